Source: an optimization exercise on an open RTL-to-GDS flow (aim: small area, a short achievable clock period and few clock cycles). Production flows keep margins and buffers that such runs may drop.
The RTL was checked by simulation tests, not by an equivalence proof against the original design.
The runs stand in the order in which they began. Some may have run side by side, so a run need not build on the results above it, and the first need not be the original design.
Some runs may be left out. An edit can pass the tests and still lose a function that they never use.
No activity file was given, so power comes from the tool's default toggle rates.

==> design.v <==
module vs_tap_rom (
    input  wire [7:0]  phase,
    output reg  [47:0] row
);
  always @(*) begin
    case (phase)
      8'd0: row = {12'sd0, 12'sd1024, 12'sd0, 12'sd0};
      8'd1: row = {-12'sd2, 12'sd1024, 12'sd2, 12'sd0};
      8'd2: row = {-12'sd4, 12'sd1024, 12'sd4, 12'sd0};
      8'd3: row = {-12'sd6, 12'sd1024, 12'sd6, 12'sd0};
      8'd4: row = {-12'sd8, 12'sd1024, 12'sd8, 12'sd0};
      8'd5: row = {-12'sd10, 12'sd1023, 12'sd11, 12'sd0};
      8'd6: row = {-12'sd11, 12'sd1022, 12'sd13, 12'sd0};
      8'd7: row = {-12'sd13, 12'sd1022, 12'sd15, 12'sd0};
      8'd8: row = {-12'sd15, 12'sd1021, 12'sd18, 12'sd0};
      8'd9: row = {-12'sd17, 12'sd1022, 12'sd20, -12'sd1};
      8'd10: row = {-12'sd18, 12'sd1020, 12'sd23, -12'sd1};
      8'd11: row = {-12'sd20, 12'sd1019, 12'sd26, -12'sd1};
      8'd12: row = {-12'sd22, 12'sd1019, 12'sd28, -12'sd1};
      8'd13: row = {-12'sd23, 12'sd1017, 12'sd31, -12'sd1};
      8'd14: row = {-12'sd25, 12'sd1016, 12'sd34, -12'sd1};
      8'd15: row = {-12'sd27, 12'sd1016, 12'sd37, -12'sd2};
      8'd16: row = {-12'sd28, 12'sd1014, 12'sd40, -12'sd2};
      8'd17: row = {-12'sd30, 12'sd1013, 12'sd43, -12'sd2};
      8'd18: row = {-12'sd31, 12'sd1011, 12'sd46, -12'sd2};
      8'd19: row = {-12'sd33, 12'sd1011, 12'sd49, -12'sd3};
      8'd20: row = {-12'sd34, 12'sd1009, 12'sd52, -12'sd3};
      8'd21: row = {-12'sd35, 12'sd1007, 12'sd55, -12'sd3};
      8'd22: row = {-12'sd37, 12'sd1006, 12'sd58, -12'sd3};
      8'd23: row = {-12'sd38, 12'sd1005, 12'sd61, -12'sd4};
      8'd24: row = {-12'sd39, 12'sd1002, 12'sd65, -12'sd4};
      8'd25: row = {-12'sd41, 12'sd1001, 12'sd68, -12'sd4};
      8'd26: row = {-12'sd42, 12'sd999, 12'sd72, -12'sd5};
      8'd27: row = {-12'sd43, 12'sd997, 12'sd75, -12'sd5};
      8'd28: row = {-12'sd44, 12'sd995, 12'sd78, -12'sd5};
      8'd29: row = {-12'sd46, 12'sd994, 12'sd82, -12'sd6};
      8'd30: row = {-12'sd47, 12'sd991, 12'sd86, -12'sd6};
      8'd31: row = {-12'sd48, 12'sd990, 12'sd89, -12'sd7};
      8'd32: row = {-12'sd49, 12'sd987, 12'sd93, -12'sd7};
      8'd33: row = {-12'sd50, 12'sd984, 12'sd97, -12'sd7};
      8'd34: row = {-12'sd51, 12'sd982, 12'sd101, -12'sd8};
      8'd35: row = {-12'sd52, 12'sd980, 12'sd104, -12'sd8};
      8'd36: row = {-12'sd53, 12'sd978, 12'sd108, -12'sd9};
      8'd37: row = {-12'sd54, 12'sd975, 12'sd112, -12'sd9};
      8'd38: row = {-12'sd55, 12'sd973, 12'sd116, -12'sd10};
      8'd39: row = {-12'sd56, 12'sd970, 12'sd120, -12'sd10};
      8'd40: row = {-12'sd57, 12'sd968, 12'sd124, -12'sd11};
      8'd41: row = {-12'sd58, 12'sd965, 12'sd128, -12'sd11};
      8'd42: row = {-12'sd59, 12'sd963, 12'sd132, -12'sd12};
      8'd43: row = {-12'sd60, 12'sd959, 12'sd137, -12'sd12};
      8'd44: row = {-12'sd60, 12'sd956, 12'sd141, -12'sd13};
      8'd45: row = {-12'sd61, 12'sd953, 12'sd145, -12'sd13};
      8'd46: row = {-12'sd62, 12'sd951, 12'sd149, -12'sd14};
      8'd47: row = {-12'sd63, 12'sd947, 12'sd154, -12'sd14};
      8'd48: row = {-12'sd63, 12'sd944, 12'sd158, -12'sd15};
      8'd49: row = {-12'sd64, 12'sd941, 12'sd162, -12'sd15};
      8'd50: row = {-12'sd65, 12'sd938, 12'sd167, -12'sd16};
      8'd51: row = {-12'sd65, 12'sd934, 12'sd171, -12'sd16};
      8'd52: row = {-12'sd66, 12'sd931, 12'sd176, -12'sd17};
      8'd53: row = {-12'sd67, 12'sd928, 12'sd180, -12'sd17};
      8'd54: row = {-12'sd67, 12'sd924, 12'sd185, -12'sd18};
      8'd55: row = {-12'sd68, 12'sd922, 12'sd189, -12'sd19};
      8'd56: row = {-12'sd68, 12'sd917, 12'sd194, -12'sd19};
      8'd57: row = {-12'sd69, 12'sd914, 12'sd199, -12'sd20};
      8'd58: row = {-12'sd69, 12'sd910, 12'sd203, -12'sd20};
      8'd59: row = {-12'sd70, 12'sd907, 12'sd208, -12'sd21};
      8'd60: row = {-12'sd70, 12'sd903, 12'sd213, -12'sd22};
      8'd61: row = {-12'sd71, 12'sd899, 12'sd218, -12'sd22};
      8'd62: row = {-12'sd71, 12'sd896, 12'sd222, -12'sd23};
      8'd63: row = {-12'sd72, 12'sd892, 12'sd227, -12'sd23};
      8'd64: row = {-12'sd72, 12'sd888, 12'sd232, -12'sd24};
      8'd65: row = {-12'sd72, 12'sd884, 12'sd237, -12'sd25};
      8'd66: row = {-12'sd73, 12'sd880, 12'sd242, -12'sd25};
      8'd67: row = {-12'sd73, 12'sd876, 12'sd247, -12'sd26};
      8'd68: row = {-12'sd73, 12'sd872, 12'sd252, -12'sd27};
      8'd69: row = {-12'sd74, 12'sd868, 12'sd257, -12'sd27};
      8'd70: row = {-12'sd74, 12'sd864, 12'sd262, -12'sd28};
      8'd71: row = {-12'sd74, 12'sd859, 12'sd267, -12'sd28};
      8'd72: row = {-12'sd74, 12'sd855, 12'sd272, -12'sd29};
      8'd73: row = {-12'sd75, 12'sd852, 12'sd277, -12'sd30};
      8'd74: row = {-12'sd75, 12'sd847, 12'sd282, -12'sd30};
      8'd75: row = {-12'sd75, 12'sd843, 12'sd287, -12'sd31};
      8'd76: row = {-12'sd75, 12'sd839, 12'sd292, -12'sd32};
      8'd77: row = {-12'sd75, 12'sd834, 12'sd297, -12'sd32};
      8'd78: row = {-12'sd75, 12'sd829, 12'sd303, -12'sd33};
      8'd79: row = {-12'sd76, 12'sd826, 12'sd308, -12'sd34};
      8'd80: row = {-12'sd76, 12'sd821, 12'sd313, -12'sd34};
      8'd81: row = {-12'sd76, 12'sd817, 12'sd318, -12'sd35};
      8'd82: row = {-12'sd76, 12'sd812, 12'sd324, -12'sd36};
      8'd83: row = {-12'sd76, 12'sd807, 12'sd329, -12'sd36};
      8'd84: row = {-12'sd76, 12'sd803, 12'sd334, -12'sd37};
      8'd85: row = {-12'sd76, 12'sd798, 12'sd340, -12'sd38};
      8'd86: row = {-12'sd76, 12'sd793, 12'sd345, -12'sd38};
      8'd87: row = {-12'sd76, 12'sd789, 12'sd350, -12'sd39};
      8'd88: row = {-12'sd76, 12'sd784, 12'sd356, -12'sd40};
      8'd89: row = {-12'sd76, 12'sd779, 12'sd361, -12'sd40};
      8'd90: row = {-12'sd76, 12'sd775, 12'sd366, -12'sd41};
      8'd91: row = {-12'sd76, 12'sd770, 12'sd372, -12'sd42};
      8'd92: row = {-12'sd76, 12'sd765, 12'sd377, -12'sd42};
      8'd93: row = {-12'sd75, 12'sd759, 12'sd383, -12'sd43};
      8'd94: row = {-12'sd75, 12'sd755, 12'sd388, -12'sd44};
      8'd95: row = {-12'sd75, 12'sd749, 12'sd394, -12'sd44};
      8'd96: row = {-12'sd75, 12'sd745, 12'sd399, -12'sd45};
      8'd97: row = {-12'sd75, 12'sd741, 12'sd404, -12'sd46};
      8'd98: row = {-12'sd75, 12'sd735, 12'sd410, -12'sd46};
      8'd99: row = {-12'sd74, 12'sd730, 12'sd415, -12'sd47};
      8'd100: row = {-12'sd74, 12'sd725, 12'sd421, -12'sd48};
      8'd101: row = {-12'sd74, 12'sd720, 12'sd426, -12'sd48};
      8'd102: row = {-12'sd74, 12'sd715, 12'sd432, -12'sd49};
      8'd103: row = {-12'sd74, 12'sd711, 12'sd437, -12'sd50};
      8'd104: row = {-12'sd73, 12'sd704, 12'sd443, -12'sd50};
      8'd105: row = {-12'sd73, 12'sd699, 12'sd449, -12'sd51};
      8'd106: row = {-12'sd73, 12'sd694, 12'sd454, -12'sd51};
      8'd107: row = {-12'sd72, 12'sd688, 12'sd460, -12'sd52};
      8'd108: row = {-12'sd72, 12'sd684, 12'sd465, -12'sd53};
      8'd109: row = {-12'sd72, 12'sd678, 12'sd471, -12'sd53};
      8'd110: row = {-12'sd72, 12'sd674, 12'sd476, -12'sd54};
      8'd111: row = {-12'sd71, 12'sd668, 12'sd482, -12'sd55};
      8'd112: row = {-12'sd71, 12'sd663, 12'sd487, -12'sd55};
      8'd113: row = {-12'sd71, 12'sd658, 12'sd493, -12'sd56};
      8'd114: row = {-12'sd70, 12'sd652, 12'sd498, -12'sd56};
      8'd115: row = {-12'sd70, 12'sd647, 12'sd504, -12'sd57};
      8'd116: row = {-12'sd69, 12'sd640, 12'sd510, -12'sd57};
      8'd117: row = {-12'sd69, 12'sd636, 12'sd515, -12'sd58};
      8'd118: row = {-12'sd69, 12'sd631, 12'sd521, -12'sd59};
      8'd119: row = {-12'sd68, 12'sd625, 12'sd526, -12'sd59};
      8'd120: row = {-12'sd68, 12'sd620, 12'sd532, -12'sd60};
      8'd121: row = {-12'sd67, 12'sd614, 12'sd537, -12'sd60};
      8'd122: row = {-12'sd67, 12'sd609, 12'sd543, -12'sd61};
      8'd123: row = {-12'sd66, 12'sd603, 12'sd548, -12'sd61};
      8'd124: row = {-12'sd66, 12'sd598, 12'sd554, -12'sd62};
      8'd125: row = {-12'sd65, 12'sd592, 12'sd559, -12'sd62};
      8'd126: row = {-12'sd65, 12'sd587, 12'sd565, -12'sd63};
      8'd127: row = {-12'sd64, 12'sd581, 12'sd570, -12'sd63};
      8'd128: row = {-12'sd64, 12'sd576, 12'sd576, -12'sd64};
      8'd129: row = {-12'sd63, 12'sd570, 12'sd581, -12'sd64};
      8'd130: row = {-12'sd63, 12'sd565, 12'sd587, -12'sd65};
      8'd131: row = {-12'sd62, 12'sd559, 12'sd592, -12'sd65};
      8'd132: row = {-12'sd62, 12'sd554, 12'sd598, -12'sd66};
      8'd133: row = {-12'sd61, 12'sd548, 12'sd603, -12'sd66};
      8'd134: row = {-12'sd61, 12'sd543, 12'sd609, -12'sd67};
      8'd135: row = {-12'sd60, 12'sd537, 12'sd614, -12'sd67};
      8'd136: row = {-12'sd60, 12'sd532, 12'sd620, -12'sd68};
      8'd137: row = {-12'sd59, 12'sd526, 12'sd625, -12'sd68};
      8'd138: row = {-12'sd59, 12'sd521, 12'sd631, -12'sd69};
      8'd139: row = {-12'sd58, 12'sd515, 12'sd636, -12'sd69};
      8'd140: row = {-12'sd57, 12'sd509, 12'sd641, -12'sd69};
      8'd141: row = {-12'sd57, 12'sd504, 12'sd647, -12'sd70};
      8'd142: row = {-12'sd56, 12'sd498, 12'sd652, -12'sd70};
      8'd143: row = {-12'sd56, 12'sd494, 12'sd657, -12'sd71};
      8'd144: row = {-12'sd55, 12'sd487, 12'sd663, -12'sd71};
      8'd145: row = {-12'sd55, 12'sd482, 12'sd668, -12'sd71};
      8'd146: row = {-12'sd54, 12'sd477, 12'sd673, -12'sd72};
      8'd147: row = {-12'sd53, 12'sd471, 12'sd678, -12'sd72};
      8'd148: row = {-12'sd53, 12'sd465, 12'sd684, -12'sd72};
      8'd149: row = {-12'sd52, 12'sd459, 12'sd689, -12'sd72};
      8'd150: row = {-12'sd51, 12'sd454, 12'sd694, -12'sd73};
      8'd151: row = {-12'sd51, 12'sd449, 12'sd699, -12'sd73};
      8'd152: row = {-12'sd50, 12'sd443, 12'sd704, -12'sd73};
      8'd153: row = {-12'sd50, 12'sd438, 12'sd710, -12'sd74};
      8'd154: row = {-12'sd49, 12'sd432, 12'sd715, -12'sd74};
      8'd155: row = {-12'sd48, 12'sd426, 12'sd720, -12'sd74};
      8'd156: row = {-12'sd48, 12'sd421, 12'sd725, -12'sd74};
      8'd157: row = {-12'sd47, 12'sd415, 12'sd730, -12'sd74};
      8'd158: row = {-12'sd46, 12'sd410, 12'sd735, -12'sd75};
      8'd159: row = {-12'sd46, 12'sd405, 12'sd740, -12'sd75};
      8'd160: row = {-12'sd45, 12'sd399, 12'sd745, -12'sd75};
      8'd161: row = {-12'sd44, 12'sd393, 12'sd750, -12'sd75};
      8'd162: row = {-12'sd44, 12'sd388, 12'sd755, -12'sd75};
      8'd163: row = {-12'sd43, 12'sd382, 12'sd760, -12'sd75};
      8'd164: row = {-12'sd42, 12'sd377, 12'sd765, -12'sd76};
      8'd165: row = {-12'sd42, 12'sd372, 12'sd770, -12'sd76};
      8'd166: row = {-12'sd41, 12'sd367, 12'sd774, -12'sd76};
      8'd167: row = {-12'sd40, 12'sd361, 12'sd779, -12'sd76};
      8'd168: row = {-12'sd40, 12'sd356, 12'sd784, -12'sd76};
      8'd169: row = {-12'sd39, 12'sd350, 12'sd789, -12'sd76};
      8'd170: row = {-12'sd38, 12'sd345, 12'sd793, -12'sd76};
      8'd171: row = {-12'sd38, 12'sd340, 12'sd798, -12'sd76};
      8'd172: row = {-12'sd37, 12'sd334, 12'sd803, -12'sd76};
      8'd173: row = {-12'sd36, 12'sd329, 12'sd807, -12'sd76};
      8'd174: row = {-12'sd36, 12'sd324, 12'sd812, -12'sd76};
      8'd175: row = {-12'sd35, 12'sd319, 12'sd816, -12'sd76};
      8'd176: row = {-12'sd34, 12'sd313, 12'sd821, -12'sd76};
      8'd177: row = {-12'sd34, 12'sd309, 12'sd825, -12'sd76};
      8'd178: row = {-12'sd33, 12'sd302, 12'sd830, -12'sd75};
      8'd179: row = {-12'sd32, 12'sd297, 12'sd834, -12'sd75};
      8'd180: row = {-12'sd32, 12'sd292, 12'sd839, -12'sd75};
      8'd181: row = {-12'sd31, 12'sd287, 12'sd843, -12'sd75};
      8'd182: row = {-12'sd30, 12'sd282, 12'sd847, -12'sd75};
      8'd183: row = {-12'sd30, 12'sd278, 12'sd851, -12'sd75};
      8'd184: row = {-12'sd29, 12'sd271, 12'sd856, -12'sd74};
      8'd185: row = {-12'sd28, 12'sd266, 12'sd860, -12'sd74};
      8'd186: row = {-12'sd28, 12'sd262, 12'sd864, -12'sd74};
      8'd187: row = {-12'sd27, 12'sd257, 12'sd868, -12'sd74};
      8'd188: row = {-12'sd27, 12'sd252, 12'sd872, -12'sd73};
      8'd189: row = {-12'sd26, 12'sd247, 12'sd876, -12'sd73};
      8'd190: row = {-12'sd25, 12'sd242, 12'sd880, -12'sd73};
      8'd191: row = {-12'sd25, 12'sd237, 12'sd884, -12'sd72};
      8'd192: row = {-12'sd24, 12'sd232, 12'sd888, -12'sd72};
      8'd193: row = {-12'sd23, 12'sd227, 12'sd892, -12'sd72};
      8'd194: row = {-12'sd23, 12'sd222, 12'sd896, -12'sd71};
      8'd195: row = {-12'sd22, 12'sd218, 12'sd899, -12'sd71};
      8'd196: row = {-12'sd22, 12'sd213, 12'sd903, -12'sd70};
      8'd197: row = {-12'sd21, 12'sd208, 12'sd907, -12'sd70};
      8'd198: row = {-12'sd20, 12'sd203, 12'sd910, -12'sd69};
      8'd199: row = {-12'sd20, 12'sd199, 12'sd914, -12'sd69};
      8'd200: row = {-12'sd19, 12'sd193, 12'sd918, -12'sd68};
      8'd201: row = {-12'sd19, 12'sd190, 12'sd921, -12'sd68};
      8'd202: row = {-12'sd18, 12'sd184, 12'sd925, -12'sd67};
      8'd203: row = {-12'sd17, 12'sd180, 12'sd928, -12'sd67};
      8'd204: row = {-12'sd17, 12'sd176, 12'sd931, -12'sd66};
      8'd205: row = {-12'sd16, 12'sd170, 12'sd935, -12'sd65};
      8'd206: row = {-12'sd16, 12'sd167, 12'sd938, -12'sd65};
      8'd207: row = {-12'sd15, 12'sd162, 12'sd941, -12'sd64};
      8'd208: row = {-12'sd15, 12'sd158, 12'sd944, -12'sd63};
      8'd209: row = {-12'sd14, 12'sd154, 12'sd947, -12'sd63};
      8'd210: row = {-12'sd14, 12'sd150, 12'sd950, -12'sd62};
      8'd211: row = {-12'sd13, 12'sd145, 12'sd953, -12'sd61};
      8'd212: row = {-12'sd13, 12'sd141, 12'sd956, -12'sd60};
      8'd213: row = {-12'sd12, 12'sd137, 12'sd959, -12'sd60};
      8'd214: row = {-12'sd12, 12'sd133, 12'sd962, -12'sd59};
      8'd215: row = {-12'sd11, 12'sd128, 12'sd965, -12'sd58};
      8'd216: row = {-12'sd11, 12'sd125, 12'sd967, -12'sd57};
      8'd217: row = {-12'sd10, 12'sd120, 12'sd970, -12'sd56};
      8'd218: row = {-12'sd10, 12'sd116, 12'sd973, -12'sd55};
      8'd219: row = {-12'sd9, 12'sd112, 12'sd975, -12'sd54};
      8'd220: row = {-12'sd9, 12'sd108, 12'sd978, -12'sd53};
      8'd221: row = {-12'sd8, 12'sd104, 12'sd980, -12'sd52};
      8'd222: row = {-12'sd8, 12'sd101, 12'sd982, -12'sd51};
      8'd223: row = {-12'sd7, 12'sd96, 12'sd985, -12'sd50};
      8'd224: row = {-12'sd7, 12'sd93, 12'sd987, -12'sd49};
      8'd225: row = {-12'sd7, 12'sd90, 12'sd989, -12'sd48};
      8'd226: row = {-12'sd6, 12'sd86, 12'sd991, -12'sd47};
      8'd227: row = {-12'sd6, 12'sd83, 12'sd993, -12'sd46};
      8'd228: row = {-12'sd5, 12'sd78, 12'sd995, -12'sd44};
      8'd229: row = {-12'sd5, 12'sd75, 12'sd997, -12'sd43};
      8'd230: row = {-12'sd5, 12'sd72, 12'sd999, -12'sd42};
      8'd231: row = {-12'sd4, 12'sd68, 12'sd1001, -12'sd41};
      8'd232: row = {-12'sd4, 12'sd64, 12'sd1003, -12'sd39};
      8'd233: row = {-12'sd4, 12'sd62, 12'sd1004, -12'sd38};
      8'd234: row = {-12'sd3, 12'sd58, 12'sd1006, -12'sd37};
      8'd235: row = {-12'sd3, 12'sd54, 12'sd1008, -12'sd35};
      8'd236: row = {-12'sd3, 12'sd52, 12'sd1009, -12'sd34};
      8'd237: row = {-12'sd3, 12'sd49, 12'sd1011, -12'sd33};
      8'd238: row = {-12'sd2, 12'sd45, 12'sd1012, -12'sd31};
      8'd239: row = {-12'sd2, 12'sd43, 12'sd1013, -12'sd30};
      8'd240: row = {-12'sd2, 12'sd40, 12'sd1014, -12'sd28};
      8'd241: row = {-12'sd2, 12'sd37, 12'sd1016, -12'sd27};
      8'd242: row = {-12'sd1, 12'sd33, 12'sd1017, -12'sd25};
      8'd243: row = {-12'sd1, 12'sd30, 12'sd1018, -12'sd23};
      8'd244: row = {-12'sd1, 12'sd28, 12'sd1019, -12'sd22};
      8'd245: row = {-12'sd1, 12'sd26, 12'sd1019, -12'sd20};
      8'd246: row = {-12'sd1, 12'sd23, 12'sd1020, -12'sd18};
      8'd247: row = {-12'sd1, 12'sd21, 12'sd1021, -12'sd17};
      8'd248: row = {12'sd0, 12'sd17, 12'sd1022, -12'sd15};
      8'd249: row = {12'sd0, 12'sd15, 12'sd1022, -12'sd13};
      8'd250: row = {12'sd0, 12'sd12, 12'sd1023, -12'sd11};
      8'd251: row = {12'sd0, 12'sd11, 12'sd1023, -12'sd10};
      8'd252: row = {12'sd0, 12'sd9, 12'sd1023, -12'sd8};
      8'd253: row = {12'sd0, 12'sd6, 12'sd1024, -12'sd6};
      8'd254: row = {12'sd0, 12'sd4, 12'sd1024, -12'sd4};
      8'd255: row = {12'sd0, 12'sd2, 12'sd1024, -12'sd2};
      default: row = 48'd0;
    endcase
  end
endmodule
module vs_divider #(
    parameter NW = 46,
    parameter DW = 15
) (
    input  wire          clk,
    input  wire          rst,
    input  wire          start,
    input  wire [NW-1:0] num,
    input  wire [DW-1:0] den,
    output reg  [NW-1:0] quo,
    output reg           done
);
  reg [NW-1:0] dividend;
  reg [DW:0]   rem;
  reg [DW-1:0] divisor;
  reg [6:0]    count;
  reg          running;
  wire [DW:0] rem_shift = {rem[DW-1:0], dividend[NW-1]};
  wire        fits      = rem_shift >= {1'b0, divisor};
  always @(posedge clk) begin
    if (rst) begin
      running <= 1'b0;
      done    <= 1'b0;
    end else begin
      done <= 1'b0;
      if (start) begin
        dividend <= num;
        divisor  <= den;
        rem      <= {(DW+1){1'b0}};
        quo      <= {NW{1'b0}};
        count    <= NW[6:0];
        running  <= 1'b1;
      end else if (running) begin
        rem      <= fits ? rem_shift - {1'b0, divisor} : rem_shift;
        quo      <= {quo[NW-2:0], fits};
        dividend <= {dividend[NW-2:0], 1'b0};
        count    <= count - 7'd1;
        if (count == 7'd1) begin
          running <= 1'b0;
          done    <= 1'b1;
        end
      end
    end
  end
endmodule
module vs_resampler (
    input  wire        clk,
    input  wire        rst,
    input  wire        start,
    input  wire [1:0]  method,        
    input  wire [14:0] src_w,
    input  wire [14:0] src_h,
    input  wire [14:0] dst_w,
    input  wire [14:0] dst_h,
    input  wire [31:0] src_base,
    input  wire [15:0] src_stride,
    input  wire [31:0] dst_base,
    input  wire [15:0] dst_stride,
    output wire        done,
    output wire        err,
    output wire        rd_en,
    output wire [31:0] rd_addr,
    input  wire [7:0]  rd_data,
    output wire        wr_en,
    output wire [31:0] wr_addr,
    output wire [7:0]  wr_data
);
  localparam M_NEAREST  = 2'd0;
  localparam M_BILINEAR = 2'd1;
  localparam M_4TAP     = 2'd2;
  localparam S_IDLE    = 4'd0;
  localparam S_YDIV_GO = 4'd1;
  localparam S_YDIV    = 4'd2;
  localparam S_XDIV_GO = 4'd3;
  localparam S_XDIV    = 4'd4;
  localparam S_FETCH   = 4'd5;
  localparam S_LAST1   = 4'd6;
  localparam S_LAST2   = 4'd7;
  localparam S_WRITE   = 4'd8;
  localparam S_FLUSH   = 4'd9;
  localparam S_DONE    = 4'd10;
  reg [3:0] state;
  reg       err_r;
  wire [1:0] meth = (method == M_4TAP && src_h < 15'd4) ? M_BILINEAR : method;
  wire [2:0] ntaps = (meth == M_4TAP) ? 3'd4 : (meth == M_BILINEAR) ? 3'd2 : 3'd1;
  wire       off_m1 = (meth == M_4TAP);
  wire [4:0] shift  = (meth == M_4TAP) ? 5'd10 : (meth == M_BILINEAR) ? 5'd16 : 5'd0;
  wire [31:0] rnd   = (meth == M_4TAP) ? 32'd512 : (meth == M_BILINEAR) ? 32'd32768 : 32'd0;
  reg [14:0] dx, dy;
  reg [14:0] ix, jy;
  reg [15:0] fx, gy;
  wire        ydiv = (state == S_YDIV_GO);
  wire [45:0] div_num = ydiv ? {({15'd0, dy} * {15'd0, src_h}), 16'd0}
                             : {({15'd0, dx} * {15'd0, src_w}), 16'd0};
  wire [14:0] div_den = ydiv ? dst_h : dst_w;
  wire        div_start = (state == S_YDIV_GO) || (state == S_XDIV_GO);
  wire [45:0] div_quo;
  wire        div_done;
  vs_divider #(.NW(46), .DW(15)) u_div (
      .clk(clk), .rst(rst), .start(div_start),
      .num(div_num), .den(div_den), .quo(div_quo), .done(div_done));
  wire [47:0] xrow, yrow;
  vs_tap_rom u_xtaps (.phase(fx[15:8]), .row(xrow));
  vs_tap_rom u_ytaps (.phase(gy[15:8]), .row(yrow));
  function [17:0] weight;
    input [1:0]  m;
    input [15:0] frac;
    input [47:0] row;
    input [1:0]  k;
    begin
      case (m)
        M_4TAP: begin
          case (k)
            2'd0: weight = {{6{row[47]}}, row[47:36]};
            2'd1: weight = {{6{row[35]}}, row[35:24]};
            2'd2: weight = {{6{row[23]}}, row[23:12]};
            default: weight = {{6{row[11]}}, row[11:0]};
          endcase
        end
        M_BILINEAR: begin
          case (k)
            2'd0: weight = 18'd65536 - {2'b00, frac};
            2'd1: weight = {2'b00, frac};
            default: weight = 18'd0;
          endcase
        end
        default: weight = (k == 2'd0) ? 18'd1 : 18'd0;
      endcase
    end
  endfunction
  function [14:0] clampi;
    input signed [16:0] v;
    input [14:0]        n;
    begin
      if (v < 0)
        clampi = 15'd0;
      else if (v >= $signed({2'b00, n}))
        clampi = n - 15'd1;
      else
        clampi = v[14:0];
    end
  endfunction
  function [7:0] sat8;
    input signed [31:0] v;
    begin
      if (v < 0)
        sat8 = 8'd0;
      else if (v > 255)
        sat8 = 8'd255;
      else
        sat8 = v[7:0];
    end
  endfunction
  reg [1:0] kr, kc;
  wire [2:0] kr_next = {1'b0, kr} + 3'd1;
  wire [2:0] kc_next = {1'b0, kc} + 3'd1;
  wire       last_col = (kc_next == ntaps);
  wire       last_tap = last_col && (kr_next == ntaps);
  wire signed [16:0] col_raw = $signed({2'b00, ix}) + $signed({15'd0, kc}) - (off_m1 ? 17'sd1 : 17'sd0);
  wire signed [16:0] row_raw = $signed({2'b00, jy}) + $signed({15'd0, kr}) - (off_m1 ? 17'sd1 : 17'sd0);
  wire [14:0] src_col = clampi(col_raw, src_w);
  wire [14:0] src_row = clampi(row_raw, src_h);
  reg        rd_en_r;
  reg [31:0] rd_addr_r;
  assign rd_en   = rd_en_r;
  assign rd_addr = rd_addr_r;
  always @(posedge clk) begin
    if (rst) begin
      rd_en_r <= 1'b0;
    end else begin
      rd_en_r <= (state == S_FETCH);
    end
    rd_addr_r <= src_base + ({17'd0, src_row} * {16'd0, src_stride}) + {17'd0, src_col};
  end
  reg        q_valid, p_valid;
  reg [1:0]  q_kr, q_kc, p_kr, p_kc;
  reg        q_last_col, p_last_col;
  reg signed [31:0] hacc;
  reg [7:0]  hval0, hval1, hval2, hval3;
  wire [17:0] wx = weight(meth, fx, xrow, p_kc);
  wire signed [31:0] hprod = $signed({24'd0, rd_data}) * $signed({{14{wx[17]}}, wx});
  wire signed [31:0] hsum  = hacc + hprod;
  wire [7:0]  hres = sat8((hsum + $signed(rnd)) >>> shift);
  always @(posedge clk) begin
    if (rst) begin
      q_valid <= 1'b0;
      p_valid <= 1'b0;
      hacc    <= 32'sd0;
    end else begin
      q_valid    <= (state == S_FETCH);
      q_kr       <= kr;
      q_kc       <= kc;
      q_last_col <= last_col;
      p_valid    <= q_valid;
      p_kr       <= q_kr;
      p_kc       <= q_kc;
      p_last_col <= q_last_col;
      if (p_valid) begin
        if (p_last_col) begin
          hacc <= 32'sd0;
          case (p_kr)
            2'd0: hval0 <= hres;
            2'd1: hval1 <= hres;
            2'd2: hval2 <= hres;
            default: hval3 <= hres;
          endcase
        end else begin
          hacc <= hsum;
        end
      end
    end
  end
  wire [17:0] wy0 = weight(meth, gy, yrow, 2'd0);
  wire [17:0] wy1 = weight(meth, gy, yrow, 2'd1);
  wire [17:0] wy2 = weight(meth, gy, yrow, 2'd2);
  wire [17:0] wy3 = weight(meth, gy, yrow, 2'd3);
  wire signed [31:0] vsum =
      $signed({24'd0, hval0}) * $signed({{14{wy0[17]}}, wy0}) +
      $signed({24'd0, hval1}) * $signed({{14{wy1[17]}}, wy1}) +
      $signed({24'd0, hval2}) * $signed({{14{wy2[17]}}, wy2}) +
      $signed({24'd0, hval3}) * $signed({{14{wy3[17]}}, wy3});
  wire [7:0] vres = sat8((vsum + $signed(rnd)) >>> shift);
  reg        wr_en_r;
  reg [31:0] wr_addr_r;
  reg [7:0]  wr_data_r;
  assign wr_en   = wr_en_r;
  assign wr_addr = wr_addr_r;
  assign wr_data = wr_data_r;
  always @(posedge clk) begin
    if (rst) begin
      wr_en_r <= 1'b0;
    end else begin
      wr_en_r <= (state == S_WRITE);
    end
    wr_addr_r <= dst_base + ({17'd0, dy} * {16'd0, dst_stride}) + {17'd0, dx};
    wr_data_r <= vres;
  end
  assign done = (state == S_DONE);
  assign err  = (state == S_DONE) && err_r;
  always @(posedge clk) begin
    if (rst) begin
      state <= S_IDLE;
      err_r <= 1'b0;
    end else begin
      case (state)
        S_IDLE, S_DONE: begin
          if (start) begin
            dx <= 15'd0;
            dy <= 15'd0;
            if (method == 2'd3) begin
              err_r <= 1'b1;
              state <= S_DONE;
            end else begin
              err_r <= 1'b0;
              state <= S_YDIV_GO;
            end
          end else begin
            state <= S_IDLE;
          end
        end
        S_YDIV_GO: state <= S_YDIV;
        S_YDIV: begin
          if (div_done) begin
            jy    <= div_quo[30:16];
            gy    <= div_quo[15:0];
            state <= S_XDIV_GO;
          end
        end
        S_XDIV_GO: state <= S_XDIV;
        S_XDIV: begin
          if (div_done) begin
            ix    <= div_quo[30:16];
            fx    <= div_quo[15:0];
            kr    <= 2'd0;
            kc    <= 2'd0;
            state <= S_FETCH;
          end
        end
        S_FETCH: begin
          if (last_tap) begin
            state <= S_LAST1;
          end else if (last_col) begin
            kc <= 2'd0;
            kr <= kr + 2'd1;
          end else begin
            kc <= kc + 2'd1;
          end
        end
        S_LAST1: state <= S_LAST2;
        S_LAST2: state <= S_WRITE;
        S_FLUSH: state <= S_DONE;
        S_WRITE: begin
          if (dx == dst_w - 15'd1) begin
            dx <= 15'd0;
            if (dy == dst_h - 15'd1) begin
              state <= S_FLUSH;
            end else begin
              dy    <= dy + 15'd1;
              state <= S_YDIV_GO;
            end
          end else begin
            dx    <= dx + 15'd1;
            state <= S_XDIV_GO;
          end
        end
        default: state <= S_IDLE;
      endcase
    end
  end
endmodule
==> run.sh <==
#!/bin/bash
# synth_recipe.tcl (not shown) runs the flow's synth.tcl, then flattens the netlist and writes it again
# the make line also repeats each setting of config.mk as NAME=value (left out here)
make -C /OpenROAD-flow-scripts/flow DESIGN_CONFIG=/design/flow/config.mk WORK_HOME=/design/flow/orfs CLKGATE_MAP_FILE= SYNTH_SCRIPT=/design/flow/synth_recipe.tcl finish
==> config.mk <==
export PLATFORM = sky130hd
export DESIGN_NAME = vs_resampler
export DESIGN_NICKNAME = vs_resampler
export VERILOG_FILES = /design/flow/design.v
export SDC_FILE = /design/flow/constraint.sdc
export NUM_CORES = 4
export LEC_CHECK = 0
export CAP_MARGIN = 20
export CORE_MARGIN = 2
export CORE_UTILIZATION = 35
export SLEW_MARGIN = 20
export SYNTH_MEMORY_MAX_BITS = 65536
==> constraint.sdc <==
create_clock -name core_clock -period 16.0 [get_ports {clk}]
set_input_delay 3.2000 -clock core_clock [delete_from_list [all_inputs] [get_ports {clk}]]
set_output_delay 3.2000 -clock core_clock [all_outputs]
set_load 0.01 [all_outputs]
==> out/qor.csv, run 1 <==
stage,metric,value,unit
power,power,16.5,mW
placed_design,place_inst,14200,
synthesis,syn_avg_cell_area,8.33,µm²
detailed_routing,vias,78800,
cts,ctsHoldBuffers,0,
power,ir_drop,367,µV
setup_path,cp_max_fo,7,
detailed_routing,vias_per_cell,5.52,
cells_and_area,layout_common_cells,"1856 x inv_1, 1382 x fa_1, 1189 x nand2_1",
sta,slew_viol_final,0,
setup_path,cp.arrival,15.53,ns
grt,grt_usage,22.4,%
die,io_pins,245,
die,core_region_area,0.259,mm²
setup_path,critPathMaxStageDelay,0.56,ns
cts,cts-root-buf,clkbuf_16,
grt,grt_pass1_vias,79500,
cells_and_area,instances_no_fill,14300,
cts,clk_latency,0.73,ns
detailed_routing,first_pass_iters,12,
detailed_routing,antenna_left,0,
setup_path,critPathCaptureType,register,
power,p_leak,46.0,nW
cells_and_area,drive_gt1_share,4.54,%
cells_and_area,multiInputGateArea,0.0708,mm²
sta,fin_crit,14.94,ns
cells_and_area,fillers,26600,
die,start_util,35.1,%
synthesis,ys.flop_type,edfxtp_1,
cts,cts_resized,0,
grt,antenna_found_initial,15,
cts,post_cts_buffers,0,
grt,grt_pass1_wl,469000,µm
cells_and_area,final_util,38.3,%
synthesis,ys_types,108,
setup_path,worstPathRequired,16.59,ns
detailed_routing,routed_wl,299000,µm
placed_design,portBuffers,244,
cells_and_area,regArea,0.0109,mm²
synthesis,syn_inst,10900,
grt,overflow,0,
cts,max-clock-path-buffers,3,
cells_and_area,nets,13200,
synthesis,synth_edf_count,236,
sta,setup_viol,0,
placed_design,placed_area,0.0975,mm²
sta,fmax,66.9,MHz
cts,path_clk_slew,0.06,ns
die,die-area,0.264,mm²
placed_design,gp_congestion,0.999,
cts,cts_sinks,426,
synthesis,yosys_register_bits,426,
sta,rsz0062_at_grt,false,
die,die_x,514,µm
sta,setup_slack,1.06,ns
cts,numCtsBuffers,55,
min_path,hold_path_class,reg2reg,
setup_path,crit_type,in2reg,
sta,worst_slew_pin_slew,1.15,ns
sta,relSlewSlack,23.3,%
run_status,outcome,timing/DRC/antenna clean,
grt,grt_max_degree,94,
cells_and_area,final_cell_area,0.0994,mm²
synthesis,syn-num-nets,13300,
die,die_h,514,µm
cells_and_area,syn_to_final_growth,9.06,%
sta,min_period_over_period,93.4,%
cells_and_area,layout_commonest_cell,inv_1,
synthesis,syn-cell-area,0.0911,mm²
cts,tritoncts,done,
sta,setup_tns,0,ns
placed_design,place_ws,0.374,ns
detailed_routing,drc,0,
sta,finalHoldViolCount,0,
die,rows,187,
synthesis,ys_warn_count,3,
setup_path,critPathLaunchType,input pin,
synthesis,ys_seq_area_share,12.0,%
detailed_routing,wl_per_cell,20.9,µm
synthesis,async_flop_share,0,%
sta,fin_skew,0.0677,ns
sta,whs,0.414,ns
detailed_routing,drtIter0Drc,8612,
power,p_per_area,166,mW/mm²
job,drv_cap,0,
placed_design,dpl.hpwl,232000,µm
cts,htreeDepth,2,
setup_path,crit_slowest_cell,clkdlybuf4s50_1,
==> layer usage <==
metal | share of wire, % | global-route usage (%) | routed length [µm]
met5 | 0.046 | 0 | 138
met4 | 4.1 | 7.98 | 12300
met3 | 8.2 | 4.03 | 24500
met2 | 46 | 37.0 | 139000
met1 | 41 | 29.3 | 123000
==> flip-flops by register name, indices dropped and copies added, names as in the netlist, 15 cells and up <==
register and flops:
jy 15, u_div.quo 31, rd_addr_r 32, ix 15, fx 16, xrow 38, u_div.rem 15, u_div.dividend 30
u_div.divisor 15, yrow 38, wr_addr_r 32, dx 15, dy 15, hacc 32, gy 16
==> path summary, 6_finish.rpt <==
kind                   startpoint  slack (ns)  cells past startpoint                     to
max                      src_h[4]        1.06                     52  rd_addr_r[31]$_DFF_P_
min          q_last_col$_DFFE_PN_        0.41                      0   p_last_col$_DFFE_PN_
max reg2reg   kr[0]$_SDFFCE_PN0P_        4.09                     47  rd_addr_r[31]$_DFF_P_
min reg2reg  q_last_col$_DFFE_PN_        0.41                      0   p_last_col$_DFFE_PN_
==> final cells by class <==
type                       count  area share (%)
timing repair buffer         524            4.60
multi-input combinational   7945            71.2
antenna                        5          0.0126
clock buffer                  65            1.43
sequential                   426            11.0
clock inverter                35           0.419
tap                         3402            4.28
inverter                    1874            7.08
==> worst max-delay path, delay by kind of cell <==
kind	cells	cell delay, ns
AOI/OAI and AO/OA	23	4.43
xor gates and xnor gates	2	0.36
adders and majority gates	12	4.59
buffers and inverters	8	1.18
and+or+nand+nor	7	1.77
==> cell families (layout without fill, tap and decap cells) <==
family | after synthesis | in the layout | synth area share [%]
AO/OA/AOI/OAI | 2151 | 2151 | 15.3
XOR/XNOR | 350 | 350 | 3.38
adder cells (fa/ha/maj) | 2163 | 2163 | 41.1
buffers and inverters | 2561 | 2498 | 10.6
flip-flops | 426 | 426 | 12.0
multiplexers | 83 | 83 | 1.08
other | 0 | 5 | 0
AND/OR/NAND/NOR | 3198 | 3198 | 16.6
==> Yosys cell counts (45+ instances only) <==
master	count	area (µm²)
a22oi_1	46	345
ha_1	781	9770
o31ai_1	92	691
nor2_1	650	2440
o221ai_1	50	438
fa_1	1382	27700
mux2i_1	45	450
nand2b_1	53	332
a21oi_1	538	2690
nor3_1	171	856
nor2b_1	47	294
edfxtp_1	236	7090
and2_1	421	2630
and3_1	174	1090
dfxtp_1	190	3800
a211oi_1	123	923
buf_1	103	387
o211ai_1	102	766
nand3_1	206	1030
nand4_1	91	569
xor2_1	101	885
o22ai_1	73	457
inv_1	1858	6970
a31oi_1	125	782
o21ai_0	467	2340
xnor2_1	247	2160
nand2_1	1191	4470
clkbuf_1	544	2040
a21o_1	133	998
==> power by group <==
group,switching (mW),internal [mW]
clock network,0.571,0.739
registers,0.0842,1.44
logic,7.75,5.90
total,8.40,8.08
Testbench counts, summed over its fixed seeds: cycles 4,382,737.
==> run 2: changes to the inputs <==
==> design.v (replaced) <==
module vs_tap_t0 (
    input  wire [7:0] phase,
    output reg  [6:0] tap
);
  always @(*) begin
    case (phase)
      8'd0: tap = 7'd0;
      8'd1: tap = 7'd2;
      8'd2: tap = 7'd4;
      8'd3: tap = 7'd6;
      8'd4: tap = 7'd8;
      8'd5: tap = 7'd10;
      8'd6: tap = 7'd11;
      8'd7: tap = 7'd13;
      8'd8: tap = 7'd15;
      8'd9: tap = 7'd17;
      8'd10: tap = 7'd18;
      8'd11: tap = 7'd20;
      8'd12: tap = 7'd22;
      8'd13: tap = 7'd23;
      8'd14: tap = 7'd25;
      8'd15: tap = 7'd27;
      8'd16: tap = 7'd28;
      8'd17: tap = 7'd30;
      8'd18: tap = 7'd31;
      8'd19: tap = 7'd33;
      8'd20: tap = 7'd34;
      8'd21: tap = 7'd35;
      8'd22: tap = 7'd37;
      8'd23: tap = 7'd38;
      8'd24: tap = 7'd39;
      8'd25: tap = 7'd41;
      8'd26: tap = 7'd42;
      8'd27: tap = 7'd43;
      8'd28: tap = 7'd44;
      8'd29: tap = 7'd46;
      8'd30: tap = 7'd47;
      8'd31: tap = 7'd48;
      8'd32: tap = 7'd49;
      8'd33: tap = 7'd50;
      8'd34: tap = 7'd51;
      8'd35: tap = 7'd52;
      8'd36: tap = 7'd53;
      8'd37: tap = 7'd54;
      8'd38: tap = 7'd55;
      8'd39: tap = 7'd56;
      8'd40: tap = 7'd57;
      8'd41: tap = 7'd58;
      8'd42: tap = 7'd59;
      8'd43: tap = 7'd60;
      8'd44: tap = 7'd60;
      8'd45: tap = 7'd61;
      8'd46: tap = 7'd62;
      8'd47: tap = 7'd63;
      8'd48: tap = 7'd63;
      8'd49: tap = 7'd64;
      8'd50: tap = 7'd65;
      8'd51: tap = 7'd65;
      8'd52: tap = 7'd66;
      8'd53: tap = 7'd67;
      8'd54: tap = 7'd67;
      8'd55: tap = 7'd68;
      8'd56: tap = 7'd68;
      8'd57: tap = 7'd69;
      8'd58: tap = 7'd69;
      8'd59: tap = 7'd70;
      8'd60: tap = 7'd70;
      8'd61: tap = 7'd71;
      8'd62: tap = 7'd71;
      8'd63: tap = 7'd72;
      8'd64: tap = 7'd72;
      8'd65: tap = 7'd72;
      8'd66: tap = 7'd73;
      8'd67: tap = 7'd73;
      8'd68: tap = 7'd73;
      8'd69: tap = 7'd74;
      8'd70: tap = 7'd74;
      8'd71: tap = 7'd74;
      8'd72: tap = 7'd74;
      8'd73: tap = 7'd75;
      8'd74: tap = 7'd75;
      8'd75: tap = 7'd75;
      8'd76: tap = 7'd75;
      8'd77: tap = 7'd75;
      8'd78: tap = 7'd75;
      8'd79: tap = 7'd76;
      8'd80: tap = 7'd76;
      8'd81: tap = 7'd76;
      8'd82: tap = 7'd76;
      8'd83: tap = 7'd76;
      8'd84: tap = 7'd76;
      8'd85: tap = 7'd76;
      8'd86: tap = 7'd76;
      8'd87: tap = 7'd76;
      8'd88: tap = 7'd76;
      8'd89: tap = 7'd76;
      8'd90: tap = 7'd76;
      8'd91: tap = 7'd76;
      8'd92: tap = 7'd76;
      8'd93: tap = 7'd75;
      8'd94: tap = 7'd75;
      8'd95: tap = 7'd75;
      8'd96: tap = 7'd75;
      8'd97: tap = 7'd75;
      8'd98: tap = 7'd75;
      8'd99: tap = 7'd74;
      8'd100: tap = 7'd74;
      8'd101: tap = 7'd74;
      8'd102: tap = 7'd74;
      8'd103: tap = 7'd74;
      8'd104: tap = 7'd73;
      8'd105: tap = 7'd73;
      8'd106: tap = 7'd73;
      8'd107: tap = 7'd72;
      8'd108: tap = 7'd72;
      8'd109: tap = 7'd72;
      8'd110: tap = 7'd72;
      8'd111: tap = 7'd71;
      8'd112: tap = 7'd71;
      8'd113: tap = 7'd71;
      8'd114: tap = 7'd70;
      8'd115: tap = 7'd70;
      8'd116: tap = 7'd69;
      8'd117: tap = 7'd69;
      8'd118: tap = 7'd69;
      8'd119: tap = 7'd68;
      8'd120: tap = 7'd68;
      8'd121: tap = 7'd67;
      8'd122: tap = 7'd67;
      8'd123: tap = 7'd66;
      8'd124: tap = 7'd66;
      8'd125: tap = 7'd65;
      8'd126: tap = 7'd65;
      8'd127: tap = 7'd64;
      8'd128: tap = 7'd64;
      8'd129: tap = 7'd63;
      8'd130: tap = 7'd63;
      8'd131: tap = 7'd62;
      8'd132: tap = 7'd62;
      8'd133: tap = 7'd61;
      8'd134: tap = 7'd61;
      8'd135: tap = 7'd60;
      8'd136: tap = 7'd60;
      8'd137: tap = 7'd59;
      8'd138: tap = 7'd59;
      8'd139: tap = 7'd58;
      8'd140: tap = 7'd57;
      8'd141: tap = 7'd57;
      8'd142: tap = 7'd56;
      8'd143: tap = 7'd56;
      8'd144: tap = 7'd55;
      8'd145: tap = 7'd55;
      8'd146: tap = 7'd54;
      8'd147: tap = 7'd53;
      8'd148: tap = 7'd53;
      8'd149: tap = 7'd52;
      8'd150: tap = 7'd51;
      8'd151: tap = 7'd51;
      8'd152: tap = 7'd50;
      8'd153: tap = 7'd50;
      8'd154: tap = 7'd49;
      8'd155: tap = 7'd48;
      8'd156: tap = 7'd48;
      8'd157: tap = 7'd47;
      8'd158: tap = 7'd46;
      8'd159: tap = 7'd46;
      8'd160: tap = 7'd45;
      8'd161: tap = 7'd44;
      8'd162: tap = 7'd44;
      8'd163: tap = 7'd43;
      8'd164: tap = 7'd42;
      8'd165: tap = 7'd42;
      8'd166: tap = 7'd41;
      8'd167: tap = 7'd40;
      8'd168: tap = 7'd40;
      8'd169: tap = 7'd39;
      8'd170: tap = 7'd38;
      8'd171: tap = 7'd38;
      8'd172: tap = 7'd37;
      8'd173: tap = 7'd36;
      8'd174: tap = 7'd36;
      8'd175: tap = 7'd35;
      8'd176: tap = 7'd34;
      8'd177: tap = 7'd34;
      8'd178: tap = 7'd33;
      8'd179: tap = 7'd32;
      8'd180: tap = 7'd32;
      8'd181: tap = 7'd31;
      8'd182: tap = 7'd30;
      8'd183: tap = 7'd30;
      8'd184: tap = 7'd29;
      8'd185: tap = 7'd28;
      8'd186: tap = 7'd28;
      8'd187: tap = 7'd27;
      8'd188: tap = 7'd27;
      8'd189: tap = 7'd26;
      8'd190: tap = 7'd25;
      8'd191: tap = 7'd25;
      8'd192: tap = 7'd24;
      8'd193: tap = 7'd23;
      8'd194: tap = 7'd23;
      8'd195: tap = 7'd22;
      8'd196: tap = 7'd22;
      8'd197: tap = 7'd21;
      8'd198: tap = 7'd20;
      8'd199: tap = 7'd20;
      8'd200: tap = 7'd19;
      8'd201: tap = 7'd19;
      8'd202: tap = 7'd18;
      8'd203: tap = 7'd17;
      8'd204: tap = 7'd17;
      8'd205: tap = 7'd16;
      8'd206: tap = 7'd16;
      8'd207: tap = 7'd15;
      8'd208: tap = 7'd15;
      8'd209: tap = 7'd14;
      8'd210: tap = 7'd14;
      8'd211: tap = 7'd13;
      8'd212: tap = 7'd13;
      8'd213: tap = 7'd12;
      8'd214: tap = 7'd12;
      8'd215: tap = 7'd11;
      8'd216: tap = 7'd11;
      8'd217: tap = 7'd10;
      8'd218: tap = 7'd10;
      8'd219: tap = 7'd9;
      8'd220: tap = 7'd9;
      8'd221: tap = 7'd8;
      8'd222: tap = 7'd8;
      8'd223: tap = 7'd7;
      8'd224: tap = 7'd7;
      8'd225: tap = 7'd7;
      8'd226: tap = 7'd6;
      8'd227: tap = 7'd6;
      8'd228: tap = 7'd5;
      8'd229: tap = 7'd5;
      8'd230: tap = 7'd5;
      8'd231: tap = 7'd4;
      8'd232: tap = 7'd4;
      8'd233: tap = 7'd4;
      8'd234: tap = 7'd3;
      8'd235: tap = 7'd3;
      8'd236: tap = 7'd3;
      8'd237: tap = 7'd3;
      8'd238: tap = 7'd2;
      8'd239: tap = 7'd2;
      8'd240: tap = 7'd2;
      8'd241: tap = 7'd2;
      8'd242: tap = 7'd1;
      8'd243: tap = 7'd1;
      8'd244: tap = 7'd1;
      8'd245: tap = 7'd1;
      8'd246: tap = 7'd1;
      8'd247: tap = 7'd1;
      8'd248: tap = 7'd0;
      8'd249: tap = 7'd0;
      8'd250: tap = 7'd0;
      8'd251: tap = 7'd0;
      8'd252: tap = 7'd0;
      8'd253: tap = 7'd0;
      8'd254: tap = 7'd0;
      8'd255: tap = 7'd0;
      default: tap = 7'd0;
    endcase
  end
endmodule
module vs_tap_t1 (
    input  wire [7:0] phase,
    output reg  [10:0] tap
);
  always @(*) begin
    case (phase)
      8'd0: tap = 11'd1024;
      8'd1: tap = 11'd1024;
      8'd2: tap = 11'd1024;
      8'd3: tap = 11'd1024;
      8'd4: tap = 11'd1024;
      8'd5: tap = 11'd1023;
      8'd6: tap = 11'd1022;
      8'd7: tap = 11'd1022;
      8'd8: tap = 11'd1021;
      8'd9: tap = 11'd1022;
      8'd10: tap = 11'd1020;
      8'd11: tap = 11'd1019;
      8'd12: tap = 11'd1019;
      8'd13: tap = 11'd1017;
      8'd14: tap = 11'd1016;
      8'd15: tap = 11'd1016;
      8'd16: tap = 11'd1014;
      8'd17: tap = 11'd1013;
      8'd18: tap = 11'd1011;
      8'd19: tap = 11'd1011;
      8'd20: tap = 11'd1009;
      8'd21: tap = 11'd1007;
      8'd22: tap = 11'd1006;
      8'd23: tap = 11'd1005;
      8'd24: tap = 11'd1002;
      8'd25: tap = 11'd1001;
      8'd26: tap = 11'd999;
      8'd27: tap = 11'd997;
      8'd28: tap = 11'd995;
      8'd29: tap = 11'd994;
      8'd30: tap = 11'd991;
      8'd31: tap = 11'd990;
      8'd32: tap = 11'd987;
      8'd33: tap = 11'd984;
      8'd34: tap = 11'd982;
      8'd35: tap = 11'd980;
      8'd36: tap = 11'd978;
      8'd37: tap = 11'd975;
      8'd38: tap = 11'd973;
      8'd39: tap = 11'd970;
      8'd40: tap = 11'd968;
      8'd41: tap = 11'd965;
      8'd42: tap = 11'd963;
      8'd43: tap = 11'd959;
      8'd44: tap = 11'd956;
      8'd45: tap = 11'd953;
      8'd46: tap = 11'd951;
      8'd47: tap = 11'd947;
      8'd48: tap = 11'd944;
      8'd49: tap = 11'd941;
      8'd50: tap = 11'd938;
      8'd51: tap = 11'd934;
      8'd52: tap = 11'd931;
      8'd53: tap = 11'd928;
      8'd54: tap = 11'd924;
      8'd55: tap = 11'd922;
      8'd56: tap = 11'd917;
      8'd57: tap = 11'd914;
      8'd58: tap = 11'd910;
      8'd59: tap = 11'd907;
      8'd60: tap = 11'd903;
      8'd61: tap = 11'd899;
      8'd62: tap = 11'd896;
      8'd63: tap = 11'd892;
      8'd64: tap = 11'd888;
      8'd65: tap = 11'd884;
      8'd66: tap = 11'd880;
      8'd67: tap = 11'd876;
      8'd68: tap = 11'd872;
      8'd69: tap = 11'd868;
      8'd70: tap = 11'd864;
      8'd71: tap = 11'd859;
      8'd72: tap = 11'd855;
      8'd73: tap = 11'd852;
      8'd74: tap = 11'd847;
      8'd75: tap = 11'd843;
      8'd76: tap = 11'd839;
      8'd77: tap = 11'd834;
      8'd78: tap = 11'd829;
      8'd79: tap = 11'd826;
      8'd80: tap = 11'd821;
      8'd81: tap = 11'd817;
      8'd82: tap = 11'd812;
      8'd83: tap = 11'd807;
      8'd84: tap = 11'd803;
      8'd85: tap = 11'd798;
      8'd86: tap = 11'd793;
      8'd87: tap = 11'd789;
      8'd88: tap = 11'd784;
      8'd89: tap = 11'd779;
      8'd90: tap = 11'd775;
      8'd91: tap = 11'd770;
      8'd92: tap = 11'd765;
      8'd93: tap = 11'd759;
      8'd94: tap = 11'd755;
      8'd95: tap = 11'd749;
      8'd96: tap = 11'd745;
      8'd97: tap = 11'd741;
      8'd98: tap = 11'd735;
      8'd99: tap = 11'd730;
      8'd100: tap = 11'd725;
      8'd101: tap = 11'd720;
      8'd102: tap = 11'd715;
      8'd103: tap = 11'd711;
      8'd104: tap = 11'd704;
      8'd105: tap = 11'd699;
      8'd106: tap = 11'd694;
      8'd107: tap = 11'd688;
      8'd108: tap = 11'd684;
      8'd109: tap = 11'd678;
      8'd110: tap = 11'd674;
      8'd111: tap = 11'd668;
      8'd112: tap = 11'd663;
      8'd113: tap = 11'd658;
      8'd114: tap = 11'd652;
      8'd115: tap = 11'd647;
      8'd116: tap = 11'd640;
      8'd117: tap = 11'd636;
      8'd118: tap = 11'd631;
      8'd119: tap = 11'd625;
      8'd120: tap = 11'd620;
      8'd121: tap = 11'd614;
      8'd122: tap = 11'd609;
      8'd123: tap = 11'd603;
      8'd124: tap = 11'd598;
      8'd125: tap = 11'd592;
      8'd126: tap = 11'd587;
      8'd127: tap = 11'd581;
      8'd128: tap = 11'd576;
      8'd129: tap = 11'd570;
      8'd130: tap = 11'd565;
      8'd131: tap = 11'd559;
      8'd132: tap = 11'd554;
      8'd133: tap = 11'd548;
      8'd134: tap = 11'd543;
      8'd135: tap = 11'd537;
      8'd136: tap = 11'd532;
      8'd137: tap = 11'd526;
      8'd138: tap = 11'd521;
      8'd139: tap = 11'd515;
      8'd140: tap = 11'd509;
      8'd141: tap = 11'd504;
      8'd142: tap = 11'd498;
      8'd143: tap = 11'd494;
      8'd144: tap = 11'd487;
      8'd145: tap = 11'd482;
      8'd146: tap = 11'd477;
      8'd147: tap = 11'd471;
      8'd148: tap = 11'd465;
      8'd149: tap = 11'd459;
      8'd150: tap = 11'd454;
      8'd151: tap = 11'd449;
      8'd152: tap = 11'd443;
      8'd153: tap = 11'd438;
      8'd154: tap = 11'd432;
      8'd155: tap = 11'd426;
      8'd156: tap = 11'd421;
      8'd157: tap = 11'd415;
      8'd158: tap = 11'd410;
      8'd159: tap = 11'd405;
      8'd160: tap = 11'd399;
      8'd161: tap = 11'd393;
      8'd162: tap = 11'd388;
      8'd163: tap = 11'd382;
      8'd164: tap = 11'd377;
      8'd165: tap = 11'd372;
      8'd166: tap = 11'd367;
      8'd167: tap = 11'd361;
      8'd168: tap = 11'd356;
      8'd169: tap = 11'd350;
      8'd170: tap = 11'd345;
      8'd171: tap = 11'd340;
      8'd172: tap = 11'd334;
      8'd173: tap = 11'd329;
      8'd174: tap = 11'd324;
      8'd175: tap = 11'd319;
      8'd176: tap = 11'd313;
      8'd177: tap = 11'd309;
      8'd178: tap = 11'd302;
      8'd179: tap = 11'd297;
      8'd180: tap = 11'd292;
      8'd181: tap = 11'd287;
      8'd182: tap = 11'd282;
      8'd183: tap = 11'd278;
      8'd184: tap = 11'd271;
      8'd185: tap = 11'd266;
      8'd186: tap = 11'd262;
      8'd187: tap = 11'd257;
      8'd188: tap = 11'd252;
      8'd189: tap = 11'd247;
      8'd190: tap = 11'd242;
      8'd191: tap = 11'd237;
      8'd192: tap = 11'd232;
      8'd193: tap = 11'd227;
      8'd194: tap = 11'd222;
      8'd195: tap = 11'd218;
      8'd196: tap = 11'd213;
      8'd197: tap = 11'd208;
      8'd198: tap = 11'd203;
      8'd199: tap = 11'd199;
      8'd200: tap = 11'd193;
      8'd201: tap = 11'd190;
      8'd202: tap = 11'd184;
      8'd203: tap = 11'd180;
      8'd204: tap = 11'd176;
      8'd205: tap = 11'd170;
      8'd206: tap = 11'd167;
      8'd207: tap = 11'd162;
      8'd208: tap = 11'd158;
      8'd209: tap = 11'd154;
      8'd210: tap = 11'd150;
      8'd211: tap = 11'd145;
      8'd212: tap = 11'd141;
      8'd213: tap = 11'd137;
      8'd214: tap = 11'd133;
      8'd215: tap = 11'd128;
      8'd216: tap = 11'd125;
      8'd217: tap = 11'd120;
      8'd218: tap = 11'd116;
      8'd219: tap = 11'd112;
      8'd220: tap = 11'd108;
      8'd221: tap = 11'd104;
      8'd222: tap = 11'd101;
      8'd223: tap = 11'd96;
      8'd224: tap = 11'd93;
      8'd225: tap = 11'd90;
      8'd226: tap = 11'd86;
      8'd227: tap = 11'd83;
      8'd228: tap = 11'd78;
      8'd229: tap = 11'd75;
      8'd230: tap = 11'd72;
      8'd231: tap = 11'd68;
      8'd232: tap = 11'd64;
      8'd233: tap = 11'd62;
      8'd234: tap = 11'd58;
      8'd235: tap = 11'd54;
      8'd236: tap = 11'd52;
      8'd237: tap = 11'd49;
      8'd238: tap = 11'd45;
      8'd239: tap = 11'd43;
      8'd240: tap = 11'd40;
      8'd241: tap = 11'd37;
      8'd242: tap = 11'd33;
      8'd243: tap = 11'd30;
      8'd244: tap = 11'd28;
      8'd245: tap = 11'd26;
      8'd246: tap = 11'd23;
      8'd247: tap = 11'd21;
      8'd248: tap = 11'd17;
      8'd249: tap = 11'd15;
      8'd250: tap = 11'd12;
      8'd251: tap = 11'd11;
      8'd252: tap = 11'd9;
      8'd253: tap = 11'd6;
      8'd254: tap = 11'd4;
      8'd255: tap = 11'd2;
      default: tap = 11'd0;
    endcase
  end
endmodule
module vs_tap_t2 (
    input  wire [7:0] phase,
    output reg  [10:0] tap
);
  always @(*) begin
    case (phase)
      8'd0: tap = 11'd0;
      8'd1: tap = 11'd2;
      8'd2: tap = 11'd4;
      8'd3: tap = 11'd6;
      8'd4: tap = 11'd8;
      8'd5: tap = 11'd11;
      8'd6: tap = 11'd13;
      8'd7: tap = 11'd15;
      8'd8: tap = 11'd18;
      8'd9: tap = 11'd20;
      8'd10: tap = 11'd23;
      8'd11: tap = 11'd26;
      8'd12: tap = 11'd28;
      8'd13: tap = 11'd31;
      8'd14: tap = 11'd34;
      8'd15: tap = 11'd37;
      8'd16: tap = 11'd40;
      8'd17: tap = 11'd43;
      8'd18: tap = 11'd46;
      8'd19: tap = 11'd49;
      8'd20: tap = 11'd52;
      8'd21: tap = 11'd55;
      8'd22: tap = 11'd58;
      8'd23: tap = 11'd61;
      8'd24: tap = 11'd65;
      8'd25: tap = 11'd68;
      8'd26: tap = 11'd72;
      8'd27: tap = 11'd75;
      8'd28: tap = 11'd78;
      8'd29: tap = 11'd82;
      8'd30: tap = 11'd86;
      8'd31: tap = 11'd89;
      8'd32: tap = 11'd93;
      8'd33: tap = 11'd97;
      8'd34: tap = 11'd101;
      8'd35: tap = 11'd104;
      8'd36: tap = 11'd108;
      8'd37: tap = 11'd112;
      8'd38: tap = 11'd116;
      8'd39: tap = 11'd120;
      8'd40: tap = 11'd124;
      8'd41: tap = 11'd128;
      8'd42: tap = 11'd132;
      8'd43: tap = 11'd137;
      8'd44: tap = 11'd141;
      8'd45: tap = 11'd145;
      8'd46: tap = 11'd149;
      8'd47: tap = 11'd154;
      8'd48: tap = 11'd158;
      8'd49: tap = 11'd162;
      8'd50: tap = 11'd167;
      8'd51: tap = 11'd171;
      8'd52: tap = 11'd176;
      8'd53: tap = 11'd180;
      8'd54: tap = 11'd185;
      8'd55: tap = 11'd189;
      8'd56: tap = 11'd194;
      8'd57: tap = 11'd199;
      8'd58: tap = 11'd203;
      8'd59: tap = 11'd208;
      8'd60: tap = 11'd213;
      8'd61: tap = 11'd218;
      8'd62: tap = 11'd222;
      8'd63: tap = 11'd227;
      8'd64: tap = 11'd232;
      8'd65: tap = 11'd237;
      8'd66: tap = 11'd242;
      8'd67: tap = 11'd247;
      8'd68: tap = 11'd252;
      8'd69: tap = 11'd257;
      8'd70: tap = 11'd262;
      8'd71: tap = 11'd267;
      8'd72: tap = 11'd272;
      8'd73: tap = 11'd277;
      8'd74: tap = 11'd282;
      8'd75: tap = 11'd287;
      8'd76: tap = 11'd292;
      8'd77: tap = 11'd297;
      8'd78: tap = 11'd303;
      8'd79: tap = 11'd308;
      8'd80: tap = 11'd313;
      8'd81: tap = 11'd318;
      8'd82: tap = 11'd324;
      8'd83: tap = 11'd329;
      8'd84: tap = 11'd334;
      8'd85: tap = 11'd340;
      8'd86: tap = 11'd345;
      8'd87: tap = 11'd350;
      8'd88: tap = 11'd356;
      8'd89: tap = 11'd361;
      8'd90: tap = 11'd366;
      8'd91: tap = 11'd372;
      8'd92: tap = 11'd377;
      8'd93: tap = 11'd383;
      8'd94: tap = 11'd388;
      8'd95: tap = 11'd394;
      8'd96: tap = 11'd399;
      8'd97: tap = 11'd404;
      8'd98: tap = 11'd410;
      8'd99: tap = 11'd415;
      8'd100: tap = 11'd421;
      8'd101: tap = 11'd426;
      8'd102: tap = 11'd432;
      8'd103: tap = 11'd437;
      8'd104: tap = 11'd443;
      8'd105: tap = 11'd449;
      8'd106: tap = 11'd454;
      8'd107: tap = 11'd460;
      8'd108: tap = 11'd465;
      8'd109: tap = 11'd471;
      8'd110: tap = 11'd476;
      8'd111: tap = 11'd482;
      8'd112: tap = 11'd487;
      8'd113: tap = 11'd493;
      8'd114: tap = 11'd498;
      8'd115: tap = 11'd504;
      8'd116: tap = 11'd510;
      8'd117: tap = 11'd515;
      8'd118: tap = 11'd521;
      8'd119: tap = 11'd526;
      8'd120: tap = 11'd532;
      8'd121: tap = 11'd537;
      8'd122: tap = 11'd543;
      8'd123: tap = 11'd548;
      8'd124: tap = 11'd554;
      8'd125: tap = 11'd559;
      8'd126: tap = 11'd565;
      8'd127: tap = 11'd570;
      8'd128: tap = 11'd576;
      8'd129: tap = 11'd581;
      8'd130: tap = 11'd587;
      8'd131: tap = 11'd592;
      8'd132: tap = 11'd598;
      8'd133: tap = 11'd603;
      8'd134: tap = 11'd609;
      8'd135: tap = 11'd614;
      8'd136: tap = 11'd620;
      8'd137: tap = 11'd625;
      8'd138: tap = 11'd631;
      8'd139: tap = 11'd636;
      8'd140: tap = 11'd641;
      8'd141: tap = 11'd647;
      8'd142: tap = 11'd652;
      8'd143: tap = 11'd657;
      8'd144: tap = 11'd663;
      8'd145: tap = 11'd668;
      8'd146: tap = 11'd673;
      8'd147: tap = 11'd678;
      8'd148: tap = 11'd684;
      8'd149: tap = 11'd689;
      8'd150: tap = 11'd694;
      8'd151: tap = 11'd699;
      8'd152: tap = 11'd704;
      8'd153: tap = 11'd710;
      8'd154: tap = 11'd715;
      8'd155: tap = 11'd720;
      8'd156: tap = 11'd725;
      8'd157: tap = 11'd730;
      8'd158: tap = 11'd735;
      8'd159: tap = 11'd740;
      8'd160: tap = 11'd745;
      8'd161: tap = 11'd750;
      8'd162: tap = 11'd755;
      8'd163: tap = 11'd760;
      8'd164: tap = 11'd765;
      8'd165: tap = 11'd770;
      8'd166: tap = 11'd774;
      8'd167: tap = 11'd779;
      8'd168: tap = 11'd784;
      8'd169: tap = 11'd789;
      8'd170: tap = 11'd793;
      8'd171: tap = 11'd798;
      8'd172: tap = 11'd803;
      8'd173: tap = 11'd807;
      8'd174: tap = 11'd812;
      8'd175: tap = 11'd816;
      8'd176: tap = 11'd821;
      8'd177: tap = 11'd825;
      8'd178: tap = 11'd830;
      8'd179: tap = 11'd834;
      8'd180: tap = 11'd839;
      8'd181: tap = 11'd843;
      8'd182: tap = 11'd847;
      8'd183: tap = 11'd851;
      8'd184: tap = 11'd856;
      8'd185: tap = 11'd860;
      8'd186: tap = 11'd864;
      8'd187: tap = 11'd868;
      8'd188: tap = 11'd872;
      8'd189: tap = 11'd876;
      8'd190: tap = 11'd880;
      8'd191: tap = 11'd884;
      8'd192: tap = 11'd888;
      8'd193: tap = 11'd892;
      8'd194: tap = 11'd896;
      8'd195: tap = 11'd899;
      8'd196: tap = 11'd903;
      8'd197: tap = 11'd907;
      8'd198: tap = 11'd910;
      8'd199: tap = 11'd914;
      8'd200: tap = 11'd918;
      8'd201: tap = 11'd921;
      8'd202: tap = 11'd925;
      8'd203: tap = 11'd928;
      8'd204: tap = 11'd931;
      8'd205: tap = 11'd935;
      8'd206: tap = 11'd938;
      8'd207: tap = 11'd941;
      8'd208: tap = 11'd944;
      8'd209: tap = 11'd947;
      8'd210: tap = 11'd950;
      8'd211: tap = 11'd953;
      8'd212: tap = 11'd956;
      8'd213: tap = 11'd959;
      8'd214: tap = 11'd962;
      8'd215: tap = 11'd965;
      8'd216: tap = 11'd967;
      8'd217: tap = 11'd970;
      8'd218: tap = 11'd973;
      8'd219: tap = 11'd975;
      8'd220: tap = 11'd978;
      8'd221: tap = 11'd980;
      8'd222: tap = 11'd982;
      8'd223: tap = 11'd985;
      8'd224: tap = 11'd987;
      8'd225: tap = 11'd989;
      8'd226: tap = 11'd991;
      8'd227: tap = 11'd993;
      8'd228: tap = 11'd995;
      8'd229: tap = 11'd997;
      8'd230: tap = 11'd999;
      8'd231: tap = 11'd1001;
      8'd232: tap = 11'd1003;
      8'd233: tap = 11'd1004;
      8'd234: tap = 11'd1006;
      8'd235: tap = 11'd1008;
      8'd236: tap = 11'd1009;
      8'd237: tap = 11'd1011;
      8'd238: tap = 11'd1012;
      8'd239: tap = 11'd1013;
      8'd240: tap = 11'd1014;
      8'd241: tap = 11'd1016;
      8'd242: tap = 11'd1017;
      8'd243: tap = 11'd1018;
      8'd244: tap = 11'd1019;
      8'd245: tap = 11'd1019;
      8'd246: tap = 11'd1020;
      8'd247: tap = 11'd1021;
      8'd248: tap = 11'd1022;
      8'd249: tap = 11'd1022;
      8'd250: tap = 11'd1023;
      8'd251: tap = 11'd1023;
      8'd252: tap = 11'd1023;
      8'd253: tap = 11'd1024;
      8'd254: tap = 11'd1024;
      8'd255: tap = 11'd1024;
      default: tap = 11'd0;
    endcase
  end
endmodule
module vs_divider (
    input  wire [14:0] rem,
    input  wire        nbit,
    input  wire        fin,
    input  wire [14:0] den,
    output wire [14:0] rem_next,
    output wire        qbit,
    output wire [15:0] diff
);
  wire [15:0] a = fin ? {1'b0, rem} : {rem, nbit};
  wire [16:0] d = {1'b0, a} - {2'b00, den};
  assign qbit     = ~d[16];
  assign rem_next = qbit ? d[14:0] : a[14:0];
  assign diff     = d[15:0];
endmodule
module vs_resampler (
    input  wire        clk,
    input  wire        rst,
    input  wire        start,
    input  wire [1:0]  method,        
    input  wire [14:0] src_w,
    input  wire [14:0] src_h,
    input  wire [14:0] dst_w,
    input  wire [14:0] dst_h,
    input  wire [31:0] src_base,
    input  wire [15:0] src_stride,
    input  wire [31:0] dst_base,
    input  wire [15:0] dst_stride,
    output wire        done,
    output wire        err,
    output wire        rd_en,
    output wire [31:0] rd_addr,
    input  wire [7:0]  rd_data,
    output wire        wr_en,
    output wire [31:0] wr_addr,
    output wire [7:0]  wr_data
);
  localparam S_IDLE = 2'd0;
  localparam S_DIV  = 2'd1;
  localparam S_RUN  = 2'd2;
  localparam S_FIN  = 2'd3;
  reg [1:0] st;
  reg       err_r;
  reg       m4, mb, mn;
  wire start_ok = start && (st == S_IDLE || st == S_FIN);
  reg  [4:0]  cnt;
  reg  [14:0] rx, ry;         
  reg  [30:0] qx, qy;         
  reg  [15:0] rdx, rdy;       
  reg  [15:0] k0, k1;         
  wire        div_fin = (cnt == 5'd31);
  wire        nbx = (cnt < 5'd15) ? src_w[5'd14 - cnt] : 1'b0;
  wire        nby = (cnt < 5'd15) ? src_h[5'd14 - cnt] : 1'b0;
  wire [14:0] rx_n, ry_n;
  wire        qbx, qby;
  wire [15:0] dfx, dfy;
  vs_divider u_divx (.rem(rx), .nbit(nbx), .fin(div_fin), .den(dst_w),
                     .rem_next(rx_n), .qbit(qbx), .diff(dfx));
  vs_divider u_divy (.rem(ry), .nbit(nby), .fin(div_fin), .den(dst_h),
                     .rem_next(ry_n), .qbit(qby), .diff(dfy));
  wire [15:0] k_a   = (cnt == 5'd15) ? k0 : {k0[14:0], 1'b0};
  wire [15:0] k_sum = k_a + (((cnt == 5'd15) || qby) ? src_stride : 16'd0);
  reg  [30:0] xpos;           
  reg  [14:0] ex;             
  reg  [14:0] xrem;           
  reg  [15:0] fx_c;           
  reg  [14:0] c0_c;           
  reg         toff1, toff3a;  
  reg  [1:0]  toff2, toff3;
  wire        last_col = (xrem == 15'd0);
  wire [14:0] ixn   = xpos[30:16];
  wire [15:0] xcs   = {1'b0, ex} + rdx;
  wire        cx    = ~xcs[15] && (st == S_RUN);
  wire [14:0] c0_n  = (m4 && ixn != 15'd0) ? ixn - 15'd1 : ixn;
  wire [15:0] ixn1  = {1'b0, ixn} + 16'd1;
  wire [15:0] ixn2  = {1'b0, ixn} + 16'd2;
  wire        inc1  = m4 ? (ixn != 15'd0) : (ixn1 < {1'b0, src_w});
  wire        inc2  = ixn1 < {1'b0, src_w};
  wire        inc3  = ixn2 < {1'b0, src_w};
  reg         r_live;         
  reg  [14:0] jy_r;
  reg  [15:0] gy_r;
  reg  [14:0] ey;
  reg  [15:0] off_r;          
  reg  [14:0] yrem;           
  reg         first_r;
  wire        last_r = (yrem == 15'd0);
  wire [15:0] ycs = {1'b0, ey} + rdy;
  wire        cy  = ~ycs[15];
  wire [16:0] gy_sum = {1'b0, gy_r} + {1'b0, qy[15:0]} + {16'd0, cy};
  reg  signed [16:0] rf;      
  reg  [15:0] wo;             
  reg  [1:0]  kt;             
  wire [1:0]  klast = m4 ? 2'd3 : mb ? 2'd1 : 2'd0;
  wire signed [16:0] jy_s   = $signed({2'b00, jy_r});
  wire signed [16:0] need_r = jy_s + (m4 ? 17'sd2 : mb ? 17'sd1 : 17'sd0);
  wire        rows_pend = (rf <= need_r);
  wire        jmp       = (kt == 2'd0) && (rf < (jy_s - (m4 ? 17'sd1 : 17'sd0)));
  wire        jump4     = rows_pend && jmp && m4;
  reg         t_valid;
  reg  [15:0] gy_t;
  reg         tfirst, tlast;
  reg         thr;            
  wire        tok_emit = t_valid && !(m4 && thr);
  wire        t_free   = !t_valid || tok_emit;
  wire        running = (st == S_RUN) && r_live;
  wire        is_last_tap = (kt == klast);
  wire        do_read = running && rows_pend && !jump4 && (!is_last_tap || t_free);
  wire signed [16:0] cur_row = jmp ? jy_s : rf;
  wire [15:0] cur_off = jmp ? off_r : wo;
  wire        r_adv = running && (rows_pend ? (do_read && is_last_tap && (cur_row == need_r))
                                            : t_free);
  wire        phys_adv = (cur_row >= 17'sd0) && ((cur_row + 17'sd1) < $signed({2'b00, src_h}));
  wire [1:0]  toff_k = (kt == 2'd0) ? 2'd0 : (kt == 2'd1) ? {1'b0, toff1} : (kt == 2'd2) ? toff2 : toff3;
  wire [15:0] rd_off = cur_off + {14'd0, toff_k};
  wire        col_load = (st == S_DIV && div_fin) || (r_adv && last_r && !last_col);
  wire [7:0]  hp = fx_c[15:8];
  wire [6:0]  h_t0;
  wire [10:0] h_t1, h_t2;
  vs_tap_t0 u_ht0 (.phase((kt == 2'd3) ? (8'd0 - hp) : hp), .tap(h_t0));
  vs_tap_t1 u_ht1 (.phase(hp), .tap(h_t1));
  vs_tap_t2 u_ht2 (.phase(hp), .tap(h_t2));
  wire [15:0] cmag = m4 ? ((kt == 2'd1) ? {5'd0, h_t1} : (kt == 2'd2) ? {5'd0, h_t2} : {9'd0, h_t0})
                        : mb ? fx_c : 16'd1;
  wire        cneg = m4 ? (kt == 2'd0 || kt == 2'd3) : (mb && kt == 2'd0);
  reg         rd_en_r;
  reg  [31:0] rd_addr_r;
  assign rd_en   = rd_en_r;
  assign rd_addr = rd_addr_r;
  reg         p1v, p2v, p3v;
  reg         p1f, p2f, p3f;      
  reg         p1l, p2l, p3l;      
  reg         p1n, p2n, p3n;      
  reg  [15:0] p1c, p2c, p3c;      
  reg  [7:0]  din;
  reg  signed [25:0] acc;
  reg         hl;                 
  reg  [7:0]  w0, w1, w2, w3;     
  wire [23:0] hprod = din * p3c;
  wire signed [25:0] hinit = mb ? $signed({2'b00, din, 16'h8000}) : m4 ? 26'sd512 : 26'sd0;
  wire signed [25:0] hbase = p3f ? hinit : acc;
  wire signed [25:0] hsum  = p3n ? hbase - $signed({2'b00, hprod}) : hbase + $signed({2'b00, hprod});
  wire signed [15:0] hsh = acc[25:10];
  wire [7:0]  hres = mn ? acc[7:0] : mb ? acc[23:16]
                   : (hsh < 16'sd0) ? 8'd0 : (hsh > 16'sd255) ? 8'd255 : hsh[7:0];
  reg         v1, v2, v3, v4;
  reg  [15:0] g1, g2, g3, g4;
  reg         f1, f2, f3, f4;
  reg         l1, l2, l3, l4;
  reg         vphB;
  reg  [7:0]  sh2, sh3;
  reg  signed [25:0] vsum;
  reg         vres_v, vres_l;
  wire [7:0]  vp = g4[15:8];
  wire [6:0]  v_t0;
  wire [10:0] v_t1, v_t2;
  vs_tap_t0 u_vt0 (.phase(vphB ? (8'd0 - vp) : vp), .tap(v_t0));
  vs_tap_t1 u_vt1 (.phase(vp), .tap(v_t1));
  vs_tap_t2 u_vt2 (.phase(vp), .tap(v_t2));
  wire [7:0]  ma0 = m4 ? (vphB ? sh2 : w0) : w2;
  wire [7:0]  ma1 = m4 ? (vphB ? sh3 : w1) : w3;
  wire [15:0] mb0 = m4 ? (vphB ? {5'd0, v_t2} : {9'd0, v_t0}) : g4;
  wire [15:0] mb1 = m4 ? (vphB ? {9'd0, v_t0} : {5'd0, v_t1}) : g4;
  wire [23:0] vm0 = ma0 * mb0;
  wire [23:0] vm1 = ma1 * mb1;
  wire signed [25:0] vbase = vphB ? vsum : m4 ? 26'sd512 : $signed({2'b00, w2, 16'h8000});
  wire signed [25:0] vdiff = vphB ? ($signed({2'b00, vm0}) - $signed({2'b00, vm1}))
                                  : ($signed({2'b00, vm1}) - $signed({2'b00, vm0}));
  wire        vA = v4 && !mn;
  wire        vfin = (v4 && !m4) || vphB;
  wire signed [15:0] vsh = vsum[25:10];
  wire [7:0]  vres = mn ? vsum[7:0] : mb ? vsum[23:16]
                   : (vsh < 16'sd0) ? 8'd0 : (vsh > 16'sd255) ? 8'd255 : vsh[7:0];
  reg  [14:0] wcol;
  reg  [15:0] woff;
  reg         wr_en_r, wlast;
  reg  [31:0] wr_addr_r;
  reg  [7:0]  wr_data_r;
  assign wr_en   = wr_en_r;
  assign wr_addr = wr_addr_r;
  assign wr_data = wr_data_r;
  assign done = (st == S_FIN);
  assign err  = (st == S_FIN) && err_r;
  always @(posedge clk) begin
    if (rst) begin
      st      <= S_IDLE;
      err_r   <= 1'b0;
      r_live  <= 1'b0;
      t_valid <= 1'b0;
      thr     <= 1'b0;
    end else begin
      if (st == S_FIN || st == S_IDLE) st <= S_IDLE;
      if (start_ok) begin
        if (method == 2'd3) begin
          err_r <= 1'b1;
          st    <= S_FIN;
        end else begin
          err_r <= 1'b0;
          st    <= S_DIV;
        end
      end
      if (st == S_DIV && div_fin) begin
        st     <= S_RUN;
        r_live <= 1'b1;
      end
      if (st == S_RUN && wlast) st <= S_FIN;
      if (r_adv && last_r && last_col) r_live <= 1'b0;
      thr <= tok_emit && m4;
      if (r_adv)
        t_valid <= 1'b1;
      else if (tok_emit)
        t_valid <= 1'b0;
    end
  end
  always @(posedge clk) begin
    if (start_ok) begin
      m4   <= (method == 2'd2) && (src_h >= 15'd4);
      mb   <= (method == 2'd1) || ((method == 2'd2) && (src_h < 15'd4));
      mn   <= (method == 2'd0);
      cnt  <= 5'd0;
      rx   <= 15'd0;
      ry   <= 15'd0;
      k0   <= 16'd0;
      xpos <= 31'd0;
      ex   <= 15'd0;
      xrem <= dst_w - 15'd1;
    end else if (st == S_DIV) begin
      cnt <= cnt + 5'd1;
      if (div_fin) begin
        rdx <= dfx;
        rdy <= dfy;
      end else begin
        rx <= rx_n;
        ry <= ry_n;
        qx <= {qx[29:0], qbx};
        qy <= {qy[29:0], qby};
      end
      if (cnt < 5'd15) k0 <= k_sum;
      if (cnt == 5'd15) k1 <= k_sum;
    end
    if (col_load) begin
      fx_c  <= xpos[15:0];
      c0_c  <= c0_n;
      toff1 <= inc1;
      toff2 <= {1'b0, inc1} + {1'b0, inc2};
      toff3 <= {1'b0, inc1} + {1'b0, inc2} + {1'b0, inc3};
      xpos  <= xpos + qx + {30'd0, cx};
      ex    <= cx ? xcs[14:0] : ex + rx;
      if (st == S_RUN) xrem <= xrem - 15'd1;
      jy_r    <= 15'd0;
      gy_r    <= 16'd0;
      ey      <= 15'd0;
      off_r   <= {1'b0, c0_n};
      yrem    <= dst_h - 15'd1;
      first_r <= 1'b1;
      rf      <= m4 ? -17'sd1 : 17'sd0;
      wo      <= {1'b0, c0_n};
      kt      <= 2'd0;
    end else begin
      if (r_adv) begin
        gy_r    <= gy_sum[15:0];
        jy_r    <= jy_r + qy[30:16] + {14'd0, gy_sum[16]};
        ey      <= cy ? ycs[14:0] : ey + ry;
        off_r   <= off_r + (gy_sum[16] ? k1 : k0);
        yrem    <= yrem - 15'd1;
        first_r <= 1'b0;
      end
      if (jump4) begin
        rf <= jy_s - 17'sd1;
        wo <= off_r - src_stride;
      end else if (do_read) begin
        if (is_last_tap) begin
          kt <= 2'd0;
          rf <= cur_row + 17'sd1;
          wo <= cur_off + (phys_adv ? src_stride : 16'd0);
        end else begin
          kt <= kt + 2'd1;
          rf <= cur_row;
          wo <= cur_off;
        end
      end
    end
    if (r_adv) begin
      gy_t   <= gy_r;
      tfirst <= first_r;
      tlast  <= last_r && last_col;
    end
  end
  always @(posedge clk) begin
    if (rst) begin
      rd_en_r <= 1'b0;
      p1v <= 1'b0;
      p2v <= 1'b0;
      p3v <= 1'b0;
      hl  <= 1'b0;
    end else begin
      rd_en_r <= do_read;
      p1v <= do_read;
      p2v <= p1v;
      p3v <= p2v;
      hl  <= p3v && p3l;
    end
    rd_addr_r <= src_base + {16'd0, rd_off};
    p1f <= (kt == 2'd0);
    p1l <= is_last_tap;
    p1n <= cneg;
    p1c <= cmag;
    p2f <= p1f; p2l <= p1l; p2n <= p1n; p2c <= p1c;
    p3f <= p2f; p3l <= p2l; p3n <= p2n; p3c <= p2c;
    din <= rd_data;
    if (p3v) acc <= hsum;
    if (hl) begin
      w0 <= w1;
      w1 <= w2;
      w2 <= w3;
      w3 <= hres;
    end
  end
  always @(posedge clk) begin
    if (rst) begin
      v1 <= 1'b0;
      v2 <= 1'b0;
      v3 <= 1'b0;
      v4 <= 1'b0;
      vphB <= 1'b0;
      vres_v <= 1'b0;
      wr_en_r <= 1'b0;
      wlast <= 1'b0;
    end else begin
      v1 <= tok_emit;
      v2 <= v1;
      v3 <= v2;
      v4 <= v3;
      vphB <= v4 && m4;
      vres_v <= vfin;
      wr_en_r <= vres_v;
      wlast <= vres_v && vres_l;
    end
    if (start_ok) wcol <= 15'h7fff;
    if (tok_emit) begin
      g1 <= gy_t; f1 <= tfirst; l1 <= tlast;
    end
    if (v1) begin g2 <= g1; f2 <= f1; l2 <= l1; end
    if (v2) begin g3 <= g2; f3 <= f2; l3 <= l2; end
    if (v3) begin g4 <= g3; f4 <= f3; l4 <= l3; end
    if (v4 && m4) begin
      sh2 <= w2;
      sh3 <= w3;
    end
    if (vA || vphB) vsum <= vbase + vdiff;
    else if (v4) vsum <= {18'd0, w3};
    if (vfin) begin
      vres_l <= l4;
      if (f4) begin
        wcol <= wcol + 15'd1;
        woff <= {1'b0, wcol + 15'd1};
      end else begin
        woff <= woff + dst_stride;
      end
    end
    wr_data_r <= vres;
    wr_addr_r <= dst_base + {16'd0, woff};
  end
endmodule
==> run 2 against run 1 <==
  * Sequential cell count grew 354
  * Setup slack gained 2.5 ns
  * Synthesized area shrank 19%
  * Cell area shrank 17%
  * Cell count shrank 18%
  * Critical path depth shrank 2
  * Power shrank 42%
  * Synthesized cell count shrank 19%
  * Largest power group unchanged
==> out/qor.csv, run 2 <==
stage,metric,value,unit,change
grt,grt_use_met3,3.13,%,-0.89 points
die,io_pins,245,,unchanged
synthesis,ys_warn_count,4,,+1
synthesis,synthTopCellsByCount,"946 x nor2_1, 794 x nand2_1, 677 x inv_1",,
grt,grt_usage,21.5,%,-0.88 points
cells_and_area,drive_gt1_share,5.66,%,+1.1 points
die,die_h,464,µm,-9.7%
sta,finalHoldViolCount,0,,unchanged
sta,fin_skew,0.0436,ns,-0.0241 ns
cts,ctsHoldBuffers,0,,unchanged
synthesis,syn_avg_cell_area,8.35,µm²,+0.24%
detailed_routing,drtIter0Drc,6297,,-27%
cells_and_area,syn_to_final_growth,11.4,%,
synthesis,yosysMostFrequentCell,nor2_1,,
setup_path,crit_slowest_cell,ha_1,,
sta,setup_viol,0,,unchanged
setup_path,critPathLaunchType,register,,
cells_and_area,fillers,21100,,-21%
placed_design,place_inst,11600,,-18%
cts,cts-root-buf,clkbuf_16,,
detailed_routing,vias,67000,,-15%
sta,min_period_over_period,78.0,%,-15 points
placed_design,portBuffers,244,,unchanged
sta,slew_viol_final,0,,unchanged
setup_path,cp_top_family,compound AO/OA/AOI/OAI gates,,
cts,path_clk_slew,0.06,ns,about the same
cells_and_area,layout_common_cells,"942 x nor2_1, 793 x nand2_1, 673 x inv_1",,
grt,overflow,0,,unchanged
sta,worst_slew_pin_slew,1.16,ns,+0.0178 ns
synthesis,synth_largest_area_cell,edfxtp_1,,
cts,max-clock-path-buffers,3,,unchanged
grt,gr-max-usage-layer,met2,,
cts,cts_sinks,780,,+83%
cts,numCtsBuffers,93,,+69%
cts,clk_latency,0.75,ns,+0.02 ns
synthesis,async_flop_share,0,%,unchanged
setup_path,crit_top_cell,a21oi_1,,
die,rows,168,,-10%
synthesis,synth_area_leaders,"edfxtp_1 18%, ha_1 11%, dfxtp_1 8.9%",,
synthesis,ys.flop_type,edfxtp_1,,
die,core_region_area,0.210,mm²,-19%
detailed_routing,wl_per_cell,20.5,µm,-1.8%
grt,grt_pass1_wl,374000,µm,-20%
die,start_util,35.3,%,+0.16 points
grt,grt_pass1_vias,65100,,-18%
setup_path,cp_max_fo,26,,+19
sta,fin_crit,12.47,ns,-2.46 ns
synthesis,ys_seq_area_share,27.1,%,+15 points
synthesis,syn_inst,8875,,-19%
cts,cts_resized,0,,unchanged
min_path,hold_path_class,reg2reg,,
setup_path,critPathCaptureType,register,,
setup_path,critPathBufInv,5,,-3
synthesis,syn-num-nets,9955,,-25%
detailed_routing,routed_wl,241000,µm,-19%
sta,setup_tns,0,ns,unchanged
detailed_routing,first_pass_iters,6,,-6
cells_and_area,nets,9942,,-24%
detailed_routing,antenna_left,0,,unchanged
setup_path,crit_type,reg2reg,,
sta,fmax,80.2,MHz,+20%
run_status,outcome,timing/DRC/antenna clean,,
cells_and_area,layout_commonest_cell,nor2_1,,
cells_and_area,instances_no_fill,11800,,-18%
synthesis,synth_edf_count,449,,+90%
power,p_per_area,117,mW/mm²,-30%
setup_path,critPathMaxStageDelay,0.68,ns,+0.12 ns
grt,grt_use_met2,34.8,%,-2.2 points
die,die-area,0.216,mm²,-18%
detailed_routing,vias_per_cell,5.70,,+3.3%
synthesis,synth_top_area_share,18.2,%,-12 points
die,die_x,464,µm,-9.7%
setup_path,cp.arrival,12.98,ns,-2.55 ns
grt,antenna_found_initial,12,,-3
placed_design,gp_congestion,0.969,,-3.0%
cts,htreeDepth,3,,+1
power,ir_drop,243,µV,-34%
placed_design,dpl.hpwl,177000,µm,-24%
grt,grt.met1_usage,29.0,%,-0.28 points
synthesis,syn-cell-area,0.0741,mm²,-19%
power,p_leak,33.6,nW,-27%
cts,post_cts_buffers,0,,unchanged
setup_path,worstPathRequired,16.50,ns,-0.09 ns
grt,grt_max_degree,93,,-1.1%
synthesis,yosys_register_bits,780,,+83%
cts,tritoncts,done,,
sta,rsz0062_at_grt,false,,
synthesis,ys_types,112,,+3.7%
job,drv_cap,0,,unchanged
detailed_routing,drc,0,,unchanged
sta,relSlewSlack,20.2,%,-3.1 points
## run 2: area by class of cell
type                    count  area, µm²  area share [%]
diodes                      4       10.0          0.0121
clock buffers             125       2680            3.24
clock inverters            49        504           0.610
inverters                 687       2590            3.14
multi-input cells        6917      49700            60.2
flip-flops and latches    780      20100            24.3
well taps                2805       3510            4.25
repair buffers            383       3500            4.23
## run 2: where the power goes
part | switching (mW) | leakage [nW] | internal, mW
clock | 0.943 | 1.56 | 1.27
combinational | 2.90 | 25.2 | 2.19
sequential | 0.0924 | 6.81 | 2.25
total | 3.93 | 33.6 | 5.71
## run 2: cells by family (layout without fill, tap and decap cells)
| kind of cell | count (synthesis) | in the layout | synth area share, % |
|---|---|---|---|
| xor gates and xnor gates | 570 | 570 | 6.77 |
| muxes | 243 | 243 | 3.58 |
| other | 0 | 4 | 0 |
| DFF | 780 | 780 | 27.1 |
| adders and majority gates | 912 | 912 | 18.2 |
| AOI/OAI and AO/OA | 2406 | 2406 | 20.8 |
| buffers and inverters | 1178 | 1244 | 6.19 |
| and+or+nand+nor | 2786 | 2786 | 17.3 |
## run 2: final timing paths
path | start | end | slack, ns | depth (start not counted)
worst max-delay path | g4[8]$_DFFE_PP_ | vsum[23]$_SDFFCE_PP0P_ | 3.53 | 50
worst min-delay path | p1c[9]$_DFF_P_ | p2c[9]$_DFF_P_ | 0.32 | 0
worst max register to register | g4[8]$_DFFE_PP_ | vsum[23]$_SDFFCE_PP0P_ | 3.53 | 50
worst min register to register | p1c[9]$_DFF_P_ | p2c[9]$_DFF_P_ | 0.32 | 0
## run 2: stage by stage
stage / worst slack (ns) / cell area (µm²) / power, mW / hold WS (ns) / utilization (%)
floorplan: 5.54 / 74100 / 6.31 / 0.310 / -
global placement: 3.80 / 79400 / 7.35 / 0.312 / 37.8
detailed placement: 3.59 / 79400 / 7.43 / 0.312 / 37.8
CTS: 3.52 / 82600 / 9.70 / 0.322 / 39.3
global route: 2.63 / 82600 / 10.4 / 0.307 / 39.3
finish: 3.53 / 82600 / 9.64 / 0.317 / 39.3
## run 2: routing by layer
layer / routed length, µm / up-vias
met3: 16600 / 520
met1: 105000 / 32300
met5: 53 / -
li1: - / 31500
met2: 110000 / 2666
met4: 8940 / 8
Testbench counts for the RTL of run 2, summed over its fixed seeds: cycles 179,808.
==> run 3: changes to the inputs <==
--- a/design.v
+++ b/design.v
@@ -847,22 +847,22 @@
   reg  [15:0] rdx, rdy;       
   reg  [15:0] k0, k1;         
+  reg  [14:0] sw_r, sh_r, dw_r, dh_r;
   wire        div_fin = (cnt == 5'd31);
-  wire        nbx = (cnt < 5'd15) ? src_w[5'd14 - cnt] : 1'b0;
-  wire        nby = (cnt < 5'd15) ? src_h[5'd14 - cnt] : 1'b0;
+  wire        nbx = qx[30];
+  wire        nby = qy[30];
   wire [14:0] rx_n, ry_n;
   wire        qbx, qby;
   wire [15:0] dfx, dfy;
-  vs_divider u_divx (.rem(rx), .nbit(nbx), .fin(div_fin), .den(dst_w),
+  vs_divider u_divx (.rem(rx), .nbit(nbx), .fin(div_fin), .den(dw_r),
                      .rem_next(rx_n), .qbit(qbx), .diff(dfx));
-  vs_divider u_divy (.rem(ry), .nbit(nby), .fin(div_fin), .den(dst_h),
+  vs_divider u_divy (.rem(ry), .nbit(nby), .fin(div_fin), .den(dh_r),
                      .rem_next(ry_n), .qbit(qby), .diff(dfy));
-  wire [15:0] k_a   = (cnt == 5'd15) ? k0 : {k0[14:0], 1'b0};
-  wire [15:0] k_sum = k_a + (((cnt == 5'd15) || qby) ? src_stride : 16'd0);
+  wire [15:0] k_a   = (cnt == 5'd16) ? k0 : {k0[14:0], 1'b0};
+  wire [15:0] k_sum = k_a + (((cnt == 5'd16) || qy[0]) ? src_stride : 16'd0);
   reg  [30:0] xpos;           
   reg  [14:0] ex;             
   reg  [14:0] xrem;           
   reg  [15:0] fx_c;           
-  reg  [14:0] c0_c;           
-  reg         toff1, toff3a;  
+  reg         toff1;          
   reg  [1:0]  toff2, toff3;
   wire        last_col = (xrem == 15'd0);
@@ -873,44 +873,60 @@
   wire [15:0] ixn1  = {1'b0, ixn} + 16'd1;
   wire [15:0] ixn2  = {1'b0, ixn} + 16'd2;
-  wire        inc1  = m4 ? (ixn != 15'd0) : (ixn1 < {1'b0, src_w});
-  wire        inc2  = ixn1 < {1'b0, src_w};
-  wire        inc3  = ixn2 < {1'b0, src_w};
-  reg         r_live;         
-  reg  [14:0] jy_r;
-  reg  [15:0] gy_r;
-  reg  [14:0] ey;
-  reg  [15:0] off_r;          
-  reg  [14:0] yrem;           
-  reg         first_r;
-  wire        last_r = (yrem == 15'd0);
-  wire [15:0] ycs = {1'b0, ey} + rdy;
-  wire        cy  = ~ycs[15];
-  wire [16:0] gy_sum = {1'b0, gy_r} + {1'b0, qy[15:0]} + {16'd0, cy};
+  wire        inc1  = m4 ? (ixn != 15'd0) : (ixn1 < {1'b0, sw_r});
+  wire        inc2  = ixn1 < {1'b0, sw_r};
+  wire        inc3  = ixn2 < {1'b0, sw_r};
+  wire signed [16:0] n1 = m4 ? 17'sd3 : mb ? 17'sd1 : 17'sd0;
+  wire signed [16:0] oo = m4 ? 17'sd1 : 17'sd0;
+  wire signed [16:0] ee = n1 - oo;           
+  wire signed [16:0] sh_s = $signed({2'b00, sh_r});
+  reg         p_live;
+  reg  signed [16:0] hi_p;
+  reg  [15:0] gy_p;
+  reg  [15:0] off_p;          
+  reg         first_p, last_p;
+  reg         p_read;         
+  reg         q_live, q_stale;
+  reg  signed [16:0] hi_q;
+  reg  [15:0] gy_q;
+  reg  [14:0] ey_q;
+  reg  [15:0] off_q;
+  reg  [14:0] yrem_q;         
+  reg         cy_q;           
+  wire [15:0] ycs    = {1'b0, ey_q} + rdy;
+  wire [16:0] gy_sum = {1'b0, gy_q} + {1'b0, qy[15:0]} + {16'd0, cy_q};
+  wire signed [16:0] hi_step = hi_q + $signed({2'b00, qy[30:16]}) + $signed({16'd0, gy_sum[16]});
+  wire [15:0] off_k0   = off_q + k0;
+  wire [15:0] off_k1   = off_q + k1;
+  wire [15:0] off_step = gy_sum[16] ? off_k1 : off_k0;
+  wire [14:0] ey_step  = cy_q ? ycs[14:0] : ey_q + ry;
+  wire [15:0] ycs_nx   = {1'b0, ey_step} + rdy;
   reg  signed [16:0] rf;      
+  reg  signed [16:0] rfn;     
   reg  [15:0] wo;             
   reg  [1:0]  kt;             
-  wire [1:0]  klast = m4 ? 2'd3 : mb ? 2'd1 : 2'd0;
-  wire signed [16:0] jy_s   = $signed({2'b00, jy_r});
-  wire signed [16:0] need_r = jy_s + (m4 ? 17'sd2 : mb ? 17'sd1 : 17'sd0);
-  wire        rows_pend = (rf <= need_r);
-  wire        jmp       = (kt == 2'd0) && (rf < (jy_s - (m4 ? 17'sd1 : 17'sd0)));
-  wire        jump4     = rows_pend && jmp && m4;
-  reg         t_valid;
-  reg  [15:0] gy_t;
-  reg         tfirst, tlast;
+  reg         pa;             
+  reg         dupf;           
+  reg         ltsh;           
   reg         thr;            
-  wire        tok_emit = t_valid && !(m4 && thr);
-  wire        t_free   = !t_valid || tok_emit;
-  wire        running = (st == S_RUN) && r_live;
-  wire        is_last_tap = (kt == klast);
-  wire        do_read = running && rows_pend && !jump4 && (!is_last_tap || t_free);
-  wire signed [16:0] cur_row = jmp ? jy_s : rf;
-  wire [15:0] cur_off = jmp ? off_r : wo;
-  wire        r_adv = running && (rows_pend ? (do_read && is_last_tap && (cur_row == need_r))
-                                            : t_free);
-  wire        phys_adv = (cur_row >= 17'sd0) && ((cur_row + 17'sd1) < $signed({2'b00, src_h}));
+  wire [1:0]  klast   = n1[1:0];
+  wire        running = (st == S_RUN) && p_live;
+  wire        p_pend  = (rf <= hi_p);              
+  wire        jmp_p   = (rfn < hi_p);              
+  wire        jmp_q   = (rfn < hi_q);
+  wire        need_q  = (rf <= hi_q);
+  wire        dup_now = (kt == 2'd0) && dupf;
+  wire        lastop  = dup_now || (kt == klast);
+  wire        emit    = running && (mn ? p_read : (!p_pend && !(m4 && thr)));
+  wire        do_jump = running && !mn && p_pend && jmp_p;
+  wire        op_p    = running && !mn && p_pend && !jmp_p;
+  wire        op_q    = running && !mn && !p_pend && q_live && !q_stale && !jmp_q &&
+                        (lastop ? (emit && need_q) : ltsh);
+  wire        do_op   = op_p || op_q;
+  wire        op_n    = running && mn && (!p_read || (emit && q_live && !q_stale));
   wire [1:0]  toff_k = (kt == 2'd0) ? 2'd0 : (kt == 2'd1) ? {1'b0, toff1} : (kt == 2'd2) ? toff2 : toff3;
-  wire [15:0] rd_off = cur_off + {14'd0, toff_k};
-  wire        col_load = (st == S_DIV && div_fin) || (r_adv && last_r && !last_col);
+  wire [15:0] rd_off = mn ? (p_read ? off_q : off_p) : (wo + {14'd0, toff_k});
+  wire        col_load = (st == S_RUN && !p_live && !last_col) || (emit && last_p && !last_col);
+  wire signed [16:0] rf1  = rf + 17'sd1;
+  wire signed [16:0] lo_p = hi_p - n1;
   wire [7:0]  hp = fx_c[15:8];
   wire [6:0]  h_t0;
@@ -929,42 +945,49 @@
   reg         p1f, p2f, p3f;      
   reg         p1l, p2l, p3l;      
+  reg         p1d, p2d, p3d, hd;  
   reg         p1n, p2n, p3n;      
   reg  [15:0] p1c, p2c, p3c;      
-  reg  [7:0]  din;
+  reg  [7:0]  din, din4;
+  reg         p4v, p4f, p4l, p4d, p4n;
+  reg  [23:0] hprod_r;
   reg  signed [25:0] acc;
   reg         hl;                 
   reg  [7:0]  w0, w1, w2, w3;     
   wire [23:0] hprod = din * p3c;
-  wire signed [25:0] hinit = mb ? $signed({2'b00, din, 16'h8000}) : m4 ? 26'sd512 : 26'sd0;
-  wire signed [25:0] hbase = p3f ? hinit : acc;
-  wire signed [25:0] hsum  = p3n ? hbase - $signed({2'b00, hprod}) : hbase + $signed({2'b00, hprod});
+  wire signed [25:0] hinit = mb ? $signed({2'b00, din4, 16'h8000}) : m4 ? 26'sd512 : 26'sd0;
+  wire signed [25:0] hbase = p4f ? hinit : acc;
+  wire signed [25:0] hsum  = p4n ? hbase - $signed({2'b00, hprod_r}) : hbase + $signed({2'b00, hprod_r});
   wire signed [15:0] hsh = acc[25:10];
   wire [7:0]  hres = mn ? acc[7:0] : mb ? acc[23:16]
                    : (hsh < 16'sd0) ? 8'd0 : (hsh > 16'sd255) ? 8'd255 : hsh[7:0];
-  reg         v1, v2, v3, v4;
-  reg  [15:0] g1, g2, g3, g4;
-  reg         f1, f2, f3, f4;
-  reg         l1, l2, l3, l4;
+  reg         v1, v2, v3, v4, v5;
+  reg  [15:0] g1, g2, g3, g4, g5;
+  reg         f1, f2, f3, f4, f5;
+  reg         l1, l2, l3, l4, l5;
+  reg  [23:0] pm0, pm1;
+  reg         sA, sB, sBil, sNear, sf, sl;
+  reg  [7:0]  sw8;
   reg         vphB;
   reg  [7:0]  sh2, sh3;
+  reg  [10:0] vc0, vc1;           
   reg  signed [25:0] vsum;
   reg         vres_v, vres_l;
-  wire [7:0]  vp = g4[15:8];
+  wire        vlook_b = v5 && m4;
+  wire [7:0]  vp = vlook_b ? g5[15:8] : g4[15:8];
   wire [6:0]  v_t0;
   wire [10:0] v_t1, v_t2;
-  vs_tap_t0 u_vt0 (.phase(vphB ? (8'd0 - vp) : vp), .tap(v_t0));
+  vs_tap_t0 u_vt0 (.phase(vlook_b ? (8'd0 - vp) : vp), .tap(v_t0));
   vs_tap_t1 u_vt1 (.phase(vp), .tap(v_t1));
   vs_tap_t2 u_vt2 (.phase(vp), .tap(v_t2));
   wire [7:0]  ma0 = m4 ? (vphB ? sh2 : w0) : w2;
   wire [7:0]  ma1 = m4 ? (vphB ? sh3 : w1) : w3;
-  wire [15:0] mb0 = m4 ? (vphB ? {5'd0, v_t2} : {9'd0, v_t0}) : g4;
-  wire [15:0] mb1 = m4 ? (vphB ? {9'd0, v_t0} : {5'd0, v_t1}) : g4;
+  wire [15:0] mb0 = m4 ? {5'd0, vc0} : g5;
+  wire [15:0] mb1 = m4 ? {5'd0, vc1} : g5;
   wire [23:0] vm0 = ma0 * mb0;
   wire [23:0] vm1 = ma1 * mb1;
-  wire signed [25:0] vbase = vphB ? vsum : m4 ? 26'sd512 : $signed({2'b00, w2, 16'h8000});
-  wire signed [25:0] vdiff = vphB ? ($signed({2'b00, vm0}) - $signed({2'b00, vm1}))
-                                  : ($signed({2'b00, vm1}) - $signed({2'b00, vm0}));
-  wire        vA = v4 && !mn;
-  wire        vfin = (v4 && !m4) || vphB;
+  wire signed [25:0] vbase = sB ? vsum : sA ? 26'sd512 : $signed({2'b00, sw8, 16'h8000});
+  wire signed [25:0] vdiff = sB ? ($signed({2'b00, pm0}) - $signed({2'b00, pm1}))
+                                : ($signed({2'b00, pm1}) - $signed({2'b00, pm0}));
+  wire        vfin = sB || sBil || sNear;
   wire signed [15:0] vsh = vsum[25:10];
   wire [7:0]  vres = mn ? vsum[7:0] : mb ? vsum[23:16]
@@ -984,6 +1007,5 @@
       st      <= S_IDLE;
       err_r   <= 1'b0;
-      r_live  <= 1'b0;
-      t_valid <= 1'b0;
+      p_live  <= 1'b0;
       thr     <= 1'b0;
     end else begin
@@ -998,15 +1020,9 @@
         end
       end
-      if (st == S_DIV && div_fin) begin
-        st     <= S_RUN;
-        r_live <= 1'b1;
-      end
+      if (st == S_DIV && div_fin) st <= S_RUN;
       if (st == S_RUN && wlast) st <= S_FIN;
-      if (r_adv && last_r && last_col) r_live <= 1'b0;
-      thr <= tok_emit && m4;
-      if (r_adv)
-        t_valid <= 1'b1;
-      else if (tok_emit)
-        t_valid <= 1'b0;
+      if (col_load) p_live <= 1'b1;
+      else if (emit && last_p) p_live <= 1'b0;
+      thr <= emit && m4;
     end
   end
@@ -1019,8 +1035,14 @@
       rx   <= 15'd0;
       ry   <= 15'd0;
+      qx   <= {src_w, 16'd0};
+      qy   <= {src_h, 16'd0};
+      sw_r <= src_w;
+      sh_r <= src_h;
+      dw_r <= dst_w;
+      dh_r <= dst_h;
       k0   <= 16'd0;
       xpos <= 31'd0;
       ex   <= 15'd0;
-      xrem <= dst_w - 15'd1;
+      xrem <= dst_w;
     end else if (st == S_DIV) begin
       cnt <= cnt + 5'd1;
@@ -1034,10 +1056,9 @@
         qy <= {qy[29:0], qby};
       end
-      if (cnt < 5'd15) k0 <= k_sum;
-      if (cnt == 5'd15) k1 <= k_sum;
+      if (cnt >= 5'd1 && cnt <= 5'd15) k0 <= k_sum;
+      if (cnt == 5'd16) k1 <= k_sum;
     end
     if (col_load) begin
       fx_c  <= xpos[15:0];
-      c0_c  <= c0_n;
       toff1 <= inc1;
       toff2 <= {1'b0, inc1} + {1'b0, inc2};
@@ -1045,43 +1066,70 @@
       xpos  <= xpos + qx + {30'd0, cx};
       ex    <= cx ? xcs[14:0] : ex + rx;
-      if (st == S_RUN) xrem <= xrem - 15'd1;
-      jy_r    <= 15'd0;
-      gy_r    <= 16'd0;
-      ey      <= 15'd0;
-      off_r   <= {1'b0, c0_n};
-      yrem    <= dst_h - 15'd1;
-      first_r <= 1'b1;
-      rf      <= m4 ? -17'sd1 : 17'sd0;
+      xrem  <= xrem - 15'd1;
+      hi_p    <= ee;
+      gy_p    <= 16'd0;
+      off_p   <= {1'b0, c0_n};
+      first_p <= 1'b1;
+      last_p  <= (dh_r == 15'd1);
+      p_read  <= 1'b0;
+      q_live  <= (dh_r != 15'd1);
+      q_stale <= 1'b1;
+      hi_q    <= ee;
+      gy_q    <= 16'd0;
+      ey_q    <= 15'd0;
+      cy_q    <= 1'b0;
+      off_q   <= {1'b0, c0_n};
+      yrem_q  <= dh_r - 15'd1;
+      rf      <= -oo;
+      rfn     <= ee;
       wo      <= {1'b0, c0_n};
       kt      <= 2'd0;
+      pa      <= !m4 && (sh_r > 15'd1);
+      dupf    <= 1'b0;
+      ltsh    <= 1'b1;
     end else begin
-      if (r_adv) begin
-        gy_r    <= gy_sum[15:0];
-        jy_r    <= jy_r + qy[30:16] + {14'd0, gy_sum[16]};
-        ey      <= cy ? ycs[14:0] : ey + ry;
-        off_r   <= off_r + (gy_sum[16] ? k1 : k0);
-        yrem    <= yrem - 15'd1;
-        first_r <= 1'b0;
+      if (emit) begin
+        hi_p    <= hi_q;
+        gy_p    <= gy_q;
+        off_p   <= off_q;
+        first_p <= 1'b0;
+        last_p  <= (yrem_q == 15'd0);
+        q_live  <= (yrem_q != 15'd0);
+      end
+      if (emit || q_stale) begin
+        q_stale <= 1'b0;
+        hi_q    <= hi_step;
+        gy_q    <= gy_sum[15:0];
+        ey_q    <= ey_step;
+        cy_q    <= ~ycs_nx[15];
+        off_q   <= off_step;
+        yrem_q  <= yrem_q - 15'd1;
       end
-      if (jump4) begin
-        rf <= jy_s - 17'sd1;
-        wo <= off_r - src_stride;
-      end else if (do_read) begin
-        if (is_last_tap) begin
-          kt <= 2'd0;
-          rf <= cur_row + 17'sd1;
-          wo <= cur_off + (phys_adv ? src_stride : 16'd0);
+      if (mn) begin
+        if (op_n) p_read <= 1'b1;
+        else if (emit) p_read <= 1'b0;
+      end
+      if (do_jump) begin
+        kt   <= 2'd0;
+        rf   <= lo_p;
+        rfn  <= hi_p;
+        wo   <= off_p - (m4 ? src_stride : 16'd0);
+        pa   <= (lo_p + 17'sd1) < sh_s;
+        dupf <= 1'b0;
+        ltsh <= 1'b1;
+      end else if (do_op) begin
+        if (lastop) begin
+          kt   <= 2'd0;
+          rf   <= rf1;
+          rfn  <= rfn + 17'sd1;
+          wo   <= pa ? wo + src_stride : wo;
+          pa   <= (rf1 >= 17'sd0) && ((rf + 17'sd2) < sh_s);
+          dupf <= (m4 && rf1 == 17'sd0) || (rf1 >= sh_s);
+          ltsh <= rf1 < sh_s;
         end else begin
           kt <= kt + 2'd1;
-          rf <= cur_row;
-          wo <= cur_off;
         end
       end
     end
-    if (r_adv) begin
-      gy_t   <= gy_r;
-      tfirst <= first_r;
-      tlast  <= last_r && last_col;
-    end
   end
   always @(posedge clk) begin
@@ -1091,15 +1139,22 @@
       p2v <= 1'b0;
       p3v <= 1'b0;
+      p4v <= 1'b0;
       hl  <= 1'b0;
     end else begin
-      rd_en_r <= do_read;
-      p1v <= do_read;
+      rd_en_r <= (do_op && !dup_now) || op_n;
+      p1v <= do_op || op_n;
       p2v <= p1v;
       p3v <= p2v;
-      hl  <= p3v && p3l;
+      p4v <= p3v;
+      hl  <= p4v && p4l;
     end
     rd_addr_r <= src_base + {16'd0, rd_off};
-    p1f <= (kt == 2'd0);
-    p1l <= is_last_tap;
+    p1f <= mn || (kt == 2'd0);
+    p1l <= mn || lastop;
+    p1d <= !mn && dup_now;
+    p2d <= p1d;
+    p3d <= p2d;
+    p4d <= p3d;
+    hd  <= p4d;
     p1n <= cneg;
     p1c <= cmag;
@@ -1107,10 +1162,13 @@
     p3f <= p2f; p3l <= p2l; p3n <= p2n; p3c <= p2c;
     din <= rd_data;
-    if (p3v) acc <= hsum;
+    din4 <= din;
+    hprod_r <= hprod;
+    p4f <= p3f; p4l <= p3l; p4n <= p3n;
+    if (p4v && !p4d) acc <= hsum;
     if (hl) begin
       w0 <= w1;
       w1 <= w2;
       w2 <= w3;
-      w3 <= hres;
+      w3 <= hd ? w3 : hres;
     end
   end
@@ -1121,14 +1179,24 @@
       v3 <= 1'b0;
       v4 <= 1'b0;
+      v5 <= 1'b0;
       vphB <= 1'b0;
+      sA <= 1'b0;
+      sB <= 1'b0;
+      sBil <= 1'b0;
+      sNear <= 1'b0;
       vres_v <= 1'b0;
       wr_en_r <= 1'b0;
       wlast <= 1'b0;
     end else begin
-      v1 <= tok_emit;
+      v1 <= emit;
       v2 <= v1;
       v3 <= v2;
       v4 <= v3;
-      vphB <= v4 && m4;
+      v5 <= v4;
+      vphB <= v5 && m4;
+      sA <= v5 && m4;
+      sB <= vphB;
+      sBil <= v5 && mb;
+      sNear <= v5 && mn;
       vres_v <= vfin;
       wr_en_r <= vres_v;
@@ -1136,19 +1204,27 @@
     end
     if (start_ok) wcol <= 15'h7fff;
-    if (tok_emit) begin
-      g1 <= gy_t; f1 <= tfirst; l1 <= tlast;
+    if (emit) begin
+      g1 <= gy_p; f1 <= first_p; l1 <= last_p && last_col;
     end
     if (v1) begin g2 <= g1; f2 <= f1; l2 <= l1; end
     if (v2) begin g3 <= g2; f3 <= f2; l3 <= l2; end
     if (v3) begin g4 <= g3; f4 <= f3; l4 <= l3; end
-    if (v4 && m4) begin
+    if (v4) begin g5 <= g4; f5 <= f4; l5 <= l4; end
+    vc0 <= vlook_b ? v_t2 : {4'd0, v_t0};
+    vc1 <= vlook_b ? {4'd0, v_t0} : v_t1;
+    if (v5 && m4) begin
       sh2 <= w2;
       sh3 <= w3;
     end
-    if (vA || vphB) vsum <= vbase + vdiff;
-    else if (v4) vsum <= {18'd0, w3};
+    pm0 <= vm0;
+    pm1 <= vm1;
+    sw8 <= mn ? w3 : w2;
+    sf  <= f5;
+    sl  <= l5;
+    if (sA || sB || sBil) vsum <= vbase + vdiff;
+    else if (sNear) vsum <= {18'd0, sw8};
     if (vfin) begin
-      vres_l <= l4;
-      if (f4) begin
+      vres_l <= sl;
+      if (sf) begin
         wcol <= wcol + 15'd1;
         woff <= {1'b0, wcol + 15'd1};
--- a/config.mk
+++ b/config.mk
@@ -6,7 +6,9 @@
 export NUM_CORES = 4
 export LEC_CHECK = 0
+export ABC_CLOCK_PERIOD_IN_PS = 6000
 export CAP_MARGIN = 20
 export CORE_MARGIN = 2
-export CORE_UTILIZATION = 35
+export CORE_UTILIZATION = 50
+export SETUP_SLACK_MARGIN = 5
 export SLEW_MARGIN = 20
 export SYNTH_MEMORY_MAX_BITS = 65536
==> run 3 against run 2 <==
  * Sequential power is 36% higher
  * Sequential share of layout area is 4.4 points higher
  * First-iteration DRC count is 1.9% higher
  * Non-clock buffer count is 2 higher
  * Cell area is 9.4% higher
  * Global-route usage is 8.8 points higher
  * Via count is 5.7% higher
  * Critical path depth is 24 lower
  * Routed wire length is 8.0% higher
  * Critical path type unchanged
  * Still clean on timing, DRC and antenna
  * Maximum frequency is 69% higher
  * Register-to-register slack better by 5.1 ns
==> out/qor.csv, run 3 <==
stage,metric,value,unit,change
setup_path,cp_max_fo,17,,-35%
detailed_routing,vias_per_cell,6.10,,+7.0%
synthesis,syn-cell-area,0.0817,mm²,+10%
synthesis,yosysMostFrequentCell,nand2_1,,
cells_and_area,drive_gt1_share,6.03,%,+0.37 points
synthesis,synth_top_area_share,20.6,%,+2.4 points
setup_path,critPathMaxStageDelay,0.85,ns,+0.17 ns
sta,finalHoldViolCount,0,,unchanged
sta,whs,0.311,ns,-0.00623 ns
grt,grt_pass1_vias,68800,,+5.7%
detailed_routing,drtIter0Drc,6414,,+1.9%
synthesis,ys_warn_count,4,,unchanged
run_status,outcome,timing/DRC/antenna clean,,
cts,path_clk_slew,0.06,ns,about the same
cts,clk_latency,0.77,ns,+0.02 ns
die,io_pins,245,,unchanged
detailed_routing,wl_per_cell,22.5,µm,+9.4%
setup_path,cp.arrival,7.83,ns,-5.15 ns
synthesis,yosys_register_bits,1019,,+31%
sta,rsz0062_at_grt,false,,
die,start_util,50.3,%,+15 points
detailed_routing,vias,70800,,+5.7%
detailed_routing,antenna_left,0,,unchanged
cts,numCtsBuffers,118,,+27%
setup_path,critPathCaptureType,register,,
sta,fin_skew,0.0496,ns,+0.00604 ns
placed_design,portBuffers,244,,unchanged
detailed_routing,first_pass_iters,7,,+1
cells_and_area,layout_commonest_cell,nand2_1,,
synthesis,synth_largest_area_cell,edfxtp_1,,
die,die-area,0.167,mm²,-23%
cts,htreeDepth,3,,unchanged
grt,overflow,0,,unchanged
cts,cts-root-buf,clkbuf_16,,
sta,relSlewSlack,20.1,%,-0.062 points
synthesis,ys_seq_area_share,31.8,%,+4.7 points
synthesis,async_flop_share,0,%,unchanged
die,die_h,408,µm,-12%
min_path,hold_path_class,reg2reg,,
cts,cts_sinks,1019,,+31%
synthesis,synthTopCellsByCount,"898 x nand2_1, 879 x nor2_1, 702 x ha_1",,
grt,grt_pass1_wl,403000,µm,+7.8%
grt,grt_usage,30.4,%,+8.8 points
cts,post_cts_buffers,0,,unchanged
cells_and_area,nets,10500,,+5.3%
setup_path,critPathLaunchType,register,,
sta,setup_tns,0,ns,unchanged
synthesis,syn-num-nets,10500,,+5.0%
detailed_routing,drc,0,,unchanged
die,core_region_area,0.163,mm²,-23%
sta,min_period_over_period,46.1,%,-32 points
cts,cts_resized,0,,unchanged
grt,antenna_found_initial,8,,-4
sta,fmax,136,MHz,+69%
grt,grt_max_degree,138,,+48%
sta,setup_viol,0,,unchanged
synthesis,syn_inst,9303,,+4.8%
setup_path,crit_slowest_cell,dfxtp_1,,
sta,slew_viol_final,0,,unchanged
synthesis,ys_types,103,,-8.0%
setup_path,crit_type,reg2reg,,
placed_design,gp_congestion,0.969,,about the same
cells_and_area,fillers,15100,,-28%
job,drv_cap,0,,unchanged
placed_design,placed_area,0.0863,mm²,+8.7%
sta,worst_slew_pin_slew,1.19,ns,+0.0272 ns
power,p_leak,37.0,nW,+10%
die,rows,148,,-12%
cts,max-clock-path-buffers,3,,unchanged
die,die_x,408,µm,-12%
cts,tritoncts,done,,
power,p_per_area,104,mW/mm²,-10%
synthesis,syn_avg_cell_area,8.79,µm²,+5.2%
synthesis,ys.flop_type,edfxtp_1,,
cells_and_area,layout_common_cells,"893 x nand2_1, 872 x nor2_1, 701 x ha_1",,
cts,ctsHoldBuffers,0,,unchanged
synthesis,synth_area_leaders,"edfxtp_1 21%, dfxtp_1 11%, ha_1 11%",,
power,ir_drop,103,µV,-58%
sta,fin_crit,7.37,ns,-5.11 ns
cells_and_area,syn_to_final_growth,10.6,%,
detailed_routing,routed_wl,261000,µm,+8.0%
synthesis,synth_edf_count,561,,+25%
power,power,9.44,mW,-2.1%
setup_path,worstPathRequired,16.46,ns,-0.04 ns
cells_and_area,final_cell_area,0.0904,mm²,+9.4%
placed_design,dpl.hpwl,191000,µm,+7.6%
-- run 3: cell count changes in the layout (fill, tap and decap cells not counted), moves of 57 or more --
cell,change
a22o_1,+57
dfxtp_1,+128
edfxtp_1,+112
ha_1,+69
inv_1,-76
nand2_1,+100
nor2_1,-70
-- run 3: critical path: cells and delay by family (launching register included) --
family	cells	cell delay, ns
simple gates	3	0.34
buf+inv	2	0.27
fa+ha+maj	4	1.28
compound gates	15	3.71
mux	1	0.43
flops	1	0.85
xor+xnor	1	0.16
-- run 3: cell families after synthesis --
| group | after synthesis | synth area share (%) |
|---|---|---|
| AND/OR/NAND/NOR | 2987 | 16.9 |
| multiplexers | 269 | 3.55 |
| adder cells (fa/ha/maj) | 981 | 17.6 |
| AO/OA/AOI/OAI | 2401 | 19.1 |
| flip-flops | 1019 | 31.8 |
| XOR/XNOR | 554 | 5.94 |
| buffers and inverters | 1092 | 5.14 |
-- run 3: path summary, 6_finish.rpt --
kind                                       endpoint  slack [ns]               from  cells after the start
worst min register to register          p3n$_DFF_P_        0.31        p2n$_DFF_P_                      0
worst min-delay path                    p3n$_DFF_P_        0.31        p2n$_DFF_P_                      0
worst max register to register  off_q[14]$_DFFE_PP_        8.63  cy_q$_SDFFE_PP0P_                     26
worst max-delay path            off_q[14]$_DFFE_PP_        8.63  cy_q$_SDFFE_PP0P_                     26
-- run 3: area by class of cell --
type                    instances  area (µm²)  area share (%)
repair buffers                385        3530            3.90
diodes                          1        2.50         0.00277
inverters                     606        2280            2.53
multi-input cells            7192       51800            57.3
clock buffers                 167        3410            3.78
flip-flops and latches       1019       26000            28.8
clock inverters                57         676           0.747
well taps                    2175        2720            3.01
-- run 3: per-stage QoR --
stage	utilization [%]	setup slack, ns	instances
floorplan	-	8.51	9303
global placement	53.1	8.75	11400
detailed placement	53.1	8.66	11400
CTS	55.6	8.61	11600
global route	55.6	8.04	11600
finish	55.6	8.63	11600
-- run 3: power by group --
| group | switching, mW | internal (mW) | leakage (nW) |
|---|---|---|---|
| Clock | 1.16 | 1.66 | 1.99 |
| Combinational | 1.95 | 1.48 | 26.0 |
| Sequential | 0.176 | 3.01 | 8.99 |
-- run 3: layer usage --
layer  global-route usage, %  part of all wire (%)
met1                    41.4                    44
met4                    11.6                   3.9
met2                    48.8                    46
met5                       0                 0.010
met3                    4.36                   6.5
Testbench counts for the RTL of run 3, summed over its fixed seeds: cycles 160,649.
==> run 4: changes to the inputs <==
--- a/design.v
+++ b/design.v
@@ -868,6 +868,8 @@
   wire        last_col = (xrem == 15'd0);
   wire [14:0] ixn   = xpos[30:16];
+  reg         cx_r;           
   wire [15:0] xcs   = {1'b0, ex} + rdx;
-  wire        cx    = ~xcs[15] && (st == S_RUN);
+  wire [14:0] ex_step = cx_r ? xcs[14:0] : ex + rx;
+  wire [15:0] xcs_nx  = {1'b0, ex_step} + rdx;
   wire [14:0] c0_n  = (m4 && ixn != 15'd0) ? ixn - 15'd1 : ixn;
   wire [15:0] ixn1  = {1'b0, ixn} + 16'd1;
@@ -893,12 +895,13 @@
   reg  [14:0] yrem_q;         
   reg         cy_q;           
+  reg         c16_q;          
   wire [15:0] ycs    = {1'b0, ey_q} + rdy;
   wire [16:0] gy_sum = {1'b0, gy_q} + {1'b0, qy[15:0]} + {16'd0, cy_q};
-  wire signed [16:0] hi_step = hi_q + $signed({2'b00, qy[30:16]}) + $signed({16'd0, gy_sum[16]});
-  wire [15:0] off_k0   = off_q + k0;
-  wire [15:0] off_k1   = off_q + k1;
-  wire [15:0] off_step = gy_sum[16] ? off_k1 : off_k0;
+  wire signed [16:0] hi_step = hi_q + $signed({2'b00, qy[30:16]}) + $signed({16'd0, c16_q});
+  wire [15:0] off_step = off_q + (c16_q ? k1 : k0);
   wire [14:0] ey_step  = cy_q ? ycs[14:0] : ey_q + ry;
   wire [15:0] ycs_nx   = {1'b0, ey_step} + rdy;
+  wire        cy_nx    = ~ycs_nx[15];
+  wire [16:0] gy_nx    = {1'b0, gy_sum[15:0]} + {1'b0, qy[15:0]} + {16'd0, cy_nx};
   reg  signed [16:0] rf;      
   reg  signed [16:0] rfn;     
@@ -908,4 +911,5 @@
   reg         dupf;           
   reg         ltsh;           
+  reg         rtop;           
   reg         thr;            
   wire [1:0]  klast   = n1[1:0];
@@ -946,4 +950,5 @@
   reg         p1l, p2l, p3l;      
   reg         p1d, p2d, p3d, hd;  
+  reg         p1t, p2t, p3t, p4t, ht;  
   reg         p1n, p2n, p3n;      
   reg  [15:0] p1c, p2c, p3c;      
@@ -962,17 +967,16 @@
                    : (hsh < 16'sd0) ? 8'd0 : (hsh > 16'sd255) ? 8'd255 : hsh[7:0];
   reg         v1, v2, v3, v4, v5;
-  reg  [15:0] g1, g2, g3, g4, g5;
-  reg         f1, f2, f3, f4, f5;
-  reg         l1, l2, l3, l4, l5;
+  reg  [15:0] g1, g2, g3, g4, g5, g6;
+  reg         f1, f2, f3, f4, f5, f6, f7, f8;
+  reg         l1, l2, l3, l4, l5, l6, l7, l8;
+  reg         mA, mB, mBil, mN;       
+  reg         sA, sB, sBil, sN;       
+  reg  [7:0]  op0, op1, sh2, sh3, sw8;
+  reg  [15:0] vc0, vc1;               
   reg  [23:0] pm0, pm1;
-  reg         sA, sB, sBil, sNear, sf, sl;
-  reg  [7:0]  sw8;
-  reg         vphB;
-  reg  [7:0]  sh2, sh3;
-  reg  [10:0] vc0, vc1;           
   reg  signed [25:0] vsum;
   reg         vres_v, vres_l;
-  wire        vlook_b = v5 && m4;
-  wire [7:0]  vp = vlook_b ? g5[15:8] : g4[15:8];
+  wire        vlook_b = mA;
+  wire [7:0]  vp = vlook_b ? g6[15:8] : g5[15:8];
   wire [6:0]  v_t0;
   wire [10:0] v_t1, v_t2;
@@ -980,14 +984,12 @@
   vs_tap_t1 u_vt1 (.phase(vp), .tap(v_t1));
   vs_tap_t2 u_vt2 (.phase(vp), .tap(v_t2));
-  wire [7:0]  ma0 = m4 ? (vphB ? sh2 : w0) : w2;
-  wire [7:0]  ma1 = m4 ? (vphB ? sh3 : w1) : w3;
-  wire [15:0] mb0 = m4 ? {5'd0, vc0} : g5;
-  wire [15:0] mb1 = m4 ? {5'd0, vc1} : g5;
-  wire [23:0] vm0 = ma0 * mb0;
-  wire [23:0] vm1 = ma1 * mb1;
+  wire [23:0] vm0 = op0 * vc0;
+  wire [23:0] vm1 = op1 * vc1;
   wire signed [25:0] vbase = sB ? vsum : sA ? 26'sd512 : $signed({2'b00, sw8, 16'h8000});
   wire signed [25:0] vdiff = sB ? ($signed({2'b00, pm0}) - $signed({2'b00, pm1}))
                                 : ($signed({2'b00, pm1}) - $signed({2'b00, pm0}));
-  wire        vfin = sB || sBil || sNear;
+  wire        vfin = sB || sBil || sN;
+  wire        vf_first = m4 ? f8 : f7;
+  wire        vf_last  = m4 ? l8 : l7;
   wire signed [15:0] vsh = vsum[25:10];
   wire [7:0]  vres = mn ? vsum[7:0] : mb ? vsum[23:16]
@@ -1044,4 +1046,5 @@
       xpos <= 31'd0;
       ex   <= 15'd0;
+      cx_r <= 1'b0;
       xrem <= dst_w;
     end else if (st == S_DIV) begin
@@ -1064,6 +1067,7 @@
       toff2 <= {1'b0, inc1} + {1'b0, inc2};
       toff3 <= {1'b0, inc1} + {1'b0, inc2} + {1'b0, inc3};
-      xpos  <= xpos + qx + {30'd0, cx};
-      ex    <= cx ? xcs[14:0] : ex + rx;
+      xpos  <= xpos + qx + {30'd0, cx_r};
+      ex    <= ex_step;
+      cx_r  <= ~xcs_nx[15];
       xrem  <= xrem - 15'd1;
       hi_p    <= ee;
@@ -1079,4 +1083,5 @@
       ey_q    <= 15'd0;
       cy_q    <= 1'b0;
+      c16_q   <= 1'b0;
       off_q   <= {1'b0, c0_n};
       yrem_q  <= dh_r - 15'd1;
@@ -1088,4 +1093,5 @@
       dupf    <= 1'b0;
       ltsh    <= 1'b1;
+      rtop    <= m4;
     end else begin
       if (emit) begin
@@ -1102,5 +1108,6 @@
         gy_q    <= gy_sum[15:0];
         ey_q    <= ey_step;
-        cy_q    <= ~ycs_nx[15];
+        cy_q    <= cy_nx;
+        c16_q   <= gy_nx[16];
         off_q   <= off_step;
         yrem_q  <= yrem_q - 15'd1;
@@ -1118,6 +1125,16 @@
         dupf <= 1'b0;
         ltsh <= 1'b1;
+        rtop <= 1'b0;
       end else if (do_op) begin
-        if (lastop) begin
+        if (lastop && rtop) begin
+          kt   <= 2'd0;
+          rf   <= 17'sd1;
+          rfn  <= rfn + 17'sd2;
+          wo   <= wo + src_stride;
+          pa   <= 1'b1;
+          dupf <= 1'b0;
+          ltsh <= 1'b1;
+          rtop <= 1'b0;
+        end else if (lastop) begin
           kt   <= 2'd0;
           rf   <= rf1;
@@ -1125,5 +1142,5 @@
           wo   <= pa ? wo + src_stride : wo;
           pa   <= (rf1 >= 17'sd0) && ((rf + 17'sd2) < sh_s);
-          dupf <= (m4 && rf1 == 17'sd0) || (rf1 >= sh_s);
+          dupf <= (rf1 >= sh_s);
           ltsh <= rf1 < sh_s;
         end else begin
@@ -1157,4 +1174,9 @@
     p4d <= p3d;
     hd  <= p4d;
+    p1t <= rtop && lastop;
+    p2t <= p1t;
+    p3t <= p2t;
+    p4t <= p3t;
+    ht  <= p4t;
     p1n <= cneg;
     p1c <= cmag;
@@ -1167,7 +1189,7 @@
     if (p4v && !p4d) acc <= hsum;
     if (hl) begin
-      w0 <= w1;
-      w1 <= w2;
-      w2 <= w3;
+      w0 <= ht ? w2 : w1;
+      w1 <= ht ? w3 : w2;
+      w2 <= ht ? hres : w3;
       w3 <= hd ? w3 : hres;
     end
@@ -1180,9 +1202,12 @@
       v4 <= 1'b0;
       v5 <= 1'b0;
-      vphB <= 1'b0;
+      mA <= 1'b0;
+      mB <= 1'b0;
+      mBil <= 1'b0;
+      mN <= 1'b0;
       sA <= 1'b0;
       sB <= 1'b0;
       sBil <= 1'b0;
-      sNear <= 1'b0;
+      sN <= 1'b0;
       vres_v <= 1'b0;
       wr_en_r <= 1'b0;
@@ -1194,9 +1219,12 @@
       v4 <= v3;
       v5 <= v4;
-      vphB <= v5 && m4;
-      sA <= v5 && m4;
-      sB <= vphB;
-      sBil <= v5 && mb;
-      sNear <= v5 && mn;
+      mA <= v5 && m4;
+      mB <= mA;
+      mBil <= v5 && mb;
+      mN <= v5 && mn;
+      sA <= mA;
+      sB <= mB;
+      sBil <= mBil;
+      sN <= mN;
       vres_v <= vfin;
       wr_en_r <= vres_v;
@@ -1204,27 +1232,33 @@
     end
     if (start_ok) wcol <= 15'h7fff;
-    if (emit) begin
-      g1 <= gy_p; f1 <= first_p; l1 <= last_p && last_col;
-    end
-    if (v1) begin g2 <= g1; f2 <= f1; l2 <= l1; end
-    if (v2) begin g3 <= g2; f3 <= f2; l3 <= l2; end
-    if (v3) begin g4 <= g3; f4 <= f3; l4 <= l3; end
-    if (v4) begin g5 <= g4; f5 <= f4; l5 <= l4; end
-    vc0 <= vlook_b ? v_t2 : {4'd0, v_t0};
-    vc1 <= vlook_b ? {4'd0, v_t0} : v_t1;
-    if (v5 && m4) begin
+    g1 <= gy_p; f1 <= first_p; l1 <= last_p && last_col;
+    g2 <= g1; f2 <= f1; l2 <= l1;
+    g3 <= g2; f3 <= f2; l3 <= l2;
+    g4 <= g3; f4 <= f3; l4 <= l3;
+    g5 <= g4; f5 <= f4; l5 <= l4;
+    g6 <= g5; f6 <= f5; l6 <= l5;
+    f7 <= f6; l7 <= l6;
+    f8 <= f7; l8 <= l7;
+    if (v5) begin
+      op0 <= mn ? w3 : m4 ? w0 : w2;
+      op1 <= m4 ? w1 : w3;
+      vc0 <= m4 ? {9'd0, v_t0} : mb ? g5 : 16'd1;
+      vc1 <= m4 ? {5'd0, v_t1} : g5;
       sh2 <= w2;
       sh3 <= w3;
+    end else if (mA) begin
+      op0 <= sh2;
+      op1 <= sh3;
+      vc0 <= {5'd0, v_t2};
+      vc1 <= {9'd0, v_t0};
     end
     pm0 <= vm0;
     pm1 <= vm1;
-    sw8 <= mn ? w3 : w2;
-    sf  <= f5;
-    sl  <= l5;
+    sw8 <= op0;
     if (sA || sB || sBil) vsum <= vbase + vdiff;
-    else if (sNear) vsum <= {18'd0, sw8};
+    else if (sN) vsum <= {2'b00, pm0};
     if (vfin) begin
-      vres_l <= sl;
-      if (sf) begin
+      vres_l <= vf_last;
+      if (vf_first) begin
         wcol <= wcol + 15'd1;
         woff <= {1'b0, wcol + 15'd1};
==> run 4 against run 3 <==
  * Still clean on timing, DRC and antenna
  * Synthesized cell count rose by 0.85%
  * Non-clock buffer count fell by 4
  * Critical path depth fell by 7
  * Via count rose by 0.76%
  * Synthesized area rose by 0.95%
==> out/qor.csv, run 4 <==
stage,metric,value,unit,change
detailed_routing,vias_per_cell,6.10,,about the same
detailed_routing,first_pass_iters,7,,unchanged
cells_and_area,syn_to_final_growth,10.6,%,about the same
cells_and_area,nets,10600,,+0.88%
cts,post_cts_buffers,0,,unchanged
cts,ctsHoldBuffers,0,,unchanged
cells_and_area,layout_commonest_cell,nand2_1,,
cells_and_area,fillers,15100,,+0.13%
cts,tritoncts,done,,
detailed_routing,drc,0,,unchanged
detailed_routing,vias,71300,,+0.76%
power,pwr-share-clk,37.2,%,+7.3 points
setup_path,crit_chain,inv_1 -> ha_1 -> nand4_1 -> nor4_2 -> a2111oi_2 -> a211o_2 -> o31ai_4 -> buf_4 -> nand2_8 -> inv_8 -> mux2i_4 -> ha_1 -> buf_4 -> nor3_2 -> nor2_1 -> a311o_1 -> o311ai_0 -> a31oi_1 -> or4_1,,
setup_path,critPathCaptureType,register,,
grt,grt_pass1_vias,69800,,+1.4%
cts,cts_resized,0,,unchanged
setup_path,cp.arrival,7.64,ns,-0.19 ns
synthesis,ys_types,107,,+3.9%
power,power_frac_seq,41.2,%,+7.4 points
synthesis,ys_warn_count,4,,unchanged
power,power,7.80,mW,-17%
detailed_routing,drtIter0Drc,6858,,+6.9%
cells_and_area,drive_gt1_share,6.29,%,+0.26 points
cts,htreeDepth,3,,unchanged
power,p_sw,2.35,mW,-29%
placed_design,place_ws,8.24,ns,-0.419 ns
sta,fmax,144,MHz,+5.8%
synthesis,yosys_register_bits,1068,,+4.8%
synthesis,ys.flop_type,dfxtp_1,,
synthesis,syn_inst,9382,,+0.85%
die,die_x,410,µm,+0.47%
sta,worst_slew_pin_slew,1.11,ns,-0.0860 ns
setup_path,critPathLaunchType,register,,
grt,overflow,0,,unchanged
detailed_routing,routed_wl,269000,µm,+3.3%
sta,setup_slack,9.03,ns,+0.402 ns
detailed_routing,wl_per_cell,23.0,µm,+2.4%
die,rows,149,,+0.68%
sta,slew_viol_final,0,,unchanged
placed_design,gp_congestion,0.973,,+0.41%
synthesis,syn_avg_cell_area,8.80,µm²,+0.10%
grt,grt_pass1_wl,414000,µm,+2.7%
synthesis,synth_area_leaders,"edfxtp_1 19%, dfxtp_1 13%, ha_1 11%",,
synthesis,synth_largest_area_cell,edfxtp_1,,
min_path,hold_depth,0,,unchanged
die,core_region_area,0.164,mm²,+1.1%
synthesis,synth_top_area_share,19.0,%,-1.7 points
synthesis,async_flop_share,0,%,unchanged
placed_design,dpl.hpwl,199000,µm,+4.3%
min_path,hold_path_class,reg2reg,,
synthesis,ys_seq_area_share,32.2,%,+0.40 points
setup_path,critPathMaxStageDelay,0.69,ns,-0.16 ns
die,io_pins,245,,unchanged
power,sw_frac_of_total,30.1,%,-4.8 points
grt,antenna_found_initial,14,,+6
synthesis,syn-num-nets,10500,,+0.87%
sta,relSlewSlack,25.9,%,+5.8 points
grt,grt_usage,31.3,%,+0.94 points
cells_and_area,layout_common_cells,"950 x nand2_1, 784 x nor2_1, 714 x ha_1",,
cells_and_area,multiInputGateArea,0.0518,mm²,+0.19%
grt,grt_max_degree,87,,-37%
setup_path,crit_slowest_cell,mux2i_4,,
sta,setup_viol,0,,unchanged
power,p_per_area,85.5,mW/mm²,-18%
power,ir_drop,109,µV,+6.4%
sta,setup_tns,0,ns,unchanged
cts,numCtsBuffers,119,,+0.85%
die,start_util,50.2,%,-0.090 points
die,die-area,0.168,mm²,+0.95%
power,p_int,5.46,mW,-11%
cts,cts-root-buf,clkbuf_16,,
sta,finalHoldViolCount,0,,unchanged
sta,rsz0062_at_grt,false,,
setup_path,crit_type,reg2reg,,
sta,fin_crit,6.97,ns,-0.402 ns
placed_design,portBuffers,244,,unchanged
sta,fin_skew,0.0643,ns,+0.0146 ns
cts,clk_latency,0.81,ns,+0.04 ns
power,combPwrFrac,21.5,%,-15 points
die,die_h,410,µm,+0.47%
cts,cts_sinks,1068,,+4.8%
run_status,outcome,timing/DRC/antenna clean,,
synthesis,synthTopCellsByCount,"951 x nand2_1, 788 x nor2_1, 715 x ha_1",,
sta,whs,0.321,ns,+0.0107 ns
power,p_leak,38.1,nW,+3.0%
cts,path_clk_slew,0.07,ns,about the same
sta,min_period_over_period,43.5,%,-2.5 points
synthesis,yosysMostFrequentCell,nand2_1,,
setup_path,worstPathRequired,16.68,ns,+0.22 ns
job,drv_cap,0,,unchanged
cts,max-clock-path-buffers,3,,unchanged
setup_path,cp_max_fo,86,,+69
detailed_routing,antenna_left,0,,unchanged
cells_and_area,regArea,0.0266,mm²,+2.2%
synthesis,synth_edf_count,521,,-7.1%
setup_path,reg2reg_depth,19,,-27%
synthesis,syn-cell-area,0.0825,mm²,+0.95%
## run 4: power by group through the flow
stage	Clock, mW	Sequential [mW]	Combinational, mW
5_1_grt	3.06	3.23	1.87
3_3_place_gp	0	3.27	1.63
4_1_cts	2.97	3.22	1.68
2_1_floorplan	0	3.20	1.21
3_5_place_dp	0	3.27	1.66
6_report	2.91	3.22	1.68
## run 4: area by class of cell
type,instances,area share (%)
Sequential cell,1068,29.1
Clock buffer,164,3.88
Timing Repair Buffer,381,3.82
Inverter,637,2.63
Antenna cell,3,0.00822
Multi-Input combinational cell,7195,56.8
Clock inverter,63,0.711
Tap cell,2189,3.00
## run 4: kinds of logic after synthesis
group                      count (synthesis)  share of synthesized area, %
and+or+nand+nor                         2945                          16.5
DFF                                     1068                          32.2
xor gates and xnor gates                 556                          5.90
AOI/OAI and AO/OA                       2439                          19.1
buffers and inverters                   1119                          5.21
adders and majority gates                992                          17.5
muxes                                    263                          3.49
## run 4: final timing paths
kind	from	end	slack, ns
worst max-delay path	hi_p[7]$_DFFE_PP_	h_t1[3]$_DFF_P_	9.03
worst min-delay path	p1c[11]$_SDFF_PP0_	p2c[11]$_DFF_P_	0.32
worst max register to register	hi_p[7]$_DFFE_PP_	h_t1[3]$_DFF_P_	9.03
worst min register to register	p1c[11]$_SDFF_PP0_	p2c[11]$_DFF_P_	0.32
## run 4: routing by layer
metal	global-route usage, %	part of all wire [%]	vias to the layer above
met3	5.39	7.5	603
met5	0	0.042	-
li1	-	-	33500
met2	49.8	45	2699
met1	41.9	43	34500
met4	13.6	4.5	18
## run 4: metrics by stage
stage | cells | instance area, µm² | utilization [%]
floorplan | 9382 | 82500 | -
global placement | 11500 | 87000 | 52.9
detailed placement | 11500 | 87000 | 52.9
CTS | 11700 | 91200 | 55.5
global route | 11700 | 91300 | 55.5
finish | 11700 | 91300 | 55.5
## run 4: critical path: cells and delay by family (launching register included)
kind	cells	cell delay (ns)
and+or+nand+nor	6	2.08
AOI/OAI and AO/OA	6	1.43
buffers and inverters	4	1.32
adders and majority gates	2	0.73
muxes	1	0.69
DFF	1	0.47
Testbench counts for the RTL of run 4, summed over its fixed seeds: cycles 159,765.
==> run 5: changes to the inputs <==
--- a/design.v
+++ b/design.v
@@ -847,5 +847,8 @@
   reg  [15:0] rdx, rdy;       
   reg  [15:0] k0, k1;         
-  reg  [14:0] sw_r, sh_r, dw_r, dh_r;
+  wire [14:0] sw_r = src_w;
+  wire [14:0] sh_r = src_h;
+  wire [14:0] dw_r = dst_w;
+  wire [14:0] dh_r = dst_h;
   wire        div_fin = (cnt == 5'd31);
   wire        nbx = qx[30];
@@ -972,7 +975,10 @@
   reg         mA, mB, mBil, mN;       
   reg         sA, sB, sBil, sN;       
-  reg  [7:0]  op0, op1, sh2, sh3, sw8;
-  reg  [15:0] vc0, vc1;               
-  reg  [23:0] pm0, pm1;
+  reg  signed [8:0] op0;
+  reg  [7:0]  op1, sh2, sh3, sw8;
+  reg  [15:0] vc0;
+  reg  [6:0]  vc1;
+  reg  signed [24:0] pm0;
+  reg  [14:0] pm1;
   reg  signed [25:0] vsum;
   reg         vres_v, vres_l;
@@ -984,9 +990,8 @@
   vs_tap_t1 u_vt1 (.phase(vp), .tap(v_t1));
   vs_tap_t2 u_vt2 (.phase(vp), .tap(v_t2));
-  wire [23:0] vm0 = op0 * vc0;
-  wire [23:0] vm1 = op1 * vc1;
-  wire signed [25:0] vbase = sB ? vsum : sA ? 26'sd512 : $signed({2'b00, sw8, 16'h8000});
-  wire signed [25:0] vdiff = sB ? ($signed({2'b00, pm0}) - $signed({2'b00, pm1}))
-                                : ($signed({2'b00, pm1}) - $signed({2'b00, pm0}));
+  wire signed [24:0] vm0 = op0 * $signed({1'b0, vc0});
+  wire [14:0] vm1 = op1 * vc1;
+  wire signed [25:0] vbase = sB ? vsum : sA ? 26'sd512 : sBil ? $signed({2'b00, sw8, 16'h8000}) : 26'sd0;
+  wire signed [25:0] vdiff = $signed({pm0[24], pm0}) - $signed({11'd0, pm1});
   wire        vfin = sB || sBil || sN;
   wire        vf_first = m4 ? f8 : f7;
@@ -1039,8 +1044,4 @@
       qx   <= {src_w, 16'd0};
       qy   <= {src_h, 16'd0};
-      sw_r <= src_w;
-      sh_r <= src_h;
-      dw_r <= dst_w;
-      dh_r <= dst_h;
       k0   <= 16'd0;
       xpos <= 31'd0;
@@ -1241,21 +1242,20 @@
     f8 <= f7; l8 <= l7;
     if (v5) begin
-      op0 <= mn ? w3 : m4 ? w0 : w2;
-      op1 <= m4 ? w1 : w3;
-      vc0 <= m4 ? {9'd0, v_t0} : mb ? g5 : 16'd1;
-      vc1 <= m4 ? {5'd0, v_t1} : g5;
+      op0 <= mn ? $signed({1'b0, w3}) : m4 ? $signed({1'b0, w1}) : ($signed({1'b0, w3}) - $signed({1'b0, w2}));
+      op1 <= m4 ? w0 : 8'd0;
+      vc0 <= m4 ? {5'd0, v_t1} : mb ? g5 : 16'd1;
+      vc1 <= v_t0;
       sh2 <= w2;
       sh3 <= w3;
     end else if (mA) begin
-      op0 <= sh2;
+      op0 <= $signed({1'b0, sh2});
       op1 <= sh3;
       vc0 <= {5'd0, v_t2};
-      vc1 <= {9'd0, v_t0};
+      vc1 <= v_t0;
     end
     pm0 <= vm0;
     pm1 <= vm1;
-    sw8 <= op0;
-    if (sA || sB || sBil) vsum <= vbase + vdiff;
-    else if (sN) vsum <= {2'b00, pm0};
+    sw8 <= sh2;
+    if (sA || sB || sBil || sN) vsum <= vbase + vdiff;
     if (vfin) begin
       vres_l <= vf_last;
==> run 5 against run 4 <==
  * Sequential power fell by 8.1%
  * Cell area fell by 7.0%
  * Critical endpoint is now h_t2[2]$_DFF_P_
  * Still clean
  * Sequential cell count is 76 lower
==> out/qor.csv, run 5 <==
stage,metric,value,unit,change
run_status,outcome,timing/DRC/antenna clean,,
synthesis,syn_inst,8853,,-5.6%
cells_and_area,final_cell_area,0.0849,mm²,-7.0%
sta,slew_viol_final,0,,unchanged
sta,finalHoldViolCount,0,,unchanged
synthesis,async_flop_share,0,%,unchanged
placed_design,portBuffers,244,,unchanged
cells_and_area,nets,9991,,-5.4%
power,p_per_area,84.5,mW/mm²,-1.1%
cts,max-clock-path-buffers,3,,unchanged
cts,cts_sinks,992,,-7.1%
detailed_routing,antenna_left,0,,unchanged
placed_design,placed_area,0.0810,mm²,-6.9%
die,start_util,50.4,%,+0.23 points
synthesis,synth_area_leaders,"edfxtp_1 18%, dfxtp_1 14%, ha_1 11%",,
grt,overflow,0,,unchanged
cts,tritoncts,done,,
min_path,hold_path_class,reg2reg,,
setup_path,critPathBufInv,2,,-2
die,core_region_area,0.152,mm²,-7.5%
setup_path,critPathMaxStageDelay,0.65,ns,-0.04 ns
detailed_routing,vias,67100,,-5.9%
cts,cts-root-buf,clkbuf_16,,
die,die_h,396,µm,-3.6%
sta,worst_slew_pin_slew,1.24,ns,+0.134 ns
detailed_routing,vias_per_cell,6.10,,about the same
detailed_routing,first_pass_iters,7,,unchanged
synthesis,yosys_register_bits,992,,-7.1%
cts,path_clk_slew,0.06,ns,about the same
synthesis,syn-cell-area,0.0767,mm²,-7.1%
sta,setup_viol,0,,unchanged
synthesis,ys_seq_area_share,31.8,%,-0.42 points
setup_path,cp_max_fo,60,,-30%
grt,antenna_found_initial,13,,-1
die,die_x,396,µm,-3.6%
sta,setup_tns,0,ns,unchanged
synthesis,yosysMostFrequentCell,nand2_1,,
cts,ctsHoldBuffers,0,,unchanged
cells_and_area,final_util,55.8,%,+0.29 points
sta,relSlewSlack,16.3,%,-9.5 points
die,die-area,0.157,mm²,-7.0%
cells_and_area,drive_gt1_share,5.85,%,-0.44 points
cells_and_area,regArea,0.0244,mm²,-8.3%
min_path,hold_depth,0,,unchanged
synthesis,syn_avg_cell_area,8.66,µm²,-1.5%
setup_path,critPathLaunchType,register,,
sta,min_period_over_period,41.1,%,-2.5 points
cells_and_area,syn_to_final_growth,10.7,%,about the same
placed_design,gp_congestion,1.00,,+3.1%
sta,fmax,152,MHz,+6.1%
setup_path,critPathCaptureType,register,,
setup_path,crit_type,reg2reg,,
cts,post_cts_buffers,0,,unchanged
detailed_routing,routed_wl,245000,µm,-9.1%
synthesis,ys.flop_type,dfxtp_1,,
placed_design,dpl.hpwl,178000,µm,-10%
synthesis,synth_top_area_share,17.7,%,-1.2 points
setup_path,worstPathRequired,16.64,ns,-0.04 ns
sta,rsz0062_at_grt,false,,
setup_path,reg2reg_depth,15,,-4
setup_path,crit_chain,ha_1 -> nand3_1 -> nor3_1 -> a21oi_1 -> and4_1 -> a21oi_1 -> o21ai_1 -> nand2_2 -> buf_4 -> buf_4 -> o21ai_0 -> mux2_2 -> a2111oi_0 -> o21ai_0 -> nand3_1,,
setup_path,critical_path_depth,15,,-4
sta,fin_skew,0.0589,ns,-0.00542 ns
synthesis,syn-num-nets,9967,,-5.5%
die,rows,143,,-4.0%
die,io_pins,245,,unchanged
grt,grt_pass1_wl,379000,µm,-8.4%
synthesis,ys_types,94,,-12%
cts,cts_resized,0,,unchanged
detailed_routing,wl_per_cell,22.2,µm,-3.4%
synthesis,ys_warn_count,4,,unchanged
setup_path,crit_slowest_cell,buf_4,,
setup_path,cp.arrival,7.21,ns,-0.43 ns
cells_and_area,multiInputGateArea,0.0483,mm²,-6.8%
cts,clk_latency,0.75,ns,-0.06 ns
grt,grt_usage,30.6,%,-0.77 points
grt,grt_max_degree,82,,-5.7%
synthesis,synth_largest_area_cell,edfxtp_1,,
power,p_leak,35.7,nW,-6.2%
setup_path,cp_top_family,compound AO/OA/AOI/OAI gates,,
synthesis,synth_edf_count,453,,-13%
cts,htreeDepth,3,,unchanged
power,ir_drop,82.8,µV,-24%
detailed_routing,drtIter0Drc,6922,,+0.93%
synthesis,synthTopCellsByCount,"934 x nand2_1, 726 x nor2_1, 696 x ha_1",,
grt,grt_pass1_vias,64700,,-7.4%
cells_and_area,layout_common_cells,"929 x nand2_1, 724 x nor2_1, 695 x ha_1",,
sta,fin_crit,6.57,ns,-0.399 ns
cells_and_area,fillers,14000,,-7.3%
cells_and_area,layout_commonest_cell,nand2_1,,
cts,numCtsBuffers,113,,-5.0%
job,drv_cap,0,,unchanged
detailed_routing,drc,0,,unchanged
-- run 5: power by group --
part / switching, mW / internal (mW)
registers: 0.131 / 2.83
clock network: 1.12 / 1.54
logic: 0.883 / 0.674
total: 2.13 / 5.04
-- run 5: area by class of cell --
type | count | area share, %
clock buffer | 163 | 4.02
clock inverter | 53 | 0.484
multi-input combinational | 6766 | 56.9
antenna | 3 | 0.00885
timing repair buffer | 370 | 3.99
inverter | 634 | 2.81
sequential | 992 | 28.7
tap | 2030 | 2.99
-- run 5: worst register-to-register path, stage by stage, from the launching register on --
cell and delay [ns]:
edfxtp_1 0.55, ha_1 0.35, nand3_1 0.09, nor3_1 0.59
a21oi_1 0.51, and4_1 0.47, a21oi_1 0.35, o21ai_1 0.44
nand2_2 0.19, buf_4 0.34, buf_4 0.67, o21ai_0 0.57
mux2_2 0.44, a2111oi_0 0.50, o21ai_0 0.19, nand3_1 0.20
-- run 5: stage by stage --
step / hold slack, ns / cells / power (mW) / setup slack (ns)
after floorplan: 0.310 / 8853 / 4.07 / 9.52
final: 0.312 / 11000 / 7.17 / 9.43
after global placement: 0.310 / 10800 / 4.52 / 8.79
after global routing: 0.327 / 11000 / 7.53 / 9.06
after CTS: 0.316 / 11000 / 7.23 / 9.51
after detailed placement: 0.312 / 10800 / 4.55 / 8.77
-- run 5: path summary, 6_finish.rpt --
path	slack, ns	from	endpoint
hold reg to reg	0.31	g1[9]$_DFF_P_	g2[9]$_DFF_P_
setup reg to reg	9.43	rf[13]$_DFFE_PP_	h_t2[2]$_DFF_P_
hold / removal	0.31	g1[9]$_DFF_P_	g2[9]$_DFF_P_
setup / recovery	9.43	rf[13]$_DFFE_PP_	h_t2[2]$_DFF_P_
-- run 5: layer usage --
layer  up-vias  global-route usage, %  part of all wire (%)
met5         -                      0                 0.022
met4         8                   12.6                   4.5
met3       608                   4.16                   7.0
met2      2788                   48.6                    45
met1     32200                   41.9                    43
li1      31500                      -                     -
-- run 5: cell families after synthesis --
family / after synthesis / synth area share [%]
fa+ha+maj: 945 / 17.9
flops: 992 / 31.8
buf+inv: 1095 / 5.44
simple gates: 2795 / 17.0
mux: 224 / 3.13
xor+xnor: 533 / 6.09
compound gates: 2269 / 18.7
Testbench counts for the RTL of run 5, summed over its fixed seeds: cycles 159,765.
==> run 6: changes to the inputs <==
--- a/design.v
+++ b/design.v
@@ -847,8 +847,9 @@
   reg  [15:0] rdx, rdy;       
   reg  [15:0] k0, k1;         
+  reg  [31:0] sbase, dbase;
+  reg  [15:0] sstride;
   wire [14:0] sw_r = src_w;
   wire [14:0] sh_r = src_h;
-  wire [14:0] dw_r = dst_w;
-  wire [14:0] dh_r = dst_h;
+  reg  [14:0] dw_r, dh_r;
   wire        div_fin = (cnt == 5'd31);
   wire        nbx = qx[30];
@@ -862,5 +863,5 @@
                      .rem_next(ry_n), .qbit(qby), .diff(dfy));
   wire [15:0] k_a   = (cnt == 5'd16) ? k0 : {k0[14:0], 1'b0};
-  wire [15:0] k_sum = k_a + (((cnt == 5'd16) || qy[0]) ? src_stride : 16'd0);
+  wire [15:0] k_sum = k_a + (((cnt == 5'd16) || qy[0]) ? sstride : 16'd0);
   reg  [30:0] xpos;           
   reg  [14:0] ex;             
@@ -918,5 +919,6 @@
   wire [1:0]  klast   = n1[1:0];
   wire        running = (st == S_RUN) && p_live;
-  wire        p_pend  = (rf <= hi_p);              
+  reg         pp_r;           
+  wire        p_pend  = pp_r;                      
   wire        jmp_p   = (rfn < hi_p);              
   wire        jmp_q   = (rfn < hi_q);
@@ -937,11 +939,13 @@
   wire signed [16:0] lo_p = hi_p - n1;
   wire [7:0]  hp = fx_c[15:8];
+  wire [15:0] cmag = m4 ? {((kt == 2'd3) ? (8'd0 - hp) : hp), hp} : mb ? fx_c : 16'd1;
+  reg  [1:0]  p1k;
   wire [6:0]  h_t0;
   wire [10:0] h_t1, h_t2;
-  vs_tap_t0 u_ht0 (.phase((kt == 2'd3) ? (8'd0 - hp) : hp), .tap(h_t0));
-  vs_tap_t1 u_ht1 (.phase(hp), .tap(h_t1));
-  vs_tap_t2 u_ht2 (.phase(hp), .tap(h_t2));
-  wire [15:0] cmag = m4 ? ((kt == 2'd1) ? {5'd0, h_t1} : (kt == 2'd2) ? {5'd0, h_t2} : {9'd0, h_t0})
-                        : mb ? fx_c : 16'd1;
+  vs_tap_t0 u_ht0 (.phase(p1c[15:8]), .tap(h_t0));
+  vs_tap_t1 u_ht1 (.phase(p1c[7:0]), .tap(h_t1));
+  vs_tap_t2 u_ht2 (.phase(p1c[7:0]), .tap(h_t2));
+  wire [15:0] c2n = m4 ? ((p1k == 2'd1) ? {5'd0, h_t1} : (p1k == 2'd2) ? {5'd0, h_t2} : {9'd0, h_t0})
+                       : p1c;
   wire        cneg = m4 ? (kt == 2'd0 || kt == 2'd3) : (mb && kt == 2'd0);
   reg         rd_en_r;
@@ -983,11 +987,10 @@
   reg  signed [25:0] vsum;
   reg         vres_v, vres_l;
-  wire        vlook_b = mA;
-  wire [7:0]  vp = vlook_b ? g6[15:8] : g5[15:8];
+  reg  [7:0]  vph, vph0;              
   wire [6:0]  v_t0;
   wire [10:0] v_t1, v_t2;
-  vs_tap_t0 u_vt0 (.phase(vlook_b ? (8'd0 - vp) : vp), .tap(v_t0));
-  vs_tap_t1 u_vt1 (.phase(vp), .tap(v_t1));
-  vs_tap_t2 u_vt2 (.phase(vp), .tap(v_t2));
+  vs_tap_t0 u_vt0 (.phase(vph0), .tap(v_t0));
+  vs_tap_t1 u_vt1 (.phase(vph), .tap(v_t1));
+  vs_tap_t2 u_vt2 (.phase(vph), .tap(v_t2));
   wire signed [24:0] vm0 = op0 * $signed({1'b0, vc0});
   wire [14:0] vm1 = op1 * vc1;
@@ -1095,5 +1098,12 @@
       ltsh    <= 1'b1;
       rtop    <= m4;
+      pp_r    <= 1'b1;
     end else begin
+      if (do_jump || (do_op && lastop && rtop))
+        pp_r <= 1'b1;
+      else if (emit)
+        pp_r <= (do_op && lastop) ? (rf < hi_q) : (rf <= hi_q);
+      else if (do_op && lastop)
+        pp_r <= (rf < hi_p);
       if (emit) begin
         hi_p    <= hi_q;
@@ -1122,5 +1132,5 @@
         rf   <= lo_p;
         rfn  <= hi_p;
-        wo   <= off_p - (m4 ? src_stride : 16'd0);
+        wo   <= off_p - (m4 ? sstride : 16'd0);
         pa   <= (lo_p + 17'sd1) < sh_s;
         dupf <= 1'b0;
@@ -1132,5 +1142,5 @@
           rf   <= 17'sd1;
           rfn  <= rfn + 17'sd2;
-          wo   <= wo + src_stride;
+          wo   <= wo + sstride;
           pa   <= 1'b1;
           dupf <= 1'b0;
@@ -1141,5 +1151,5 @@
           rf   <= rf1;
           rfn  <= rfn + 17'sd1;
-          wo   <= pa ? wo + src_stride : wo;
+          wo   <= pa ? wo + sstride : wo;
           pa   <= (rf1 >= 17'sd0) && ((rf + 17'sd2) < sh_s);
           dupf <= (rf1 >= sh_s);
@@ -1167,5 +1177,9 @@
       hl  <= p4v && p4l;
     end
-    rd_addr_r <= src_base + {16'd0, rd_off};
+    sbase     <= src_base;
+    dw_r      <= dst_w;
+    dh_r      <= dst_h;
+    sstride   <= src_stride;
+    rd_addr_r <= sbase + {16'd0, rd_off};
     p1f <= mn || (kt == 2'd0);
     p1l <= mn || lastop;
@@ -1182,5 +1196,6 @@
     p1n <= cneg;
     p1c <= cmag;
-    p2f <= p1f; p2l <= p1l; p2n <= p1n; p2c <= p1c;
+    p1k <= kt;
+    p2f <= p1f; p2l <= p1l; p2n <= p1n; p2c <= c2n;
     p3f <= p2f; p3l <= p2l; p3n <= p2n; p3c <= p2c;
     din <= rd_data;
@@ -1241,21 +1256,27 @@
     f7 <= f6; l7 <= l6;
     f8 <= f7; l8 <= l7;
-    if (v5) begin
-      op0 <= mn ? $signed({1'b0, w3}) : m4 ? $signed({1'b0, w1}) : ($signed({1'b0, w3}) - $signed({1'b0, w2}));
-      op1 <= m4 ? w0 : 8'd0;
-      vc0 <= m4 ? {5'd0, v_t1} : mb ? g5 : 16'd1;
-      vc1 <= v_t0;
-      sh2 <= w2;
-      sh3 <= w3;
-    end else if (mA) begin
+    if (v4) begin
+      vph  <= g4[15:8];
+      vph0 <= g4[15:8];
+    end else if (v5 && m4) begin
+      vph  <= g5[15:8];
+      vph0 <= 8'd0 - g5[15:8];
+    end
+    if (mA) begin
       op0 <= $signed({1'b0, sh2});
       op1 <= sh3;
       vc0 <= {5'd0, v_t2};
-      vc1 <= v_t0;
+    end else begin
+      op0 <= mn ? $signed({1'b0, w3}) : m4 ? $signed({1'b0, w1}) : ($signed({1'b0, w3}) - $signed({1'b0, w2}));
+      op1 <= m4 ? w0 : 8'd0;
+      vc0 <= m4 ? {5'd0, v_t1} : mb ? g5 : 16'd1;
     end
+    vc1 <= v_t0;
+    sh2 <= w2;
+    sh3 <= w3;
     pm0 <= vm0;
     pm1 <= vm1;
     sw8 <= sh2;
-    if (sA || sB || sBil || sN) vsum <= vbase + vdiff;
+    vsum <= vbase + vdiff;
     if (vfin) begin
       vres_l <= vf_last;
@@ -1268,5 +1289,6 @@
     end
     wr_data_r <= vres;
-    wr_addr_r <= dst_base + {16'd0, woff};
+    dbase     <= dst_base;
+    wr_addr_r <= dbase + {16'd0, woff};
   end
 endmodule
==> flow/run.sh (new file) <==
#!/bin/bash
set -euo pipefail
bash standard.sh SETUP_SLACK_MARGIN=9.5 finish > make_finish.log 2>&1
==> standard.sh (new file) <==
#!/bin/bash
# synth_recipe.tcl (not shown) runs the flow's synth.tcl, then flattens the netlist and writes it again
# the make line also repeats each setting of config.mk as NAME=value (left out here)
make -C /OpenROAD-flow-scripts/flow DESIGN_CONFIG=/design/flow/config.mk WORK_HOME=/design/flow/orfs CLKGATE_MAP_FILE= SYNTH_SCRIPT=/design/flow/synth_recipe.tcl "${@:-finish}"
--- a/config.mk
+++ b/config.mk
@@ -10,5 +10,4 @@
 export CORE_MARGIN = 2
 export CORE_UTILIZATION = 50
-export SETUP_SLACK_MARGIN = 5
 export SLEW_MARGIN = 20
 export SYNTH_MEMORY_MAX_BITS = 65536
removed: run.sh
==> run 6 against run 5 <==
  * Power increased by 34%
  * Non-clock buffer count decreased by 30
  * Synthesized area increased by 5.3%
  * Clock-buffer cell count increased by 18
  * Routed wire length decreased by 1.6%
  * Setup slack improved by 0.81 ns
  * Die area increased by 5.2%
  * Worst hold slack got worse by 0.013 ns
  * Cell count increased by 4.0%
  * Combinational power increased by 85%
  * Sequential cell count increased by 149
  * Largest power group unchanged
==> out/qor.csv, run 6 <==
stage,metric,value,unit,change
min_path,hold_path_class,reg2reg,,
cts,path_clk_slew,0.06,ns,about the same
grt,grt_pass1_wl,378000,µm,-0.29%
grt,overflow,0,,unchanged
synthesis,syn_avg_cell_area,8.79,µm²,+1.5%
setup_path,timing.rr.start,op0[0]$_DFF_P_,,
detailed_routing,antenna_left,0,,unchanged
power,power,9.63,mW,+34%
cts,post_cts_buffers,0,,unchanged
setup_path,critPathBufInv,3,,+1
synthesis,yosys_register_bits,1141,,+15%
sta,setup_slack,10.24,ns,+0.806 ns
run_status,outcome,timing/DRC/antenna clean,,
cts,max-clock-path-buffers,3,,unchanged
setup_path,critPathMaxStageDelay,0.74,ns,+0.09 ns
placed_design,portBuffers,244,,unchanged
synthesis,syn_inst,9187,,+3.8%
grt,grt_use_met2,46.7,%,-1.8 points
detailed_routing,first_pass_iters,9,,+2
grt,grt_usage,28.8,%,-1.7 points
die,die-area,0.165,mm²,+5.2%
setup_path,critPathLaunchType,register,,
power,p_leak,37.1,nW,+3.8%
setup_path,cp_top_family,adder cells,,
setup_path,startpoint,op0[0]$_DFF_P_,,
synthesis,syn-cell-area,0.0807,mm²,+5.3%
cts,htreeDepth,4,,+1
cts,cts_sinks,1141,,+15%
cts,tritoncts,done,,
setup_path,critical_path_depth,20,,+5
detailed_routing,drc,0,,unchanged
synthesis,synth_area_leaders,"dfxtp_1 19%, edfxtp_1 14%, ha_1 11%",,
detailed_routing,wl_per_cell,21.0,µm,-5.4%
setup_path,crit_type,reg2reg,,
sta,min_period_over_period,36.0,%,-5.0 points
cells_and_area,syn_to_final_growth,10.7,%,about the same
detailed_routing,drtIter0Drc,6286,,-9.2%
sta,setup_tns,0,ns,unchanged
grt,grt_max_degree,128,,+56%
cells_and_area,final_cell_area,0.0894,mm²,+5.3%
sta,finalHoldViolCount,0,,unchanged
synthesis,synth_largest_area_cell,dfxtp_1,,
sta,relSlewSlack,23.9,%,+7.6 points
sta,rsz0062_at_grt,false,,
detailed_routing,vias_per_cell,6.01,,-1.4%
setup_path,cp_max_fo,16,,-73%
setup_path,critPathCaptureType,register,,
synthesis,ys_types,118,,+26%
detailed_routing,routed_wl,241000,µm,-1.6%
grt,gr-max-usage-layer,met2,,
synthesis,ys_warn_count,4,,unchanged
sta,setup_viol,0,,unchanged
cts,ctsHoldBuffers,0,,unchanged
setup_path,r2r-end,pm0[23]$_DFF_P_,,
placed_design,placed_area,0.0847,mm²,+4.5%
synthesis,yosysMostFrequentCell,nand2_1,,
sta,worst_slew_pin_slew,1.13,ns,-0.112 ns
setup_path,reg2reg_depth,20,,+5
grt,grt_use_met3,4.10,%,-0.065 points
synthesis,synth_edf_count,386,,-15%
die,rows,147,,+2.8%
die,io_pins,245,,unchanged
synthesis,async_flop_share,0,%,unchanged
sta,fin_skew,0.0399,ns,-0.0189 ns
synthesis,syn-num-nets,10300,,+3.4%
setup_path,crit_end,pm0[23]$_DFF_P_,,
grt,grt.met1_usage,38.3,%,-3.6 points
setup_path,crit_slowest_cell,dfxtp_1,,
placed_design,place_ws,9.62,ns,+0.855 ns
setup_path,crit_chain,nand2_1 -> fa_1 -> fa_1 -> inv_1 -> ha_1 -> inv_1 -> fa_1 -> inv_1 -> ha_1 -> ha_1 -> fa_1 -> a21o_1 -> a211oi_1 -> o21ai_0 -> nand2_1 -> o21ai_0 -> o2111ai_1 -> a21oi_1 -> o41ai_1 -> xnor2_1,,
synthesis,ys_seq_area_share,33.1,%,+1.3 points
grt,antenna_found_initial,5,,-8
setup_path,worstPathRequired,16.72,ns,+0.08 ns
die,core_region_area,0.160,mm²,+5.5%
synthesis,synthTopCellsByCount,"1014 x nand2_1, 755 x dfxtp_1, 699 x ha_1",,
cells_and_area,drive_gt1_share,6.33,%,+0.48 points
die,die_x,406,µm,+2.6%
setup_path,crit_top_cell,fa_1,,
sta,fmax,174,MHz,+14%
setup_path,cp.arrival,6.48,ns,-0.73 ns
cts,cts_resized,0,,unchanged
setup_path,r2r_slack,10.24,ns,+0.81 ns
placed_design,gp_congestion,0.994,,-0.86%
placed_design,dpl.hpwl,173000,µm,-2.9%
die,die_h,406,µm,+2.6%
job,drv_cap,0,,unchanged
synthesis,ys.flop_type,dfxtp_1,,
sta,fin_crit,5.76,ns,-0.806 ns
power,ir_drop,97.6,µV,+18%
sta,slew_viol_final,0,,unchanged
power,p_per_area,108,mW/mm²,+27%
sta,whs,0.300,ns,-0.0126 ns
cells_and_area,layout_commonest_cell,nand2_1,,
die,start_util,50.3,%,-0.082 points
cts,clk_latency,0.81,ns,+0.06 ns
cells_and_area,layout_common_cells,"1012 x nand2_1, 755 x dfxtp_1, 697 x ha_1",,
grt,grt_pass1_vias,67100,,+3.7%
cts,cts-root-buf,clkbuf_16,,
cells_and_area,nets,10300,,+3.0%
synthesis,synth_top_area_share,18.7,%,+0.98 points
cts,numCtsBuffers,133,,+18%
detailed_routing,vias,68900,,+2.6%
[run 6: changes by cell type in the layout (fill, tap and decap cells not counted), moves of 67 or more]
cell / before / now
a21oi_1: 579 / 653
o21ai_0: 623 / 516
nor2_1: 724 / 657
dfxtp_1: 538 / 755
edfxtp_1: 453 / 386
nand2_1: 929 / 1012
[run 6: report_power, final]
part	switching (mW)	total (mW)	internal (mW)
logic	1.64	2.88	1.24
clock network	1.33	3.22	1.89
registers	0.221	3.53	3.31
total	3.18	9.63	6.44
[run 6: worst min path at each step]
stage | start | endpoint | slack [ns] | cells past startpoint
2_1_floorplan | f1$_DFF_P_ | f2$_DFF_P_ | 0.31 | 0
3_3_place_gp | g3[11]$_DFF_P_ | g4[11]$_DFF_P_ | 0.31 | 0
3_5_place_dp | g1[4]$_DFF_P_ | g2[4]$_DFF_P_ | 0.31 | 0
4_1_cts | p2c[6]$_DFF_P_ | p3c[6]$_DFF_P_ | 0.30 | 0
5_1_grt | p2c[6]$_DFF_P_ | p3c[6]$_DFF_P_ | 0.32 | 0
6_report | p2c[6]$_DFF_P_ | p3c[6]$_DFF_P_ | 0.30 | 0
[run 6: final cells by class]
cell class,instances,area (µm²)
fillers,14700,71000
repair buffers,340,3170
clock inverters,66,865
multi-input cells,6932,49700
flip-flops and latches,1141,26700
well taps,2160,2700
clock buffers,181,3860
diodes,3,7.51
inverters,627,2360
[run 6: per-layer routing]
metal | vias to the layer above | part of all wire [%] | routed length (µm)
met3 | 526 | 6.8 | 16400
li1 | 32700 | - | -
met1 | 33100 | 43 | 103000
met5 | - | 0.010 | 24
met4 | 4 | 4.6 | 11000
met2 | 2550 | 46 | 110000
[run 6: cells by family (layout without fill, tap and decap cells)]
| logic type | count (synthesis) | after routing | share of synthesized area (%) |
|---|---|---|---|
| simple gates | 2862 | 2862 | 16.7 |
| compound gates | 2406 | 2406 | 19.4 |
| flops | 1141 | 1141 | 33.1 |
| buf+inv | 1114 | 1214 | 5.48 |
| fa+ha+maj | 948 | 948 | 17.0 |
| xor+xnor | 505 | 505 | 5.49 |
| mux | 211 | 211 | 2.89 |
| other cells | 0 | 3 | 0 |
[run 6: stage by stage]
| step | std cells | util (%) |
|---|---|---|
| 5_1_grt | 11400 | 55.7 |
| 3_3_place_gp | 11200 | 52.8 |
| 6_report | 11500 | 55.7 |
| 3_5_place_dp | 11200 | 52.8 |
| 2_1_floorplan | 9187 | - |
| 4_1_cts | 11400 | 55.7 |
Testbench counts for the RTL of run 6, summed over its fixed seeds: cycles 159,765.
==> run 7: changes to the inputs <==
--- a/design.v
+++ b/design.v
@@ -797,4 +797,270 @@
   end
 endmodule
+module vs_tap_t2n (
+    input  wire [7:0] phase,
+    output reg  [10:0] tap
+);
+  always @(*) begin
+    case (phase)
+      8'd0: tap = 11'd1024;
+      8'd1: tap = 11'd1024;
+      8'd2: tap = 11'd1024;
+      8'd3: tap = 11'd1023;
+      8'd4: tap = 11'd1023;
+      8'd5: tap = 11'd1023;
+      8'd6: tap = 11'd1022;
+      8'd7: tap = 11'd1022;
+      8'd8: tap = 11'd1021;
+      8'd9: tap = 11'd1020;
+      8'd10: tap = 11'd1019;
+      8'd11: tap = 11'd1019;
+      8'd12: tap = 11'd1018;
+      8'd13: tap = 11'd1017;
+      8'd14: tap = 11'd1016;
+      8'd15: tap = 11'd1014;
+      8'd16: tap = 11'd1013;
+      8'd17: tap = 11'd1012;
+      8'd18: tap = 11'd1011;
+      8'd19: tap = 11'd1009;
+      8'd20: tap = 11'd1008;
+      8'd21: tap = 11'd1006;
+      8'd22: tap = 11'd1004;
+      8'd23: tap = 11'd1003;
+      8'd24: tap = 11'd1001;
+      8'd25: tap = 11'd999;
+      8'd26: tap = 11'd997;
+      8'd27: tap = 11'd995;
+      8'd28: tap = 11'd993;
+      8'd29: tap = 11'd991;
+      8'd30: tap = 11'd989;
+      8'd31: tap = 11'd987;
+      8'd32: tap = 11'd985;
+      8'd33: tap = 11'd982;
+      8'd34: tap = 11'd980;
+      8'd35: tap = 11'd978;
+      8'd36: tap = 11'd975;
+      8'd37: tap = 11'd973;
+      8'd38: tap = 11'd970;
+      8'd39: tap = 11'd967;
+      8'd40: tap = 11'd965;
+      8'd41: tap = 11'd962;
+      8'd42: tap = 11'd959;
+      8'd43: tap = 11'd956;
+      8'd44: tap = 11'd953;
+      8'd45: tap = 11'd950;
+      8'd46: tap = 11'd947;
+      8'd47: tap = 11'd944;
+      8'd48: tap = 11'd941;
+      8'd49: tap = 11'd938;
+      8'd50: tap = 11'd935;
+      8'd51: tap = 11'd931;
+      8'd52: tap = 11'd928;
+      8'd53: tap = 11'd925;
+      8'd54: tap = 11'd921;
+      8'd55: tap = 11'd918;
+      8'd56: tap = 11'd914;
+      8'd57: tap = 11'd910;
+      8'd58: tap = 11'd907;
+      8'd59: tap = 11'd903;
+      8'd60: tap = 11'd899;
+      8'd61: tap = 11'd896;
+      8'd62: tap = 11'd892;
+      8'd63: tap = 11'd888;
+      8'd64: tap = 11'd884;
+      8'd65: tap = 11'd880;
+      8'd66: tap = 11'd876;
+      8'd67: tap = 11'd872;
+      8'd68: tap = 11'd868;
+      8'd69: tap = 11'd864;
+      8'd70: tap = 11'd860;
+      8'd71: tap = 11'd856;
+      8'd72: tap = 11'd851;
+      8'd73: tap = 11'd847;
+      8'd74: tap = 11'd843;
+      8'd75: tap = 11'd839;
+      8'd76: tap = 11'd834;
+      8'd77: tap = 11'd830;
+      8'd78: tap = 11'd825;
+      8'd79: tap = 11'd821;
+      8'd80: tap = 11'd816;
+      8'd81: tap = 11'd812;
+      8'd82: tap = 11'd807;
+      8'd83: tap = 11'd803;
+      8'd84: tap = 11'd798;
+      8'd85: tap = 11'd793;
+      8'd86: tap = 11'd789;
+      8'd87: tap = 11'd784;
+      8'd88: tap = 11'd779;
+      8'd89: tap = 11'd774;
+      8'd90: tap = 11'd770;
+      8'd91: tap = 11'd765;
+      8'd92: tap = 11'd760;
+      8'd93: tap = 11'd755;
+      8'd94: tap = 11'd750;
+      8'd95: tap = 11'd745;
+      8'd96: tap = 11'd740;
+      8'd97: tap = 11'd735;
+      8'd98: tap = 11'd730;
+      8'd99: tap = 11'd725;
+      8'd100: tap = 11'd720;
+      8'd101: tap = 11'd715;
+      8'd102: tap = 11'd710;
+      8'd103: tap = 11'd704;
+      8'd104: tap = 11'd699;
+      8'd105: tap = 11'd694;
+      8'd106: tap = 11'd689;
+      8'd107: tap = 11'd684;
+      8'd108: tap = 11'd678;
+      8'd109: tap = 11'd673;
+      8'd110: tap = 11'd668;
+      8'd111: tap = 11'd663;
+      8'd112: tap = 11'd657;
+      8'd113: tap = 11'd652;
+      8'd114: tap = 11'd647;
+      8'd115: tap = 11'd641;
+      8'd116: tap = 11'd636;
+      8'd117: tap = 11'd631;
+      8'd118: tap = 11'd625;
+      8'd119: tap = 11'd620;
+      8'd120: tap = 11'd614;
+      8'd121: tap = 11'd609;
+      8'd122: tap = 11'd603;
+      8'd123: tap = 11'd598;
+      8'd124: tap = 11'd592;
+      8'd125: tap = 11'd587;
+      8'd126: tap = 11'd581;
+      8'd127: tap = 11'd576;
+      8'd128: tap = 11'd570;
+      8'd129: tap = 11'd565;
+      8'd130: tap = 11'd559;
+      8'd131: tap = 11'd554;
+      8'd132: tap = 11'd548;
+      8'd133: tap = 11'd543;
+      8'd134: tap = 11'd537;
+      8'd135: tap = 11'd532;
+      8'd136: tap = 11'd526;
+      8'd137: tap = 11'd521;
+      8'd138: tap = 11'd515;
+      8'd139: tap = 11'd510;
+      8'd140: tap = 11'd504;
+      8'd141: tap = 11'd498;
+      8'd142: tap = 11'd493;
+      8'd143: tap = 11'd487;
+      8'd144: tap = 11'd482;
+      8'd145: tap = 11'd476;
+      8'd146: tap = 11'd471;
+      8'd147: tap = 11'd465;
+      8'd148: tap = 11'd460;
+      8'd149: tap = 11'd454;
+      8'd150: tap = 11'd449;
+      8'd151: tap = 11'd443;
+      8'd152: tap = 11'd437;
+      8'd153: tap = 11'd432;
+      8'd154: tap = 11'd426;
+      8'd155: tap = 11'd421;
+      8'd156: tap = 11'd415;
+      8'd157: tap = 11'd410;
+      8'd158: tap = 11'd404;
+      8'd159: tap = 11'd399;
+      8'd160: tap = 11'd394;
+      8'd161: tap = 11'd388;
+      8'd162: tap = 11'd383;
+      8'd163: tap = 11'd377;
+      8'd164: tap = 11'd372;
+      8'd165: tap = 11'd366;
+      8'd166: tap = 11'd361;
+      8'd167: tap = 11'd356;
+      8'd168: tap = 11'd350;
+      8'd169: tap = 11'd345;
+      8'd170: tap = 11'd340;
+      8'd171: tap = 11'd334;
+      8'd172: tap = 11'd329;
+      8'd173: tap = 11'd324;
+      8'd174: tap = 11'd318;
+      8'd175: tap = 11'd313;
+      8'd176: tap = 11'd308;
+      8'd177: tap = 11'd303;
+      8'd178: tap = 11'd297;
+      8'd179: tap = 11'd292;
+      8'd180: tap = 11'd287;
+      8'd181: tap = 11'd282;
+      8'd182: tap = 11'd277;
+      8'd183: tap = 11'd272;
+      8'd184: tap = 11'd267;
+      8'd185: tap = 11'd262;
+      8'd186: tap = 11'd257;
+      8'd187: tap = 11'd252;
+      8'd188: tap = 11'd247;
+      8'd189: tap = 11'd242;
+      8'd190: tap = 11'd237;
+      8'd191: tap = 11'd232;
+      8'd192: tap = 11'd227;
+      8'd193: tap = 11'd222;
+      8'd194: tap = 11'd218;
+      8'd195: tap = 11'd213;
+      8'd196: tap = 11'd208;
+      8'd197: tap = 11'd203;
+      8'd198: tap = 11'd199;
+      8'd199: tap = 11'd194;
+      8'd200: tap = 11'd189;
+      8'd201: tap = 11'd185;
+      8'd202: tap = 11'd180;
+      8'd203: tap = 11'd176;
+      8'd204: tap = 11'd171;
+      8'd205: tap = 11'd167;
+      8'd206: tap = 11'd162;
+      8'd207: tap = 11'd158;
+      8'd208: tap = 11'd154;
+      8'd209: tap = 11'd149;
+      8'd210: tap = 11'd145;
+      8'd211: tap = 11'd141;
+      8'd212: tap = 11'd137;
+      8'd213: tap = 11'd132;
+      8'd214: tap = 11'd128;
+      8'd215: tap = 11'd124;
+      8'd216: tap = 11'd120;
+      8'd217: tap = 11'd116;
+      8'd218: tap = 11'd112;
+      8'd219: tap = 11'd108;
+      8'd220: tap = 11'd104;
+      8'd221: tap = 11'd101;
+      8'd222: tap = 11'd97;
+      8'd223: tap = 11'd93;
+      8'd224: tap = 11'd89;
+      8'd225: tap = 11'd86;
+      8'd226: tap = 11'd82;
+      8'd227: tap = 11'd78;
+      8'd228: tap = 11'd75;
+      8'd229: tap = 11'd72;
+      8'd230: tap = 11'd68;
+      8'd231: tap = 11'd65;
+      8'd232: tap = 11'd61;
+      8'd233: tap = 11'd58;
+      8'd234: tap = 11'd55;
+      8'd235: tap = 11'd52;
+      8'd236: tap = 11'd49;
+      8'd237: tap = 11'd46;
+      8'd238: tap = 11'd43;
+      8'd239: tap = 11'd40;
+      8'd240: tap = 11'd37;
+      8'd241: tap = 11'd34;
+      8'd242: tap = 11'd31;
+      8'd243: tap = 11'd28;
+      8'd244: tap = 11'd26;
+      8'd245: tap = 11'd23;
+      8'd246: tap = 11'd20;
+      8'd247: tap = 11'd18;
+      8'd248: tap = 11'd15;
+      8'd249: tap = 11'd13;
+      8'd250: tap = 11'd11;
+      8'd251: tap = 11'd8;
+      8'd252: tap = 11'd6;
+      8'd253: tap = 11'd4;
+      8'd254: tap = 11'd2;
+      8'd255: tap = 11'd0;
+      default: tap = 11'd0;
+    endcase
+  end
+endmodule
 module vs_divider (
     input  wire [14:0] rem,
@@ -945,5 +1211,6 @@
   vs_tap_t0 u_ht0 (.phase(p1c[15:8]), .tap(h_t0));
   vs_tap_t1 u_ht1 (.phase(p1c[7:0]), .tap(h_t1));
-  vs_tap_t2 u_ht2 (.phase(p1c[7:0]), .tap(h_t2));
+  reg  [7:0]  p1tn;               
+  vs_tap_t2n u_ht2 (.phase(p1tn), .tap(h_t2));
   wire [15:0] c2n = m4 ? ((p1k == 2'd1) ? {5'd0, h_t1} : (p1k == 2'd2) ? {5'd0, h_t2} : {9'd0, h_t0})
                        : p1c;
@@ -983,18 +1250,20 @@
   reg  [15:0] vc0;
   reg  [6:0]  vc1;
-  reg  signed [24:0] pm0;
+  reg  signed [16:0] pm0l, pm0h;      
   reg  [14:0] pm1;
   reg  signed [25:0] vsum;
   reg         vres_v, vres_l;
-  reg  [7:0]  vph, vph0;              
+  reg  [7:0]  vph, vph0, vph2n;       
   wire [6:0]  v_t0;
   wire [10:0] v_t1, v_t2;
   vs_tap_t0 u_vt0 (.phase(vph0), .tap(v_t0));
   vs_tap_t1 u_vt1 (.phase(vph), .tap(v_t1));
-  vs_tap_t2 u_vt2 (.phase(vph), .tap(v_t2));
-  wire signed [24:0] vm0 = op0 * $signed({1'b0, vc0});
+  vs_tap_t2n u_vt2 (.phase(vph2n), .tap(v_t2));
+  wire signed [16:0] vm0l = op0 * $signed({1'b0, vc0[7:0]});
+  wire signed [16:0] vm0h = op0 * $signed({1'b0, vc0[15:8]});
   wire [14:0] vm1 = op1 * vc1;
   wire signed [25:0] vbase = sB ? vsum : sA ? 26'sd512 : sBil ? $signed({2'b00, sw8, 16'h8000}) : 26'sd0;
-  wire signed [25:0] vdiff = $signed({pm0[24], pm0}) - $signed({11'd0, pm1});
+  wire signed [25:0] vdiff = $signed({{9{pm0l[16]}}, pm0l}) + $signed({pm0h[16], pm0h, 8'd0})
+                            - $signed({11'd0, pm1});
   wire        vfin = sB || sBil || sN;
   wire        vf_first = m4 ? f8 : f7;
@@ -1197,4 +1466,5 @@
     p1c <= cmag;
     p1k <= kt;
+    p1tn <= ~hp;
     p2f <= p1f; p2l <= p1l; p2n <= p1n; p2c <= c2n;
     p3f <= p2f; p3l <= p2l; p3n <= p2n; p3c <= p2c;
@@ -1258,7 +1528,9 @@
     if (v4) begin
       vph  <= g4[15:8];
+      vph2n <= ~g4[15:8];
       vph0 <= g4[15:8];
     end else if (v5 && m4) begin
       vph  <= g5[15:8];
+      vph2n <= ~g5[15:8];
       vph0 <= 8'd0 - g5[15:8];
     end
@@ -1275,5 +1547,6 @@
     sh2 <= w2;
     sh3 <= w3;
-    pm0 <= vm0;
+    pm0l <= vm0l;
+    pm0h <= vm0h;
     pm1 <= vm1;
     sw8 <= sh2;
==> run.sh (new file) <==
#!/bin/bash
# synth_recipe.tcl (not shown) runs the flow's synth.tcl, then flattens the netlist and writes it again
# the make line also repeats each setting of config.mk as NAME=value (left out here)
make -C /OpenROAD-flow-scripts/flow DESIGN_CONFIG=/design/flow/config.mk WORK_HOME=/design/flow/orfs CLKGATE_MAP_FILE= SYNTH_SCRIPT=/design/flow/synth_recipe.tcl finish
--- a/config.mk
+++ b/config.mk
@@ -10,4 +10,5 @@
 export CORE_MARGIN = 2
 export CORE_UTILIZATION = 50
+export SETUP_SLACK_MARGIN = 5
 export SLEW_MARGIN = 20
 export SYNTH_MEMORY_MAX_BITS = 65536
removed: flow/run.sh
removed: standard.sh
==> run 7 against run 6 <==
  * Combinational power decreased by about 10%
  * Via count increased by 0.81%
  * Setup slack improved by 0.031 ns
  * Critical path type is now in2reg
==> out/qor.csv, run 7 <==
stage,metric,value,unit,change
die,die-area,0.169,mm²,+2.8%
grt,grt_usage,27.6,%,-1.3 points
synthesis,ys_seq_area_share,32.7,%,-0.40 points
run_status,outcome,timing/DRC/antenna clean,,
setup_path,crit_slowest_cell,clkdlybuf4s50_1,,
synthesis,async_flop_share,0,%,unchanged
sta,finalHoldViolCount,0,,unchanged
setup_path,timing.rr.start,kt[0]$_SDFFE_PP0P_,,
min_path,hold_path_class,reg2reg,,
min_path,hold_depth,0,,unchanged
setup_path,cp.arrival,6.26,ns,-0.22 ns
cts,htreeDepth,4,,unchanged
synthesis,syn-cell-area,0.0830,mm²,+2.8%
cts,post_cts_buffers,0,,unchanged
min_path,min-delay-start,l3$_DFF_P_,,
grt,overflow,0,,unchanged
cells_and_area,nets,10600,,+3.0%
setup_path,crit_chain,clkdlybuf4s50_1 -> ha_1 -> inv_1 -> fa_1 -> nor2b_1 -> o21ai_0 -> a21oi_1 -> o21ai_0 -> a21oi_1 -> o2111ai_1 -> a311oi_1 -> o2111a_1 -> nor3_1,,
synthesis,synthTopCellsByCount,"962 x nand2_1, 764 x dfxtp_1, 733 x ha_1",,
cells_and_area,num_antenna_cells,0,,-3
sta,fin_crit,5.73,ns,-0.0307 ns
die,core_region_area,0.165,mm²,+2.9%
setup_path,r2r_slack,10.53,ns,+0.29 ns
setup_path,crit_type,in2reg,,
sta,min_period_over_period,35.8,%,-0.19 points
synthesis,ys.flop_type,dfxtp_1,,
cts,tritoncts,done,,
detailed_routing,routed_wl,238000,µm,-1.3%
detailed_routing,drc,0,,unchanged
cts,clk_latency,0.81,ns,about the same
synthesis,yosysMostFrequentCell,nand2_1,,
sta,slew_viol_final,0,,unchanged
cells_and_area,layout_common_cells,"958 x nand2_1, 764 x dfxtp_1, 732 x ha_1",,
synthesis,ys_warn_count,4,,unchanged
cts,numCtsBuffers,136,,+2.3%
setup_path,critPathBufInv,2,,-1
synthesis,syn_inst,9420,,+2.5%
synthesis,synth_area_leaders,"dfxtp_1 18%, edfxtp_1 14%, ha_1 11%",,
grt,grt_pass1_wl,375000,µm,-0.88%
power,power,9.39,mW,-2.4%
sta,setup_tns,0,ns,unchanged
cts,cts_resized,0,,unchanged
synthesis,syn_avg_cell_area,8.81,µm²,+0.28%
sta,setup_slack,10.27,ns,+0.0307 ns
grt,grt_pass1_vias,66800,,-0.37%
sta,fin_skew,0.0329,ns,-0.00702 ns
grt,grt_use_met2,44.5,%,-2.2 points
cells_and_area,final_util,55.6,%,-0.13 points
cells_and_area,drive_gt1_share,5.68,%,-0.65 points
setup_path,critPathCaptureType,register,,
min_path,hold_end,l4$_DFF_P_,,
synthesis,syn-num-nets,10600,,+2.9%
sta,worst_slew_pin_slew,1.15,ns,+0.0219 ns
die,start_util,50.3,%,about the same
detailed_routing,vias_per_cell,5.92,,-1.5%
setup_path,r2r-end,rd_addr_r[30]$_DFF_P_,,
cts,max-clock-path-buffers,3,,unchanged
die,io_pins,245,,unchanged
job,drv_cap,0,,unchanged
power,p_leak,38.9,nW,+4.9%
die,die_h,411,µm,+1.4%
synthesis,synth_edf_count,394,,+2.1%
placed_design,gp_congestion,0.972,,-2.2%
synthesis,synth_top_area_share,18.4,%,-0.30 points
sta,rsz0062_at_grt,false,,
synthesis,ys_types,117,,-0.85%
setup_path,cp_max_fo,3,,-13
grt,grt.met1_usage,38.4,%,+0.087 points
detailed_routing,antenna_left,0,,unchanged
die,rows,149,,+1.4%
setup_path,worstPathRequired,16.53,ns,-0.19 ns
grt,grt_use_met3,3.49,%,-0.60 points
grt,grt_max_degree,93,,-27%
placed_design,dpl.hpwl,176000,µm,+1.8%
grt,gr-max-usage-layer,met2,,
cts,path_clk_slew,0.06,ns,about the same
cts,cts_sinks,1158,,+1.5%
sta,whs,0.315,ns,+0.0151 ns
synthesis,yosys_register_bits,1158,,+1.5%
placed_design,place_ws,9.49,ns,-0.127 ns
sta,setup_viol,0,,unchanged
cells_and_area,layout_commonest_cell,nand2_1,,
die,die_x,411,µm,+1.4%
sta,fmax,174,MHz,+0.54%
detailed_routing,first_pass_iters,25,,+16
setup_path,reg2reg_depth,21,,+5.0%
placed_design,portBuffers,244,,unchanged
detailed_routing,vias,69400,,+0.81%
power,p_per_area,102,mW/mm²,-4.9%
cells_and_area,syn_to_final_growth,10.5,%,
setup_path,critPathLaunchType,input pin,,
cts,ctsHoldBuffers,0,,unchanged
cts,cts-root-buf,clkbuf_16,,
setup_path,critPathMaxStageDelay,0.60,ns,-0.14 ns
sta,relSlewSlack,23.0,%,-0.86 points
setup_path,cp_top_family,compound AO/OA/AOI/OAI gates,,
power,ir_drop,126,µV,+29%
detailed_routing,drtIter0Drc,6172,,-1.8%
detailed_routing,wl_per_cell,20.3,µm,-3.6%
synthesis,synth_largest_area_cell,dfxtp_1,,
grt,antenna_found_initial,8,,+3
[run 7: cell types whose count changed in the layout (fill, tap and decap cells not counted), sizes merged, moves of 16 or more]
cell / change
o21ai: +52
nor3: -35
mux2i: +27
and2: +34
nor2: +50
ha: +34
inv: +54
fa: +34
nand2: -53
o31ai: -16
[run 7: final cells by class]
cell class / count / area, µm²
fillers: 15100 / 73200
multi-input cells: 7093 / 51400
flip-flops and latches: 1158 / 27100
clock buffers: 194 / 4110
repair buffers: 333 / 3120
well taps: 2189 / 2740
inverters: 693 / 2610
clock inverters: 59 / 637
[run 7: power breakdown]
part	switching [mW]	internal [mW]	leakage (nW)	total, mW
Sequential	0.225	3.33	9.98	3.56
Combinational	1.44	1.14	26.6	2.58
Clock	1.33	1.93	2.32	3.25
[run 7: worst max path at each step]
stage | start | to | slack [ns] | cells after the start
floorplan | start | rdx[0]$_DFFE_PP_ | 10.30 | 5
global placement | src_w[1] | toff3[0]$_DFFE_PN_ | 9.42 | 14
detailed placement | src_w[1] | toff3[0]$_DFFE_PN_ | 9.49 | 14
CTS | src_w[1] | toff3[0]$_DFFE_PN_ | 10.34 | 14
global route | dst_stride[0] | woff[14]$_DFFE_PN_ | 10.10 | 13
finish | dst_stride[0] | woff[14]$_DFFE_PN_ | 10.27 | 13
[run 7: worst register-to-register path: stages (launching register included)]
cell and delay [ns]:
dfxtp_1 0.47, inv_1 0.14, ha_1 0.29, mux2i_1 0.18, nor2_1 0.05, a21oi_1 0.24
nor2_1 0.09, ha_1 0.24, fa_1 0.46, xor2_1 0.17, nor2_1 0.05, a21oi_1 0.21
ha_1 0.31, a21o_1 0.19, a21o_1 0.21, a2111oi_2 0.47, o22ai_1 0.23, o41ai_4 0.36
o21ai_1 0.26, o31a_1 0.43, nor2b_1 0.19, xnor2_1 0.11
[run 7: cell families (layout without fill, tap and decap cells)]
group / count (synthesis) / after routing / synth area share, %
XOR/XNOR: 527 / 527 / 5.57
buffers and inverters: 1169 / 1279 / 5.54
AND/OR/NAND/NOR: 2867 / 2867 / 16.1
adder cells (fa/ha/maj): 1017 / 1017 / 17.9
flip-flops: 1158 / 1158 / 32.7
AO/OA/AOI/OAI: 2442 / 2442 / 19.0
multiplexers: 240 / 240 / 3.20
[run 7: per-stage QoR]
| step | cells | area, µm² |
|---|---|---|
| 3_3_place_gp | 11500 | 87000 |
| 6_report | 11700 | 91800 |
| 4_1_cts | 11700 | 91700 |
| 2_1_floorplan | 9420 | 83000 |
| 3_5_place_dp | 11500 | 87000 |
| 5_1_grt | 11700 | 91800 |
[run 7: metal layers]
metal / share of wire [%] / vias to the layer above
met5: 0.0055 / -
met2: 46 / 2293
met4: 2.9 / 2
met3: 6.1 / 374
met1: 45 / 33400
li1: - / 33400
Testbench counts for the RTL of run 7, summed over its fixed seeds: cycles 159,765.
==> run 8: changes to the inputs <==
==> flow/run.sh (new file) <==
#!/bin/bash
set -euo pipefail
bash standard.sh SETUP_SLACK_MARGIN=10.8 finish > make_finish.log 2>&1
==> standard.sh (new file) <==
#!/bin/bash
# synth_recipe.tcl (not shown) runs the flow's synth.tcl, then flattens the netlist and writes it again
# the make line also repeats each setting of config.mk as NAME=value (left out here)
make -C /OpenROAD-flow-scripts/flow DESIGN_CONFIG=/design/flow/config.mk WORK_HOME=/design/flow/orfs CLKGATE_MAP_FILE= SYNTH_SCRIPT=/design/flow/synth_recipe.tcl "${@:-finish}"
--- a/config.mk
+++ b/config.mk
@@ -10,5 +10,4 @@
 export CORE_MARGIN = 2
 export CORE_UTILIZATION = 50
-export SETUP_SLACK_MARGIN = 5
 export SLEW_MARGIN = 20
 export SYNTH_MEMORY_MAX_BITS = 65536
removed: run.sh
==> run 8 against run 7 <==
  * Still clean on timing, DRC and antenna
  * Sequential share of layout area down 0.082 points
  * Sequential power is essentially flat
  * Die area unchanged
  * Synthesized area is the same
  * Cell count is 0.15% higher
  * First-iteration DRC count is 0.89% higher
  * Critical path depth fell by 2
  * Sequential cell count unchanged
  * Worst hold slack better by 0.0031 ns
  * Clock power is essentially flat
  * Clock skew is 0.0027 ns lower
  * Cell area grew 0.43%
  * Critical path type unchanged
  * Critical endpoint is now pa$_DFFE_PP_
==> out/qor.csv, run 8 <==
stage,metric,value,unit,change
cts,htreeDepth,4,,unchanged
power,sw_frac_of_total,32.3,%,+0.35 points
detailed_routing,wl_per_cell,20.5,µm,+0.85%
min_path,hold_path_class,reg2reg,,
detailed_routing,vias,69800,,+0.51%
sta,fmax,193,MHz,+11%
synthesis,synth_edf_count,394,,unchanged
sta,fin_crit,5.18,ns,-0.549 ns
die,die_x,411,µm,unchanged
synthesis,synth_top_area_share,18.4,%,unchanged
cells_and_area,instances_no_fill,11700,,+0.15%
synthesis,yosys_register_bits,1158,,unchanged
die,start_util,50.3,%,unchanged
synthesis,ys.flop_type,dfxtp_1,,
detailed_routing,drtIter0Drc,6227,,+0.89%
job,drv_cap,0,,unchanged
cells_and_area,layout_common_cells,"958 x nand2_1, 740 x dfxtp_1, 724 x ha_1",,
sta,setup_tns,0,ns,unchanged
cts,numCtsBuffers,138,,+1.5%
detailed_routing,wl_met3,15000,µm,+3.9%
sta,min_period_over_period,32.4,%,-3.4 points
cells_and_area,nets,10600,,+0.17%
power,p_per_area,102,mW/mm²,+0.14%
sta,setup_viol,0,,unchanged
synthesis,synth_largest_area_cell,dfxtp_1,,
power,p_leak,39.0,nW,+0.34%
placed_design,placed_area,0.0870,mm²,about the same
detailed_routing,antenna_left,0,,unchanged
sta,fin_skew,0.0302,ns,-0.00269 ns
synthesis,syn_inst,9420,,unchanged
cts,path_clk_slew,0.06,ns,about the same
detailed_routing,vias_per_cell,5.94,,+0.35%
die,die_h,411,µm,unchanged
synthesis,ys_types,117,,unchanged
detailed_routing,routed_wl,240000,µm,+1.0%
synthesis,syn-num-nets,10600,,unchanged
sta,rsz0062_at_grt,true,,
die,core_region_area,0.165,mm²,unchanged
cells_and_area,layout_commonest_cell,nand2_1,,
min_path,hold_depth,0,,unchanged
grt,grt_max_degree,86,,-7.5%
sta,whs,0.318,ns,+0.00307 ns
setup_path,cp_max_fo,4,,+1
sta,finalHoldViolCount,0,,unchanged
cells_and_area,drive_gt1_share,6.50,%,+0.83 points
grt,grt_usage,27.8,%,+0.27 points
sta,relSlewSlack,29.8,%,+6.8 points
grt,overflow,0,,unchanged
detailed_routing,highest_layer,met4,,
grt,grt_pass1_wl,379000,µm,+1.2%
cells_and_area,syn_to_final_growth,11.0,%,
cells_and_area,fillers,15000,,-0.69%
setup_path,cp.arrival,5.86,ns,-0.40 ns
detailed_routing,wl_met2,112000,µm,+2.8%
die,io_pins,245,,unchanged
power,p_sw,3.05,mW,+1.7%
power,p_int,6.40,mW,about the same
die,rows,149,,unchanged
cts,tritoncts,done,,
cts,cts_sinks,1158,,unchanged
setup_path,worstPathRequired,16.67,ns,+0.14 ns
die,die-area,0.169,mm²,unchanged
synthesis,synthTopCellsByCount,"962 x nand2_1, 764 x dfxtp_1, 733 x ha_1",,
power,power,9.45,mW,+0.58%
synthesis,synth_area_leaders,"dfxtp_1 18%, edfxtp_1 14%, ha_1 11%",,
synthesis,ys_warn_count,4,,unchanged
setup_path,reg2reg_depth,20,,-4.8%
cts,cts-root-buf,clkbuf_16,,
placed_design,portBuffers,244,,unchanged
power,ir_drop,126,µV,about the same
synthesis,syn_avg_cell_area,8.81,µm²,unchanged
setup_path,critPathCaptureType,register,,
power,pwr-share-clk,34.3,%,-0.3 points
sta,setup_slack,10.82,ns,+0.549 ns
setup_path,critPathLaunchType,input pin,,
sta,worst_slew_pin_slew,1.05,ns,-0.0983 ns
cells_and_area,final_util,55.9,%,+0.24 points
grt,grt_pass1_vias,67500,,+1.0%
synthesis,syn-cell-area,0.0830,mm²,unchanged
cts,clk_latency,0.80,ns,about the same
sta,slew_viol_final,0,,unchanged
power,power_frac_seq,37.7,%,-0.2 points
placed_design,place_inst,11500,,-0.0087%
placed_design,gp_congestion,0.948,,-2.5%
detailed_routing,drc,0,,unchanged
placed_design,dpl.hpwl,178000,µm,+0.98%
synthesis,ys_seq_area_share,32.7,%,unchanged
synthesis,async_flop_share,0,%,unchanged
power,combPwrFrac,28.0,%,+0.5 points
synthesis,yosysMostFrequentCell,nand2_1,,
detailed_routing,wl_met1,107000,µm,-0.58%
detailed_routing,first_pass_iters,25,,unchanged
setup_path,crit_type,in2reg,,
cells_and_area,final_cell_area,0.0922,mm²,+0.43%
run_status,outcome,timing/DRC/antenna clean,,
placed_design,place_ws,9.47,ns,-0.0227 ns
grt,antenna_found_initial,9,,+1
cts,max-clock-path-buffers,3,,unchanged
## run 8: worst paths after layout
kind	to	slack, ns	start
max	pa$_DFFE_PP_	10.82	src_h[1]
min	p2l$_DFF_P_	0.32	p1l$_DFF_P_
max reg2reg	pa$_DFFE_PP_	10.89	m4$_DFFE_PP_
min reg2reg	p2l$_DFF_P_	0.32	p1l$_DFF_P_
## run 8: power by group through the flow
stage / clock, mW / combinational [mW] / sequential (mW)
2_1_floorplan: 0 / 1.96 / 3.51
3_3_place_gp: 0 / 2.53 / 3.62
3_5_place_dp: 0 / 2.59 / 3.62
4_1_cts: 3.32 / 2.62 / 3.56
5_1_grt: 3.42 / 2.98 / 3.59
6_report: 3.24 / 2.64 / 3.56
## run 8: repair_timing
item                                    CTS  global route
hold buffers                              0             0
pin swaps                                 9            27
endpoints found under the setup margin   37            38
setup buffers                             8             9
cloned                                    0             0
gates resized for setup                  30            60
## run 8: final cells by class
class	instances	area (µm²)	share of cell area, %
Antenna cell	1	2.50	0.00272
Clock buffer	188	4020	4.36
Clock inverter	66	688	0.747
Inverter	693	2630	2.85
Multi-Input combinational cell	7093	51700	56.1
Sequential cell	1158	27200	29.5
Tap cell	2189	2740	2.97
Timing Repair Buffer	349	3260	3.54
## run 8: cell families after synthesis
| logic type | share of synthesized area (%) |
|---|---|
| adder cells (fa/ha/maj) | 17.9 |
| AND/OR/NAND/NOR | 16.1 |
| XOR/XNOR | 5.57 |
| flip-flops | 32.7 |
| buffers and inverters | 5.54 |
| AO/OA/AOI/OAI | 19.0 |
| multiplexers | 3.20 |
## run 8: per-layer routing
metal | global-route usage [%] | vias up
li1 | - | 33400
met1 | 38.2 | 33600
met2 | 45.6 | 2377
met3 | 3.86 | 373
met4 | 8.20 | 0
met5 | 0 | -
## run 8: critical path, cell delays in order
cell	delay (ns)
clkdlybuf4s50_1	0.57
inv_1	0.17
ha_1	0.33
a21o_1	0.16
a21o_1	0.17
a211oi_1	0.21
o21ai_0	0.16
a211oi_1	0.21
o21ai_0	0.15
a221oi_1	0.31
o311a_1	0.21
==> run 9: changes to the inputs <==
--- a/design.v
+++ b/design.v
@@ -1115,6 +1115,6 @@
   reg  [31:0] sbase, dbase;
   reg  [15:0] sstride;
-  wire [14:0] sw_r = src_w;
-  wire [14:0] sh_r = src_h;
+  reg  [14:0] sw_r, sh_r;
+  reg  [15:0] dstride;
   reg  [14:0] dw_r, dh_r;
   wire        div_fin = (cnt == 5'd31);
@@ -1171,7 +1171,9 @@
   wire [15:0] off_step = off_q + (c16_q ? k1 : k0);
   wire [14:0] ey_step  = cy_q ? ycs[14:0] : ey_q + ry;
-  wire [15:0] ycs_nx   = {1'b0, ey_step} + rdy;
-  wire        cy_nx    = ~ycs_nx[15];
-  wire [16:0] gy_nx    = {1'b0, gy_sum[15:0]} + {1'b0, qy[15:0]} + {16'd0, cy_nx};
+  wire [16:0] ycs_a    = {2'b00, ey_q} + {rdy[15], rdy} + {rdy[15], rdy};
+  wire [16:0] ycs_b    = {2'b00, ey_q} + {2'b00, ry} + {rdy[15], rdy};
+  wire        cy_nx    = (cy_q & ~ycs_a[16]) | (~cy_q & ~ycs_b[16]);
+  wire [16:0] gy_nx    = {1'b0, gy_sum[15:0]} + {1'b0, qy[15:0]};
+  wire        c16_nx   = gy_nx[16] | (cy_nx & (gy_nx[15:0] == 16'hffff));
   reg  signed [16:0] rf;      
   reg  signed [16:0] rfn;     
@@ -1389,5 +1391,5 @@
         ey_q    <= ey_step;
         cy_q    <= cy_nx;
-        c16_q   <= gy_nx[16];
+        c16_q   <= c16_nx;
         off_q   <= off_step;
         yrem_q  <= yrem_q - 15'd1;
@@ -1448,4 +1450,7 @@
     sbase     <= src_base;
     dw_r      <= dst_w;
+    sw_r      <= src_w;
+    sh_r      <= src_h;
+    dstride   <= dst_stride;
     dh_r      <= dst_h;
     sstride   <= src_stride;
@@ -1558,5 +1563,5 @@
         woff <= {1'b0, wcol + 15'd1};
       end else begin
-        woff <= woff + dst_stride;
+        woff <= woff + dstride;
       end
     end
==> flow/run.sh (replaced) <==
#!/bin/bash
set -euo pipefail
bash standard.sh SETUP_SLACK_MARGIN=11.2 finish > make_finish.log 2>&1
==> run 9 against run 8 <==
  * Synthesized cell count increased by 0.34%
  * Largest cell class unchanged
  * Still clean
  * Clock power rose by 6.8%
  * Sequential cell count increased by 46
  * Power rose by 8.7%
  * Global-route usage is essentially flat
  * Combinational power grew 18%
==> out/qor.csv, run 9 <==
stage,metric,value,unit,change
cts,numCtsBuffers,142,,+2.9%
synthesis,ys_seq_area_share,33.4,%,+0.76 points
cells_and_area,nets,10700,,+1.2%
detailed_routing,wl_per_cell,20.5,µm,+0.15%
cells_and_area,drive_gt1_share,7.58,%,+1.1 points
sta,slew_viol_final,0,,unchanged
grt,grt_usage,27.9,%,+0.044 points
synthesis,syn-cell-area,0.0839,mm²,+1.0%
synthesis,synthMuxAreaShare,3.08,%,-0.12 points
cts,htreeDepth,4,,unchanged
power,power,10.3,mW,+8.7%
cts,ctsHoldBuffers,0,,unchanged
grt,grt_pass1_vias,67500,,-0.061%
synthesis,synth_xor_area_share,5.74,%,+0.17 points
synthesis,yosysMostFrequentCell,nand2_1,,
cts,cts-root-buf,clkbuf_16,,
sta,setup_viol,0,,unchanged
grt,grt_max_degree,77,,-10%
sta,setup_slack,11.16,ns,+0.343 ns
die,rows,150,,+0.67%
detailed_routing,drc,0,,unchanged
job,drv_cap,0,,unchanged
synthesis,synthAdderAreaFrac,18.3,%,+0.39 points
sta,fin_skew,0.0380,ns,+0.00774 ns
synthesis,synth_comb_area_leader,compound AO/OA/AOI/OAI gates,,
cts,max-clock-path-buffers,3,,unchanged
grt,grt_pass1_wl,380000,µm,+0.21%
placed_design,placed_area,0.0882,mm²,+1.4%
setup_path,critPathLaunchType,register,,
synthesis,synth_edf_count,394,,unchanged
synthesis,syn_inst,9452,,+0.34%
synthesis,ys.flop_type,dfxtp_1,,
cells_and_area,final_util,56.5,%,+0.61 points
cells_and_area,syn_to_final_growth,12.3,%,
cts,cts_sinks,1204,,+4.0%
die,die-area,0.171,mm²,+1.0%
setup_path,cp_max_fo,4,,unchanged
setup_path,critPathBufInv,4,,+2
die,io_pins,245,,unchanged
die,start_util,50.3,%,about the same
synthesis,synthTopCellsByCount,"938 x nand2_1, 810 x dfxtp_1, 748 x ha_1",,
placed_design,dpl.hpwl,177000,µm,-0.35%
cells_and_area,num_antenna_cells,0,,-1
grt,antenna_found_initial,3,,-6
setup_path,cp_top_family,adder cells,,
cts,tritoncts,done,,
sta,rsz0062_at_grt,true,,
setup_path,cp.arrival,5.55,ns,-0.31 ns
synthesis,ys_warn_count,4,,unchanged
detailed_routing,vias_per_cell,5.87,,-1.2%
die,die_x,414,µm,+0.51%
cells_and_area,layout_commonest_cell,nand2_1,,
sta,whs,0.323,ns,+0.00447 ns
die,core_region_area,0.167,mm²,+1.1%
synthesis,synth-compound-area-share,18.3,%,-0.69 points
synthesis,syn_avg_cell_area,8.87,µm²,+0.70%
sta,setup_tns,0,ns,unchanged
placed_design,portBuffers,244,,unchanged
placed_design,gp_congestion,0.918,,-3.2%
placed_design,place_inst,11500,,+0.56%
run_status,outcome,timing/DRC/antenna clean,,
synthesis,ys_types,94,,-20%
setup_path,crit_type,reg2reg,,
synthesis,async_flop_share,0,%,unchanged
synthesis,synth_area_leaders,"dfxtp_1 19%, edfxtp_1 14%, ha_1 11%",,
placed_design,place_ws,10.22,ns,+0.752 ns
power,ir_drop,105,µV,-16%
sta,fin_crit,4.84,ns,-0.343 ns
setup_path,critPathMaxStageDelay,0.54,ns,-0.03 ns
synthesis,syn-num-nets,10700,,+0.58%
synthesis,yosys_register_bits,1204,,+4.0%
cells_and_area,final_cell_area,0.0942,mm²,+2.2%
setup_path,critPathCaptureType,register,,
sta,finalHoldViolCount,0,,unchanged
sta,relSlewSlack,24.5,%,-5.3 points
detailed_routing,routed_wl,243000,µm,+1.2%
power,p_per_area,109,mW/mm²,+6.4%
cells_and_area,layout_common_cells,"934 x nand2_1, 770 x dfxtp_1, 742 x ha_1",,
sta,min_period_over_period,30.2,%,-2.1 points
setup_path,crit_slowest_cell,fa_1,,
cells_and_area,instances_no_fill,11900,,+1.0%
synthesis,synth_top_area_share,19.3,%,+0.91 points
cts,path_clk_slew,0.06,ns,about the same
die,die_h,414,µm,+0.51%
setup_path,crit_chain,and2_4 -> fa_1 -> inv_2 -> fa_1 -> inv_2 -> fa_1 -> inv_2 -> fa_1 -> inv_2 -> ha_4 -> or3_4 -> nor2_2 -> o21ai_1 -> a21oi_2 -> o21ai_2 -> a2111oi_4 -> o31ai_2 -> a21o_1 -> a21oi_2 -> xnor2_1,,
min_path,hold_path_class,reg2reg,,
cts,clk_latency,0.81,ns,about the same
sta,worst_slew_pin_slew,1.13,ns,+0.0796 ns
grt,overflow,0,,unchanged
detailed_routing,antenna_left,0,,unchanged
detailed_routing,drtIter0Drc,6363,,+2.2%
synthesis,yosys.area_share.simple,15.7,%,-0.40 points
synthesis,synth_largest_area_cell,dfxtp_1,,
setup_path,worstPathRequired,16.71,ns,+0.04 ns
detailed_routing,vias,69600,,-0.25%
sta,fmax,207,MHz,+7.1%
detailed_routing,first_pass_iters,9,,-64%
power,p_leak,40.2,nW,+3.1%
==> run 9: cell types whose count changed in the layout (fill, tap and decap cells not counted), sizes merged, moves of 25 or more <==
cell	delta
clkdlybuf4s50	-71
a21oi	-30
xnor2	+30
dlygate4sd2	+73
buf	+49
a22o	+26
nand2	-25
dfxtp	+46
inv	+45
==> run 9: cell families after synthesis <==
kind of cell               count (synthesis)
muxes                                    227
xor gates and xnor gates                 550
AOI/OAI and AO/OA                       2396
adders and majority gates               1046
DFF                                     1204
and+or+nand+nor                         2824
buffers and inverters                   1205
==> run 9: layout make-up <==
type | count | area, µm²
inverter | 738 | 2780
clock buffer | 179 | 3980
multi-input combinational | 7045 | 51900
sequential | 1204 | 28100
clock inverter | 86 | 1070
fill | 15000 | 72600
timing repair buffer | 399 | 3620
tap | 2204 | 2760
==> run 9: worst paths after layout <==
path                                startpoint                  end  slack (ns)  depth (start not counted)
worst max-delay path            p3c[6]$_DFF_P_  hprod_r[22]$_DFF_P_       11.16                         20
worst min register to register   g4[0]$_DFF_P_        g5[0]$_DFF_P_        0.32                          0
worst min-delay path             g4[0]$_DFF_P_        g5[0]$_DFF_P_        0.32                          0
worst max register to register  p3c[6]$_DFF_P_  hprod_r[22]$_DFF_P_       11.16                         20
==> run 9: power breakdown <==
group	internal [mW]	switching, mW
Clock	2.04	1.42
Combinational	1.39	1.72
Sequential	3.48	0.233
Total	6.90	3.37
==> run 9: timing repair <==
item | 4_1_cts | 5_1_grt
gates resized for setup | 151 | 96
pin swaps | 12 | 41
gates cloned | 2 | 2
setup buffers | 21 | 35
endpoints found under the setup margin | 287 | 228
==> run 9: per-layer routing <==
metal / part of all wire [%] / wire length [µm] / vias up / GRT usage, %
li1: - / - / 33500 / -
met1: 44 / 106000 / 33500 / 36.9
met2: 48 / 116000 / 2145 / 47.0
met3: 5.4 / 13200 / 403 / 3.50
met4: 3.2 / 7850 / 0 / 9.41
met5: 0 / 0 / - / 0
Testbench counts for the RTL of run 9, summed over its fixed seeds: cycles 159,765.
==> run 10: changes to the inputs <==
--- a/design.v
+++ b/design.v
@@ -1282,25 +1282,25 @@
   assign wr_addr = wr_addr_r;
   assign wr_data = wr_data_r;
-  assign done = (st == S_FIN);
-  assign err  = (st == S_FIN) && err_r;
+  reg         done_r, err_o;
+  wire [1:0]  st_nx = start_ok ? ((method == 2'd3) ? S_FIN : S_DIV)
+                    : (st == S_DIV && div_fin) ? S_RUN
+                    : (st == S_RUN && wlast) ? S_FIN
+                    : (st == S_FIN || st == S_IDLE) ? S_IDLE : st;
+  wire        err_nx = start_ok ? (method == 2'd3) : err_r;
+  assign done = done_r;
+  assign err  = err_o;
   always @(posedge clk) begin
     if (rst) begin
       st      <= S_IDLE;
       err_r   <= 1'b0;
+      done_r  <= 1'b0;
+      err_o   <= 1'b0;
       p_live  <= 1'b0;
       thr     <= 1'b0;
     end else begin
-      if (st == S_FIN || st == S_IDLE) st <= S_IDLE;
-      if (start_ok) begin
-        if (method == 2'd3) begin
-          err_r <= 1'b1;
-          st    <= S_FIN;
-        end else begin
-          err_r <= 1'b0;
-          st    <= S_DIV;
-        end
-      end
-      if (st == S_DIV && div_fin) st <= S_RUN;
-      if (st == S_RUN && wlast) st <= S_FIN;
+      st     <= st_nx;
+      err_r  <= err_nx;
+      done_r <= (st_nx == S_FIN);
+      err_o  <= (st_nx == S_FIN) && err_nx;
       if (col_load) p_live <= 1'b1;
       else if (emit && last_p) p_live <= 1'b0;
==> flow/run.sh (replaced) <==
#!/bin/bash
set -euo pipefail
bash standard.sh SETUP_SLACK_MARGIN=11.4 finish > make_finish.log 2>&1
--- a/config.mk
+++ b/config.mk
@@ -9,5 +9,5 @@
 export CAP_MARGIN = 20
 export CORE_MARGIN = 2
-export CORE_UTILIZATION = 50
+export CORE_UTILIZATION = 55
 export SLEW_MARGIN = 20
 export SYNTH_MEMORY_MAX_BITS = 65536
==> run 10 against run 9 <==
  * Synthesized cell count grew 1.8%
  * Die area shrank 7.9%
  * Clock skew is 0.010 ns lower
  * Setup slack gained 0.24 ns
  * Sequential share of layout area fell by 0.086 points
  * Critical path depth decreased by 1
  * Critical endpoint is now pa$_DFFE_PP_
  * Largest power group unchanged
  * Highest routed layer is now met5
==> out/qor.csv, run 10 <==
stage,metric,value,unit,change
run_status,outcome,timing/DRC/antenna clean,,
setup_path,cp_max_fo,7,,+3
die,start_util,55.3,%,+5.0 points
die,die_h,397,µm,-4.0%
synthesis,synth_area_leaders,"dfxtp_1 19%, edfxtp_1 14%, ha_1 11%",,
grt,grt_usage,30.4,%,+2.5 points
sta,finalHoldViolCount,0,,unchanged
placed_design,place_inst,11500,,-0.13%
grt,grt_max_degree,136,,+77%
power,pwr-share-clk,31.3,%,-2.3 points
setup_path,cp.arrival,5.25,ns,-0.30 ns
placed_design,placed_area,0.0890,mm²,+0.82%
sta,min_period_over_period,28.7,%,-1.5 points
die,die-area,0.158,mm²,-7.9%
synthesis,syn_avg_cell_area,8.83,µm²,-0.53%
synthesis,syn-num-nets,10800,,+1.6%
grt,grt_pass1_wl,385000,µm,+1.3%
cts,clk_latency,0.79,ns,-0.02 ns
grt,antenna_found_initial,7,,+4
sta,setup_viol,0,,unchanged
synthesis,synth_top_area_share,19.1,%,-0.20 points
sta,rsz0062_at_grt,true,,
cells_and_area,nets,10900,,+1.2%
setup_path,cp_top_family,simple AND/OR/NAND/NOR gates,,
power,power,10.5,mW,+1.8%
die,rows,144,,-4.0%
cts,cts-root-buf,clkbuf_16,,
synthesis,syn_inst,9623,,+1.8%
power,p_int,6.93,mW,+0.45%
die,core_region_area,0.154,mm²,-7.9%
detailed_routing,antenna_left,0,,unchanged
detailed_routing,drc,0,,unchanged
detailed_routing,routed_wl,245000,µm,+1.1%
placed_design,place_ws,10.23,ns,+0.00450 ns
sta,whs,0.319,ns,-0.00315 ns
synthesis,syn-cell-area,0.0849,mm²,+1.3%
detailed_routing,vias_per_cell,6.06,,+3.2%
placed_design,portBuffers,244,,unchanged
synthesis,ys.flop_type,dfxtp_1,,
setup_path,critPathMaxStageDelay,0.57,ns,+0.03 ns
synthesis,synth_largest_area_cell,dfxtp_1,,
cells_and_area,syn_to_final_growth,11.4,%,
grt,overflow,0,,unchanged
detailed_routing,wl_per_cell,20.8,µm,+1.3%
cts,tritoncts,done,,
cells_and_area,instances_no_fill,11800,,-0.29%
sta,slew_viol_final,0,,unchanged
power,p_per_area,111,mW/mm²,+1.4%
synthesis,ys_types,92,,-2.1%
sta,setup_tns,0,ns,unchanged
power,sw_frac_of_total,33.7,%,+0.90 points
min_path,hold_path_class,reg2reg,,
cells_and_area,layout_commonest_cell,nand2_1,,
detailed_routing,first_pass_iters,8,,-1
setup_path,crit_type,reg2reg,,
setup_path,worstPathRequired,16.66,ns,-0.05 ns
grt,grt_pass1_vias,69100,,+2.5%
die,io_pins,245,,unchanged
detailed_routing,drtIter0Drc,6584,,+3.5%
cts,numCtsBuffers,138,,-2.8%
cells_and_area,final_util,61.6,%,+5.1 points
sta,fin_crit,4.60,ns,-0.244 ns
cts,htreeDepth,4,,unchanged
sta,fmax,218,MHz,+5.3%
setup_path,critPathCaptureType,register,,
job,drv_cap,0,,unchanged
power,p_sw,3.53,mW,+4.6%
synthesis,synthTopCellsByCount,"971 x nand2_1, 812 x dfxtp_1, 748 x ha_1",,
cts,cts_sinks,1206,,+0.17%
sta,fin_skew,0.0277,ns,-0.0103 ns
power,combPwrFrac,33.0,%,+2.8 points
placed_design,gp_congestion,0.938,,+2.3%
cells_and_area,drive_gt1_share,7.20,%,-0.38 points
synthesis,yosysMostFrequentCell,nand2_1,,
synthesis,async_flop_share,0,%,unchanged
cts,max-clock-path-buffers,3,,unchanged
synthesis,synth_edf_count,394,,unchanged
setup_path,critPathBufInv,1,,-3
die,die_x,397,µm,-4.0%
sta,setup_slack,11.40,ns,+0.244 ns
sta,relSlewSlack,29.2,%,+4.7 points
setup_path,crit_slowest_cell,or4_4,,
synthesis,ys_seq_area_share,33.1,%,-0.37 points
cells_and_area,layout_common_cells,"966 x nand2_1, 773 x dfxtp_1, 741 x ha_1",,
cells_and_area,final_cell_area,0.0946,mm²,+0.45%
power,power_frac_seq,35.7,%,-0.4 points
cts,ctsHoldBuffers,0,,unchanged
synthesis,ys_warn_count,4,,unchanged
cts,path_clk_slew,0.06,ns,about the same
placed_design,dpl.hpwl,178000,µm,+0.48%
detailed_routing,vias,71600,,+2.9%
cells_and_area,fillers,13300,,-11%
setup_path,crit_chain,or2_4 -> ha_1 -> inv_1 -> fa_2 -> or4_4 -> nor2_1 -> a21oi_1 -> o32ai_2 -> and3_4 -> nor2b_1 -> xnor2_1 -> ha_1 -> a21o_1 -> a21oi_1 -> nor2b_1 -> o21ai_0 -> nand2b_1 -> a2111oi_1 -> o32a_1,,
sta,worst_slew_pin_slew,1.06,ns,-0.0683 ns
synthesis,yosys_register_bits,1206,,+0.17%
setup_path,critPathLaunchType,register,,
power,p_leak,39.9,nW,-0.66%
power,ir_drop,138,µV,+31%
## run 10: changes by cell type after synthesis, moves of 20 or more
cell | before | now
xnor2_1 | 401 | 380
nor3_1 | 197 | 227
buf_2 | 16 | 60
o22ai_1 | 66 | 36
inv_1 | 724 | 704
o21ai_0 | 572 | 616
nand3_1 | 192 | 220
nand2_1 | 938 | 971
## run 10: kinds of logic (layout without fill, tap and decap cells)
group                      count (synthesis)  in the layout  synth area share (%)
DFF                                     1206           1206                  33.1
AOI/OAI and AO/OA                       2451           2451                  18.7
xor gates and xnor gates                 534            534                  5.51
other                                      0              2                     0
and+or+nand+nor                         2951           2952                  16.3
adders and majority gates               1046           1046                  18.0
buffers and inverters                   1201           1352                  5.40
muxes                                    234            234                  3.01
## run 10: cell type report
type	count	area, µm²	area share (%)
well taps	2044	2560	2.70
multi-input cells	7217	52900	55.9
diodes	2	5.00	0.00529
repair inverters	1	5.00	0.00529
clock buffers	203	4140	4.38
flip-flops and latches	1206	28200	29.8
repair buffers	381	3520	3.72
clock inverters	51	593	0.627
inverters	716	2720	2.87
## run 10: worst paths after layout
path                                    start            end  slack (ns)  depth (start not counted)
worst max-delay path             m4$_DFFE_PP_   pa$_DFFE_PP_       11.40                         19
worst min-delay path            g4[6]$_DFF_P_  g5[6]$_DFF_P_        0.32                          0
worst min register to register  g4[6]$_DFF_P_  g5[6]$_DFF_P_        0.32                          0
worst max register to register   m4$_DFFE_PP_   pa$_DFFE_PP_       11.40                         19
## run 10: worst reg2reg max path: stages, from the launching register on
cell and delay (ns):
edfxtp_1 0.45, or2_4 0.23, ha_1 0.18, inv_1 0.06, fa_2 0.39, or4_4 0.57, nor2_1 0.15, a21oi_1 0.10
o32ai_2 0.27, and3_4 0.28, nor2b_1 0.16, xnor2_1 0.14, ha_1 0.27, a21o_1 0.18, a21oi_1 0.15, nor2b_1 0.06
o21ai_0 0.14, nand2b_1 0.08, a2111oi_1 0.42, o32a_1 0.21
## run 10: power by group through the flow
| stage | combinational (mW) | clock, mW | sequential, mW |
|---|---|---|---|
| floorplan | 2.49 | 0 | 3.70 |
| global placement | 3.19 | 0 | 3.80 |
| detailed placement | 3.27 | 0 | 3.80 |
| CTS | 3.35 | 3.34 | 3.74 |
| global route | 3.88 | 3.46 | 3.77 |
| finish | 3.45 | 3.27 | 3.74 |
## run 10: repair_timing
item	in CTS	in global routing
endpoints found under the setup margin	256	163
pin swaps	15	41
resized for setup	226	106
setup buffers	28	20
cloned	1	2
## run 10: routing by layer
| metal | GRT usage [%] | up-vias | wire [µm] |
|---|---|---|---|
| li1 | - | 34200 | - |
| met1 | 41.5 | 34400 | 108000 |
| met2 | 49.2 | 2580 | 113000 |
| met3 | 4.00 | 500 | 15100 |
| met4 | 11.3 | 2 | 9120 |
| met5 | 0 | - | 12 |
Testbench counts for the RTL of run 10, summed over its fixed seeds: cycles 159,765.
==> run 11: changes to the inputs <==
==> design.v: back to that of run 6 <==
==> flow/run.sh (replaced) <==
#!/bin/bash
set -euo pipefail
bash standard.sh SETUP_SLACK_MARGIN=11.2 finish > make_finish.log 2>&1
--- a/config.mk
+++ b/config.mk
@@ -9,5 +9,5 @@
 export CAP_MARGIN = 20
 export CORE_MARGIN = 2
-export CORE_UTILIZATION = 55
+export CORE_UTILIZATION = 50
 export SLEW_MARGIN = 20
 export SYNTH_MEMORY_MAX_BITS = 65536
==> run 11 against run 10 <==
  * Still clean
  * Setup slack got worse by 0.47 ns
  * Cell count decreased by 2.1%
  * Clock skew rose by 0.024 ns
  * Sequential power decreased by 5.9%
  * Critical path depth down 5
  * Via count decreased by 2.8%
  * First-iteration DRC count shrank 6.6%
  * Power is 5.0% lower
  * Clock-buffer cell count decreased by 8
  * Cell area decreased by 3.1%
  * Critical path type is now in2reg
==> out/qor.csv, run 11 <==
stage,metric,value,unit,change
cts,htreeDepth,4,,unchanged
synthesis,synth_area_leaders,"dfxtp_1 19%, edfxtp_1 14%, ha_1 11%",,
grt,antenna_found_initial,4,,-3
placed_design,placed_area,0.0848,mm²,-4.6%
placed_design,portBuffers,244,,unchanged
synthesis,ys_types,118,,+28%
setup_path,cp_max_fo,3,,-4
setup_path,reg2reg_depth,19,,unchanged
run_status,outcome,timing/DRC/antenna clean,,
synthesis,synthMuxAreaShare,2.89,%,-0.11 points
setup_path,timing.rr.start,op0[0]$_DFF_P_,,
power,ir_drop,107,µV,-23%
grt,overflow,0,,unchanged
setup_path,crit_type,in2reg,,
min_path,hold_depth,0,,unchanged
synthesis,yosysMostFrequentCell,nand2_1,,
grt,gr-max-usage-layer,met2,,
cells_and_area,final_util,57.2,%,-4.4 points
die,die-area,0.165,mm²,+4.5%
detailed_routing,routed_wl,246000,µm,+0.37%
sta,finalHoldViolCount,0,,unchanged
min_path,hold_end,p3c[0]$_DFF_P_,,
cts,cts_sinks,1141,,-5.4%
detailed_routing,vias,69600,,-2.8%
synthesis,ys.flop_type,dfxtp_1,,
synthesis,syn-cell-area,0.0807,mm²,-4.9%
cts,tritoncts,done,,
die,die_x,406,µm,+2.2%
detailed_routing,first_pass_iters,9,,+1
cts,max-clock-path-buffers,3,,unchanged
min_path,hold_path_class,reg2reg,,
min_path,min-delay-start,p2c[0]$_DFF_P_,,
die,die_h,406,µm,+2.2%
grt,grt_use_met2,47.4,%,-1.8 points
synthesis,synth-compound-area-share,19.4,%,+0.74 points
sta,fin_skew,0.0519,ns,+0.0243 ns
cells_and_area,fillers,14600,,+9.5%
power,power,9.94,mW,-5.0%
setup_path,critPathLaunchType,input pin,,
grt,grt.met1_usage,37.8,%,-3.7 points
die,io_pins,245,,unchanged
setup_path,critPathMaxStageDelay,0.53,ns,-0.04 ns
grt,grt_use_met3,4.98,%,+0.98 points
cts,clk_latency,0.80,ns,about the same
detailed_routing,wl_per_cell,21.3,µm,+2.5%
cells_and_area,final_cell_area,0.0917,mm²,-3.1%
synthesis,synthAdderAreaFrac,17.0,%,-1.0 points
grt,grt_pass1_wl,380000,µm,-1.3%
placed_design,gp_congestion,0.972,,+3.6%
setup_path,crit_slowest_cell,fa_2,,
sta,worst_slew_pin_slew,1.18,ns,+0.119 ns
synthesis,syn_avg_cell_area,8.79,µm²,-0.44%
sta,rsz0062_at_grt,true,,
detailed_routing,drtIter0Drc,6152,,-6.6%
synthesis,synth_top_area_share,18.7,%,-0.42 points
sta,fin_crit,5.07,ns,+0.473 ns
synthesis,synth_edf_count,386,,-2.0%
setup_path,critPathCaptureType,register,,
grt,grt_max_degree,128,,-5.9%
die,rows,147,,+2.1%
synthesis,synthTopCellsByCount,"1014 x nand2_1, 755 x dfxtp_1, 699 x ha_1",,
detailed_routing,vias_per_cell,6.01,,-0.81%
cells_and_area,layout_commonest_cell,nand2_1,,
synthesis,syn_inst,9187,,-4.5%
job,drv_cap,0,,unchanged
synthesis,yosys.area_share.simple,16.7,%,+0.33 points
detailed_routing,antenna_left,0,,unchanged
grt,grt_usage,29.0,%,-1.4 points
sta,setup_viol,0,,unchanged
sta,min_period_over_period,31.7,%,+3.0 points
cts,ctsHoldBuffers,0,,unchanged
setup_path,cp_top_family,compound AO/OA/AOI/OAI gates,,
setup_path,r2r_slack,10.99,ns,-0.41 ns
cts,path_clk_slew,0.06,ns,about the same
sta,relSlewSlack,21.2,%,-7.9 points
cells_and_area,nets,10400,,-4.2%
synthesis,yosys_register_bits,1141,,-5.4%
synthesis,async_flop_share,0,%,unchanged
grt,grt_pass1_vias,67600,,-2.2%
setup_path,crit_chain,buf_12 -> inv_12 -> ha_4 -> a21boi_2 -> o21a_1 -> o21a_1 -> o21a_1 -> o21a_1 -> o21ai_1 -> a21oi_1 -> nand3b_1 -> o21a_1 -> fa_2 -> inv_1,,
synthesis,syn-num-nets,10300,,-4.9%
die,core_region_area,0.160,mm²,+4.4%
power,p_per_area,108,mW/mm²,-1.9%
synthesis,synth_largest_area_cell,dfxtp_1,,
cells_and_area,layout_common_cells,"1004 x nand2_1, 703 x dfxtp_1, 657 x ha_1",,
cts,numCtsBuffers,137,,-0.72%
cts,cts-root-buf,clkbuf_16,,
synthesis,ys_warn_count,4,,unchanged
cells_and_area,syn_to_final_growth,13.6,%,
synthesis,synth_xor_area_share,5.49,%,-0.019 points
cells_and_area,drive_gt1_share,9.99,%,+2.8 points
detailed_routing,drc,0,,unchanged
sta,whs,0.315,ns,-0.00394 ns
sta,slew_viol_final,0,,unchanged
setup_path,cp.arrival,5.61,ns,+0.36 ns
placed_design,dpl.hpwl,174000,µm,-2.5%
die,start_util,50.3,%,-4.9 points
power,p_leak,38.0,nW,-4.9%
setup_path,worstPathRequired,16.54,ns,-0.12 ns
synthesis,synth_comb_area_leader,compound AO/OA/AOI/OAI gates,,
setup_path,crit_top_cell,o21a_1,,
synthesis,ys_seq_area_share,33.1,%,about the same
sta,setup_tns,0,ns,unchanged
setup_path,critPathBufInv,3,,+2
sta,fmax,197,MHz,-9.3%
setup_path,r2r-end,pm0[24]$_DFF_P_,,
==> run 11: changes by cell type after synthesis, moves of 57 or more <==
| cell | change |
|---|---|
| o21ai_0 | -99 |
| inv_1 | -92 |
| clkbuf_1 | -89 |
| buf_2 | +72 |
| nor2_1 | -64 |
| dfxtp_1 | -57 |
==> run 11: report_power, final <==
group	internal [mW]	switching, mW	total [mW]
sequential	3.31	0.210	3.52
clock	1.94	1.34	3.28
combinational	1.38	1.76	3.13
total	6.63	3.31	9.94
==> run 11: cells by family (layout without fill, tap and decap cells) <==
group	count (synthesis)	after routing
and+or+nand+nor	2862	2862
AOI/OAI and AO/OA	2406	2406
DFF	1141	1141
buffers and inverters	1114	1343
adders and majority gates	948	948
xor gates and xnor gates	505	505
muxes	211	211
other	0	2
==> run 11: what timing repair did <==
item / 4_1_cts / 5_1_grt
resized for setup: 229 / 183
pin swaps: 36 / 83
endpoints found under the setup margin: 216 / 247
cloned: 1 / 3
setup buffers: 55 / 59
==> run 11: per-layer routing <==
layer / vias to the layer above / wire length (µm)
met3: 529 / 18200
met4: 4 / 10300
met5: - / 22
met1: 33500 / 103000
li1: 33000 / -
met2: 2612 / 115000
==> run 11: final cells by class <==
class | instances | area (µm²) | area share [%]
Clock buffer | 195 | 4090 | 4.46
Inverter | 627 | 2380 | 2.60
Timing Repair inverter | 1 | 7.51 | 0.00819
Antenna cell | 2 | 5.00 | 0.00546
Sequential cell | 1141 | 26900 | 29.3
Tap cell | 2160 | 2700 | 2.95
Timing Repair Buffer | 460 | 4170 | 4.55
Multi-Input combinational cell | 6932 | 50700 | 55.3
Clock inverter | 60 | 767 | 0.836
==> run 11: worst max-delay path by stage <==
| stage | slack (ns) | end | depth (start not counted) | from |
|---|---|---|---|---|
| 3_3_place_gp | 9.47 | toff3[0]$_DFFE_PN_ | 14 | src_w[1] |
| 4_1_cts | 10.97 | pm0[24]$_DFF_P_ | 19 | op0[0]$_DFF_P_ |
| 3_5_place_dp | 9.47 | toff3[0]$_DFFE_PN_ | 14 | src_w[1] |
| 6_report | 10.93 | toff3[0]$_DFFE_PN_ | 14 | src_w[1] |
| 2_1_floorplan | 10.43 | toff3[0]$_DFFE_PN_ | 13 | src_w[1] |
| 5_1_grt | 10.71 | pm0[24]$_DFF_P_ | 19 | op0[0]$_DFF_P_ |
==> run 11: per-stage QoR <==
step                worst slack, ns  instances
global route                  10.71      11600
floorplan                     10.43       9187
detailed placement             9.47      11200
CTS                           10.97      11500
global placement               9.47      11200
finish                        10.93      11600
Testbench counts for the RTL of run 11, summed over its fixed seeds: cycles 159,765.
==> run 12: changes to the inputs <==
==> design.v: back to that of run 10 <==
==> flow/run.sh (replaced) <==
#!/bin/bash
set -euo pipefail
bash standard.sh SETUP_SLACK_MARGIN=11.6 finish > make_finish.log 2>&1
--- a/config.mk
+++ b/config.mk
@@ -9,5 +9,5 @@
 export CAP_MARGIN = 20
 export CORE_MARGIN = 2
-export CORE_UTILIZATION = 50
+export CORE_UTILIZATION = 60
 export SLEW_MARGIN = 20
 export SYNTH_MEMORY_MAX_BITS = 65536
==> run 12 against run 11 <==
  * Core utilization rose by 11 points
  * Clock-buffer cell count is 2 lower
  * Sequential cell count increased by 65
  * Largest cell class unchanged
  * Still clean on timing, DRC and antenna
  * Clock skew fell by 0.0038 ns
  * Worst hold slack worse by 0.0020 ns
  * Power up 6.3%
  * First-iteration DRC count grew 22%
  * Global-route usage is 4.5 points higher
  * Clock power decreased by 2%
  * Register-to-register slack better by 0.47 ns
  * Setup slack better by 0.53 ns
  * Critical path depth is 5 higher
  * Critical path type is now reg2reg
==> out/qor.csv, run 12 <==
stage,metric,value,unit,change
run_status,outcome,timing/DRC/antenna clean,,
placed_design,portBuffers,244,,unchanged
placed_design,place_ws,10.31,ns,+0.845 ns
detailed_routing,wl_per_cell,21.4,µm,+0.56%
synthesis,synth_largest_area_cell,dfxtp_1,,
synthesis,syn_inst,9623,,+4.7%
synthesis,synth_comb_area_leader,compound AO/OA/AOI/OAI gates,,
cells_and_area,layout_common_cells,"958 x nand2_1, 725 x ha_1, 719 x dfxtp_1",,
die,die-area,0.145,mm²,-12%
placed_design,gp_congestion,0.945,,-2.8%
grt,grt_max_degree,78,,-39%
sta,setup_tns,0,ns,unchanged
setup_path,cp_top_family,adder cells,,
detailed_routing,drtIter0Drc,7482,,+22%
setup_path,crit_type,reg2reg,,
synthesis,ys_seq_area_share,33.1,%,about the same
synthesis,synthAdderAreaFrac,18.0,%,+1.0 points
cells_and_area,final_util,67.7,%,+11 points
setup_path,critPathMaxStageDelay,0.55,ns,+0.02 ns
sta,rsz0062_at_grt,true,,
synthesis,yosys.area_share.simple,16.3,%,-0.33 points
synthesis,synth_area_leaders,"dfxtp_1 19%, edfxtp_1 14%, ha_1 11%",,
cells_and_area,layout_commonest_cell,nand2_1,,
setup_path,critPathLaunchType,register,,
sta,fin_crit,4.54,ns,-0.532 ns
synthesis,async_flop_share,0,%,unchanged
cts,clk_latency,0.78,ns,-0.02 ns
detailed_routing,vias_per_cell,6.22,,+3.4%
cells_and_area,instances_no_fill,11700,,+1.3%
detailed_routing,vias,72900,,+4.8%
sta,fmax,220,MHz,+12%
detailed_routing,first_pass_iters,8,,-1
synthesis,yosysMostFrequentCell,nand2_1,,
die,io_pins,245,,unchanged
setup_path,cp_max_fo,6,,+3
sta,min_period_over_period,28.4,%,-3.3 points
detailed_routing,antenna_left,0,,unchanged
synthesis,syn_avg_cell_area,8.83,µm²,+0.44%
cts,numCtsBuffers,135,,-1.5%
synthesis,ys_types,92,,-22%
synthesis,yosys_register_bits,1206,,+5.7%
power,p_leak,40.4,nW,+6.3%
grt,grt_usage,33.5,%,+4.5 points
synthesis,syn-cell-area,0.0849,mm²,+5.2%
setup_path,crit_slowest_cell,fa_1,,
grt,antenna_found_initial,7,,+3
grt,grt_pass1_wl,391000,µm,+2.9%
synthesis,syn-num-nets,10800,,+5.2%
cells_and_area,multiInputGateArea,0.0533,mm²,+5.0%
min_path,hold_path_class,reg2reg,,
synthesis,ys.flop_type,dfxtp_1,,
synthesis,synth_xor_area_share,5.51,%,+0.019 points
setup_path,crit_chain,and2_4 -> fa_1 -> inv_2 -> fa_1 -> inv_1 -> fa_1 -> inv_1 -> fa_1 -> inv_2 -> ha_4 -> o21a_1 -> o21ai_2 -> nor2_2 -> o31ai_4 -> a2111oi_4 -> nor4_2 -> o31a_1 -> buf_4 -> xnor2_1,,
synthesis,synth_edf_count,394,,+2.1%
power,ir_drop,130,µV,+21%
cts,max-clock-path-buffers,3,,unchanged
sta,slew_viol_final,0,,unchanged
cts,cts_sinks,1206,,+5.7%
die,die_x,380,µm,-6.3%
setup_path,crit_top_cell,fa_1,,
setup_path,worstPathRequired,16.65,ns,+0.11 ns
synthesis,synth-compound-area-share,18.7,%,-0.74 points
die,core_region_area,0.141,mm²,-12%
die,die_h,380,µm,-6.3%
detailed_routing,drc,0,,unchanged
setup_path,critPathCaptureType,register,,
job,drv_cap,0,,unchanged
setup_path,critPathBufInv,5,,+2
cells_and_area,fillers,11500,,-21%
sta,setup_viol,0,,unchanged
power,p_per_area,111,mW/mm²,+2.1%
grt,overflow,0,,unchanged
cts,htreeDepth,4,,unchanged
placed_design,dpl.hpwl,177000,µm,+1.7%
sta,fin_skew,0.0481,ns,-0.00382 ns
synthesis,synth_top_area_share,19.1,%,+0.42 points
sta,relSlewSlack,28.2,%,+7.0 points
synthesis,synthMuxAreaShare,3.01,%,+0.11 points
sta,worst_slew_pin_slew,1.08,ns,-0.106 ns
synthesis,ys_warn_count,4,,unchanged
detailed_routing,routed_wl,251000,µm,+1.9%
cts,tritoncts,done,,
cells_and_area,drive_gt1_share,9.67,%,-0.33 points
die,rows,138,,-6.1%
sta,finalHoldViolCount,0,,unchanged
cells_and_area,syn_to_final_growth,12.4,%,
placed_design,place_inst,11400,,+1.4%
sta,setup_slack,11.46,ns,+0.532 ns
cts,path_clk_slew,0.07,ns,about the same
cts,cts-root-buf,clkbuf_16,,
cells_and_area,regArea,0.0283,mm²,+5.3%
setup_path,cp.arrival,5.19,ns,-0.42 ns
grt,grt_pass1_vias,70500,,+4.3%
cells_and_area,nets,10900,,+5.0%
die,start_util,60.2,%,+9.9 points
synthesis,synthTopCellsByCount,"971 x nand2_1, 812 x dfxtp_1, 748 x ha_1",,
run 12: cell types whose count changed in the layout (fill, tap and decap cells not counted), moves of 30 or more:
cell | before | now
a22o_1 | 43 | 83
o21ai_0 | 497 | 595
mux2i_1 | 83 | 113
nor2_1 | 655 | 717
nand2_1 | 1004 | 958
fa_1 | 236 | 288
dlygate4sd2_1 | 77 | 0
and2_1 | 194 | 240
a21oi_1 | 634 | 595
dfxtp_2 | 18 | 64
inv_1 | 587 | 691
ha_1 | 657 | 725
buf_6 | 20 | 51
o22ai_1 | 70 | 35
run 12: stage by stage:
step / hold slack [ns] / power, mW / cell area (µm²)
final: 0.314 / 10.6 / 95500
after global routing: 0.325 / 11.2 / 95500
after CTS: 0.313 / 10.4 / 94200
after detailed placement: 0.312 / 7.04 / 88800
after global placement: 0.310 / 6.95 / 88800
after floorplan: 0.310 / 6.19 / 85100
run 12: final cells by class:
cell class	count	share of cell area, %
clock inverter	55	0.660
tap	1890	2.48
timing repair inverter	2	0.0131
sequential	1206	29.6
antenna	6	0.0157
inverter	716	2.88
multi-input combinational	7219	55.8
timing repair buffer	446	4.34
clock buffer	193	4.19
run 12: worst register-to-register path: stages (launching register included):
cell and delay (ns):
dfxtp_4 0.38, and2_4 0.15, fa_1 0.55, inv_2 0.04
fa_1 0.53, inv_1 0.05, fa_1 0.47, inv_1 0.05
fa_1 0.49, inv_2 0.05, ha_4 0.26, o21a_1 0.15
o21ai_2 0.08, nor2_2 0.15, o31ai_4 0.11, a2111oi_4 0.34
nor4_2 0.08, o31a_1 0.28, buf_4 0.14, xnor2_1 0.11
run 12: kinds of logic (layout without fill, tap and decap cells):
kind of cell / after synthesis / after routing
adder cells (fa/ha/maj): 1046 / 1046
buffers and inverters: 1201 / 1412
AND/OR/NAND/NOR: 2951 / 2953
other: 0 / 6
XOR/XNOR: 534 / 534
flip-flops: 1206 / 1206
AO/OA/AOI/OAI: 2451 / 2452
multiplexers: 234 / 234
run 12: metal layers:
layer  wire length (µm)  track usage [%]  share of wire (%)  up-vias
met1             106000             44.9                 42    34900
met5                 38                0              0.015        -
met2             115000             54.0                 46     3086
met3              18400             4.71                7.3      621
met4              11900             14.6                4.7        4
li1                   -                -                  -    34300
run 12: repair_timing:
action,4_1_cts,5_1_grt
setup buffers,54,54
resized for setup,483,209
cloned,8,5
setup endpoints to repair,434,264
hold buffers,0,0
pin swaps,39,88
run 12: path summary, 6_finish.rpt:
path         depth (start not counted)      startpoint  slack, ns             endpoint
max                                 19  din[7]$_DFF_P_      11.46  hprod_r[20]$_DFF_P_
min                                  0     p1t$_DFF_P_       0.31          p2t$_DFF_P_
max reg2reg                         19  din[7]$_DFF_P_      11.46  hprod_r[20]$_DFF_P_
min reg2reg                          0     p1t$_DFF_P_       0.31          p2t$_DFF_P_
run 12: power breakdown:
group          internal [mW]  switching (mW)
clock                   1.88            1.34
sequential              3.51           0.247
combinational           1.61            1.99
Testbench counts for the RTL of run 12, summed over its fixed seeds: cycles 159,765.

==> static timing again, ports no longer ideal <==
Ports are ideal in the flow. The routed layouts listed here were re-timed in OpenROAD. Step 1 assumes that a clkbuf_16 drives the clock port and a buf_2 every other input. Step 2 times the ports against the registers' clock, not the clock port: input delays grow and output delays shrink by t, the midpoint of the rising clock arrivals with the driver on. Slacks: ideal ports / drivers / drivers and shift; pairs: ideal ports / drivers.
run | shift t [ns] | setup slack, ns | pins driven straight from the clock port
run 1 | 0.784 | 1.061 / 1.040 / 0.256 | 1
run 2 | 0.815 | 3.525 / 3.525 / 3.525 | 1
run 3 | 0.838 | 8.631 / 8.631 / 8.631 | 1
run 4 | 0.861 | 9.033 / 9.033 / 8.279 | 1
run 5 | 0.809 | 9.432 / 9.432 / 8.711 | 1
run 6 | 0.869 | 10.238 / 10.238 / 9.590 | 1
run 7 | 0.874 | 10.269 / 10.297 / 9.423 | 1
run 8 | 0.869 | 10.818 / 10.797 / 9.967 | 1
run 9 | 0.878 | 11.161 / 11.085 / 10.294 | 1
run 10 | 0.861 | 11.404 / 11.364 / 10.640 | 1
run 11 | 0.862 | 10.932 / 10.960 / 10.098 | 1
run 12 | 0.845 | 11.464 / 11.406 / 10.856 | 1
After both steps every run listed still meets setup and hold. The setup slack of run 9, which loses most, moves by -0.076 ns with the drivers and by -0.867 ns with both steps.
